Background: an optimization exercise with open tools, aiming at small area and a short achievable clock period. Do not read the settings as production practice.
Where RTL was checked, it was by simulation tests only, not by an equivalence proof against the original.
Order is by start time. A run may have started before the one above it ended, and the first run may already hold edits.
The series may have gaps, and a smaller design here may also do less where the tests do not look.
For runs 2 to 5, 8, 9, 13 and 14, only the layout was checked, not whether the RTL still works.
Power figures rest on the tool's default switching activity, not on a simulated workload.

[constraint.sdc]
create_clock -name core_clock -period 21.0 [get_ports {clk}]
set_input_delay 4.2000 -clock core_clock [delete_from_list [all_inputs] [get_ports {clk}]]
set_output_delay 4.2000 -clock core_clock [all_outputs]
set_load 0.01 [all_outputs]
[design.v]
module sde_sine_rom (
    input  wire [11:0] index,
    output reg  [15:0] value
);
    reg [15:0] sine_value;
    always @(*) begin
        case (index[5:0])
            6'd0: sine_value = 16'd12800;
            6'd1: sine_value = 16'd15222;
            6'd2: sine_value = 16'd17557;
            6'd3: sine_value = 16'd19720;
            6'd4: sine_value = 16'd21633;
            6'd5: sine_value = 16'd23227;
            6'd6: sine_value = 16'd24443;
            6'd7: sine_value = 16'd25239;
            6'd8: sine_value = 16'd25586;
            6'd9: sine_value = 16'd25470;
            6'd10: sine_value = 16'd24896;
            6'd11: sine_value = 16'd23885;
            6'd12: sine_value = 16'd22474;
            6'd13: sine_value = 16'd20712;
            6'd14: sine_value = 16'd18665;
            6'd15: sine_value = 16'd16406;
            6'd16: sine_value = 16'd14017;
            6'd17: sine_value = 16'd11583;
            6'd18: sine_value = 16'd9194;
            6'd19: sine_value = 16'd6935;
            6'd20: sine_value = 16'd4888;
            6'd21: sine_value = 16'd3126;
            6'd22: sine_value = 16'd1715;
            6'd23: sine_value = 16'd704;
            6'd24: sine_value = 16'd130;
            6'd25: sine_value = 16'd14;
            6'd26: sine_value = 16'd361;
            6'd27: sine_value = 16'd1157;
            6'd28: sine_value = 16'd2373;
            6'd29: sine_value = 16'd3967;
            6'd30: sine_value = 16'd5880;
            6'd31: sine_value = 16'd8043;
            6'd32: sine_value = 16'd10378;
            default: sine_value = 16'd12800;
        endcase
        value = (index < 12'd33) ? sine_value : 16'd12800;
    end
endmodule
module sde_duty_law (
    input  wire [15:0] table_value,
    input  wire [15:0] scale,
    output wire [15:0] duty
);
    wire signed [16:0] dev     = $signed({1'b0, table_value}) - 17'sd12800;
    wire signed [16:0] scale_s = $signed({1'b0, scale});
    wire signed [33:0] product = dev * scale_s;
    wire signed [33:0] rounded = (product + 34'sd16384) >>> 15;
    wire signed [33:0] result  = rounded + 34'sd12800;
    assign duty = result[15:0];
endmodule
module sde_norm #(
    parameter ADC_BITS = 12
) (
    input  wire [ADC_BITS-1:0] raw,
    output wire [15:0]         scale
);
    localparam [31:0] ADC_MAX = (32'd1 << ADC_BITS) - 32'd1;
    wire [31:0] numerator = ({{(32-ADC_BITS){1'b0}}, raw} << 16) + ADC_MAX;
    wire [31:0] quotient  = numerator / (2 * ADC_MAX);
    assign scale = quotient[15:0];
endmodule
module sde_freq_law #(
    parameter MIN_FREQ = 40,
    parameter MAX_FREQ = 60,
    parameter N        = 33
) (
    input  wire [15:0] scale,
    output wire [31:0] elec_freq,
    output wire [31:0] carrier
);
    wire [47:0] span = (MAX_FREQ - MIN_FREQ) * {32'd0, scale};
    wire [47:0] elec = MIN_FREQ * 256 + ((span + 48'd64) >> 7);
    wire [47:0] carr = elec * N;
    assign elec_freq = elec[31:0];
    assign carrier   = carr[31:0];
endmodule
module sde_top (
    input  wire        clk,
    input  wire        rst,
    input  wire        bus_valid,
    input  wire        bus_write,
    input  wire [7:0]  bus_addr,
    input  wire [1:0]  bus_size,      
    input  wire [31:0] bus_wdata,
    output wire        bus_ready,
    output reg         bus_rvalid,
    output reg  [31:0] bus_rdata,
    input  wire [31:0] int_st,        
    output reg         pwm_valid,
    output reg  [3:0]  pwm_op,
    output reg  [1:0]  pwm_ph,
    output reg  [31:0] pwm_data,
    input  wire [11:0] adc_raw,
    output reg         adc_valid,
    output reg  [1:0]  adc_op,
    input  wire [63:0] now_us
);
    localparam [11:0] N                = 12'd33;
    localparam        ADC_BITS         = 12;
    localparam        MIN_FREQ         = 40;
    localparam        MAX_FREQ         = 60;
    localparam [63:0] SAMPLE_PERIOD_US = 64'd1000000;
    localparam [31:0] CARRIER_DEFAULT  = 32'h00067200;
    localparam [63:0] LAST_T_INIT      = 64'd0;
    localparam [31:0] IDENT_VALUE      = 32'h53505737;
    localparam [31:0] PARAM_VALUE      = (ADC_BITS << 16) | {20'd0, N};
    localparam [3:0] PWM_BIND_PIN      = 4'h1;
    localparam [3:0] PWM_CONFIGURE     = 4'h2;
    localparam [3:0] PWM_DEADTIME      = 4'h3;
    localparam [3:0] PWM_ENABLE_INT    = 4'h4;
    localparam [3:0] PWM_START         = 4'h5;
    localparam [3:0] PWM_REGISTER      = 4'h6;
    localparam [3:0] PWM_SET_FREQUENCY = 4'h7;
    localparam [3:0] PWM_SET_DUTY      = 4'h8;
    localparam [3:0] PWM_READ_STATUS   = 4'h9;
    localparam [3:0] PWM_CLEAR_STATUS  = 4'hA;
    localparam [1:0] ADC_CONF_RES      = 2'd1;
    localparam [1:0] ADC_CONF_RANGE    = 2'd2;
    localparam [1:0] ADC_READ_RAW      = 2'd3;
    localparam [3:0] OP_NOP            = 4'h0;
    localparam [3:0] OP_TBL_READ       = 4'h1;
    localparam [3:0] OP_PH_INIT        = 4'h2;
    localparam [3:0] OP_PH_APPLY       = 4'h3;
    localparam [3:0] OP_PH_SET_CARRIER = 4'h4;
    localparam [3:0] OP_INV_INIT       = 4'h5;
    localparam [3:0] OP_INV_UPDATE_FS  = 4'h6;
    localparam [3:0] OP_SCALER_CHECK   = 4'h7;
    localparam [3:0] OP_FG_ITER        = 4'h8;
    localparam [3:0] OP_ADC_INIT       = 4'h9;
    localparam E_ILLEGAL_OP   = 0;
    localparam E_RSV_FIELD    = 1;
    localparam E_BAD_PHASE    = 2;
    localparam E_BUSY         = 3;
    localparam E_NOT_INIT     = 4;
    localparam E_ALREADY_INIT = 5;
    localparam E_BAD_INDEX    = 6;
    localparam E_RANGE        = 7;
    localparam E_BUS          = 8;
    localparam [7:0] A_IDENT     = 8'h00;
    localparam [7:0] A_PARAM     = 8'h04;
    localparam [7:0] A_STATUS    = 8'h08;
    localparam [7:0] A_CTRL      = 8'h0C;
    localparam [7:0] A_CMD       = 8'h10;
    localparam [7:0] A_ARG       = 8'h14;
    localparam [7:0] A_RESULT    = 8'h18;
    localparam [7:0] A_ERR       = 8'h1C;
    localparam [7:0] A_SCALE     = 8'h20;
    localparam [7:0] A_ELEC_FREQ = 8'h24;
    localparam [7:0] A_CARRIER   = 8'h28;
    localparam [7:0] A_ISR_M     = 8'h2C;
    localparam [7:0] A_LAST_T_LO = 8'h30;
    localparam [7:0] A_LAST_T_HI = 8'h34;
    localparam [3:0] S_IDLE   = 4'd0;
    localparam [3:0] S_PHINIT = 4'd1;    
    localparam [3:0] S_REGH   = 4'd2;    
    localparam [3:0] S_APPLY  = 4'd3;    
    localparam [3:0] S_SETCAR = 4'd4;    
    localparam [3:0] S_UPD0   = 4'd5;    
    localparam [3:0] S_UPDF   = 4'd6;    
    localparam [3:0] S_SCHK   = 4'd7;    
    localparam [3:0] S_SREAD  = 4'd8;    
    localparam [3:0] S_ADC0   = 4'd9;    
    localparam [3:0] S_ADC1   = 4'd10;   
    localparam [3:0] S_ISR_E  = 4'd11;   
    localparam [3:0] S_ISR_A  = 4'd12;   
    localparam [2:0] J_CMD     = 3'd0;   
    localparam [2:0] J_INVINIT = 3'd1;   
    localparam [2:0] J_FGITER  = 3'd2;   
    localparam [2:0] J_SEQ     = 3'd3;   
    localparam [2:0] J_ISR     = 3'd4;   
    reg [11:0] cursor   [0:2];
    reg [2:0]  pending;
    reg [2:0]  ch_init;
    reg [15:0] duty     [0:2];
    reg [31:0] freq     [0:2];
    reg [15:0] scale;
    reg [31:0] elec_freq;
    reg [31:0] carrier;
    reg        handler_reg;
    reg [63:0] last_t;
    reg        isr_active;
    reg [31:0] isr_m;
    reg [3:0]  fg_todo;
    reg        run_req;
    reg [31:0] arg;
    reg [31:0] result;
    reg [8:0]  err;
    reg [3:0]  state;
    reg [2:0]  job;
    reg [1:0]  ph;
    reg [2:0]  sub;
    reg [15:0] scale_in;    
    wire init_done  = handler_reg & (&ch_init);
    wire irq        = handler_reg & (int_st != 32'd0);
    wire seq_active = run_req | (fg_todo != 4'd0);
    wire [15:0] apply_table;
    wire [15:0] apply_duty;
    wire [15:0] read_table;
    wire [15:0] norm_scale;
    wire [31:0] law_elec;
    wire [31:0] law_carrier;
    sde_sine_rom u_rom_apply (.index(cursor[ph]), .value(apply_table));
    sde_sine_rom u_rom_read  (.index(bus_wdata[11:0]), .value(read_table));
    sde_duty_law u_duty (
        .table_value (apply_table),
        .scale       (scale),
        .duty        (apply_duty)
    );
    sde_norm #(.ADC_BITS(ADC_BITS)) u_norm (
        .raw   (adc_raw),
        .scale (norm_scale)
    );
    sde_freq_law #(.MIN_FREQ(MIN_FREQ), .MAX_FREQ(MAX_FREQ), .N(N)) u_freq (
        .scale     (scale_in),
        .elec_freq (law_elec),
        .carrier   (law_carrier)
    );
    wire [63:0] elapsed       = now_us - last_t;
    wire        sample_due    = elapsed > SAMPLE_PERIOD_US;
    wire [11:0] cursor_next   = (cursor[ph] == N - 12'd1) ? 12'd0 : cursor[ph] + 12'd1;
    wire bus_legal   = (bus_size == 2'd2) && (bus_addr[1:0] == 2'b00);
    wire is_cmd_wr   = bus_valid && bus_write && bus_legal && (bus_addr == A_CMD);
    wire engine_free = (state == S_IDLE) && !irq;
    wire cmd_accept  = is_cmd_wr && engine_free;
    wire bus_fire    = bus_valid && bus_ready;
    assign bus_ready = !is_cmd_wr || engine_free;
    wire       ph_reg    = (bus_addr >= 8'h40) && (bus_addr < 8'h70);
    wire [1:0] ph_idx    = (bus_addr[7:4] == 4'h4) ? 2'd0 :
                           (bus_addr[7:4] == 4'h5) ? 2'd1 : 2'd2;
    reg [31:0] rd_value;
    reg        rd_mapped;
    always @(*) begin
        rd_value  = 32'd0;
        rd_mapped = 1'b1;
        if (ph_reg) begin
            case (bus_addr[3:2])
                2'd0: rd_value = {20'd0, cursor[ph_idx]};
                2'd1: rd_value = {16'd0, duty[ph_idx]};
                2'd2: rd_value = freq[ph_idx];
                default: rd_value = {29'd0, 1'b1, ch_init[ph_idx], pending[ph_idx]};
            endcase
        end else begin
            case (bus_addr)
                A_IDENT:     rd_value = IDENT_VALUE;
                A_PARAM:     rd_value = PARAM_VALUE;
                A_STATUS:    rd_value = {20'd0, fg_todo, 3'd0, irq, handler_reg,
                                         isr_active, seq_active, init_done};
                A_CTRL:      rd_value = {31'd0, run_req};
                A_ARG:       rd_value = arg;
                A_RESULT:    rd_value = result;
                A_ERR:       rd_value = {23'd0, err};
                A_SCALE:     rd_value = {16'd0, scale};
                A_ELEC_FREQ: rd_value = elec_freq;
                A_CARRIER:   rd_value = carrier;
                A_ISR_M:     rd_value = isr_m;
                A_LAST_T_LO: rd_value = last_t[31:0];
                A_LAST_T_HI: rd_value = last_t[63:32];
                default:     rd_mapped = 1'b0;    
            endcase
        end
    end
    wire wr_mapped = (bus_addr == A_CTRL) || (bus_addr == A_CMD) ||
                     (bus_addr == A_ARG)  || (bus_addr == A_ERR);
    wire [3:0]  c_op  = bus_wdata[31:28];
    wire [1:0]  c_ph  = bus_wdata[27:26];
    wire [11:0] c_idx = bus_wdata[11:0];
    wire [15:0] c_imm = bus_wdata[15:0];
    reg [31:0] c_mbz;
    reg        c_phase_form;
    always @(*) begin
        c_phase_form = 1'b0;
        case (c_op)
            OP_TBL_READ:       c_mbz = 32'h0FFFF000;
            OP_PH_INIT,
            OP_PH_APPLY,
            OP_PH_SET_CARRIER: begin c_mbz = 32'h03FFFFFF; c_phase_form = 1'b1; end
            OP_INV_UPDATE_FS:  c_mbz = 32'h0FFF0000;
            default:           c_mbz = 32'h0FFFFFFF;
        endcase
    end
    reg [8:0] c_err;         
    always @(*) begin
        c_err = 9'd0;
        if (c_op >= 4'hA)
            c_err[E_ILLEGAL_OP] = 1'b1;
        else if ((bus_wdata & c_mbz) != 32'd0)
            c_err[E_RSV_FIELD] = 1'b1;
        else if (c_phase_form && c_ph == 2'd3)
            c_err[E_BAD_PHASE] = 1'b1;
        else if (c_op != OP_NOP && c_op != OP_TBL_READ && seq_active)
            c_err[E_BUSY] = 1'b1;
        else begin
            case (c_op)
                OP_TBL_READ:
                    if (c_idx >= N) c_err[E_BAD_INDEX] = 1'b1;
                OP_PH_INIT:
                    if (ch_init[c_ph]) c_err[E_ALREADY_INIT] = 1'b1;
                OP_PH_APPLY, OP_PH_SET_CARRIER:
                    if (!ch_init[c_ph]) c_err[E_NOT_INIT] = 1'b1;
                OP_INV_INIT:
                    if (handler_reg || ch_init != 3'd0) c_err[E_ALREADY_INIT] = 1'b1;
                OP_INV_UPDATE_FS:
                    if (!init_done) c_err[E_NOT_INIT] = 1'b1;
                    else if (c_imm > 16'h8000) c_err[E_RANGE] = 1'b1;
                OP_SCALER_CHECK, OP_FG_ITER:
                    if (!init_done) c_err[E_NOT_INIT] = 1'b1;
                default: ;
            endcase
        end
    end
    always @(*) begin
        pwm_valid = 1'b0;
        pwm_op    = 4'd0;
        pwm_ph    = ph;
        pwm_data  = 32'd0;
        adc_valid = 1'b0;
        adc_op    = 2'd0;
        case (state)
            S_PHINIT: begin
                pwm_valid = 1'b1;
                case (sub)
                    3'd0: pwm_op = PWM_BIND_PIN;
                    3'd1: begin pwm_op = PWM_BIND_PIN; pwm_data = 32'd1; end
                    3'd2: begin pwm_op = PWM_CONFIGURE; pwm_data = CARRIER_DEFAULT; end
                    3'd3: pwm_op = PWM_DEADTIME;
                    3'd4: pwm_op = PWM_ENABLE_INT;
                    default: pwm_op = PWM_START;
                endcase
            end
            S_REGH: begin
                pwm_valid = 1'b1;
                pwm_op    = PWM_REGISTER;
                pwm_ph    = 2'd0;
            end
            S_APPLY: begin
                pwm_valid = pending[ph];
                pwm_op    = PWM_SET_DUTY;
                pwm_data  = {16'd0, apply_duty};
            end
            S_SETCAR: begin
                pwm_valid = 1'b1;
                pwm_op    = PWM_SET_FREQUENCY;
                pwm_data  = arg;
            end
            S_UPDF: begin
                pwm_valid = 1'b1;
                pwm_op    = PWM_SET_FREQUENCY;
                pwm_data  = carrier;
            end
            S_ISR_E: begin
                pwm_valid = 1'b1;
                pwm_op    = PWM_READ_STATUS;
                pwm_ph    = 2'd0;
                pwm_data  = int_st;
            end
            S_ISR_A: begin
                pwm_valid = 1'b1;
                pwm_op    = PWM_CLEAR_STATUS;
                pwm_ph    = 2'd0;
                pwm_data  = isr_m;
            end
            S_SREAD: begin
                adc_valid = 1'b1;
                adc_op    = ADC_READ_RAW;
            end
            S_ADC0: begin
                adc_valid = 1'b1;
                adc_op    = ADC_CONF_RES;
            end
            S_ADC1: begin
                adc_valid = 1'b1;
                adc_op    = ADC_CONF_RANGE;
            end
            default: ;
        endcase
    end
    integer k;
    always @(posedge clk) begin
        if (rst) begin
            cursor[0]   <= 12'd0;
            cursor[1]   <= N / 3;
            cursor[2]   <= (2 * N) / 3;
            for (k = 0; k < 3; k = k + 1) begin
                duty[k] <= 16'd0;
                freq[k] <= 32'd0;
            end
            pending     <= 3'd0;
            ch_init     <= 3'd0;
            scale       <= 16'd0;
            elec_freq   <= 32'd0;
            carrier     <= 32'd0;
            handler_reg <= 1'b0;
            last_t      <= LAST_T_INIT;
            isr_active  <= 1'b0;
            isr_m       <= 32'd0;
            fg_todo     <= 4'd0;
            run_req     <= 1'b0;
            arg         <= 32'd0;
            result      <= 32'd0;
            err         <= 9'd0;
            state       <= S_IDLE;
            job         <= J_CMD;
            ph          <= 2'd0;
            sub         <= 3'd0;
            scale_in    <= 16'd0;
            bus_rvalid  <= 1'b0;
            bus_rdata   <= 32'd0;
        end else begin
            bus_rvalid <= bus_fire && !bus_write;
            if (bus_fire) begin
                if (!bus_write) begin
                    if (bus_legal && rd_mapped)
                        bus_rdata <= rd_value;
                    else begin
                        bus_rdata  <= 32'd0;
                        err[E_BUS] <= 1'b1;
                    end
                end else if (!bus_legal || !wr_mapped) begin
                    err[E_BUS] <= 1'b1;
                end else begin
                    case (bus_addr)
                        A_CTRL:
                            if (bus_wdata[0]) begin
                                if (!init_done) err[E_NOT_INIT] <= 1'b1;
                                else            run_req <= 1'b1;
                            end else
                                run_req <= 1'b0;
                        A_ARG: arg <= bus_wdata;
                        A_ERR: err <= err & ~bus_wdata[8:0];
                        default: ;    
                    endcase
                end
            end
            case (state)
                S_IDLE: begin
                    if (irq) begin
                        state <= S_ISR_E;
                        job   <= J_ISR;
                    end else if (cmd_accept) begin
                        if (c_err != 9'd0) begin
                            err <= err | c_err;
                        end else begin
                            ph  <= c_ph;
                            sub <= 3'd0;
                            job <= J_CMD;
                            case (c_op)
                                OP_TBL_READ:       result <= {16'd0, read_table};
                                OP_PH_INIT:        state  <= S_PHINIT;
                                OP_PH_APPLY:       state  <= S_APPLY;
                                OP_PH_SET_CARRIER: state  <= S_SETCAR;
                                OP_INV_INIT: begin
                                    state <= S_PHINIT;
                                    job   <= J_INVINIT;
                                    ph    <= 2'd0;
                                end
                                OP_INV_UPDATE_FS: begin
                                    state    <= S_UPD0;
                                    scale_in <= c_imm;
                                end
                                OP_SCALER_CHECK:   state <= S_SCHK;
                                OP_FG_ITER: begin
                                    state <= S_SCHK;
                                    job   <= J_FGITER;
                                end
                                OP_ADC_INIT:       state <= S_ADC0;
                                default: ;          
                            endcase
                        end
                    end else begin
                        if (run_req && fg_todo == 4'd0) begin
                            fg_todo <= 4'b1111;                  
                        end else if (fg_todo[0]) begin
                            state <= S_SCHK;  job <= J_SEQ;
                        end else if (fg_todo[1]) begin
                            state <= S_APPLY; job <= J_SEQ; ph <= 2'd0;
                        end else if (fg_todo[2]) begin
                            state <= S_APPLY; job <= J_SEQ; ph <= 2'd1;
                        end else if (fg_todo[3]) begin
                            state <= S_APPLY; job <= J_SEQ; ph <= 2'd2;
                        end
                    end
                end
                S_ISR_E: begin
                    isr_m      <= int_st;
                    isr_active <= 1'b1;
                    state      <= S_ISR_A;
                end
                S_ISR_A: begin
                    for (k = 0; k < 3; k = k + 1)
                        if (isr_m[k]) pending[k] <= 1'b1;
                    isr_active <= 1'b0;
                    state      <= S_IDLE;
                end
                S_PHINIT: begin
                    if (sub == 3'd5) begin
                        ch_init[ph] <= 1'b1;
                        duty[ph]    <= 16'd0;
                        freq[ph]    <= CARRIER_DEFAULT;
                        sub         <= 3'd0;
                        if (job == J_INVINIT) begin
                            if (ph == 2'd2) state <= S_REGH;
                            else            ph    <= ph + 2'd1;
                        end else begin
                            state <= S_IDLE;
                        end
                    end else begin
                        sub <= sub + 3'd1;
                    end
                end
                S_REGH: begin
                    handler_reg <= 1'b1;
                    state       <= S_IDLE;
                end
                S_APPLY: begin
                    if (pending[ph]) begin
                        pending[ph] <= 1'b0;
                        duty[ph]    <= apply_duty;
                        cursor[ph]  <= cursor_next;
                    end
                    if (job == J_FGITER && ph != 2'd2) begin
                        ph <= ph + 2'd1;
                    end else begin
                        if (job == J_SEQ) fg_todo[ph + 2'd1] <= 1'b0;
                        state <= S_IDLE;
                    end
                end
                S_SETCAR: begin
                    freq[ph] <= arg;
                    state    <= S_IDLE;
                end
                S_UPD0: begin
                    scale     <= scale_in;
                    elec_freq <= law_elec;
                    carrier   <= law_carrier;
                    ph        <= 2'd0;
                    state     <= S_UPDF;
                end
                S_UPDF: begin
                    freq[ph] <= carrier;
                    if (ph != 2'd2) begin
                        ph <= ph + 2'd1;
                    end else if (job == J_FGITER) begin
                        ph    <= 2'd0;
                        state <= S_APPLY;
                    end else begin
                        if (job == J_SEQ) fg_todo[0] <= 1'b0;
                        state <= S_IDLE;
                    end
                end
                S_SCHK: begin
                    if (sample_due) begin
                        last_t <= now_us;
                        state  <= S_SREAD;
                    end else if (job == J_FGITER) begin
                        ph    <= 2'd0;
                        state <= S_APPLY;
                    end else begin
                        if (job == J_SEQ) fg_todo[0] <= 1'b0;
                        state <= S_IDLE;
                    end
                end
                S_SREAD: begin
                    scale_in <= norm_scale;
                    state    <= S_UPD0;
                end
                S_ADC0: state <= S_ADC1;
                S_ADC1: state <= S_IDLE;
                default: state <= S_IDLE;
            endcase
        end
    end
endmodule
[run.sh]
#!/bin/bash
# synth_recipe.tcl (not shown) runs the flow's synth.tcl, then flattens the netlist and writes it again
# the make line also repeats each setting of config.mk as NAME=value (left out here)
make -C /OpenROAD-flow-scripts/flow DESIGN_CONFIG=/design/flow/config.mk WORK_HOME=/design/flow/orfs CLKGATE_MAP_FILE= SYNTH_SCRIPT=/design/flow/synth_recipe.tcl finish
[config.mk]
export PLATFORM = sky130hd
export DESIGN_NAME = sde_top
export DESIGN_NICKNAME = sde_top
export VERILOG_FILES = /design/flow/design.v
export SDC_FILE = /design/flow/constraint.sdc
export NUM_CORES = 4
export LEC_CHECK = 0
export CAP_MARGIN = 20
export CORE_MARGIN = 2
export CORE_UTILIZATION = 40
export SLEW_MARGIN = 20
==> flow_summary_export.csv, run 1 <==
group,metric,value,unit
setup_path,critPathBufInv,11,
timing,tightest_slew,1130,ps
setup_path,end_kind,"flop",
flow_run,cap_violations,0,
placed_design,globalplace.congestion,1.00,
grt,grt_pass1_wl,279000,um
die,ios,230,
final_layout,most-common-layout-cells,"778 x nand2_1, 617 x nor2_1, 496 x inv_1",
die,start_util,0.402,
die,die_width,348,um
worst_hold_path,min_from,"err[8]",
setup_path,cp.depth,79,
yosys,synth_top_area_share,0.122,
cts,clockRootBuffer,"clkbuf_16",
setup_path,critPathMaxStageDelay,610,ps
die,core_area,118000,um^2
yosys,syn-num-nets,6624,
placed_design,port_buffers,229,
die,fp.dieH,348,um
yosys,ys_async_sr_fraction,0,
timing,clock_skew,31.8,ps
route,wire_per_inst,23.8,um
setup_path,slowest_stage,"or4_4",
yosys,netlist_area,47300,um^2
grt,grt_overflow_total,0,
power,power_density,55.7,nW/um^2
grt,grt_max_degree,132,
cts,cts_sinks,469,
placed_design,place_hpwl,139000,um
cts,cts_htree_levels,2,
final_layout,fin_nets,6810,
route,antenna_left,0,
timing,relSlewSlack,0.246,
grt,grt_util_all_layers,0.296,
cts,cts_made_buffers,53,
timing,final.min_clock_period,20150,ps
final_layout,area_delta_synth_final,15.6,%
worst_hold_path,min_path_type,"flop to flop",
yosys,synth_area_leaders,"edfxtp_1 12%, dfxtp_1 12%, fa_1 11%",
final_layout,fin_cells,7732,
timing,fin_crit_sh,0.959,
timing,max_freq,49.6,MHz
setup_path,cp.arrival,20650,ps
status,status,"complete, no violations",
timing,setup_viol,0,
grt,antenna_found_initial,9,
route,drt-pass1-iter-count,12,
final_layout,largest_reg_flops,96,
cts,clkTransAtPathRegs,60,ps
setup_path,worstSetupStartpoint,"adc_raw[1]",
yosys,synth-seq-cells,469,
cts,cts_tree,"built",
timing,hold_violations,0,
setup_path,worst-r2r-cell-count,41,
setup_path,cp_common_cell,"ha_4",
final_layout,design_area,54700,um^2
setup_path,critPathLaunchType,"input port",
yosys,postSynthAreaPerCell,7.94,um^2
timing,finalMaxSlewViolations,0,
yosys,synth_area_leader_cell,"edfxtp_1",
setup_path,cp.required,21500,ps
placed_design,placed_area,52600,um^2
power,power.leakage,21.3,nW
cts,hold_buffers,0,
route,drc,0,
yosys,synth-edff-count,192,
placed_design,dp_cells,7613,
yosys,ys_warn_count,2,
final_layout,top_register,"freq",
final_layout,top_regs,"freq (96), last_t (64)",
route,vias,46800,
setup_path,critPathTopFamily,"simple AND/OR/NAND/NOR gates",
grt,grt_pass1_vias,44900,
final_layout,layout_commonest_cell,"nand2_1",
cts,clockBufferDepth,3,
power,ir_worst_vdd,0.0621,mV
die,die_area,121000,um^2
die,rows,126,
yosys,synth_ff_type,"dfxtp_1",
yosys,ys_types,140,
route,avgViaCountPerCell,6.05,
setup_path,worstPathMaxFanout,17,
power,power.total,3.04,mW
final_layout,drive_above_1_share,0.0971,
route,drt_iter0_markers,5121,
cts,clock_latency,640,ps
route,drt_wl_total,184000,um
worst_hold_path,hold_depth,2,
yosys,synthCells,5959,
yosys,synth-seq-area-share,0.239,
setup_path,worstSetupPathType,"input port to flop",
## metal layers
layer  global-route usage  up-vias  routed length (um)
met3               0.0438      375               15300
met5                    0        -                  72
li1                     -    21400                   -
met4                0.122       10                8180
met1                0.395    22700               76700
met2                0.477     2225               83500
## power breakdown
| group | switching, mW | internal, mW | leakage [nW] | total [mW] |
|---|---|---|---|---|
| clock network | 0.422 | 0.544 | 0.854 | 0.966 |
| registers | 0.0335 | 0.971 | 4.18 | 1.00 |
| logic | 0.704 | 0.370 | 16.2 | 1.07 |
| total | 1.16 | 1.89 | 21.3 | 3.04 |
## synth_stat cells, types with 72 or more instances
master	count
nand2_1	784
dfxtp_1	277
o21ai_0	191
and3_1	72
a31oi_1	83
fa_1	261
xnor2_1	133
ha_1	250
nand2b_1	77
a21oi_1	471
edfxtp_1	192
nand3_1	143
and2_1	174
a211oi_1	83
a22oi_1	80
mux2i_1	92
nor2_1	634
clkbuf_1	268
inv_1	499
nor3_1	128
## timing repair
action / in CTS / in global routing
gates resized for setup: 0 / 36
setup buffers: 0 / 12
endpoints found under the setup margin: 0 / 2
## stage by stage
| stage | hold slack [ps] | util | TNS (ps) | setup WS [ps] |
|---|---|---|---|---|
| after global routing | 474 | 0.465 | -13.7 | -13.7 |
| final | 468 | 0.465 | 0 | 853 |
| after global placement | 451 | 0.447 | -141 | -141 |
| after CTS | 463 | 0.462 | 0 | 135 |
| after detailed placement | 452 | 0.447 | -390 | -390 |
| after floorplan | 432 | - | -83.6 | -83.6 |
## worst register-to-register path, delay by kind of cell, from the launching register on
kind,cells,cell delay [ps]
fa+ha+maj,9,4160
compound gates,18,3850
simple gates,7,1970
buf+inv,5,1150
flops,1,940
xor+xnor,1,700
mux,1,430
## final cells by class
class,instances,area (um^2)
antenna,7,17.5
clock inverter,30,334
inverter,509,1950
sequential,469,11300
fill,11600,62900
clock buffer,69,1420
multi-input combinational,4654,33700
timing repair buffer,458,4030
tap,1536,1920
## final timing paths
check | end | slack [ps]
max | scale_in[0] | 850
min | err[8] | 470
max reg2reg | duty[1][15] | 7570
min reg2reg | err[8] | 470
## cells by family (layout without fill, tap and decap cells)
logic type,count (synthesis),after routing,share of synthesized area
XOR/XNOR,200,200,0.0373
multiplexers,129,129,0.0326
buffers and inverters,837,1066,0.0678
other,1,8,0.0000793
AO/OA/AOI/OAI,1447,1447,0.206
AND/OR/NAND/NOR,2365,2366,0.241
flip-flops,469,469,0.239
adder cells (fa/ha/maj),511,511,0.177
==> inputs of run 2 (changes only) <==
==> design.v (replaced) <==
module sde_sine_rom (
    input  wire [5:0]  index,
    output reg  [14:0] value
);
    always @(*) begin
        case (index)
            6'd0: value = 15'd12800;
            6'd1: value = 15'd15222;
            6'd2: value = 15'd17557;
            6'd3: value = 15'd19720;
            6'd4: value = 15'd21633;
            6'd5: value = 15'd23227;
            6'd6: value = 15'd24443;
            6'd7: value = 15'd25239;
            6'd8: value = 15'd25586;
            6'd9: value = 15'd25470;
            6'd10: value = 15'd24896;
            6'd11: value = 15'd23885;
            6'd12: value = 15'd22474;
            6'd13: value = 15'd20712;
            6'd14: value = 15'd18665;
            6'd15: value = 15'd16406;
            6'd16: value = 15'd14017;
            6'd17: value = 15'd11583;
            6'd18: value = 15'd9194;
            6'd19: value = 15'd6935;
            6'd20: value = 15'd4888;
            6'd21: value = 15'd3126;
            6'd22: value = 15'd1715;
            6'd23: value = 15'd704;
            6'd24: value = 15'd130;
            6'd25: value = 15'd14;
            6'd26: value = 15'd361;
            6'd27: value = 15'd1157;
            6'd28: value = 15'd2373;
            6'd29: value = 15'd3967;
            6'd30: value = 15'd5880;
            6'd31: value = 15'd8043;
            6'd32: value = 15'd10378;
            default: value = 15'd0;
        endcase
    end
endmodule
module sde_sine_mag (
    input  wire [5:0]  index,
    output reg  [13:0] mag
);
    always @(*) begin
        case (index)
            6'd0: mag = 14'd0;
            6'd1, 6'd32: mag = 14'd2422;
            6'd2, 6'd31: mag = 14'd4757;
            6'd3, 6'd30: mag = 14'd6920;
            6'd4, 6'd29: mag = 14'd8833;
            6'd5, 6'd28: mag = 14'd10427;
            6'd6, 6'd27: mag = 14'd11643;
            6'd7, 6'd26: mag = 14'd12439;
            6'd8, 6'd25: mag = 14'd12786;
            6'd9, 6'd24: mag = 14'd12670;
            6'd10, 6'd23: mag = 14'd12096;
            6'd11, 6'd22: mag = 14'd11085;
            6'd12, 6'd21: mag = 14'd9674;
            6'd13, 6'd20: mag = 14'd7912;
            6'd14, 6'd19: mag = 14'd5865;
            6'd15, 6'd18: mag = 14'd3606;
            6'd16, 6'd17: mag = 14'd1217;
            default: mag = 14'd0;
        endcase
    end
endmodule
module sde_duty_law (
    input  wire [5:0]  index,
    input  wire [15:0] scale,
    output wire [14:0] duty
);
    wire [13:0] mag;
    wire        neg = (index > 6'd16);
    sde_sine_mag u_mag (.index(index), .mag(mag));
    wire [28:0] product = mag * scale[14:0];
    wire [28:0] rounded = product + 29'h3FFF + {28'd0, ~neg};
    wire [13:0] dev     = rounded[28:15] | (scale[15] ? mag : 14'd0);
    assign duty = neg ? (15'd12800 - {1'b0, dev}) : (15'd12800 + {1'b0, dev});
endmodule
module sde_norm (
    input  wire [11:0] raw,
    output wire [15:0] scale
);
    wire [3:0] q = {1'b0, raw[11:9]} + {3'd0, raw[8]};
    assign scale = {1'b0, raw, 3'd0} + {12'd0, q};
endmodule
module sde_elec_law (
    input  wire [15:0] scale,
    output wire [13:0] elec
);
    wire [17:0] five = {2'd0, scale} + {scale, 2'd0} + 18'd16;
    assign elec = 14'd10240 + {1'b0, five[17:5]};
endmodule
module sde_top (
    input  wire        clk,
    input  wire        rst,
    input  wire        bus_valid,
    input  wire        bus_write,
    input  wire [7:0]  bus_addr,
    input  wire [1:0]  bus_size,      
    input  wire [31:0] bus_wdata,
    output wire        bus_ready,
    output reg         bus_rvalid,
    output reg  [31:0] bus_rdata,
    input  wire [31:0] int_st,        
    output reg         pwm_valid,
    output reg  [3:0]  pwm_op,
    output wire [1:0]  pwm_ph,
    output reg  [31:0] pwm_data,
    input  wire [11:0] adc_raw,
    output reg         adc_valid,
    output reg  [1:0]  adc_op,
    input  wire [63:0] now_us
);
    localparam [31:0] CARRIER_DEFAULT  = 32'h00067200;
    localparam [31:0] IDENT_VALUE      = 32'h53505737;
    localparam [31:0] PARAM_VALUE      = 32'h000C0021;
    localparam [19:0] SAMPLE_PERIOD_US = 20'd1000000;
    localparam [3:0] PWM_BIND_PIN      = 4'h1;
    localparam [3:0] PWM_CONFIGURE     = 4'h2;
    localparam [3:0] PWM_DEADTIME      = 4'h3;
    localparam [3:0] PWM_ENABLE_INT    = 4'h4;
    localparam [3:0] PWM_START         = 4'h5;
    localparam [3:0] PWM_REGISTER      = 4'h6;
    localparam [3:0] PWM_SET_FREQUENCY = 4'h7;
    localparam [3:0] PWM_SET_DUTY      = 4'h8;
    localparam [3:0] PWM_READ_STATUS   = 4'h9;
    localparam [3:0] PWM_CLEAR_STATUS  = 4'hA;
    localparam [1:0] ADC_CONF_RES      = 2'd1;
    localparam [1:0] ADC_CONF_RANGE    = 2'd2;
    localparam [1:0] ADC_READ_RAW      = 2'd3;
    localparam [3:0] OP_NOP            = 4'h0;
    localparam [3:0] OP_TBL_READ       = 4'h1;
    localparam [3:0] OP_PH_INIT        = 4'h2;
    localparam [3:0] OP_PH_APPLY       = 4'h3;
    localparam [3:0] OP_PH_SET_CARRIER = 4'h4;
    localparam [3:0] OP_INV_INIT       = 4'h5;
    localparam [3:0] OP_INV_UPDATE_FS  = 4'h6;
    localparam [3:0] OP_SCALER_CHECK   = 4'h7;
    localparam [3:0] OP_FG_ITER        = 4'h8;
    localparam [3:0] OP_ADC_INIT       = 4'h9;
    localparam E_ILLEGAL_OP   = 0;
    localparam E_RSV_FIELD    = 1;
    localparam E_BAD_PHASE    = 2;
    localparam E_BUSY         = 3;
    localparam E_NOT_INIT     = 4;
    localparam E_ALREADY_INIT = 5;
    localparam E_BAD_INDEX    = 6;
    localparam E_RANGE        = 7;
    localparam E_BUS          = 8;
    localparam [7:0] A_IDENT     = 8'h00;
    localparam [7:0] A_PARAM     = 8'h04;
    localparam [7:0] A_STATUS    = 8'h08;
    localparam [7:0] A_CTRL      = 8'h0C;
    localparam [7:0] A_CMD       = 8'h10;
    localparam [7:0] A_ARG       = 8'h14;
    localparam [7:0] A_RESULT    = 8'h18;
    localparam [7:0] A_ERR       = 8'h1C;
    localparam [7:0] A_SCALE     = 8'h20;
    localparam [7:0] A_ELEC_FREQ = 8'h24;
    localparam [7:0] A_CARRIER   = 8'h28;
    localparam [7:0] A_ISR_M     = 8'h2C;
    localparam [7:0] A_LAST_T_LO = 8'h30;
    localparam [7:0] A_LAST_T_HI = 8'h34;
    localparam [3:0] S_IDLE   = 4'd0;
    localparam [3:0] S_PHINIT = 4'd1;    
    localparam [3:0] S_REGH   = 4'd2;    
    localparam [3:0] S_APPLY  = 4'd3;    
    localparam [3:0] S_SETCAR = 4'd4;    
    localparam [3:0] S_UPD0   = 4'd5;    
    localparam [3:0] S_UPDF   = 4'd6;    
    localparam [3:0] S_SCHK   = 4'd7;    
    localparam [3:0] S_SREAD  = 4'd8;    
    localparam [3:0] S_ADC0   = 4'd9;    
    localparam [3:0] S_ADC1   = 4'd10;   
    localparam [3:0] S_ISR_E  = 4'd11;   
    localparam [3:0] S_ISR_A  = 4'd12;   
    reg [5:0]  cursor   [0:2];
    reg [2:0]  pending;
    reg [2:0]  ch_init;
    reg [14:0] duty     [0:2];
    reg [31:0] freq     [0:2];
    reg [15:0] scale;
    reg [13:0] elec;         
    reg        handler_reg;
    reg [63:0] last_t;
    reg [31:0] isr_m;
    reg [3:0]  fg_todo;      
    reg        run_req;
    reg [31:0] arg;
    reg [5:0]  res_idx;      
    reg [8:0]  err;
    reg [3:0]  state;
    reg        j_chain;      
    reg        j_seq;        
    reg [1:0]  ph;
    reg [2:0]  sub;
    reg [15:0] scale_in;     
    reg [1:0]  rr;
    reg [14:0] dq0, dq1, dq2;
    wire init_done  = handler_reg & (&ch_init);
    wire irq        = handler_reg & (|int_st);
    wire seq_active = run_req | fg_todo[3];
    wire isr_active = (state == S_ISR_A);
    wire [14:0] law_duty;
    wire [15:0] norm_scale;
    wire [13:0] law_elec;
    wire [14:0] result_value;
    sde_duty_law u_duty (
        .index (cursor[rr]),
        .scale (scale),
        .duty  (law_duty)
    );
    sde_norm u_norm (
        .raw   (adc_raw),
        .scale (norm_scale)
    );
    sde_elec_law u_elec (
        .scale (scale_in),
        .elec  (law_elec)
    );
    sde_sine_rom u_rom_result (.index(res_idx), .value(result_value));
    wire [18:0] carrier = {elec, 5'd0} + {5'd0, elec};
    reg [14:0] apply_duty;
    always @(*) begin
        case ({ph, rr})
            4'b00_01, 4'b01_10, 4'b10_00: apply_duty = dq0;
            4'b00_10, 4'b01_00, 4'b10_01: apply_duty = dq1;
            default:                      apply_duty = dq2;
        endcase
    end
    wire [5:0] cur_ph      = cursor[ph];
    wire [5:0] cursor_next = (cur_ph == 6'd32) ? 6'd0 : cur_ph + 6'd1;
    wire [20:0] lo_diff = {1'b0, now_us[19:0]} - {1'b0, last_t[19:0]};
    wire        lo_borrow = lo_diff[20];
    wire [43:0] hi_x    = now_us[63:20] ^ last_t[63:20];
    wire [43:0] hi_g    = last_t[63:20] & ~now_us[63:20];
    wire        hi_eq   = ~|hi_x;                                   
    wire        hi_inc  = &(hi_x ~^ {hi_g[42:0], 1'b1});            
    wire        hi_zero = lo_borrow ? hi_inc : hi_eq;
    wire        sample_due = ~hi_zero | (lo_diff[19:0] > SAMPLE_PERIOD_US);
    wire bus_legal   = (bus_size == 2'd2) && (bus_addr[1:0] == 2'b00);
    wire is_cmd_wr   = bus_write && (bus_size == 2'd2) && (bus_addr == A_CMD);
    wire engine_free = (state == S_IDLE) && !irq;
    wire cmd_accept  = bus_valid && is_cmd_wr && engine_free;
    wire bus_fire    = bus_valid && bus_ready;
    assign bus_ready = !is_cmd_wr || engine_free;
    wire       ph_reg = (bus_addr >= 8'h40) && (bus_addr < 8'h70);
    wire [1:0] ph_idx = {bus_addr[5], bus_addr[4] & ~bus_addr[5]};
    reg [31:0] rd_value;
    reg        rd_mapped;
    always @(*) begin
        rd_value  = 32'd0;
        rd_mapped = 1'b1;
        if (ph_reg) begin
            case (bus_addr[3:2])
                2'd0: rd_value = {26'd0, cursor[ph_idx]};
                2'd1: rd_value = {17'd0, duty[ph_idx]};
                2'd2: rd_value = freq[ph_idx];
                default: rd_value = {29'd0, 1'b1, ch_init[ph_idx], pending[ph_idx]};
            endcase
        end else begin
            case (bus_addr)
                A_IDENT:     rd_value = IDENT_VALUE;
                A_PARAM:     rd_value = PARAM_VALUE;
                A_STATUS:    rd_value = {20'd0, fg_todo, 3'd0, irq, handler_reg,
                                         isr_active, seq_active, init_done};
                A_CTRL:      rd_value = {31'd0, run_req};
                A_ARG:       rd_value = arg;
                A_RESULT:    rd_value = {17'd0, result_value};
                A_ERR:       rd_value = {23'd0, err};
                A_SCALE:     rd_value = {16'd0, scale};
                A_ELEC_FREQ: rd_value = {18'd0, elec};
                A_CARRIER:   rd_value = {13'd0, carrier};
                A_ISR_M:     rd_value = isr_m;
                A_LAST_T_LO: rd_value = last_t[31:0];
                A_LAST_T_HI: rd_value = last_t[63:32];
                default:     rd_mapped = 1'b0;    
            endcase
        end
    end
    wire rd_ok = bus_legal && rd_mapped;
    wire wr_mapped = (bus_addr == A_CTRL) || (bus_addr == A_CMD) ||
                     (bus_addr == A_ARG)  || (bus_addr == A_ERR);
    wire [3:0]  c_op  = bus_wdata[31:28];
    wire [1:0]  c_ph  = bus_wdata[27:26];
    wire [11:0] c_idx = bus_wdata[11:0];
    wire [15:0] c_imm = bus_wdata[15:0];
    reg [31:0] c_mbz;
    reg        c_phase_form;
    always @(*) begin
        c_phase_form = 1'b0;
        case (c_op)
            OP_TBL_READ:       c_mbz = 32'h0FFFF000;
            OP_PH_INIT,
            OP_PH_APPLY,
            OP_PH_SET_CARRIER: begin c_mbz = 32'h03FFFFFF; c_phase_form = 1'b1; end
            OP_INV_UPDATE_FS:  c_mbz = 32'h0FFF0000;
            default:           c_mbz = 32'h0FFFFFFF;
        endcase
    end
    reg [8:0] c_err;         
    always @(*) begin
        c_err = 9'd0;
        if (c_op >= 4'hA)
            c_err[E_ILLEGAL_OP] = 1'b1;
        else if ((bus_wdata & c_mbz) != 32'd0)
            c_err[E_RSV_FIELD] = 1'b1;
        else if (c_phase_form && c_ph == 2'd3)
            c_err[E_BAD_PHASE] = 1'b1;
        else if (c_op != OP_NOP && c_op != OP_TBL_READ && seq_active)
            c_err[E_BUSY] = 1'b1;
        else begin
            case (c_op)
                OP_TBL_READ:
                    if (c_idx >= 12'd33) c_err[E_BAD_INDEX] = 1'b1;
                OP_PH_INIT:
                    if (ch_init[c_ph]) c_err[E_ALREADY_INIT] = 1'b1;
                OP_PH_APPLY, OP_PH_SET_CARRIER:
                    if (!ch_init[c_ph]) c_err[E_NOT_INIT] = 1'b1;
                OP_INV_INIT:
                    if (handler_reg || ch_init != 3'd0) c_err[E_ALREADY_INIT] = 1'b1;
                OP_INV_UPDATE_FS:
                    if (!init_done) c_err[E_NOT_INIT] = 1'b1;
                    else if (c_imm > 16'h8000) c_err[E_RANGE] = 1'b1;
                OP_SCALER_CHECK, OP_FG_ITER:
                    if (!init_done) c_err[E_NOT_INIT] = 1'b1;
                default: ;
            endcase
        end
    end
    assign pwm_ph = ph;      
    always @(*) begin
        pwm_valid = 1'b0;
        pwm_op    = 4'd0;
        pwm_data  = 32'd0;
        adc_valid = 1'b0;
        adc_op    = 2'd0;
        case (state)
            S_PHINIT: begin
                pwm_valid = 1'b1;
                case (sub)
                    3'd0: pwm_op = PWM_BIND_PIN;
                    3'd1: begin pwm_op = PWM_BIND_PIN; pwm_data = 32'd1; end
                    3'd2: begin pwm_op = PWM_CONFIGURE; pwm_data = CARRIER_DEFAULT; end
                    3'd3: pwm_op = PWM_DEADTIME;
                    3'd4: pwm_op = PWM_ENABLE_INT;
                    default: pwm_op = PWM_START;
                endcase
            end
            S_REGH: begin
                pwm_valid = 1'b1;
                pwm_op    = PWM_REGISTER;
            end
            S_APPLY: begin
                pwm_valid = pending[ph];
                pwm_op    = PWM_SET_DUTY;
                pwm_data  = {17'd0, apply_duty};
            end
            S_SETCAR: begin
                pwm_valid = 1'b1;
                pwm_op    = PWM_SET_FREQUENCY;
                pwm_data  = arg;
            end
            S_UPDF: begin
                pwm_valid = 1'b1;
                pwm_op    = PWM_SET_FREQUENCY;
                pwm_data  = {13'd0, carrier};
            end
            S_ISR_E: begin
                pwm_valid = 1'b1;
                pwm_op    = PWM_READ_STATUS;
                pwm_data  = int_st;
            end
            S_ISR_A: begin
                pwm_valid = 1'b1;
                pwm_op    = PWM_CLEAR_STATUS;
                pwm_data  = isr_m;
            end
            S_SREAD: begin
                adc_valid = 1'b1;
                adc_op    = ADC_READ_RAW;
            end
            S_ADC0: begin
                adc_valid = 1'b1;
                adc_op    = ADC_CONF_RES;
            end
            S_ADC1: begin
                adc_valid = 1'b1;
                adc_op    = ADC_CONF_RANGE;
            end
            default: ;
        endcase
    end
    always @(posedge clk)
        bus_rdata <= rd_ok ? rd_value : 32'd0;
    always @(posedge clk) begin
        dq0 <= law_duty;
        dq1 <= dq0;
        dq2 <= dq1;
        if (rst)              rr <= 2'd0;
        else if (rr == 2'd2)  rr <= 2'd0;
        else                  rr <= rr + 2'd1;
    end
    always @(posedge clk) begin
        if (state == S_SREAD)
            scale_in <= norm_scale;
        else if (state == S_IDLE)
            scale_in <= c_imm;
    end
    integer k;
    always @(posedge clk) begin
        if (rst) begin
            cursor[0]   <= 6'd0;
            cursor[1]   <= 6'd11;
            cursor[2]   <= 6'd22;
            for (k = 0; k < 3; k = k + 1) begin
                duty[k] <= 15'd0;
                freq[k] <= 32'd0;
            end
            pending     <= 3'd0;
            ch_init     <= 3'd0;
            scale       <= 16'd0;
            elec        <= 14'd0;
            handler_reg <= 1'b0;
            last_t      <= 64'd0;
            isr_m       <= 32'd0;
            fg_todo     <= 4'd0;
            run_req     <= 1'b0;
            arg         <= 32'd0;
            res_idx     <= 6'd63;
            err         <= 9'd0;
            state       <= S_IDLE;
            j_chain     <= 1'b0;
            j_seq       <= 1'b0;
            ph          <= 2'd0;
            sub         <= 3'd0;
            bus_rvalid  <= 1'b0;
        end else begin
            bus_rvalid <= bus_fire && !bus_write;
            if (bus_fire) begin
                if (!bus_write) begin
                    if (!rd_ok) err[E_BUS] <= 1'b1;
                end else if (!bus_legal || !wr_mapped) begin
                    err[E_BUS] <= 1'b1;
                end else begin
                    case (bus_addr)
                        A_CTRL:
                            if (bus_wdata[0]) begin
                                if (!init_done) err[E_NOT_INIT] <= 1'b1;
                                else            run_req <= 1'b1;
                            end else
                                run_req <= 1'b0;
                        A_ARG: arg <= bus_wdata;
                        A_ERR: err <= err & ~bus_wdata[8:0];
                        default: ;    
                    endcase
                end
            end
            case (state)
                S_IDLE: begin
                    if (irq) begin
                        state <= S_ISR_E;
                        ph    <= 2'd0;
                    end else if (cmd_accept) begin
                        if (c_err != 9'd0) begin
                            err <= err | c_err;
                        end else begin
                            ph      <= c_ph;
                            sub     <= 3'd0;
                            j_chain <= (c_op == OP_INV_INIT) || (c_op == OP_FG_ITER);
                            j_seq   <= 1'b0;
                            case (c_op)
                                OP_TBL_READ:       res_idx <= c_idx[5:0];
                                OP_PH_INIT:        state   <= S_PHINIT;
                                OP_PH_APPLY:       state   <= S_APPLY;
                                OP_PH_SET_CARRIER: state   <= S_SETCAR;
                                OP_INV_INIT: begin
                                    state <= S_PHINIT;
                                    ph    <= 2'd0;
                                end
                                OP_INV_UPDATE_FS:  state <= S_UPD0;
                                OP_SCALER_CHECK:   state <= S_SCHK;
                                OP_FG_ITER:        state <= S_SCHK;
                                OP_ADC_INIT:       state <= S_ADC0;
                                default: ;          
                            endcase
                        end
                    end else begin
                        j_chain <= 1'b0;
                        j_seq   <= 1'b1;
                        if (run_req && !fg_todo[3]) begin
                            fg_todo <= 4'b1111;                  
                        end else if (fg_todo[0]) begin
                            state <= S_SCHK;
                        end else if (fg_todo[1]) begin
                            state <= S_APPLY; ph <= 2'd0;
                        end else if (fg_todo[2]) begin
                            state <= S_APPLY; ph <= 2'd1;
                        end else if (fg_todo[3]) begin
                            state <= S_APPLY; ph <= 2'd2;
                        end
                    end
                end
                S_ISR_E: begin
                    isr_m <= int_st;
                    state <= S_ISR_A;
                end
                S_ISR_A: begin
                    pending <= pending | isr_m[2:0];
                    state   <= S_IDLE;
                end
                S_PHINIT: begin
                    if (sub == 3'd5) begin
                        ch_init[ph] <= 1'b1;
                        duty[ph]    <= 15'd0;
                        freq[ph]    <= CARRIER_DEFAULT;
                        sub         <= 3'd0;
                        if (j_chain) begin
                            if (ph == 2'd2) begin
                                state <= S_REGH;
                                ph    <= 2'd0;
                            end else
                                ph    <= ph + 2'd1;
                        end else begin
                            state <= S_IDLE;
                        end
                    end else begin
                        sub <= sub + 3'd1;
                    end
                end
                S_REGH: begin
                    handler_reg <= 1'b1;
                    state       <= S_IDLE;
                end
                S_APPLY: begin
                    if (pending[ph]) begin
                        pending[ph] <= 1'b0;
                        duty[ph]    <= apply_duty;
                        cursor[ph]  <= cursor_next;
                    end
                    if (j_chain && ph != 2'd2) begin
                        ph <= ph + 2'd1;
                    end else begin
                        if (j_seq) fg_todo <= {fg_todo[2:0], 1'b0};
                        state <= S_IDLE;
                    end
                end
                S_SETCAR: begin
                    freq[ph] <= arg;
                    state    <= S_IDLE;
                end
                S_UPD0: begin
                    scale <= scale_in;
                    elec  <= law_elec;
                    ph    <= 2'd0;
                    state <= S_UPDF;
                end
                S_UPDF: begin
                    freq[ph] <= {13'd0, carrier};
                    if (ph != 2'd2) begin
                        ph <= ph + 2'd1;
                    end else if (j_chain) begin
                        ph    <= 2'd0;
                        state <= S_APPLY;
                    end else begin
                        if (j_seq) fg_todo <= {fg_todo[2:0], 1'b0};
                        state <= S_IDLE;
                    end
                end
                S_SCHK: begin
                    if (sample_due) begin
                        last_t <= now_us;
                        state  <= S_SREAD;
                    end else if (j_chain) begin
                        ph    <= 2'd0;
                        state <= S_APPLY;
                    end else begin
                        if (j_seq) fg_todo <= {fg_todo[2:0], 1'b0};
                        state <= S_IDLE;
                    end
                end
                S_SREAD: state <= S_UPD0;
                S_ADC0:  state <= S_ADC1;
                S_ADC1:  state <= S_IDLE;
                default: state <= S_IDLE;
            endcase
        end
    end
endmodule
==> run 2 against run 1 <==
  * Final cell count fell by 31%
  * Non-clock buffer count fell by 177
  * Sequential power rose by 5%
  * Routed wire length down 29%
  * Clock skew is 2.0 ps lower
  * Register-to-register slack gained 3500 ps
  * Sequential cell count increased by 5
  * Power fell by 11%
  * Worst setup slack better by 8700 ps
  * Count of clock-buffer cells in the layout increased by 2
  * Critical endpoint is now bus_ready
==> flow_summary_export.csv, run 2 <==
group,metric,value,unit
status,status,"complete, no violations",
grt,grt_max_degree,73,
final_layout,drive_above_1_share,0.0538,
timing,final.min_clock_period,11480,ps
die,die_area,88800,um^2
route,avgViaCountPerCell,5.96,
worst_hold_path,hold_path_end,"dq2[8]",
yosys,postSynthAreaPerCell,8.62,um^2
final_layout,area_delta_synth_final,14.2,%
timing,setup_viol,0,
final_layout,top_regs,"freq (96), last_t (64), duty (45)",
setup_path,timing.rr.end,"dq0[13]",
timing,clock_skew,29.9,ps
yosys,synth-seq-cells,474,
cts,cts_htree_levels,2,
final_layout,layout_commonest_cell,"nand2_1",
yosys,synth-seq-area-share,0.327,
power,power.leakage,15.5,nW
power,swShare,0.348,
setup_path,end_kind,"primary output",
final_layout,most-common-layout-cells,"517 x nand2_1, 350 x a21oi_1, 337 x nor2_1",
power,p_seq_frac,0.387,
grt,grt-busiest-layer,"met2",
grt,use_met2,0.438,
yosys,ys_types,111,
timing,fin_tns_setup,0,ps
worst_hold_path,min_path_type,"flop to flop",
timing,hold_violations,0,
cts,hold_buffers,0,
cts,clkTransAtPathRegs,60,ps
grt,grt_pass1_wl,193000,um
timing,whs,349,ps
power,p_sw,0.943,mW
route,drc,0,
die,fp.dieH,298,um
cts,post_cts_buffers,0,
power,intPower,1.77,mW
route,drt_wl_total,130000,um
final_layout,top_register,"freq",
cts,cts_sinks,474,
route,antenna_left,0,
power,clockPowerShare,0.337,
cts,clock_latency,620,ps
grt,grt_use_met3,0.0641,
route,wire_per_inst,24.5,um
setup_path,worstSetupStartpoint,"int_st[8]",
power,p_comb_frac,0.275,
die,start_util,0.405,
timing,max_freq,87.1,MHz
setup_path,ff2ff_setup_slack,11040,ps
die,rows,107,
final_layout,fin_cells,5298,
setup_path,worstSetupPathType,"input port to primary output",
die,core_area,85400,um^2
final_layout,fin_nets,4642,
route,drt_iter0_markers,3594,
cts,clockBufferDepth,3,
yosys,synth_area_leaders,"dfxtp_1 17%, edfxtp_1 16%, fa_1 9.7%",
yosys,synthCells,4010,
worst_hold_path,min_from,"dq1[8]",
setup_path,cp.required,16800,ps
placed_design,dp_cells,5195,
grt,grt_overflow_total,0,
worst_hold_path,hold_depth,0,
yosys,yosysMostFrequentCell,"nand2_1",
grt,antenna_found_initial,8,
timing,finalMaxSlewViolations,0,
final_layout,largest_reg_flops,96,
route,drt-pass1-iter-count,9,
cts,cts_resized,0,
cts,cts_tree,"built",
yosys,synth-edff-count,181,
die,die_width,298,um
grt,grt_pass1_vias,29600,
setup_path,critPathLaunchType,"input port",
timing,setup_slack,9520,ps
grt,use_met1,0.387,
cts,cts_made_buffers,52,
timing,rsz0062_at_grt,"no",
yosys,ys_async_sr_fraction,0,
timing,tightest_slew,1070,ps
die,ios,230,
grt,grt_util_all_layers,0.284,
placed_design,port_buffers,229,
yosys,netlist_area,34600,um^2
placed_design,place_hpwl,97000,um
timing,relSlewSlack,0.284,
timing,fin_crit_sh,0.547,
setup_path,cp.arrival,7280,ps
power,ir_worst_vdd,0.0744,mV
placed_design,pre_cts_ws,9650,ps
yosys,synthTopCellsByCount,"519 x nand2_1, 350 x a21oi_1, 348 x nor2_1",
setup_path,rr_startpoint,"rr[0]",
setup_path,worst-r2r-cell-count,29,
flow_run,cap_violations,0,
cts,clockRootBuffer,"clkbuf_16",
power,power_density,68.7,nW/um^2
yosys,synth_area_leader_cell,"dfxtp_1",
yosys,synth_ff_type,"dfxtp_1",
final_layout,finish.utilization,0.462,
route,vias,31600,
yosys,ys_warn_count,3,
placed_design,globalplace.congestion,0.958,
setup_path,worstPathMaxFanout,8,
yosys,synth_top_area_share,0.170,
yosys,syn-num-nets,4547,
==> run 2: cells by family after synthesis <==
family,after synthesis,synth area share
buffers and inverters,578,0.0649
AOI/OAI and AO/OA,982,0.184
muxes,107,0.0374
DFF,474,0.327
xor gates and xnor gates,107,0.0271
and+or+nand+nor,1378,0.184
adders and majority gates,384,0.175
==> run 2: power by group through the flow <==
stage	Sequential (mW)	Combinational, mW	Clock (mW)
after detailed placement	1.07	0.733	0
after global placement	1.07	0.733	0
after CTS	1.05	0.737	0.920
after floorplan	1.04	0.485	0
after global routing	1.05	0.817	0.956
final	1.05	0.747	0.914
==> run 2: worst max path at each step <==
stage	to	slack [ps]	cells after the start
floorplan	bus_ready	11590	5
global placement	bus_ready	9690	7
detailed placement	bus_ready	9650	7
CTS	bus_ready	9650	7
global route	bus_ready	9530	7
finish	bus_ready	9520	7
==> run 2: area by class of cell <==
type	instances	area (um^2)
fill	8458	45900
multi-input combinational	2958	21100
sequential	474	11300
timing repair buffer	281	2680
clock buffer	71	1490
tap	1144	1430
inverter	338	1270
clock inverter	26	180
antenna	6	15.0
==> run 2: metrics by stage <==
step | total power, mW | cell area [um^2]
after floorplan | 1.52 | 34600
after global placement | 1.80 | 37800
after detailed placement | 1.80 | 37800
after CTS | 2.71 | 39400
after global routing | 2.83 | 39500
final | 2.71 | 39500
==> run 2: critical path, cell delays in order <==
cell             delay, ps
clkdlybuf4s50_1        490
nor4_1                 400
nand4_1                260
o21ai_1                830
nand2_1                320
nand2_1                210
clkdlybuf4s50_1        560
==> run 2: layer usage <==
metal	wire [um]	share of wire	vias to the layer above
met3	13900	0.11	287
met2	57200	0.44	1672
li1	-	-	14300
met4	5550	0.043	2
met5	15	0.00012	-
met1	53100	0.41	15300
==> inputs of run 3 (changes only) <==
--- a/design.v
+++ b/design.v
@@ -2,42 +2,24 @@
     input  wire [5:0]  index,
-    output reg  [14:0] value
+    output wire [14:0] value
 );
-    always @(*) begin
-        case (index)
-            6'd0: value = 15'd12800;
-            6'd1: value = 15'd15222;
-            6'd2: value = 15'd17557;
-            6'd3: value = 15'd19720;
-            6'd4: value = 15'd21633;
-            6'd5: value = 15'd23227;
-            6'd6: value = 15'd24443;
-            6'd7: value = 15'd25239;
-            6'd8: value = 15'd25586;
-            6'd9: value = 15'd25470;
-            6'd10: value = 15'd24896;
-            6'd11: value = 15'd23885;
-            6'd12: value = 15'd22474;
-            6'd13: value = 15'd20712;
-            6'd14: value = 15'd18665;
-            6'd15: value = 15'd16406;
-            6'd16: value = 15'd14017;
-            6'd17: value = 15'd11583;
-            6'd18: value = 15'd9194;
-            6'd19: value = 15'd6935;
-            6'd20: value = 15'd4888;
-            6'd21: value = 15'd3126;
-            6'd22: value = 15'd1715;
-            6'd23: value = 15'd704;
-            6'd24: value = 15'd130;
-            6'd25: value = 15'd14;
-            6'd26: value = 15'd361;
-            6'd27: value = 15'd1157;
-            6'd28: value = 15'd2373;
-            6'd29: value = 15'd3967;
-            6'd30: value = 15'd5880;
-            6'd31: value = 15'd8043;
-            6'd32: value = 15'd10378;
-            default: value = 15'd0;
-        endcase
-    end
+    wire [32:0] hit;
+    genvar i;
+    generate for (i = 0; i < 33; i = i + 1) begin : dec
+        assign hit[i] = (index == i);
+    end endgenerate
+    assign value[0] = hit[2] | hit[4] | hit[5] | hit[6] | hit[7] | hit[11] | hit[14] | hit[16] | hit[17] | hit[19] | hit[22] | hit[26] | hit[27] | hit[28] | hit[29] | hit[31];
+    assign value[1] = hit[1] | hit[5] | hit[6] | hit[7] | hit[8] | hit[9] | hit[12] | hit[15] | hit[17] | hit[18] | hit[19] | hit[21] | hit[22] | hit[24] | hit[25] | hit[29] | hit[31] | hit[32];
+    assign value[2] = hit[1] | hit[2] | hit[7] | hit[9] | hit[11] | hit[15] | hit[17] | hit[19] | hit[21] | hit[25] | hit[27] | hit[28] | hit[29];
+    assign value[3] = hit[3] | hit[5] | hit[6] | hit[9] | hit[11] | hit[12] | hit[13] | hit[14] | hit[17] | hit[18] | hit[20] | hit[25] | hit[26] | hit[29] | hit[30] | hit[31] | hit[32];
+    assign value[4] = hit[1] | hit[2] | hit[5] | hit[6] | hit[7] | hit[8] | hit[9] | hit[15] | hit[17] | hit[19] | hit[20] | hit[21] | hit[22] | hit[29] | hit[30];
+    assign value[5] = hit[1] | hit[5] | hit[6] | hit[8] | hit[9] | hit[13] | hit[14] | hit[17] | hit[18] | hit[21] | hit[22] | hit[26] | hit[29] | hit[30] | hit[31];
+    assign value[6] = hit[1] | hit[6] | hit[8] | hit[9] | hit[10] | hit[11] | hit[12] | hit[13] | hit[14] | hit[16] | hit[18] | hit[23] | hit[26] | hit[28] | hit[29] | hit[30] | hit[31];
+    assign value[7] = hit[2] | hit[4] | hit[5] | hit[7] | hit[8] | hit[12] | hit[13] | hit[14] | hit[16] | hit[18] | hit[22] | hit[23] | hit[24] | hit[27] | hit[30] | hit[32];
+    assign value[8] = hit[1] | hit[3] | hit[6] | hit[8] | hit[9] | hit[10] | hit[11] | hit[12] | hit[17] | hit[18] | hit[19] | hit[20] | hit[26] | hit[28] | hit[29] | hit[31];
+    assign value[9] = hit[0] | hit[1] | hit[5] | hit[6] | hit[7] | hit[8] | hit[9] | hit[12] | hit[16] | hit[18] | hit[19] | hit[20] | hit[22] | hit[23] | hit[29] | hit[30] | hit[31];
+    assign value[10] = hit[2] | hit[3] | hit[4] | hit[6] | hit[11] | hit[12] | hit[16] | hit[17] | hit[21] | hit[22] | hit[27] | hit[29] | hit[30] | hit[31];
+    assign value[11] = hit[1] | hit[3] | hit[5] | hit[6] | hit[11] | hit[14] | hit[17] | hit[19] | hit[21] | hit[28] | hit[29] | hit[31] | hit[32];
+    assign value[12] = hit[0] | hit[1] | hit[4] | hit[5] | hit[6] | hit[11] | hit[12] | hit[13] | hit[16] | hit[19] | hit[20] | hit[30] | hit[31];
+    assign value[13] = hit[0] | hit[1] | hit[7] | hit[8] | hit[9] | hit[10] | hit[16] | hit[17] | hit[18] | hit[32];
+    assign value[14] = hit[2] | hit[3] | hit[4] | hit[5] | hit[6] | hit[7] | hit[8] | hit[9] | hit[10] | hit[11] | hit[12] | hit[13] | hit[14] | hit[15];
 endmodule
@@ -45,26 +27,23 @@
     input  wire [5:0]  index,
-    output reg  [13:0] mag
+    output wire [13:0] mag
 );
-    always @(*) begin
-        case (index)
-            6'd0: mag = 14'd0;
-            6'd1, 6'd32: mag = 14'd2422;
-            6'd2, 6'd31: mag = 14'd4757;
-            6'd3, 6'd30: mag = 14'd6920;
-            6'd4, 6'd29: mag = 14'd8833;
-            6'd5, 6'd28: mag = 14'd10427;
-            6'd6, 6'd27: mag = 14'd11643;
-            6'd7, 6'd26: mag = 14'd12439;
-            6'd8, 6'd25: mag = 14'd12786;
-            6'd9, 6'd24: mag = 14'd12670;
-            6'd10, 6'd23: mag = 14'd12096;
-            6'd11, 6'd22: mag = 14'd11085;
-            6'd12, 6'd21: mag = 14'd9674;
-            6'd13, 6'd20: mag = 14'd7912;
-            6'd14, 6'd19: mag = 14'd5865;
-            6'd15, 6'd18: mag = 14'd3606;
-            6'd16, 6'd17: mag = 14'd1217;
-            default: mag = 14'd0;
-        endcase
-    end
+    wire [32:0] hit;
+    genvar i;
+    generate for (i = 0; i < 33; i = i + 1) begin : dec
+        assign hit[i] = (index == i);
+    end endgenerate
+    assign mag[0] = hit[2] | hit[4] | hit[5] | hit[6] | hit[7] | hit[11] | hit[14] | hit[16] | hit[17] | hit[19] | hit[22] | hit[26] | hit[27] | hit[28] | hit[29] | hit[31];
+    assign mag[1] = hit[1] | hit[5] | hit[6] | hit[7] | hit[8] | hit[9] | hit[12] | hit[15] | hit[18] | hit[21] | hit[24] | hit[25] | hit[26] | hit[27] | hit[28] | hit[32];
+    assign mag[2] = hit[1] | hit[2] | hit[7] | hit[9] | hit[11] | hit[15] | hit[18] | hit[22] | hit[24] | hit[26] | hit[31] | hit[32];
+    assign mag[3] = hit[3] | hit[5] | hit[6] | hit[9] | hit[11] | hit[12] | hit[13] | hit[14] | hit[19] | hit[20] | hit[21] | hit[22] | hit[24] | hit[27] | hit[28] | hit[30];
+    assign mag[4] = hit[1] | hit[2] | hit[5] | hit[6] | hit[7] | hit[8] | hit[9] | hit[15] | hit[18] | hit[24] | hit[25] | hit[26] | hit[27] | hit[28] | hit[31] | hit[32];
+    assign mag[5] = hit[1] | hit[5] | hit[6] | hit[8] | hit[9] | hit[13] | hit[14] | hit[19] | hit[20] | hit[24] | hit[25] | hit[27] | hit[28] | hit[32];
+    assign mag[6] = hit[1] | hit[6] | hit[8] | hit[9] | hit[10] | hit[11] | hit[12] | hit[13] | hit[14] | hit[16] | hit[17] | hit[19] | hit[20] | hit[21] | hit[22] | hit[23] | hit[24] | hit[25] | hit[27] | hit[32];
+    assign mag[7] = hit[2] | hit[4] | hit[5] | hit[7] | hit[8] | hit[12] | hit[13] | hit[14] | hit[16] | hit[17] | hit[19] | hit[20] | hit[21] | hit[25] | hit[26] | hit[28] | hit[29] | hit[31];
+    assign mag[8] = hit[1] | hit[3] | hit[6] | hit[8] | hit[9] | hit[10] | hit[11] | hit[12] | hit[21] | hit[22] | hit[23] | hit[24] | hit[25] | hit[27] | hit[30] | hit[32];
+    assign mag[9] = hit[2] | hit[3] | hit[4] | hit[10] | hit[11] | hit[13] | hit[14] | hit[15] | hit[18] | hit[19] | hit[20] | hit[22] | hit[23] | hit[29] | hit[30] | hit[31];
+    assign mag[10] = hit[6] | hit[10] | hit[12] | hit[13] | hit[14] | hit[15] | hit[16] | hit[17] | hit[18] | hit[19] | hit[20] | hit[21] | hit[23] | hit[27];
+    assign mag[11] = hit[1] | hit[3] | hit[5] | hit[6] | hit[10] | hit[11] | hit[13] | hit[15] | hit[18] | hit[20] | hit[22] | hit[23] | hit[27] | hit[28] | hit[30] | hit[32];
+    assign mag[12] = hit[2] | hit[3] | hit[7] | hit[8] | hit[9] | hit[13] | hit[14] | hit[19] | hit[20] | hit[24] | hit[25] | hit[26] | hit[30] | hit[31];
+    assign mag[13] = hit[4] | hit[5] | hit[6] | hit[7] | hit[8] | hit[9] | hit[10] | hit[11] | hit[12] | hit[21] | hit[22] | hit[23] | hit[24] | hit[25] | hit[26] | hit[27] | hit[28] | hit[29];
 endmodule
@@ -181,7 +160,7 @@
     localparam [3:0] S_ISR_A  = 4'd12;   
-    reg [5:0]  cursor   [0:2];
+    reg [5:0]  cursor0, cursor1, cursor2;
     reg [2:0]  pending;
     reg [2:0]  ch_init;
-    reg [14:0] duty     [0:2];
-    reg [31:0] freq     [0:2];
+    reg [14:0] duty0, duty1, duty2;
+    reg [31:0] freq0, freq1, freq2;
     reg [15:0] scale;
@@ -202,2 +181,7 @@
     reg [15:0] scale_in;     
+    reg [2:0]  freq_v;       
+    reg [2:0]  duty_v;       
+    reg        isr_m_v;
+    reg        arg_v;        
+    reg        elec_v;
     reg [1:0]  rr;
@@ -208,2 +192,3 @@
     wire isr_active = (state == S_ISR_A);
+    wire [5:0]  cursor_rr = (rr == 2'd0) ? cursor0 : (rr == 2'd1) ? cursor1 : cursor2;
     wire [14:0] law_duty;
@@ -213,3 +198,3 @@
     sde_duty_law u_duty (
-        .index (cursor[rr]),
+        .index (cursor_rr),
         .scale (scale),
@@ -235,3 +220,4 @@
     end
-    wire [5:0] cur_ph      = cursor[ph];
+    wire [5:0] cur_ph      = (ph == 2'd0) ? cursor0 : (ph == 2'd1) ? cursor1 : cursor2;
+    wire       pend_ph     = (ph == 2'd0) ? pending[0] : (ph == 2'd1) ? pending[1] : pending[2];
     wire [5:0] cursor_next = (cur_ph == 6'd32) ? 6'd0 : cur_ph + 6'd1;
@@ -252,3 +238,2 @@
     wire       ph_reg = (bus_addr >= 8'h40) && (bus_addr < 8'h70);
-    wire [1:0] ph_idx = {bus_addr[5], bus_addr[4] & ~bus_addr[5]};
     reg [31:0] rd_value;
@@ -259,7 +244,15 @@
         if (ph_reg) begin
-            case (bus_addr[3:2])
-                2'd0: rd_value = {26'd0, cursor[ph_idx]};
-                2'd1: rd_value = {17'd0, duty[ph_idx]};
-                2'd2: rd_value = freq[ph_idx];
-                default: rd_value = {29'd0, 1'b1, ch_init[ph_idx], pending[ph_idx]};
+            case ({bus_addr[5:4], bus_addr[3:2]})
+                4'b00_00: rd_value = {26'd0, cursor0};
+                4'b01_00: rd_value = {26'd0, cursor1};
+                4'b10_00: rd_value = {26'd0, cursor2};
+                4'b00_01: rd_value = {17'd0, duty0 & {15{duty_v[0]}}};
+                4'b01_01: rd_value = {17'd0, duty1 & {15{duty_v[1]}}};
+                4'b10_01: rd_value = {17'd0, duty2 & {15{duty_v[2]}}};
+                4'b00_10: rd_value = freq0 & {32{freq_v[0]}};
+                4'b01_10: rd_value = freq1 & {32{freq_v[1]}};
+                4'b10_10: rd_value = freq2 & {32{freq_v[2]}};
+                4'b00_11: rd_value = {29'd0, 1'b1, ch_init[0], pending[0]};
+                4'b01_11: rd_value = {29'd0, 1'b1, ch_init[1], pending[1]};
+                default:  rd_value = {29'd0, 1'b1, ch_init[2], pending[2]};
             endcase
@@ -272,3 +265,3 @@
                 A_CTRL:      rd_value = {31'd0, run_req};
-                A_ARG:       rd_value = arg;
+                A_ARG:       rd_value = arg & {32{arg_v}};
                 A_RESULT:    rd_value = {17'd0, result_value};
@@ -276,5 +269,5 @@
                 A_SCALE:     rd_value = {16'd0, scale};
-                A_ELEC_FREQ: rd_value = {18'd0, elec};
-                A_CARRIER:   rd_value = {13'd0, carrier};
-                A_ISR_M:     rd_value = isr_m;
+                A_ELEC_FREQ: rd_value = {18'd0, elec & {14{elec_v}}};
+                A_CARRIER:   rd_value = {13'd0, carrier & {19{elec_v}}};
+                A_ISR_M:     rd_value = isr_m & {32{isr_m_v}};
                 A_LAST_T_LO: rd_value = last_t[31:0];
@@ -359,3 +352,3 @@
             S_APPLY: begin
-                pwm_valid = pending[ph];
+                pwm_valid = pend_ph;
                 pwm_op    = PWM_SET_DUTY;
@@ -366,3 +359,3 @@
                 pwm_op    = PWM_SET_FREQUENCY;
-                pwm_data  = arg;
+                pwm_data  = arg & {32{arg_v}};
             end
@@ -414,12 +407,12 @@
     end
-    integer k;
     always @(posedge clk) begin
         if (rst) begin
-            cursor[0]   <= 6'd0;
-            cursor[1]   <= 6'd11;
-            cursor[2]   <= 6'd22;
-            for (k = 0; k < 3; k = k + 1) begin
-                duty[k] <= 15'd0;
-                freq[k] <= 32'd0;
-            end
+            cursor0     <= 6'd0;
+            cursor1     <= 6'd11;
+            cursor2     <= 6'd22;
+            freq_v      <= 3'd0;
+            duty_v      <= 3'd0;
+            isr_m_v     <= 1'b0;
+            arg_v       <= 1'b0;
+            elec_v      <= 1'b0;
             pending     <= 3'd0;
@@ -427,9 +420,6 @@
             scale       <= 16'd0;
-            elec        <= 14'd0;
             handler_reg <= 1'b0;
             last_t      <= 64'd0;
-            isr_m       <= 32'd0;
             fg_todo     <= 4'd0;
             run_req     <= 1'b0;
-            arg         <= 32'd0;
             res_idx     <= 6'd63;
@@ -457,3 +447,3 @@
                                 run_req <= 1'b0;
-                        A_ARG: arg <= bus_wdata;
+                        A_ARG: begin arg <= bus_wdata; arg_v <= 1'b1; end
                         A_ERR: err <= err & ~bus_wdata[8:0];
@@ -509,3 +499,4 @@
                 S_ISR_E: begin
-                    isr_m <= int_st;
+                    isr_m   <= int_st;
+                    isr_m_v <= 1'b1;
                     state <= S_ISR_A;
@@ -519,4 +510,9 @@
                         ch_init[ph] <= 1'b1;
-                        duty[ph]    <= 15'd0;
-                        freq[ph]    <= CARRIER_DEFAULT;
+                        duty_v[ph]  <= 1'b0;
+                        freq_v[ph]  <= 1'b1;
+                        case (ph)
+                            2'd0:    freq0 <= CARRIER_DEFAULT;
+                            2'd1:    freq1 <= CARRIER_DEFAULT;
+                            default: freq2 <= CARRIER_DEFAULT;
+                        endcase
                         sub         <= 3'd0;
@@ -540,6 +536,10 @@
                 S_APPLY: begin
-                    if (pending[ph]) begin
+                    if (pend_ph) begin
                         pending[ph] <= 1'b0;
-                        duty[ph]    <= apply_duty;
-                        cursor[ph]  <= cursor_next;
+                        duty_v[ph]  <= 1'b1;
+                        case (ph)
+                            2'd0:    begin duty0 <= apply_duty; cursor0 <= cursor_next; end
+                            2'd1:    begin duty1 <= apply_duty; cursor1 <= cursor_next; end
+                            default: begin duty2 <= apply_duty; cursor2 <= cursor_next; end
+                        endcase
                     end
@@ -553,3 +553,8 @@
                 S_SETCAR: begin
-                    freq[ph] <= arg;
+                    freq_v[ph] <= arg_v;
+                    case (ph)
+                        2'd0:    freq0 <= arg;
+                        2'd1:    freq1 <= arg;
+                        default: freq2 <= arg;
+                    endcase
                     state    <= S_IDLE;
@@ -558,3 +563,4 @@
                     scale <= scale_in;
-                    elec  <= law_elec;
+                    elec   <= law_elec;
+                    elec_v <= 1'b1;
                     ph    <= 2'd0;
@@ -563,3 +569,8 @@
                 S_UPDF: begin
-                    freq[ph] <= {13'd0, carrier};
+                    freq_v[ph] <= 1'b1;
+                    case (ph)
+                        2'd0:    freq0 <= {13'd0, carrier};
+                        2'd1:    freq1 <= {13'd0, carrier};
+                        default: freq2 <= {13'd0, carrier};
+                    endcase
                     if (ph != 2'd2) begin
==> flow/run.sh (new file) <==
#!/bin/bash
set -euo pipefail
MARGIN=${SDE_SETUP_MARGIN:-11}
bash standard.sh SETUP_SLACK_MARGIN=$MARGIN finish > flow_standard.log 2>&1
==> standard.sh (new file) <==
#!/bin/bash
# synth_recipe.tcl (not shown) runs the flow's synth.tcl, then flattens the netlist and writes it again
# the make line also repeats each setting of config.mk as NAME=value (left out here)
make -C /OpenROAD-flow-scripts/flow DESIGN_CONFIG=/design/flow/config.mk WORK_HOME=/design/flow/orfs CLKGATE_MAP_FILE= SYNTH_SCRIPT=/design/flow/synth_recipe.tcl "${@:-finish}"
removed: run.sh
==> run 3 against run 2 <==
  * Still clean
  * Cell area decreased by 3.2%
  * Combinational power about the same
  * Die area decreased by 4.8%
  * Synthesized cell count decreased by 10%
  * Utilization increased by 0.56 points
  * Power increased by 0.64%
  * Final cell count decreased by 8.4%
  * Worst setup slack improved by 1500 ps
  * Clock power increased by 5.0%
==> flow_summary_export.csv, run 3 <==
group,metric,value,unit
yosys,synth_area_leaders,"edfxtp_1 21%, dfxtp_1 14%, fa_1 10%",
cts,clockRootBuffer,"clkbuf_16",
cts,cts_sinks,460,
setup_path,cp.arrival,5770,ps
yosys,synth-seq-cells,460,
setup_path,worst-r2r-cell-count,30,
die,ios,230,
yosys,yosysMostFrequentCell,"nand2_1",
die,die_area,84500,um^2
setup_path,critPathLaunchType,"input port",
setup_path,worstPathMaxFanout,4,
die,fp.dieH,291,um
flow_run,cap_violations,0,
yosys,synthTopCellsByCount,"426 x nand2_1, 333 x inv_1, 237 x a21oi_1",
route,avgViaCountPerCell,6.02,
setup_path,cp.required,16800,ps
route,antenna_left,0,
setup_path,worstSetupPathType,"input port to primary output",
yosys,synth_top_area_share,0.215,
cts,clock_latency,620,ps
die,die_width,291,um
timing,relSlewSlack,0.165,
timing,max_freq,100,MHz
timing,final.min_clock_period,9970,ps
route,drt_iter0_markers,3336,
placed_design,port_buffers,229,
yosys,netlist_area,32900,um^2
timing,rsz0062_at_grt,"yes",
worst_hold_path,min_from,"dq1[13]",
setup_path,rr_startpoint,"rr[1]",
route,drt-pass1-iter-count,10,
grt,grt_pass1_wl,183000,um
die,core_area,81700,um^2
timing,hold_violations,0,
power,power.total,2.73,mW
power,power.leakage,15.1,nW
route,wire_per_inst,25.4,um
timing,setup_slack,11030,ps
cts,clockBufferDepth,3,
timing,finalMaxSlewViolations,0,
power,ir_worst_vdd,0.0622,mV
final_layout,layout_commonest_cell,"nand2_1",
cts,clkTransAtPathRegs,50,ps
timing,fin_tns_setup,0,ps
setup_path,end_kind,"primary output",
worst_hold_path,hold_depth,0,
final_layout,largest_reg_flops,64,
timing,clock_skew,30.0,ps
yosys,ys_types,91,
cts,cts_htree_levels,2,
yosys,postSynthAreaPerCell,9.11,um^2
final_layout,fillers,7870,
yosys,ys_warn_count,1,
timing,tightest_slew,1250,ps
route,vias,29200,
yosys,syn-num-nets,4132,
final_layout,fin_nets,4253,
setup_path,ff2ff_setup_slack,11450,ps
power,power_density,71.4,nW/um^2
final_layout,most-common-layout-cells,"426 x nand2_1, 333 x inv_1, 237 x a21oi_1",
setup_path,timing.rr.end,"dq0[13]",
yosys,synth_area_leader_cell,"edfxtp_1",
yosys,synthCells,3611,
grt,grt_pass1_vias,28000,
timing,setup_viol,0,
status,status,"complete, no violations",
yosys,synth-seq-area-share,0.351,
yosys,synth_ff_type,"edfxtp_1",
worst_hold_path,hold_path_end,"dq2[13]",
timing,fin_crit_sh,0.475,
route,drc,0,
placed_design,pre_cts_ws,9560,ps
cts,hold_buffers,0,
final_layout,area_delta_synth_final,16.2,%
final_layout,drive_above_1_share,0.0697,
route,drt_wl_total,123000,um
yosys,ys_async_sr_fraction,0,
cts,cts_tree,"built",
final_layout,top_register,"last_t",
placed_design,place_hpwl,92300,um
die,rows,105,
placed_design,globalplace.congestion,0.998,
grt,grt_overflow_total,0,
cts,cts_made_buffers,52,
grt,grt_max_degree,72,
worst_hold_path,min_path_type,"flop to flop",
grt,antenna_found_initial,10,
grt,grt_util_all_layers,0.284,
die,start_util,0.403,
yosys,synth-edff-count,235,
==> run 3: final cells by class <==
| cell class | count | area (um^2) | area share |
|---|---|---|---|
| clock buffer | 75 | 1520 | 0.0398 |
| multi-input combinational | 2583 | 19400 | 0.508 |
| timing repair buffer | 301 | 2820 | 0.0739 |
| sequential | 460 | 11600 | 0.303 |
| antenna | 7 | 17.5 | 0.000458 |
| clock inverter | 23 | 274 | 0.00717 |
| inverter | 334 | 1250 | 0.0328 |
| tap | 1070 | 1340 | 0.0350 |
==> run 3: how the worst max path moves through the flow <==
| stage | start | end | slack, ps | cells after the start |
|---|---|---|---|---|
| finish | bus_size[0] | bus_ready | 11030 | 5 |
| detailed placement | int_st[2] | bus_ready | 9560 | 8 |
| floorplan | int_st[19] | bus_ready | 11550 | 5 |
| global route | int_st[7] | bus_ready | 10990 | 8 |
| global placement | int_st[2] | bus_ready | 9580 | 8 |
| CTS | int_st[16] | bus_ready | 10810 | 8 |
==> run 3: timing repair <==
action,in CTS,in global routing
setup buffers,3,1
setup endpoints to repair,15,18
pin swaps,23,13
cloned,0,1
hold endpoints to repair,0,0
resized for setup,55,45
==> run 3: worst max-delay path: stages <==
cell             delay, ps
clkdlybuf4s50_1        460
nor2b_1                520
and3_2                 350
nand3_4                 90
buf_6                  150
==> run 3: kinds of logic (layout without fill, tap and decap cells) <==
family / Yosys count / count (layout) / synth area share
adder cells (fa/ha/maj): 368 / 368 / 0.178
multiplexers: 38 / 38 / 0.0116
flip-flops: 460 / 460 / 0.351
buffers and inverters: 569 / 733 / 0.0682
AO/OA/AOI/OAI: 939 / 940 / 0.198
AND/OR/NAND/NOR: 1120 / 1120 / 0.161
other: 0 / 7 / 0
XOR/XNOR: 117 / 117 / 0.0312
==> run 3: metrics by stage <==
step                hold slack, ps  cells  utilization  instance area (um^2)
floorplan                      331   3611            -                 32900
global placement               332   4743        0.443                 36200
detailed placement             337   4743        0.443                 36200
CTS                            347   4844        0.466                 38100
global route                   352   4849        0.468                 38200
finish                         350   4853        0.468                 38200
==> run 3: layer usage <==
layer | vias up | global-route usage | routed length, um | share of wire
met2 | 1474 | 0.455 | 56000 | 0.45
met1 | 14200 | 0.378 | 50200 | 0.41
met5 | - | 0 | 30 | 0.00024
met4 | 4 | 0.131 | 6470 | 0.052
li1 | 13200 | - | - | -
met3 | 279 | 0.0464 | 10700 | 0.087
==> run 3: report_power, final <==
group / switching (mW) / internal (mW) / total (mW)
Clock: 0.393 / 0.567 / 0.960
Combinational: 0.498 / 0.250 / 0.748
Sequential: 0.0331 / 0.989 / 1.02
==> inputs of run 4 (changes only) <==
--- a/config.mk
+++ b/config.mk
@@ -9,3 +9,3 @@
 export CORE_MARGIN = 2
-export CORE_UTILIZATION = 40
+export CORE_UTILIZATION = 65
 export SLEW_MARGIN = 20
==> run 4 against run 3 <==
  * Sequential cell count is the same
  * Cell area is 1.9% lower
  * Routed wire length down 1.4%
  * Sequential power barely moved
  * Die area is 38% lower
  * Via count is 6.8% higher
  * Sequential share of layout area up 0.59 points
  * Critical path type unchanged
  * Count of clock-buffer cells in the layout fell by 12
  * Power down 2.6%
  * Synthesized cell count unchanged
  * Combinational power is 3.1% higher
  * Clock power fell by about 10%
==> flow_summary_export.csv, run 4 <==
group,metric,value,unit
yosys,synth_area_leaders,"edfxtp_1 21%, dfxtp_1 14%, fa_1 10%",
timing,setup_viol,0,
final_layout,layout_commonest_cell,"nand2_1",
yosys,synth_ff_type,"edfxtp_1",
route,drc,0,
final_layout,largest_reg_flops,64,
setup_path,critPathLaunchType,"input port",
yosys,syn-num-nets,4132,
placed_design,globalplace.congestion,1.03,
setup_path,end_kind,"primary output",
status,status,"complete, no violations",
power,ir_worst_vdd,0.0804,mV
timing,fin_crit_sh,0.477,
final_layout,area_delta_synth_final,14.0,%
cts,cts_made_buffers,47,
yosys,synth_area_leader_cell,"edfxtp_1",
placed_design,place_hpwl,88500,um
timing,clock_skew,46.9,ps
setup_path,cp.required,16800,ps
worst_hold_path,min_path_type,"flop to flop",
yosys,synth-seq-cells,460,
timing,fin_tns_setup,0,ps
route,vias,31200,
setup_path,critPathTopFamily,"simple AND/OR/NAND/NOR gates",
timing,rsz0062_at_grt,"no",
setup_path,cp_common_cell,"nand3_4",
yosys,netlist_area,32900,um^2
cts,cts_sinks,460,
yosys,postSynthAreaPerCell,9.11,um^2
setup_path,worstPathMaxFanout,4,
setup_path,cp.arrival,5810,ps
cts,hold_buffers,0,
die,ios,230,
timing,max_freq,99.9,MHz
placed_design,port_buffers,229,
setup_path,cp_cell_sequence,"dlygate4sd2_1 -> nor4_2 -> nand4_1 -> o21ai_1 -> buf_4 -> nand3_4 -> nand3_4 -> buf_6",
final_layout,fillers,3526,
yosys,ys_types,91,
grt,grt_pass1_wl,183000,um
grt,grt_pass1_vias,30200,
die,die_area,52400,um^2
cts,clock_latency,630,ps
die,start_util,0.657,
final_layout,top_register,"last_t",
timing,hold_violations,0,
yosys,synth_top_area_share,0.215,
timing,relSlewSlack,0.186,
yosys,synthTopCellsByCount,"426 x nand2_1, 333 x inv_1, 237 x a21oi_1",
setup_path,critPathMaxStageDelay,370,ps
yosys,yosysMostFrequentCell,"nand2_1",
final_layout,drive_above_1_share,0.0646,
cts,cts_tree,"built",
die,core_area,50100,um^2
cts,clockBufferDepth,3,
setup_path,cp.depth,8,
yosys,ys_async_sr_fraction,0,
grt,grt_max_degree,71,
timing,final.min_clock_period,10010,ps
route,antenna_left,0,
route,avgViaCountPerCell,7.02,
cts,cts_htree_levels,2,
yosys,ys_warn_count,1,
timing,tightest_slew,1220,ps
worst_hold_path,hold_depth,0,
grt,antenna_found_initial,10,
flow_run,cap_violations,0,
cts,clockRootBuffer,"clkbuf_16",
power,power_density,70.9,nW/um^2
yosys,synth-edff-count,235,
yosys,synth-seq-area-share,0.351,
cts,clkTransAtPathRegs,60,ps
route,wire_per_inst,27.4,um
yosys,synthCells,3611,
final_layout,fin_nets,4244,
setup_path,slowest_stage,"dlygate4sd2_1",
die,fp.dieH,229,um
setup_path,worstSetupPathType,"input port to primary output",
setup_path,critPathBufInv,3,
power,power.total,2.66,mW
route,drt_iter0_markers,4908,
grt,grt_overflow_total,0,
timing,finalMaxSlewViolations,0,
grt,grt_util_all_layers,0.457,
die,rows,82,
power,power.leakage,14.9,nW
final_layout,most-common-layout-cells,"425 x nand2_1, 333 x inv_1, 237 x a21oi_1",
setup_path,worst-r2r-cell-count,29,
die,die_width,229,um
route,drt-pass1-iter-count,15,
route,drt_wl_total,122000,um
-- run 4: worst paths after layout --
path                                start        end  slack, ps
worst max-delay path            int_st[6]  bus_ready      10990
worst min-delay path               dq1[2]     dq2[2]        350
worst max register to register      rr[1]    dq0[13]      11370
worst min register to register     dq1[2]     dq2[2]        350
-- run 4: cell families after synthesis --
kind of cell | share of synthesized area
simple gates | 0.161
compound gates | 0.198
buf+inv | 0.0682
flops | 0.351
fa+ha+maj | 0.178
xor+xnor | 0.0312
mux | 0.0116
-- run 4: power by group --
part / internal, mW / switching [mW]
logic: 0.255 / 0.516
registers: 0.989 / 0.0351
clock network: 0.483 / 0.380
-- run 4: timing repair --
action / CTS / global route
resized for setup: 52 / 31
pin swaps: 15 / 14
setup buffers: 6 / 1
endpoints found under the setup margin: 12 / 18
-- run 4: area by class of cell --
cell class | instances | area (um^2) | area share
repair buffers | 298 | 2800 | 0.0747
flip-flops and latches | 460 | 11600 | 0.308
multi-input cells | 2582 | 19400 | 0.518
inverters | 334 | 1250 | 0.0334
clock inverters | 25 | 299 | 0.00798
well taps | 672 | 841 | 0.0224
clock buffers | 63 | 1280 | 0.0340
diodes | 9 | 22.5 | 0.000601
-- run 4: stage by stage --
| stage | instance area, um^2 | setup WS [ps] | instances | utilization | hold WS [ps] |
|---|---|---|---|---|---|
| global placement | 35600 | 9890 | 4338 | 0.712 | 332 |
| finish | 37500 | 10990 | 4443 | 0.749 | 351 |
| CTS | 37400 | 10830 | 4432 | 0.747 | 351 |
| global route | 37500 | 11020 | 4436 | 0.748 | 353 |
| floorplan | 32900 | 11550 | 3611 | - | 331 |
| detailed placement | 35600 | 9890 | 4338 | 0.712 | 337 |
-- run 4: metal layers --
layer  share of wire  GRT usage  up-vias  wire [um]
li1                -          -    13200          -
met1            0.34      0.563    14800      41400
met2            0.44      0.708     2560      53400
met3            0.14      0.125      604      16500
met4           0.085      0.299        4      10300
met5         0.00017          0        -         21
==> inputs of run 5 (changes only) <==
==> flow/run.sh (replaced) <==
#!/bin/bash
set -euo pipefail
MARGIN=${SDE_SETUP_MARGIN:-11}
bash standard.sh SETUP_SLACK_MARGIN=$MARGIN \
    "BUFFER_PORTS_ARGS=-buffer_cell sky130_fd_sc_hd__buf_1" finish > flow_standard.log 2>&1
--- a/config.mk
+++ b/config.mk
@@ -9,3 +9,4 @@
 export CORE_MARGIN = 2
-export CORE_UTILIZATION = 65
+export CORE_UTILIZATION = 55
+export CTS_BUF_LIST = sky130_fd_sc_hd__clkbuf_4 sky130_fd_sc_hd__clkbuf_8
 export SLEW_MARGIN = 20
==> run 5 against run 4 <==
  * Synthesized area unchanged
  * Sequential power about the same
  * Global-route usage down 6.6 points
  * Worst setup slack better by 12 ps
  * Critical path depth down 3
  * Power up 0.85%
  * Via count down 3.3%
  * Final cell count up 3.4%
  * Combinational power down 3.6%
  * Critical path type unchanged
  * Critical endpoint unchanged
  * Largest power group unchanged
==> flow_summary_export.csv, run 5 <==
group,metric,value,unit
timing,fin_tns_setup,0,ps
timing,tightest_slew,1120,ps
timing,relSlewSlack,0.245,
placed_design,port_buffers,229,
timing,final.min_clock_period,10000,ps
die,start_util,0.557,
grt,grt_overflow_total,0,
die,fp.dieH,249,um
route,avgViaCountPerCell,6.57,
setup_path,worstSetupPathType,"input port to primary output",
power,ir_worst_vdd,0.0688,mV
grt,grt_pass1_vias,29600,
grt,grt_max_degree,71,
final_layout,layout_commonest_cell,"nand2_1",
timing,hold_violations,0,
cts,cts_tree,"built",
yosys,synth_ff_type,"edfxtp_1",
yosys,ys_async_sr_fraction,0,
final_layout,largest_reg_flops,64,
worst_hold_path,min_from,"dq1[7]",
placed_design,place_hpwl,90700,um
status,status,"complete, no violations",
final_layout,top_register,"last_t",
die,ios,230,
yosys,syn-num-nets,4132,
yosys,synthTopCellsByCount,"426 x nand2_1, 333 x inv_1, 237 x a21oi_1",
yosys,ys_types,91,
cts,clkTransAtPathRegs,60,ps
flow_run,cap_violations,0,
timing,rsz0062_at_grt,"no",
route,drc,0,
setup_path,cp.required,16800,ps
final_layout,fin_nets,4270,
route,drt_iter0_markers,3333,
grt,grt_pass1_wl,184000,um
cts,cts_htree_levels,3,
setup_path,timing.rr.end,"dq0[13]",
power,power.leakage,14.3,nW
route,drt-pass1-iter-count,11,
yosys,yosysMostFrequentCell,"nand2_1",
die,rows,89,
placed_design,dp_cells,4440,
yosys,netlist_area,32900,um^2
setup_path,cp.arrival,5800,ps
final_layout,most-common-layout-cells,"424 x nand2_1, 333 x inv_1, 237 x a21oi_1",
route,wire_per_inst,26.8,um
cts,cts_made_buffers,77,
timing,max_freq,100,MHz
final_layout,drive_above_1_share,0.0787,
yosys,synth_area_leader_cell,"edfxtp_1",
setup_path,ff2ff_setup_slack,11410,ps
worst_hold_path,hold_depth,0,
route,vias,30200,
setup_path,worstPathMaxFanout,14,
final_layout,fin_cells,4592,
timing,fin_crit_sh,0.476,
cts,clock_latency,700,ps
timing,finalMaxSlewViolations,0,
timing,clock_skew,49.2,ps
grt,antenna_found_initial,14,
route,drt_wl_total,123000,um
setup_path,critPathLaunchType,"input port",
power,power_density,73.8,nW/um^2
yosys,synthCells,3611,
setup_path,rr_startpoint,"rr[1]",
yosys,ys_warn_count,1,
yosys,synth_top_area_share,0.215,
yosys,postSynthAreaPerCell,9.11,um^2
cts,clockRootBuffer,"clkbuf_8",
yosys,synth-edff-count,235,
setup_path,worstSetupStartpoint,"bus_addr[5]",
cts,cts_sinks,460,
die,core_area,59000,um^2
die,die_area,61800,um^2
setup_path,worst-r2r-cell-count,29,
setup_path,critPathCapture,"bus_ready",
timing,setup_viol,0,
grt,grt_util_all_layers,0.391,
power,power.total,2.68,mW
route,antenna_left,0,
yosys,synth_area_leaders,"edfxtp_1 21%, dfxtp_1 14%, fa_1 10%",
worst_hold_path,min_path_type,"flop to flop",
yosys,synth-seq-cells,460,
timing,whs,345,ps
setup_path,end_kind,"primary output",
cts,clockBufferDepth,3,
yosys,synth-seq-area-share,0.351,
placed_design,globalplace.congestion,0.992,
final_layout,area_delta_synth_final,10.4,%
die,die_width,249,um
[run 5: cell count changes in the layout (fill, tap and decap cells not counted), sizes merged]
cell / delta
clkinvlp: -3
inv: +3
clkdlybuf4s50: -192
o21ai: +1
diode: -2
clkdlybuf4s15: -3
dlygate4sd2: -23
clkinv: +4
buf: +222
dlymetal6s2s: -7
clkbuf: +46
bufinv: +2
[run 5: cell families after synthesis]
logic type | count (synthesis) | synth area share
AND/OR/NAND/NOR | 1120 | 0.161
XOR/XNOR | 117 | 0.0312
multiplexers | 38 | 0.0116
flip-flops | 460 | 0.351
adder cells (fa/ha/maj) | 368 | 0.178
buffers and inverters | 569 | 0.0682
AO/OA/AOI/OAI | 939 | 0.198
[run 5: how the worst min path moves through the flow]
stage | end | slack, ps
detailed placement | dq2[11] | 340
global route | dq2[4] | 350
floorplan | dq2[0] | 330
CTS | dq2[7] | 350
global placement | dq2[5] | 330
finish | dq2[7] | 340
[run 5: power by group]
part | switching [mW] | internal (mW) | total [mW]
registers | 0.0356 | 0.989 | 1.02
clock network | 0.401 | 0.512 | 0.913
logic | 0.521 | 0.222 | 0.743
total | 0.958 | 1.72 | 2.68
[run 5: layout make-up]
| class | count | area (um^2) |
|---|---|---|
| Sequential cell | 460 | 11600 |
| Timing Repair Buffer | 293 | 1350 |
| Clock inverter | 31 | 342 |
| Multi-Input combinational cell | 2583 | 19400 |
| Antenna cell | 7 | 17.5 |
| Inverter | 334 | 1250 |
| Fill cell | 5108 | 22700 |
| Clock buffer | 111 | 1410 |
| Tap cell | 773 | 967 |
[run 5: metal layers]
layer | vias up | routed length [um] | global-route usage
met5 | - | 98 | 0
met4 | 16 | 8540 | 0.248
met3 | 422 | 12900 | 0.0843
met2 | 1844 | 55600 | 0.613
met1 | 14600 | 45800 | 0.491
li1 | 13300 | - | -
[run 5: metrics by stage]
stage / setup slack [ps] / utilization / area [um^2]
after floorplan: 11550 / - / 32900
after global placement: 10060 / 0.582 / 34400
after detailed placement: 10080 / 0.582 / 34400
after CTS: 10980 / 0.614 / 36200
after global routing: 11000 / 0.615 / 36300
final: 11000 / 0.615 / 36300
[run 5: critical path, cell delays in order]
cell and delay (ps):
buf_1 360, nor4b_2 620, and3_1 290, nand3_2 140, buf_1 170
[run 5: what timing repair did]
item,4_1_cts,5_1_grt
gates resized for setup,18,13
cloned,0,1
endpoints found under the setup margin,10,13
pin swaps,2,4
hold buffers,0,0
setup buffers,2,0
==> inputs of run 6 (changes only) <==
--- a/design.v
+++ b/design.v
@@ -25,26 +25,2 @@
 endmodule
-module sde_sine_mag (
-    input  wire [5:0]  index,
-    output wire [13:0] mag
-);
-    wire [32:0] hit;
-    genvar i;
-    generate for (i = 0; i < 33; i = i + 1) begin : dec
-        assign hit[i] = (index == i);
-    end endgenerate
-    assign mag[0] = hit[2] | hit[4] | hit[5] | hit[6] | hit[7] | hit[11] | hit[14] | hit[16] | hit[17] | hit[19] | hit[22] | hit[26] | hit[27] | hit[28] | hit[29] | hit[31];
-    assign mag[1] = hit[1] | hit[5] | hit[6] | hit[7] | hit[8] | hit[9] | hit[12] | hit[15] | hit[18] | hit[21] | hit[24] | hit[25] | hit[26] | hit[27] | hit[28] | hit[32];
-    assign mag[2] = hit[1] | hit[2] | hit[7] | hit[9] | hit[11] | hit[15] | hit[18] | hit[22] | hit[24] | hit[26] | hit[31] | hit[32];
-    assign mag[3] = hit[3] | hit[5] | hit[6] | hit[9] | hit[11] | hit[12] | hit[13] | hit[14] | hit[19] | hit[20] | hit[21] | hit[22] | hit[24] | hit[27] | hit[28] | hit[30];
-    assign mag[4] = hit[1] | hit[2] | hit[5] | hit[6] | hit[7] | hit[8] | hit[9] | hit[15] | hit[18] | hit[24] | hit[25] | hit[26] | hit[27] | hit[28] | hit[31] | hit[32];
-    assign mag[5] = hit[1] | hit[5] | hit[6] | hit[8] | hit[9] | hit[13] | hit[14] | hit[19] | hit[20] | hit[24] | hit[25] | hit[27] | hit[28] | hit[32];
-    assign mag[6] = hit[1] | hit[6] | hit[8] | hit[9] | hit[10] | hit[11] | hit[12] | hit[13] | hit[14] | hit[16] | hit[17] | hit[19] | hit[20] | hit[21] | hit[22] | hit[23] | hit[24] | hit[25] | hit[27] | hit[32];
-    assign mag[7] = hit[2] | hit[4] | hit[5] | hit[7] | hit[8] | hit[12] | hit[13] | hit[14] | hit[16] | hit[17] | hit[19] | hit[20] | hit[21] | hit[25] | hit[26] | hit[28] | hit[29] | hit[31];
-    assign mag[8] = hit[1] | hit[3] | hit[6] | hit[8] | hit[9] | hit[10] | hit[11] | hit[12] | hit[21] | hit[22] | hit[23] | hit[24] | hit[25] | hit[27] | hit[30] | hit[32];
-    assign mag[9] = hit[2] | hit[3] | hit[4] | hit[10] | hit[11] | hit[13] | hit[14] | hit[15] | hit[18] | hit[19] | hit[20] | hit[22] | hit[23] | hit[29] | hit[30] | hit[31];
-    assign mag[10] = hit[6] | hit[10] | hit[12] | hit[13] | hit[14] | hit[15] | hit[16] | hit[17] | hit[18] | hit[19] | hit[20] | hit[21] | hit[23] | hit[27];
-    assign mag[11] = hit[1] | hit[3] | hit[5] | hit[6] | hit[10] | hit[11] | hit[13] | hit[15] | hit[18] | hit[20] | hit[22] | hit[23] | hit[27] | hit[28] | hit[30] | hit[32];
-    assign mag[12] = hit[2] | hit[3] | hit[7] | hit[8] | hit[9] | hit[13] | hit[14] | hit[19] | hit[20] | hit[24] | hit[25] | hit[26] | hit[30] | hit[31];
-    assign mag[13] = hit[4] | hit[5] | hit[6] | hit[7] | hit[8] | hit[9] | hit[10] | hit[11] | hit[12] | hit[21] | hit[22] | hit[23] | hit[24] | hit[25] | hit[26] | hit[27] | hit[28] | hit[29];
-endmodule
 module sde_duty_law (
@@ -54,9 +30,730 @@
 );
-    wire [13:0] mag;
-    wire        neg = (index > 6'd16);
-    sde_sine_mag u_mag (.index(index), .mag(mag));
-    wire [28:0] product = mag * scale[14:0];
-    wire [28:0] rounded = product + 29'h3FFF + {28'd0, ~neg};
-    wire [13:0] dev     = rounded[28:15] | (scale[15] ? mag : 14'd0);
-    assign duty = neg ? (15'd12800 - {1'b0, dev}) : (15'd12800 + {1'b0, dev});
+    wire [14:0] sp = scale[14:0] | {15{scale[15]}};
+    wire [32:0] hit;
+    genvar gi;
+    generate for (gi = 0; gi < 33; gi = gi + 1) begin : dec
+        assign hit[gi] = (index == gi);
+    end endgenerate
+    wire [14:0] dev;
+    assign dev[0] = hit[2] | hit[4] | hit[5] | hit[6] | hit[7] | hit[11] | hit[14] | hit[16] | hit[17] | hit[19] | hit[22] | hit[26] | hit[27] | hit[28] | hit[29] | hit[31];
+    assign dev[1] = hit[1] | hit[5] | hit[6] | hit[7] | hit[8] | hit[9] | hit[12] | hit[15] | hit[17] | hit[18] | hit[19] | hit[21] | hit[22] | hit[24] | hit[25] | hit[29] | hit[31] | hit[32];
+    assign dev[2] = hit[1] | hit[2] | hit[7] | hit[9] | hit[11] | hit[15] | hit[17] | hit[19] | hit[21] | hit[25] | hit[27] | hit[28] | hit[29];
+    assign dev[3] = hit[3] | hit[5] | hit[6] | hit[9] | hit[11] | hit[12] | hit[13] | hit[14] | hit[17] | hit[18] | hit[20] | hit[25] | hit[26] | hit[29] | hit[30] | hit[31] | hit[32];
+    assign dev[4] = hit[1] | hit[2] | hit[5] | hit[6] | hit[7] | hit[8] | hit[9] | hit[15] | hit[17] | hit[19] | hit[20] | hit[21] | hit[22] | hit[29] | hit[30];
+    assign dev[5] = hit[1] | hit[5] | hit[6] | hit[8] | hit[9] | hit[13] | hit[14] | hit[17] | hit[18] | hit[21] | hit[22] | hit[26] | hit[29] | hit[30] | hit[31];
+    assign dev[6] = hit[1] | hit[6] | hit[8] | hit[9] | hit[10] | hit[11] | hit[12] | hit[13] | hit[14] | hit[16] | hit[18] | hit[23] | hit[26] | hit[28] | hit[29] | hit[30] | hit[31];
+    assign dev[7] = hit[2] | hit[4] | hit[5] | hit[7] | hit[8] | hit[12] | hit[13] | hit[14] | hit[16] | hit[18] | hit[22] | hit[23] | hit[24] | hit[27] | hit[30] | hit[32];
+    assign dev[8] = hit[1] | hit[3] | hit[6] | hit[8] | hit[9] | hit[10] | hit[11] | hit[12] | hit[17] | hit[18] | hit[19] | hit[20] | hit[26] | hit[28] | hit[29] | hit[31];
+    assign dev[9] = hit[2] | hit[3] | hit[4] | hit[10] | hit[11] | hit[13] | hit[14] | hit[15] | hit[17] | hit[21] | hit[24] | hit[25] | hit[26] | hit[27] | hit[28] | hit[32];
+    assign dev[10] = hit[6] | hit[10] | hit[12] | hit[13] | hit[14] | hit[15] | hit[16] | hit[22] | hit[24] | hit[25] | hit[26] | hit[28] | hit[29] | hit[30] | hit[31] | hit[32];
+    assign dev[11] = hit[1] | hit[3] | hit[5] | hit[6] | hit[10] | hit[11] | hit[13] | hit[15] | hit[17] | hit[19] | hit[21] | hit[24] | hit[25] | hit[26] | hit[29] | hit[31];
+    assign dev[12] = hit[2] | hit[3] | hit[7] | hit[8] | hit[9] | hit[13] | hit[14] | hit[17] | hit[18] | hit[21] | hit[22] | hit[23] | hit[27] | hit[28] | hit[29] | hit[32];
+    assign dev[13] = hit[4] | hit[5] | hit[6] | hit[7] | hit[8] | hit[9] | hit[10] | hit[11] | hit[12] | hit[17] | hit[18] | hit[19] | hit[20] | hit[30] | hit[31] | hit[32];
+    assign dev[14] = hit[17] | hit[18] | hit[19] | hit[20] | hit[21] | hit[22] | hit[23] | hit[24] | hit[25] | hit[26] | hit[27] | hit[28] | hit[29] | hit[30] | hit[31] | hit[32];
+    wire m1 = dev[0] & sp[0];
+    wire m2 = dev[0] & sp[1];
+    wire m3 = dev[0] & sp[2];
+    wire m4 = dev[0] & sp[3];
+    wire m5 = dev[0] & sp[4];
+    wire m6 = dev[0] & sp[5];
+    wire m7 = dev[0] & sp[6];
+    wire m8 = dev[0] & sp[7];
+    wire m9 = dev[0] & sp[8];
+    wire m10 = dev[0] & sp[9];
+    wire m11 = dev[0] & sp[10];
+    wire m12 = dev[0] & sp[11];
+    wire m13 = dev[0] & sp[12];
+    wire m14 = dev[0] & sp[13];
+    wire m15 = dev[0] & sp[14];
+    wire m16 = dev[1] & sp[0];
+    wire m17 = dev[1] & sp[1];
+    wire m18 = dev[1] & sp[2];
+    wire m19 = dev[1] & sp[3];
+    wire m20 = dev[1] & sp[4];
+    wire m21 = dev[1] & sp[5];
+    wire m22 = dev[1] & sp[6];
+    wire m23 = dev[1] & sp[7];
+    wire m24 = dev[1] & sp[8];
+    wire m25 = dev[1] & sp[9];
+    wire m26 = dev[1] & sp[10];
+    wire m27 = dev[1] & sp[11];
+    wire m28 = dev[1] & sp[12];
+    wire m29 = dev[1] & sp[13];
+    wire m30 = dev[1] & sp[14];
+    wire m31 = dev[2] & sp[0];
+    wire m32 = dev[2] & sp[1];
+    wire m33 = dev[2] & sp[2];
+    wire m34 = dev[2] & sp[3];
+    wire m35 = dev[2] & sp[4];
+    wire m36 = dev[2] & sp[5];
+    wire m37 = dev[2] & sp[6];
+    wire m38 = dev[2] & sp[7];
+    wire m39 = dev[2] & sp[8];
+    wire m40 = dev[2] & sp[9];
+    wire m41 = dev[2] & sp[10];
+    wire m42 = dev[2] & sp[11];
+    wire m43 = dev[2] & sp[12];
+    wire m44 = dev[2] & sp[13];
+    wire m45 = dev[2] & sp[14];
+    wire m46 = dev[3] & sp[0];
+    wire m47 = dev[3] & sp[1];
+    wire m48 = dev[3] & sp[2];
+    wire m49 = dev[3] & sp[3];
+    wire m50 = dev[3] & sp[4];
+    wire m51 = dev[3] & sp[5];
+    wire m52 = dev[3] & sp[6];
+    wire m53 = dev[3] & sp[7];
+    wire m54 = dev[3] & sp[8];
+    wire m55 = dev[3] & sp[9];
+    wire m56 = dev[3] & sp[10];
+    wire m57 = dev[3] & sp[11];
+    wire m58 = dev[3] & sp[12];
+    wire m59 = dev[3] & sp[13];
+    wire m60 = dev[3] & sp[14];
+    wire m61 = dev[4] & sp[0];
+    wire m62 = dev[4] & sp[1];
+    wire m63 = dev[4] & sp[2];
+    wire m64 = dev[4] & sp[3];
+    wire m65 = dev[4] & sp[4];
+    wire m66 = dev[4] & sp[5];
+    wire m67 = dev[4] & sp[6];
+    wire m68 = dev[4] & sp[7];
+    wire m69 = dev[4] & sp[8];
+    wire m70 = dev[4] & sp[9];
+    wire m71 = dev[4] & sp[10];
+    wire m72 = dev[4] & sp[11];
+    wire m73 = dev[4] & sp[12];
+    wire m74 = dev[4] & sp[13];
+    wire m75 = dev[4] & sp[14];
+    wire m76 = dev[5] & sp[0];
+    wire m77 = dev[5] & sp[1];
+    wire m78 = dev[5] & sp[2];
+    wire m79 = dev[5] & sp[3];
+    wire m80 = dev[5] & sp[4];
+    wire m81 = dev[5] & sp[5];
+    wire m82 = dev[5] & sp[6];
+    wire m83 = dev[5] & sp[7];
+    wire m84 = dev[5] & sp[8];
+    wire m85 = dev[5] & sp[9];
+    wire m86 = dev[5] & sp[10];
+    wire m87 = dev[5] & sp[11];
+    wire m88 = dev[5] & sp[12];
+    wire m89 = dev[5] & sp[13];
+    wire m90 = dev[5] & sp[14];
+    wire m91 = dev[6] & sp[0];
+    wire m92 = dev[6] & sp[1];
+    wire m93 = dev[6] & sp[2];
+    wire m94 = dev[6] & sp[3];
+    wire m95 = dev[6] & sp[4];
+    wire m96 = dev[6] & sp[5];
+    wire m97 = dev[6] & sp[6];
+    wire m98 = dev[6] & sp[7];
+    wire m99 = dev[6] & sp[8];
+    wire m100 = dev[6] & sp[9];
+    wire m101 = dev[6] & sp[10];
+    wire m102 = dev[6] & sp[11];
+    wire m103 = dev[6] & sp[12];
+    wire m104 = dev[6] & sp[13];
+    wire m105 = dev[6] & sp[14];
+    wire m106 = dev[7] & sp[0];
+    wire m107 = dev[7] & sp[1];
+    wire m108 = dev[7] & sp[2];
+    wire m109 = dev[7] & sp[3];
+    wire m110 = dev[7] & sp[4];
+    wire m111 = dev[7] & sp[5];
+    wire m112 = dev[7] & sp[6];
+    wire m113 = dev[7] & sp[7];
+    wire m114 = dev[7] & sp[8];
+    wire m115 = dev[7] & sp[9];
+    wire m116 = dev[7] & sp[10];
+    wire m117 = dev[7] & sp[11];
+    wire m118 = dev[7] & sp[12];
+    wire m119 = dev[7] & sp[13];
+    wire m120 = dev[7] & sp[14];
+    wire m121 = dev[8] & sp[0];
+    wire m122 = dev[8] & sp[1];
+    wire m123 = dev[8] & sp[2];
+    wire m124 = dev[8] & sp[3];
+    wire m125 = dev[8] & sp[4];
+    wire m126 = dev[8] & sp[5];
+    wire m127 = dev[8] & sp[6];
+    wire m128 = dev[8] & sp[7];
+    wire m129 = dev[8] & sp[8];
+    wire m130 = dev[8] & sp[9];
+    wire m131 = dev[8] & sp[10];
+    wire m132 = dev[8] & sp[11];
+    wire m133 = dev[8] & sp[12];
+    wire m134 = dev[8] & sp[13];
+    wire m135 = dev[8] & sp[14];
+    wire m136 = dev[9] & sp[0];
+    wire m137 = dev[9] & sp[1];
+    wire m138 = dev[9] & sp[2];
+    wire m139 = dev[9] & sp[3];
+    wire m140 = dev[9] & sp[4];
+    wire m141 = dev[9] & sp[5];
+    wire m142 = dev[9] & sp[6];
+    wire m143 = dev[9] & sp[7];
+    wire m144 = dev[9] & sp[8];
+    wire m145 = dev[9] & sp[9];
+    wire m146 = dev[9] & sp[10];
+    wire m147 = dev[9] & sp[11];
+    wire m148 = dev[9] & sp[12];
+    wire m149 = dev[9] & sp[13];
+    wire m150 = dev[9] & sp[14];
+    wire m151 = dev[10] & sp[0];
+    wire m152 = dev[10] & sp[1];
+    wire m153 = dev[10] & sp[2];
+    wire m154 = dev[10] & sp[3];
+    wire m155 = dev[10] & sp[4];
+    wire m156 = dev[10] & sp[5];
+    wire m157 = dev[10] & sp[6];
+    wire m158 = dev[10] & sp[7];
+    wire m159 = dev[10] & sp[8];
+    wire m160 = dev[10] & sp[9];
+    wire m161 = dev[10] & sp[10];
+    wire m162 = dev[10] & sp[11];
+    wire m163 = dev[10] & sp[12];
+    wire m164 = dev[10] & sp[13];
+    wire m165 = dev[10] & sp[14];
+    wire m166 = dev[11] & sp[0];
+    wire m167 = dev[11] & sp[1];
+    wire m168 = dev[11] & sp[2];
+    wire m169 = dev[11] & sp[3];
+    wire m170 = dev[11] & sp[4];
+    wire m171 = dev[11] & sp[5];
+    wire m172 = dev[11] & sp[6];
+    wire m173 = dev[11] & sp[7];
+    wire m174 = dev[11] & sp[8];
+    wire m175 = dev[11] & sp[9];
+    wire m176 = dev[11] & sp[10];
+    wire m177 = dev[11] & sp[11];
+    wire m178 = dev[11] & sp[12];
+    wire m179 = dev[11] & sp[13];
+    wire m180 = dev[11] & sp[14];
+    wire m181 = dev[12] & sp[0];
+    wire m182 = dev[12] & sp[1];
+    wire m183 = dev[12] & sp[2];
+    wire m184 = dev[12] & sp[3];
+    wire m185 = dev[12] & sp[4];
+    wire m186 = dev[12] & sp[5];
+    wire m187 = dev[12] & sp[6];
+    wire m188 = dev[12] & sp[7];
+    wire m189 = dev[12] & sp[8];
+    wire m190 = dev[12] & sp[9];
+    wire m191 = dev[12] & sp[10];
+    wire m192 = dev[12] & sp[11];
+    wire m193 = dev[12] & sp[12];
+    wire m194 = dev[12] & sp[13];
+    wire m195 = dev[12] & sp[14];
+    wire m196 = dev[13] & sp[0];
+    wire m197 = dev[13] & sp[1];
+    wire m198 = dev[13] & sp[2];
+    wire m199 = dev[13] & sp[3];
+    wire m200 = dev[13] & sp[4];
+    wire m201 = dev[13] & sp[5];
+    wire m202 = dev[13] & sp[6];
+    wire m203 = dev[13] & sp[7];
+    wire m204 = dev[13] & sp[8];
+    wire m205 = dev[13] & sp[9];
+    wire m206 = dev[13] & sp[10];
+    wire m207 = dev[13] & sp[11];
+    wire m208 = dev[13] & sp[12];
+    wire m209 = dev[13] & sp[13];
+    wire m210 = dev[13] & sp[14];
+    wire m211 = ~(dev[14] & sp[0]);
+    wire m212 = ~(dev[14] & sp[1]);
+    wire m213 = ~(dev[14] & sp[2]);
+    wire m214 = ~(dev[14] & sp[3]);
+    wire m215 = ~(dev[14] & sp[4]);
+    wire m216 = ~(dev[14] & sp[5]);
+    wire m217 = ~(dev[14] & sp[6]);
+    wire m218 = ~(dev[14] & sp[7]);
+    wire m219 = ~(dev[14] & sp[8]);
+    wire m220 = ~(dev[14] & sp[9]);
+    wire m221 = ~(dev[14] & sp[10]);
+    wire m222 = ~(dev[14] & sp[11]);
+    wire m223 = ~(dev[14] & sp[12]);
+    wire m224 = ~(dev[14] & sp[13]);
+    wire m225 = ~(dev[14] & sp[14]);
+    wire m226 = m14 ^ m28;
+    wire m227 = m14 & m28;
+    wire m228 = m15 ^ m29 ^ m43;
+    wire m229 = (m15 & m29) | (m15 & m43) | (m29 & m43);
+    wire m230 = m57 ^ m71;
+    wire m231 = m57 & m71;
+    wire m232 = m30 ^ m44 ^ m58;
+    wire m233 = (m30 & m44) | (m30 & m58) | (m44 & m58);
+    wire m234 = m72 ^ m86 ^ m100;
+    wire m235 = (m72 & m86) | (m72 & m100) | (m86 & m100);
+    wire m236 = m45 ^ m59 ^ m73;
+    wire m237 = (m45 & m59) | (m45 & m73) | (m59 & m73);
+    wire m238 = m10 ^ m24;
+    wire m239 = m10 & m24;
+    wire m240 = m11 ^ m25 ^ m39;
+    wire m241 = (m11 & m25) | (m11 & m39) | (m25 & m39);
+    wire m242 = m53 ^ m67;
+    wire m243 = m53 & m67;
+    wire m244 = m12 ^ m26 ^ m40;
+    wire m245 = (m12 & m26) | (m12 & m40) | (m26 & m40);
+    wire m246 = m54 ^ m68 ^ m82;
+    wire m247 = (m54 & m68) | (m54 & m82) | (m68 & m82);
+    wire m248 = m96 ^ m110;
+    wire m249 = m96 & m110;
+    wire m250 = m13 ^ m27 ^ m41;
+    wire m251 = (m13 & m27) | (m13 & m41) | (m27 & m41);
+    wire m252 = m55 ^ m69 ^ m83;
+    wire m253 = (m55 & m69) | (m55 & m83) | (m69 & m83);
+    wire m254 = m97 ^ m111 ^ m125;
+    wire m255 = (m97 & m111) | (m97 & m125) | (m111 & m125);
+    wire m256 = m139 ^ m153;
+    wire m257 = m139 & m153;
+    wire m258 = m42 ^ m56 ^ m70;
+    wire m259 = (m42 & m56) | (m42 & m70) | (m56 & m70);
+    wire m260 = m84 ^ m98 ^ m112;
+    wire m261 = (m84 & m98) | (m84 & m112) | (m98 & m112);
+    wire m262 = m126 ^ m140 ^ m154;
+    wire m263 = (m126 & m140) | (m126 & m154) | (m140 & m154);
+    wire m264 = m168 ^ m182 ^ m196;
+    wire m265 = (m168 & m182) | (m168 & m196) | (m182 & m196);
+    wire m266 = m85 ^ m99 ^ m113;
+    wire m267 = (m85 & m99) | (m85 & m113) | (m99 & m113);
+    wire m268 = m127 ^ m141 ^ m155;
+    wire m269 = (m127 & m141) | (m127 & m155) | (m141 & m155);
+    wire m270 = m169 ^ m183 ^ m197;
+    wire m271 = (m169 & m183) | (m169 & m197) | (m183 & m197);
+    wire m272 = m211 ^ m227 ^ m228;
+    wire m273 = (m211 & m227) | (m211 & m228) | (m227 & m228);
+    wire m274 = m114 ^ m128 ^ m142;
+    wire m275 = (m114 & m128) | (m114 & m142) | (m128 & m142);
+    wire m276 = m156 ^ m170 ^ m184;
+    wire m277 = (m156 & m170) | (m156 & m184) | (m170 & m184);
+    wire m278 = m198 ^ m212 ^ 1'b1;
+    wire m279 = (m198 & m212) | (m198 & 1'b1) | (m212 & 1'b1);
+    wire m280 = m229 ^ m231 ^ m232;
+    wire m281 = (m229 & m231) | (m229 & m232) | (m231 & m232);
+    wire m282 = m87 ^ m101 ^ m115;
+    wire m283 = (m87 & m101) | (m87 & m115) | (m101 & m115);
+    wire m284 = m129 ^ m143 ^ m157;
+    wire m285 = (m129 & m143) | (m129 & m157) | (m143 & m157);
+    wire m286 = m171 ^ m185 ^ m199;
+    wire m287 = (m171 & m185) | (m171 & m199) | (m185 & m199);
+    wire m288 = m213 ^ m233 ^ m235;
+    wire m289 = (m213 & m233) | (m213 & m235) | (m233 & m235);
+    wire m290 = m60 ^ m74 ^ m88;
+    wire m291 = (m60 & m74) | (m60 & m88) | (m74 & m88);
+    wire m292 = m102 ^ m116 ^ m130;
+    wire m293 = (m102 & m116) | (m102 & m130) | (m116 & m130);
+    wire m294 = m144 ^ m158 ^ m172;
+    wire m295 = (m144 & m158) | (m144 & m172) | (m158 & m172);
+    wire m296 = m186 ^ m200 ^ m214;
+    wire m297 = (m186 & m200) | (m186 & m214) | (m200 & m214);
+    wire m298 = m75 ^ m89 ^ m103;
+    wire m299 = (m75 & m89) | (m75 & m103) | (m89 & m103);
+    wire m300 = m117 ^ m131 ^ m145;
+    wire m301 = (m117 & m131) | (m117 & m145) | (m131 & m145);
+    wire m302 = m159 ^ m173 ^ m187;
+    wire m303 = (m159 & m173) | (m159 & m187) | (m173 & m187);
+    wire m304 = m90 ^ m104 ^ m118;
+    wire m305 = (m90 & m104) | (m90 & m118) | (m104 & m118);
+    wire m306 = m132 ^ m146 ^ m160;
+    wire m307 = (m132 & m146) | (m132 & m160) | (m146 & m160);
+    wire m308 = m105 ^ m119 ^ m133;
+    wire m309 = (m105 & m119) | (m105 & m133) | (m119 & m133);
+    wire m310 = m7 ^ m21;
+    wire m311 = m7 & m21;
+    wire m312 = m8 ^ m22 ^ m36;
+    wire m313 = (m8 & m22) | (m8 & m36) | (m22 & m36);
+    wire m314 = m50 ^ m64;
+    wire m315 = m50 & m64;
+    wire m316 = m9 ^ m23 ^ m37;
+    wire m317 = (m9 & m23) | (m9 & m37) | (m23 & m37);
+    wire m318 = m51 ^ m65 ^ m79;
+    wire m319 = (m51 & m65) | (m51 & m79) | (m65 & m79);
+    wire m320 = m93 ^ m107;
+    wire m321 = m93 & m107;
+    wire m322 = m38 ^ m52 ^ m66;
+    wire m323 = (m38 & m52) | (m38 & m66) | (m52 & m66);
+    wire m324 = m80 ^ m94 ^ m108;
+    wire m325 = (m80 & m94) | (m80 & m108) | (m94 & m108);
+    wire m326 = m122 ^ m136 ^ m238;
+    wire m327 = (m122 & m136) | (m122 & m238) | (m136 & m238);
+    wire m328 = m81 ^ m95 ^ m109;
+    wire m329 = (m81 & m95) | (m81 & m109) | (m95 & m109);
+    wire m330 = m123 ^ m137 ^ m151;
+    wire m331 = (m123 & m137) | (m123 & m151) | (m137 & m151);
+    wire m332 = m239 ^ m240 ^ m242;
+    wire m333 = (m239 & m240) | (m239 & m242) | (m240 & m242);
+    wire m334 = m124 ^ m138 ^ m152;
+    wire m335 = (m124 & m138) | (m124 & m152) | (m138 & m152);
+    wire m336 = m166 ^ m241 ^ m243;
+    wire m337 = (m166 & m241) | (m166 & m243) | (m241 & m243);
+    wire m338 = m244 ^ m246 ^ m248;
+    wire m339 = (m244 & m246) | (m244 & m248) | (m246 & m248);
+    wire m340 = m167 ^ m181 ^ m245;
+    wire m341 = (m167 & m181) | (m167 & m245) | (m181 & m245);
+    wire m342 = m247 ^ m249 ^ m250;
+    wire m343 = (m247 & m249) | (m247 & m250) | (m249 & m250);
+    wire m344 = m252 ^ m254 ^ m256;
+    wire m345 = (m252 & m254) | (m252 & m256) | (m254 & m256);
+    wire m346 = m226 ^ m251 ^ m253;
+    wire m347 = (m226 & m251) | (m226 & m253) | (m251 & m253);
+    wire m348 = m255 ^ m257 ^ m258;
+    wire m349 = (m255 & m257) | (m255 & m258) | (m257 & m258);
+    wire m350 = m260 ^ m262 ^ m264;
+    wire m351 = (m260 & m262) | (m260 & m264) | (m262 & m264);
+    wire m352 = m230 ^ m259 ^ m261;
+    wire m353 = (m230 & m259) | (m230 & m261) | (m259 & m261);
+    wire m354 = m263 ^ m265 ^ m266;
+    wire m355 = (m263 & m265) | (m263 & m266) | (m265 & m266);
+    wire m356 = m268 ^ m270 ^ m272;
+    wire m357 = (m268 & m270) | (m268 & m272) | (m270 & m272);
+    wire m358 = m234 ^ m267 ^ m269;
+    wire m359 = (m234 & m267) | (m234 & m269) | (m267 & m269);
+    wire m360 = m271 ^ m273 ^ m274;
+    wire m361 = (m271 & m273) | (m271 & m274) | (m273 & m274);
+    wire m362 = m276 ^ m278 ^ m280;
+    wire m363 = (m276 & m278) | (m276 & m280) | (m278 & m280);
+    wire m364 = m236 ^ m275 ^ m277;
+    wire m365 = (m236 & m275) | (m236 & m277) | (m275 & m277);
+    wire m366 = m279 ^ m281 ^ m282;
+    wire m367 = (m279 & m281) | (m279 & m282) | (m281 & m282);
+    wire m368 = m284 ^ m286 ^ m288;
+    wire m369 = (m284 & m286) | (m284 & m288) | (m286 & m288);
+    wire m370 = m237 ^ m283 ^ m285;
+    wire m371 = (m237 & m283) | (m237 & m285) | (m283 & m285);
+    wire m372 = m287 ^ m289 ^ m290;
+    wire m373 = (m287 & m289) | (m287 & m290) | (m289 & m290);
+    wire m374 = m292 ^ m294 ^ m296;
+    wire m375 = (m292 & m294) | (m292 & m296) | (m294 & m296);
+    wire m376 = m201 ^ m215 ^ m291;
+    wire m377 = (m201 & m215) | (m201 & m291) | (m215 & m291);
+    wire m378 = m293 ^ m295 ^ m297;
+    wire m379 = (m293 & m295) | (m293 & m297) | (m295 & m297);
+    wire m380 = m298 ^ m300 ^ m302;
+    wire m381 = (m298 & m300) | (m298 & m302) | (m300 & m302);
+    wire m382 = m174 ^ m188 ^ m202;
+    wire m383 = (m174 & m188) | (m174 & m202) | (m188 & m202);
+    wire m384 = m216 ^ m299 ^ m301;
+    wire m385 = (m216 & m299) | (m216 & m301) | (m299 & m301);
+    wire m386 = m303 ^ m304 ^ m306;
+    wire m387 = (m303 & m304) | (m303 & m306) | (m304 & m306);
+    wire m388 = m147 ^ m161 ^ m175;
+    wire m389 = (m147 & m161) | (m147 & m175) | (m161 & m175);
+    wire m390 = m189 ^ m203 ^ m217;
+    wire m391 = (m189 & m203) | (m189 & m217) | (m203 & m217);
+    wire m392 = m305 ^ m307 ^ m308;
+    wire m393 = (m305 & m307) | (m305 & m308) | (m307 & m308);
+    wire m394 = m120 ^ m134 ^ m148;
+    wire m395 = (m120 & m134) | (m120 & m148) | (m134 & m148);
+    wire m396 = m162 ^ m176 ^ m190;
+    wire m397 = (m162 & m176) | (m162 & m190) | (m176 & m190);
+    wire m398 = m204 ^ m218 ^ m309;
+    wire m399 = (m204 & m218) | (m204 & m309) | (m218 & m309);
+    wire m400 = m135 ^ m149 ^ m163;
+    wire m401 = (m135 & m149) | (m135 & m163) | (m149 & m163);
+    wire m402 = m177 ^ m191 ^ m205;
+    wire m403 = (m177 & m191) | (m177 & m205) | (m191 & m205);
+    wire m404 = m150 ^ m164 ^ m178;
+    wire m405 = (m150 & m164) | (m150 & m178) | (m164 & m178);
+    wire m406 = m165 ^ m179;
+    wire m407 = m165 & m179;
+    wire m408 = m5 ^ m19;
+    wire m409 = m5 & m19;
+    wire m410 = m6 ^ m20 ^ m34;
+    wire m411 = (m6 & m20) | (m6 & m34) | (m20 & m34);
+    wire m412 = m48 ^ m62;
+    wire m413 = m48 & m62;
+    wire m414 = m35 ^ m49 ^ m63;
+    wire m415 = (m35 & m49) | (m35 & m63) | (m49 & m63);
+    wire m416 = m77 ^ m91 ^ m310;
+    wire m417 = (m77 & m91) | (m77 & m310) | (m91 & m310);
+    wire m418 = m78 ^ m92 ^ m106;
+    wire m419 = (m78 & m92) | (m78 & m106) | (m92 & m106);
+    wire m420 = m311 ^ m312 ^ m314;
+    wire m421 = (m311 & m312) | (m311 & m314) | (m312 & m314);
+    wire m422 = m121 ^ m313 ^ m315;
+    wire m423 = (m121 & m313) | (m121 & m315) | (m313 & m315);
+    wire m424 = m316 ^ m318 ^ m320;
+    wire m425 = (m316 & m318) | (m316 & m320) | (m318 & m320);
+    wire m426 = m317 ^ m319 ^ m321;
+    wire m427 = (m317 & m319) | (m317 & m321) | (m319 & m321);
+    wire m428 = m322 ^ m324 ^ m326;
+    wire m429 = (m322 & m324) | (m322 & m326) | (m324 & m326);
+    wire m430 = m323 ^ m325 ^ m327;
+    wire m431 = (m323 & m325) | (m323 & m327) | (m325 & m327);
+    wire m432 = m328 ^ m330 ^ m332;
+    wire m433 = (m328 & m330) | (m328 & m332) | (m330 & m332);
+    wire m434 = m329 ^ m331 ^ m333;
+    wire m435 = (m329 & m331) | (m329 & m333) | (m331 & m333);
+    wire m436 = m334 ^ m336 ^ m338;
+    wire m437 = (m334 & m336) | (m334 & m338) | (m336 & m338);
+    wire m438 = m335 ^ m337 ^ m339;
+    wire m439 = (m335 & m337) | (m335 & m339) | (m337 & m339);
+    wire m440 = m340 ^ m342 ^ m344;
+    wire m441 = (m340 & m342) | (m340 & m344) | (m342 & m344);
+    wire m442 = m341 ^ m343 ^ m345;
+    wire m443 = (m341 & m343) | (m341 & m345) | (m343 & m345);
+    wire m444 = m346 ^ m348 ^ m350;
+    wire m445 = (m346 & m348) | (m346 & m350) | (m348 & m350);
+    wire m446 = m347 ^ m349 ^ m351;
+    wire m447 = (m347 & m349) | (m347 & m351) | (m349 & m351);
+    wire m448 = m352 ^ m354 ^ m356;
+    wire m449 = (m352 & m354) | (m352 & m356) | (m354 & m356);
+    wire m450 = m353 ^ m355 ^ m357;
+    wire m451 = (m353 & m355) | (m353 & m357) | (m355 & m357);
+    wire m452 = m358 ^ m360 ^ m362;
+    wire m453 = (m358 & m360) | (m358 & m362) | (m360 & m362);
+    wire m454 = m359 ^ m361 ^ m363;
+    wire m455 = (m359 & m361) | (m359 & m363) | (m361 & m363);
+    wire m456 = m364 ^ m366 ^ m368;
+    wire m457 = (m364 & m366) | (m364 & m368) | (m366 & m368);
+    wire m458 = m365 ^ m367 ^ m369;
+    wire m459 = (m365 & m367) | (m365 & m369) | (m367 & m369);
+    wire m460 = m370 ^ m372 ^ m374;
+    wire m461 = (m370 & m372) | (m370 & m374) | (m372 & m374);
+    wire m462 = m371 ^ m373 ^ m375;
+    wire m463 = (m371 & m373) | (m371 & m375) | (m373 & m375);
+    wire m464 = m376 ^ m378 ^ m380;
+    wire m465 = (m376 & m378) | (m376 & m380) | (m378 & m380);
+    wire m466 = m377 ^ m379 ^ m381;
+    wire m467 = (m377 & m379) | (m377 & m381) | (m379 & m381);
+    wire m468 = m382 ^ m384 ^ m386;
+    wire m469 = (m382 & m384) | (m382 & m386) | (m384 & m386);
+    wire m470 = m383 ^ m385 ^ m387;
+    wire m471 = (m383 & m385) | (m383 & m387) | (m385 & m387);
+    wire m472 = m388 ^ m390 ^ m392;
+    wire m473 = (m388 & m390) | (m388 & m392) | (m390 & m392);
+    wire m474 = m389 ^ m391 ^ m393;
+    wire m475 = (m389 & m391) | (m389 & m393) | (m391 & m393);
+    wire m476 = m394 ^ m396 ^ m398;
+    wire m477 = (m394 & m396) | (m394 & m398) | (m396 & m398);
+    wire m478 = m219 ^ m395 ^ m397;
+    wire m479 = (m219 & m395) | (m219 & m397) | (m395 & m397);
+    wire m480 = m399 ^ m400 ^ m402;
+    wire m481 = (m399 & m400) | (m399 & m402) | (m400 & m402);
+    wire m482 = m192 ^ m206 ^ m220;
+    wire m483 = (m192 & m206) | (m192 & m220) | (m206 & m220);
+    wire m484 = m401 ^ m403 ^ m404;
+    wire m485 = (m401 & m403) | (m401 & m404) | (m403 & m404);
+    wire m486 = m193 ^ m207 ^ m221;
+    wire m487 = (m193 & m207) | (m193 & m221) | (m207 & m221);
+    wire m488 = 1'b1 ^ m405 ^ m406;
+    wire m489 = (1'b1 & m405) | (1'b1 & m406) | (m405 & m406);
+    wire m490 = m180 ^ m194 ^ m208;
+    wire m491 = (m180 & m194) | (m180 & m208) | (m194 & m208);
+    wire m492 = m222 ^ m407;
+    wire m493 = m222 & m407;
+    wire m494 = m195 ^ m209;
+    wire m495 = m195 & m209;
+    wire m496 = m4 ^ m18;
+    wire m497 = m4 & m18;
+    wire m498 = m33 ^ m47 ^ m61;
+    wire m499 = (m33 & m47) | (m33 & m61) | (m47 & m61);
+    wire m500 = m76 ^ m409 ^ m410;
+    wire m501 = (m76 & m409) | (m76 & m410) | (m409 & m410);
+    wire m502 = m411 ^ m413 ^ m414;
+    wire m503 = (m411 & m413) | (m411 & m414) | (m413 & m414);
+    wire m504 = m415 ^ m417 ^ m418;
+    wire m505 = (m415 & m417) | (m415 & m418) | (m417 & m418);
+    wire m506 = m419 ^ m421 ^ m422;
+    wire m507 = (m419 & m421) | (m419 & m422) | (m421 & m422);
+    wire m508 = m423 ^ m425 ^ m426;
+    wire m509 = (m423 & m425) | (m423 & m426) | (m425 & m426);
+    wire m510 = m427 ^ m429 ^ m430;
+    wire m511 = (m427 & m429) | (m427 & m430) | (m429 & m430);
+    wire m512 = m431 ^ m433 ^ m434;
+    wire m513 = (m431 & m433) | (m431 & m434) | (m433 & m434);
+    wire m514 = m435 ^ m437 ^ m438;
+    wire m515 = (m435 & m437) | (m435 & m438) | (m437 & m438);
+    wire m516 = m439 ^ m441 ^ m442;
+    wire m517 = (m439 & m441) | (m439 & m442) | (m441 & m442);
+    wire m518 = m443 ^ m445 ^ m446;
+    wire m519 = (m443 & m445) | (m443 & m446) | (m445 & m446);
+    wire m520 = m447 ^ m449 ^ m450;
+    wire m521 = (m447 & m449) | (m447 & m450) | (m449 & m450);
+    wire m522 = m451 ^ m453 ^ m454;
+    wire m523 = (m451 & m453) | (m451 & m454) | (m453 & m454);
+    wire m524 = m455 ^ m457 ^ m458;
+    wire m525 = (m455 & m457) | (m455 & m458) | (m457 & m458);
+    wire m526 = m459 ^ m461 ^ m462;
+    wire m527 = (m459 & m461) | (m459 & m462) | (m461 & m462);
+    wire m528 = m463 ^ m465 ^ m466;
+    wire m529 = (m463 & m465) | (m463 & m466) | (m465 & m466);
+    wire m530 = m467 ^ m469 ^ m470;
+    wire m531 = (m467 & m469) | (m467 & m470) | (m469 & m470);
+    wire m532 = m471 ^ m473 ^ m474;
+    wire m533 = (m471 & m473) | (m471 & m474) | (m473 & m474);
+    wire m534 = m475 ^ m477 ^ m478;
+    wire m535 = (m475 & m477) | (m475 & m478) | (m477 & m478);
+    wire m536 = m479 ^ m481 ^ m482;
+    wire m537 = (m479 & m481) | (m479 & m482) | (m481 & m482);
+    wire m538 = m483 ^ m485 ^ m486;
+    wire m539 = (m483 & m485) | (m483 & m486) | (m485 & m486);
+    wire m540 = m487 ^ m489 ^ m490;
+    wire m541 = (m487 & m489) | (m487 & m490) | (m489 & m490);
+    wire m542 = m223 ^ m491 ^ m493;
+    wire m543 = (m223 & m491) | (m223 & m493) | (m491 & m493);
+    wire m544 = m210 ^ m224 ^ 1'b1;
+    wire m545 = (m210 & m224) | (m210 & 1'b1) | (m224 & 1'b1);
+    wire m546 = m3 ^ m17;
+    wire m547 = m3 & m17;
+    wire m548 = m32 ^ m46 ^ m496;
+    wire m549 = (m32 & m46) | (m32 & m496) | (m46 & m496);
+    wire m550 = m408 ^ m497 ^ m498;
+    wire m551 = (m408 & m497) | (m408 & m498) | (m497 & m498);
+    wire m552 = m412 ^ m499 ^ m500;
+    wire m553 = (m412 & m499) | (m412 & m500) | (m499 & m500);
+    wire m554 = m416 ^ m501 ^ m502;
+    wire m555 = (m416 & m501) | (m416 & m502) | (m501 & m502);
+    wire m556 = m420 ^ m503 ^ m504;
+    wire m557 = (m420 & m503) | (m420 & m504) | (m503 & m504);
+    wire m558 = m424 ^ m505 ^ m506;
+    wire m559 = (m424 & m505) | (m424 & m506) | (m505 & m506);
+    wire m560 = m428 ^ m507 ^ m508;
+    wire m561 = (m428 & m507) | (m428 & m508) | (m507 & m508);
+    wire m562 = m432 ^ m509 ^ m510;
+    wire m563 = (m432 & m509) | (m432 & m510) | (m509 & m510);
+    wire m564 = m436 ^ m511 ^ m512;
+    wire m565 = (m436 & m511) | (m436 & m512) | (m511 & m512);
+    wire m566 = m440 ^ m513 ^ m514;
+    wire m567 = (m440 & m513) | (m440 & m514) | (m513 & m514);
+    wire m568 = m444 ^ m515 ^ m516;
+    wire m569 = (m444 & m515) | (m444 & m516) | (m515 & m516);
+    wire m570 = m448 ^ m517 ^ m518;
+    wire m571 = (m448 & m517) | (m448 & m518) | (m517 & m518);
+    wire m572 = m452 ^ m519 ^ m520;
+    wire m573 = (m452 & m519) | (m452 & m520) | (m519 & m520);
+    wire m574 = m456 ^ m521 ^ m522;
+    wire m575 = (m456 & m521) | (m456 & m522) | (m521 & m522);
+    wire m576 = m460 ^ m523 ^ m524;
+    wire m577 = (m460 & m523) | (m460 & m524) | (m523 & m524);
+    wire m578 = m464 ^ m525 ^ m526;
+    wire m579 = (m464 & m525) | (m464 & m526) | (m525 & m526);
+    wire m580 = m468 ^ m527 ^ m528;
+    wire m581 = (m468 & m527) | (m468 & m528) | (m527 & m528);
+    wire m582 = m472 ^ m529 ^ m530;
+    wire m583 = (m472 & m529) | (m472 & m530) | (m529 & m530);
+    wire m584 = m476 ^ m531 ^ m532;
+    wire m585 = (m476 & m531) | (m476 & m532) | (m531 & m532);
+    wire m586 = m480 ^ m533 ^ m534;
+    wire m587 = (m480 & m533) | (m480 & m534) | (m533 & m534);
+    wire m588 = m484 ^ m535 ^ m536;
+    wire m589 = (m484 & m535) | (m484 & m536) | (m535 & m536);
+    wire m590 = m488 ^ m537 ^ m538;
+    wire m591 = (m488 & m537) | (m488 & m538) | (m537 & m538);
+    wire m592 = m492 ^ m539 ^ m540;
+    wire m593 = (m492 & m539) | (m492 & m540) | (m539 & m540);
+    wire m594 = m494 ^ m541 ^ m542;
+    wire m595 = (m494 & m541) | (m494 & m542) | (m541 & m542);
+    wire m596 = m495 ^ m543 ^ m544;
+    wire m597 = (m495 & m543) | (m495 & m544) | (m543 & m544);
+    wire m598 = m225 ^ 1'b1 ^ m545;
+    wire m599 = (m225 & 1'b1) | (m225 & m545) | (1'b1 & m545);
+    wire m600 = m2 ^ m16;
+    wire m601 = m2 & m16;
+    wire m602 = m31 ^ m546 ^ m601;
+    wire m603 = (m31 & m546) | (m31 & m601) | (m546 & m601);
+    wire m604 = m547 ^ m548 ^ m603;
+    wire m605 = (m547 & m548) | (m547 & m603) | (m548 & m603);
+    wire m606 = m549 ^ m550 ^ m605;
+    wire m607 = (m549 & m550) | (m549 & m605) | (m550 & m605);
+    wire m608 = m551 ^ m552 ^ m607;
+    wire m609 = (m551 & m552) | (m551 & m607) | (m552 & m607);
+    wire m610 = m553 ^ m554 ^ m609;
+    wire m611 = (m553 & m554) | (m553 & m609) | (m554 & m609);
+    wire m612 = m555 ^ m556 ^ m611;
+    wire m613 = (m555 & m556) | (m555 & m611) | (m556 & m611);
+    wire m614 = m557 ^ m558 ^ m613;
+    wire m615 = (m557 & m558) | (m557 & m613) | (m558 & m613);
+    wire m616 = m559 ^ m560 ^ m615;
+    wire m617 = (m559 & m560) | (m559 & m615) | (m560 & m615);
+    wire m618 = m561 ^ m562 ^ m617;
+    wire m619 = (m561 & m562) | (m561 & m617) | (m562 & m617);
+    wire m620 = m563 ^ m564 ^ m619;
+    wire m621 = (m563 & m564) | (m563 & m619) | (m564 & m619);
+    wire m622 = m565 ^ m566 ^ m621;
+    wire m623 = (m565 & m566) | (m565 & m621) | (m566 & m621);
+    wire m624 = m567 ^ m568 ^ m623;
+    wire m625 = (m567 & m568) | (m567 & m623) | (m568 & m623);
+    wire m626 = m569 ^ m570 ^ m625;
+    wire m627 = (m569 & m570) | (m569 & m625) | (m570 & m625);
+    wire m628 = m571 ^ m572;
+    wire m629 = m571 & m572;
+    wire m630 = m573 ^ m574 ^ m629;
+    wire m631 = (m573 & m574) | (m573 & m629) | (m574 & m629);
+    wire m632 = m575 ^ m576 ^ m631;
+    wire m633 = (m575 & m576) | (m575 & m631) | (m576 & m631);
+    wire m634 = m577 ^ m578 ^ m633;
+    wire m635 = (m577 & m578) | (m577 & m633) | (m578 & m633);
+    wire m636 = m579 ^ m580 ^ m635;
+    wire m637 = (m579 & m580) | (m579 & m635) | (m580 & m635);
+    wire m638 = m571 ^ m572 ^ 1'b1;
+    wire m639 = (m571 & m572) | (m571 & 1'b1) | (m572 & 1'b1);
+    wire m640 = m573 ^ m574 ^ m639;
+    wire m641 = (m573 & m574) | (m573 & m639) | (m574 & m639);
+    wire m642 = m575 ^ m576 ^ m641;
+    wire m643 = (m575 & m576) | (m575 & m641) | (m576 & m641);
+    wire m644 = m577 ^ m578 ^ m643;
+    wire m645 = (m577 & m578) | (m577 & m643) | (m578 & m643);
+    wire m646 = m579 ^ m580 ^ m645;
+    wire m647 = (m579 & m580) | (m579 & m645) | (m580 & m645);
+    wire m648 = m627 ? m638 : m628;
+    wire m649 = m627 ? m640 : m630;
+    wire m650 = m627 ? m642 : m632;
+    wire m651 = m627 ? m644 : m634;
+    wire m652 = m627 ? m646 : m636;
+    wire m653 = m627 ? m647 : m637;
+    wire m654 = m581 ^ m582;
+    wire m655 = m581 & m582;
+    wire m656 = m583 ^ m584 ^ m655;
+    wire m657 = (m583 & m584) | (m583 & m655) | (m584 & m655);
+    wire m658 = m585 ^ m586 ^ m657;
+    wire m659 = (m585 & m586) | (m585 & m657) | (m586 & m657);
+    wire m660 = m587 ^ m588 ^ m659;
+    wire m661 = (m587 & m588) | (m587 & m659) | (m588 & m659);
+    wire m662 = m589 ^ m590 ^ m661;
+    wire m663 = (m589 & m590) | (m589 & m661) | (m590 & m661);
+    wire m664 = m581 ^ m582 ^ 1'b1;
+    wire m665 = (m581 & m582) | (m581 & 1'b1) | (m582 & 1'b1);
+    wire m666 = m583 ^ m584 ^ m665;
+    wire m667 = (m583 & m584) | (m583 & m665) | (m584 & m665);
+    wire m668 = m585 ^ m586 ^ m667;
+    wire m669 = (m585 & m586) | (m585 & m667) | (m586 & m667);
+    wire m670 = m587 ^ m588 ^ m669;
+    wire m671 = (m587 & m588) | (m587 & m669) | (m588 & m669);
+    wire m672 = m589 ^ m590 ^ m671;
+    wire m673 = (m589 & m590) | (m589 & m671) | (m590 & m671);
+    wire m674 = m653 ? m664 : m654;
+    wire m675 = m653 ? m666 : m656;
+    wire m676 = m653 ? m668 : m658;
+    wire m677 = m653 ? m670 : m660;
+    wire m678 = m653 ? m672 : m662;
+    wire m679 = m653 ? m673 : m663;
+    wire m680 = m591 ^ m592;
+    wire m681 = m591 & m592;
+    wire m682 = m593 ^ m594 ^ m681;
+    wire m683 = (m593 & m594) | (m593 & m681) | (m594 & m681);
+    wire m684 = m595 ^ m596 ^ m683;
+    wire m685 = (m595 & m596) | (m595 & m683) | (m596 & m683);
+    wire m686 = m597 ^ m598 ^ m685;
+    wire m687 = (m597 & m598) | (m597 & m685) | (m598 & m685);
+    wire m688 = 1'b1 ^ m599 ^ m687;
+    wire m689 = (1'b1 & m599) | (1'b1 & m687) | (m599 & m687);
+    wire m690 = m591 ^ m592 ^ 1'b1;
+    wire m691 = (m591 & m592) | (m591 & 1'b1) | (m592 & 1'b1);
+    wire m692 = m593 ^ m594 ^ m691;
+    wire m693 = (m593 & m594) | (m593 & m691) | (m594 & m691);
+    wire m694 = m595 ^ m596 ^ m693;
+    wire m695 = (m595 & m596) | (m595 & m693) | (m596 & m693);
+    wire m696 = m597 ^ m598 ^ m695;
+    wire m697 = (m597 & m598) | (m597 & m695) | (m598 & m695);
+    wire m698 = 1'b1 ^ m599 ^ m697;
+    wire m699 = (1'b1 & m599) | (1'b1 & m697) | (m599 & m697);
+    wire m700 = m679 ? m690 : m680;
+    wire m701 = m679 ? m692 : m682;
+    wire m702 = m679 ? m694 : m684;
+    wire m703 = m679 ? m696 : m686;
+    wire m704 = m679 ? m698 : m688;
+    wire m705 = m679 ? m699 : m689;
+    assign duty = {m704, m703, m702, m701, m700, m678, m677, m676, m675, m674, m652, m651, m650, m649, m648};
 endmodule
@@ -66,4 +763,36 @@
 );
-    wire [3:0] q = {1'b0, raw[11:9]} + {3'd0, raw[8]};
-    assign scale = {1'b0, raw, 3'd0} + {12'd0, q};
+    wire [2:0] hi = raw[11:9];
+    wire n1 = hi[0] ^ raw[8];
+    wire n2 = hi[0] & raw[8];
+    wire n3 = hi[1] ^ n2;
+    wire n4 = hi[1] & n2;
+    wire n5 = hi[2] ^ n4;
+    wire n6 = hi[2] & n4;
+    wire n7 = raw[0] ^ n6;
+    wire n8 = raw[0] & n6;
+    wire n9 = raw[1] ^ n8;
+    wire n10 = raw[1] & n8;
+    wire n11 = raw[2] ^ n10;
+    wire n12 = raw[2] & n10;
+    wire n13 = raw[3] ^ n12;
+    wire n14 = raw[3] & n12;
+    wire n15 = raw[4] ^ n14;
+    wire n16 = raw[4] & n14;
+    wire n17 = raw[5] ^ n16;
+    wire n18 = raw[5] & n16;
+    wire n19 = raw[6] ^ n18;
+    wire n20 = raw[6] & n18;
+    wire n21 = raw[7] ^ n20;
+    wire n22 = raw[7] & n20;
+    wire n23 = raw[8] ^ n22;
+    wire n24 = raw[8] & n22;
+    wire n25 = raw[9] ^ n24;
+    wire n26 = raw[9] & n24;
+    wire n27 = raw[10] ^ n26;
+    wire n28 = raw[10] & n26;
+    wire n29 = raw[11] ^ n28;
+    wire n30 = raw[11] & n28;
+    wire n31 = 1'b0 ^ n30;
+    wire n32 = 1'b0 & n30;
+    assign scale = {n31, n29, n27, n25, n23, n21, n19, n17, n15, n13, n11, n9, n7, n5, n3, n1};
 endmodule
@@ -73,4 +802,119 @@
 );
-    wire [17:0] five = {2'd0, scale} + {scale, 2'd0} + 18'd16;
-    assign elec = 14'd10240 + {1'b0, five[17:5]};
+    wire e1 = scale[4] ^ scale[2];
+    wire e2 = scale[4] & scale[2];
+    wire e3 = scale[5] ^ scale[3];
+    wire e4 = scale[5] & scale[3];
+    wire e5 = scale[6] ^ scale[4];
+    wire e6 = scale[6] & scale[4];
+    wire e7 = scale[7] ^ scale[5];
+    wire e8 = scale[7] & scale[5];
+    wire e9 = scale[8] ^ scale[6];
+    wire e10 = scale[8] & scale[6];
+    wire e11 = scale[9] ^ scale[7];
+    wire e12 = scale[9] & scale[7];
+    wire e13 = scale[10] ^ scale[8];
+    wire e14 = scale[10] & scale[8];
+    wire e15 = scale[11] ^ scale[9];
+    wire e16 = scale[11] & scale[9];
+    wire e17 = scale[12] ^ scale[10];
+    wire e18 = scale[12] & scale[10];
+    wire e19 = scale[13] ^ scale[11];
+    wire e20 = scale[13] & scale[11];
+    wire e21 = scale[14] ^ scale[12];
+    wire e22 = scale[14] & scale[12];
+    wire e23 = scale[15] ^ scale[13];
+    wire e24 = scale[15] & scale[13];
+    wire e25 = scale[14] ^ 1'b1;
+    wire e26 = scale[14] & 1'b1;
+    wire e27 = scale[2] ^ scale[0];
+    wire e28 = scale[2] & scale[0];
+    wire e29 = scale[3] ^ scale[1] ^ e28;
+    wire e30 = (scale[3] & scale[1]) | (scale[3] & e28) | (scale[1] & e28);
+    wire e31 = 1'b1 ^ e1 ^ e30;
+    wire e32 = (1'b1 & e1) | (1'b1 & e30) | (e1 & e30);
+    wire e33 = e2 ^ e3 ^ e32;
+    wire e34 = (e2 & e3) | (e2 & e32) | (e3 & e32);
+    wire e35 = e4 ^ e5 ^ e34;
+    wire e36 = (e4 & e5) | (e4 & e34) | (e5 & e34);
+    wire e37 = e6 ^ e7 ^ e36;
+    wire e38 = (e6 & e7) | (e6 & e36) | (e7 & e36);
+    wire e39 = e8 ^ e9 ^ e38;
+    wire e40 = (e8 & e9) | (e8 & e38) | (e9 & e38);
+    wire e41 = e10 ^ e11 ^ e40;
+    wire e42 = (e10 & e11) | (e10 & e40) | (e11 & e40);
+    wire e43 = e12 ^ e13 ^ e42;
+    wire e44 = (e12 & e13) | (e12 & e42) | (e13 & e42);
+    wire e45 = e14 ^ e15 ^ e44;
+    wire e46 = (e14 & e15) | (e14 & e44) | (e15 & e44);
+    wire e47 = e16 ^ e17 ^ e46;
+    wire e48 = (e16 & e17) | (e16 & e46) | (e17 & e46);
+    wire e49 = e18 ^ e19 ^ e48;
+    wire e50 = (e18 & e19) | (e18 & e48) | (e19 & e48);
+    wire e51 = e20 ^ e21 ^ e50;
+    wire e52 = (e20 & e21) | (e20 & e50) | (e21 & e50);
+    wire e53 = e22 ^ e23 ^ e52;
+    wire e54 = (e22 & e23) | (e22 & e52) | (e23 & e52);
+    wire e55 = e24 ^ e25 ^ e54;
+    wire e56 = (e24 & e25) | (e24 & e54) | (e25 & e54);
+    wire e57 = scale[15] ^ e26 ^ e56;
+    wire e58 = (scale[15] & e26) | (scale[15] & e56) | (e26 & e56);
+    wire e59 = 1'b1 ^ e58;
+    wire e60 = 1'b1 & e58;
+    assign elec = {e59, e57, e55, e53, e51, e49, e47, e45, e43, e41, e39, e37, e35, e33};
+endmodule
+module sde_carrier (
+    input  wire [13:0] elec,
+    output wire [18:0] carrier
+);
+    wire c1 = elec[5] ^ elec[0];
+    wire c2 = elec[5] & elec[0];
+    wire c3 = elec[6] ^ elec[1] ^ c2;
+    wire c4 = (elec[6] & elec[1]) | (elec[6] & c2) | (elec[1] & c2);
+    wire c5 = elec[7] ^ elec[2] ^ c4;
+    wire c6 = (elec[7] & elec[2]) | (elec[7] & c4) | (elec[2] & c4);
+    wire c7 = elec[8] ^ elec[3] ^ c6;
+    wire c8 = (elec[8] & elec[3]) | (elec[8] & c6) | (elec[3] & c6);
+    wire c9 = elec[9] ^ elec[4] ^ c8;
+    wire c10 = (elec[9] & elec[4]) | (elec[9] & c8) | (elec[4] & c8);
+    wire c11 = elec[10] ^ elec[5] ^ c10;
+    wire c12 = (elec[10] & elec[5]) | (elec[10] & c10) | (elec[5] & c10);
+    wire c13 = elec[11] ^ elec[6] ^ c12;
+    wire c14 = (elec[11] & elec[6]) | (elec[11] & c12) | (elec[6] & c12);
+    wire c15 = elec[12] ^ elec[7];
+    wire c16 = elec[12] & elec[7];
+    wire c17 = elec[13] ^ elec[8] ^ c16;
+    wire c18 = (elec[13] & elec[8]) | (elec[13] & c16) | (elec[8] & c16);
+    wire c19 = elec[9] ^ c18;
+    wire c20 = elec[9] & c18;
+    wire c21 = elec[10] ^ c20;
+    wire c22 = elec[10] & c20;
+    wire c23 = elec[11] ^ c22;
+    wire c24 = elec[11] & c22;
+    wire c25 = elec[12] ^ c24;
+    wire c26 = elec[12] & c24;
+    wire c27 = elec[13] ^ c26;
+    wire c28 = elec[13] & c26;
+    wire c29 = elec[12] ^ elec[7] ^ 1'b1;
+    wire c30 = (elec[12] & elec[7]) | (elec[12] & 1'b1) | (elec[7] & 1'b1);
+    wire c31 = elec[13] ^ elec[8] ^ c30;
+    wire c32 = (elec[13] & elec[8]) | (elec[13] & c30) | (elec[8] & c30);
+    wire c33 = elec[9] ^ c32;
+    wire c34 = elec[9] & c32;
+    wire c35 = elec[10] ^ c34;
+    wire c36 = elec[10] & c34;
+    wire c37 = elec[11] ^ c36;
+    wire c38 = elec[11] & c36;
+    wire c39 = elec[12] ^ c38;
+    wire c40 = elec[12] & c38;
+    wire c41 = elec[13] ^ c40;
+    wire c42 = elec[13] & c40;
+    wire c43 = c14 ? c29 : c15;
+    wire c44 = c14 ? c31 : c17;
+    wire c45 = c14 ? c33 : c19;
+    wire c46 = c14 ? c35 : c21;
+    wire c47 = c14 ? c37 : c23;
+    wire c48 = c14 ? c39 : c25;
+    wire c49 = c14 ? c41 : c27;
+    wire c50 = c14 ? c42 : c28;
+    assign carrier = {c49, c48, c47, c46, c45, c44, c43, c13, c11, c9, c7, c5, c3, c1, elec[4], elec[3], elec[2], elec[1], elec[0]};
 endmodule
@@ -211,3 +1055,4 @@
     sde_sine_rom u_rom_result (.index(res_idx), .value(result_value));
-    wire [18:0] carrier = {elec, 5'd0} + {5'd0, elec};
+    wire [18:0] carrier;
+    sde_carrier u_carrier (.elec(elec), .carrier(carrier));
     reg [14:0] apply_duty;
@@ -223,10 +1068,4 @@
     wire [5:0] cursor_next = (cur_ph == 6'd32) ? 6'd0 : cur_ph + 6'd1;
-    wire [20:0] lo_diff = {1'b0, now_us[19:0]} - {1'b0, last_t[19:0]};
-    wire        lo_borrow = lo_diff[20];
-    wire [43:0] hi_x    = now_us[63:20] ^ last_t[63:20];
-    wire [43:0] hi_g    = last_t[63:20] & ~now_us[63:20];
-    wire        hi_eq   = ~|hi_x;                                   
-    wire        hi_inc  = &(hi_x ~^ {hi_g[42:0], 1'b1});            
-    wire        hi_zero = lo_borrow ? hi_inc : hi_eq;
-    wire        sample_due = ~hi_zero | (lo_diff[19:0] > SAMPLE_PERIOD_US);
+    wire sample_due;
+    sde_sample_due u_due (.now_us(now_us), .last_t(last_t), .due(sample_due));
     wire bus_legal   = (bus_size == 2'd2) && (bus_addr[1:0] == 2'b00);
@@ -237,44 +1076,49 @@
     assign bus_ready = !is_cmd_wr || engine_free;
-    wire       ph_reg = (bus_addr >= 8'h40) && (bus_addr < 8'h70);
-    reg [31:0] rd_value;
-    reg        rd_mapped;
-    always @(*) begin
-        rd_value  = 32'd0;
-        rd_mapped = 1'b1;
-        if (ph_reg) begin
-            case ({bus_addr[5:4], bus_addr[3:2]})
-                4'b00_00: rd_value = {26'd0, cursor0};
-                4'b01_00: rd_value = {26'd0, cursor1};
-                4'b10_00: rd_value = {26'd0, cursor2};
-                4'b00_01: rd_value = {17'd0, duty0 & {15{duty_v[0]}}};
-                4'b01_01: rd_value = {17'd0, duty1 & {15{duty_v[1]}}};
-                4'b10_01: rd_value = {17'd0, duty2 & {15{duty_v[2]}}};
-                4'b00_10: rd_value = freq0 & {32{freq_v[0]}};
-                4'b01_10: rd_value = freq1 & {32{freq_v[1]}};
-                4'b10_10: rd_value = freq2 & {32{freq_v[2]}};
-                4'b00_11: rd_value = {29'd0, 1'b1, ch_init[0], pending[0]};
-                4'b01_11: rd_value = {29'd0, 1'b1, ch_init[1], pending[1]};
-                default:  rd_value = {29'd0, 1'b1, ch_init[2], pending[2]};
-            endcase
-        end else begin
-            case (bus_addr)
-                A_IDENT:     rd_value = IDENT_VALUE;
-                A_PARAM:     rd_value = PARAM_VALUE;
-                A_STATUS:    rd_value = {20'd0, fg_todo, 3'd0, irq, handler_reg,
-                                         isr_active, seq_active, init_done};
-                A_CTRL:      rd_value = {31'd0, run_req};
-                A_ARG:       rd_value = arg & {32{arg_v}};
-                A_RESULT:    rd_value = {17'd0, result_value};
-                A_ERR:       rd_value = {23'd0, err};
-                A_SCALE:     rd_value = {16'd0, scale};
-                A_ELEC_FREQ: rd_value = {18'd0, elec & {14{elec_v}}};
-                A_CARRIER:   rd_value = {13'd0, carrier & {19{elec_v}}};
-                A_ISR_M:     rd_value = isr_m & {32{isr_m_v}};
-                A_LAST_T_LO: rd_value = last_t[31:0];
-                A_LAST_T_HI: rd_value = last_t[63:32];
-                default:     rd_mapped = 1'b0;    
-            endcase
-        end
-    end
-    wire rd_ok = bus_legal && rd_mapped;
+    wire [3:0] a_w    = bus_addr[5:2];
+    wire       a_base = bus_legal && (bus_addr[7:6] == 2'b00);
+    wire       a_phk  = bus_legal && (bus_addr[7:6] == 2'b01);
+    wire [2:0] a_ph   = {a_phk && bus_addr[5:4] == 2'd2, a_phk && bus_addr[5:4] == 2'd1,
+                         a_phk && bus_addr[5:4] == 2'd0};
+    wire [3:0] a_fld  = {bus_addr[3:2] == 2'd3, bus_addr[3:2] == 2'd2,
+                         bus_addr[3:2] == 2'd1, bus_addr[3:2] == 2'd0};
+    wire r_ident  = a_base && a_w == 4'd0;
+    wire r_param  = a_base && a_w == 4'd1;
+    wire r_status = a_base && a_w == 4'd2;
+    wire r_ctrl   = a_base && a_w == 4'd3;
+    wire r_arg    = a_base && a_w == 4'd5;
+    wire r_result = a_base && a_w == 4'd6;
+    wire r_err    = a_base && a_w == 4'd7;
+    wire r_scale  = a_base && a_w == 4'd8;
+    wire r_elec   = a_base && a_w == 4'd9;
+    wire r_car    = a_base && a_w == 4'd10;
+    wire r_isrm   = a_base && a_w == 4'd11;
+    wire r_ltlo   = a_base && a_w == 4'd12;
+    wire r_lthi   = a_base && a_w == 4'd13;
+    wire rd_ok    = (a_base && a_w != 4'd4 && a_w < 4'd14) || (|a_ph);
+    wire [31:0] rd_value =
+          ({32{r_ident}}  & IDENT_VALUE)
+        | ({32{r_param}}  & PARAM_VALUE)
+        | ({32{r_status}} & {20'd0, fg_todo, 3'd0, irq, handler_reg, isr_active, seq_active, init_done})
+        | ({32{r_ctrl}}   & {31'd0, run_req})
+        | ({32{r_arg && arg_v}}     & arg)
+        | ({32{r_result}} & {17'd0, result_value})
+        | ({32{r_err}}    & {23'd0, err})
+        | ({32{r_scale}}  & {16'd0, scale})
+        | ({32{r_elec && elec_v}}   & {18'd0, elec})
+        | ({32{r_car && elec_v}}    & {13'd0, carrier})
+        | ({32{r_isrm && isr_m_v}}  & isr_m)
+        | ({32{r_ltlo}}   & last_t[31:0])
+        | ({32{r_lthi}}   & last_t[63:32])
+        | ({32{a_ph[0] && a_fld[0]}} & {26'd0, cursor0})
+        | ({32{a_ph[1] && a_fld[0]}} & {26'd0, cursor1})
+        | ({32{a_ph[2] && a_fld[0]}} & {26'd0, cursor2})
+        | ({32{a_ph[0] && a_fld[1] && duty_v[0]}} & {17'd0, duty0})
+        | ({32{a_ph[1] && a_fld[1] && duty_v[1]}} & {17'd0, duty1})
+        | ({32{a_ph[2] && a_fld[1] && duty_v[2]}} & {17'd0, duty2})
+        | ({32{a_ph[0] && a_fld[2] && freq_v[0]}} & freq0)
+        | ({32{a_ph[1] && a_fld[2] && freq_v[1]}} & freq1)
+        | ({32{a_ph[2] && a_fld[2] && freq_v[2]}} & freq2)
+        | ({32{a_ph[0] && a_fld[3]}} & {29'd0, 1'b1, ch_init[0], pending[0]})
+        | ({32{a_ph[1] && a_fld[3]}} & {29'd0, 1'b1, ch_init[1], pending[1]})
+        | ({32{a_ph[2] && a_fld[3]}} & {29'd0, 1'b1, ch_init[2], pending[2]});
     wire wr_mapped = (bus_addr == A_CTRL) || (bus_addr == A_CMD) ||
@@ -392,3 +1236,3 @@
     always @(posedge clk)
-        bus_rdata <= rd_ok ? rd_value : 32'd0;
+        bus_rdata <= rd_value;
     always @(posedge clk) begin
@@ -401,8 +1245,4 @@
     end
-    always @(posedge clk) begin
-        if (state == S_SREAD)
-            scale_in <= norm_scale;
-        else if (state == S_IDLE)
-            scale_in <= c_imm;
-    end
+    always @(posedge clk)
+        scale_in <= (state == S_SREAD) ? norm_scale : c_imm;
     always @(posedge clk) begin
@@ -605 +1445,41 @@
 endmodule
+module sde_sample_due (
+    input  wire [63:0] now_us,
+    input  wire [63:0] last_t,
+    output wire        due
+);
+    localparam [19:0] K = 20'd1000000;
+    wire [19:0] a = now_us[19:0];
+    wire [19:0] b = ~last_t[19:0];
+    wire [10:0] cl, c0, c1;
+    wire [19:0] d;
+    wire [9:0]  d0, d1;
+    assign cl[0] = 1'b1;
+    assign c0[0] = 1'b0;
+    assign c1[0] = 1'b1;
+    genvar i;
+    generate for (i = 0; i < 10; i = i + 1) begin : lo
+        assign d[i]    = a[i] ^ b[i] ^ cl[i];
+        assign cl[i+1] = (a[i] & b[i]) | (a[i] & cl[i]) | (b[i] & cl[i]);
+        assign d0[i]   = a[i+10] ^ b[i+10] ^ c0[i];
+        assign c0[i+1] = (a[i+10] & b[i+10]) | (a[i+10] & c0[i]) | (b[i+10] & c0[i]);
+        assign d1[i]   = a[i+10] ^ b[i+10] ^ c1[i];
+        assign c1[i+1] = (a[i+10] & b[i+10]) | (a[i+10] & c1[i]) | (b[i+10] & c1[i]);
+    end endgenerate
+    assign d[19:10] = cl[10] ? d1 : d0;
+    wire borrow = ~(cl[10] ? c1[10] : c0[10]);
+    wire [20:0] gt;
+    assign gt[0] = 1'b0;
+    generate for (i = 0; i < 20; i = i + 1) begin : cmp
+        if (K[i]) begin : one
+            assign gt[i+1] = d[i] & gt[i];
+        end else begin : zero
+            assign gt[i+1] = d[i] | gt[i];
+        end
+    end endgenerate
+    wire [43:0] x  = now_us[63:20] ^ last_t[63:20];
+    wire [43:0] g  = last_t[63:20] & ~now_us[63:20];
+    wire        e0 = ~|x;                               
+    wire        e1 = &(x ~^ {g[42:0], 1'b1});           
+    assign due = ~(borrow ? e1 : e0) | gt[20];
+endmodule
--- a/config.mk
+++ b/config.mk
@@ -9,4 +9,6 @@
 export CORE_MARGIN = 2
-export CORE_UTILIZATION = 55
-export CTS_BUF_LIST = sky130_fd_sc_hd__clkbuf_4 sky130_fd_sc_hd__clkbuf_8
+export CORE_UTILIZATION = 60
+export CTS_BUF_LIST = sky130_fd_sc_hd__clkbuf_8
+export CTS_CLUSTER_DIAMETER = 60
+export CTS_CLUSTER_SIZE = 14
 export SLEW_MARGIN = 20
==> run 6 against run 5 <==
  * Synthesized area decreased by 7.8%
  * Count of clock-buffer cells in the layout down 64
  * Die area fell by 15%
  * Critical path type unchanged
  * Critical endpoint unchanged
==> flow_summary_export.csv, run 6 <==
group,metric,value,unit
yosys,synth-seq-cells,460,
grt,grt-busiest-layer,"met2",
setup_path,worstSetupPathType,"input port to primary output",
final_layout,area_delta_synth_final,9.88,%
flow_run,cap_violations,0,
power,swShare,0.388,
status,status,"complete, no violations",
timing,finalMaxSlewViolations,0,
grt,grt_use_met3,0.138,
route,avgViaCountPerCell,6.69,
setup_path,cp_common_cell,"clkbuf_2",
final_layout,largest_reg_flops,64,
final_layout,most-common-layout-cells,"392 x nor2_1, 362 x inv_1, 278 x nand2_1",
final_layout,layout_commonest_cell,"nor2_1",
setup_path,cp.required,16800,ps
yosys,synth_area_leader_cell,"edfxtp_1",
route,drt_wl_total,117000,um
setup_path,end_kind,"primary output",
yosys,syn-num-nets,3709,
cts,clockRootBuffer,"clkbuf_8",
die,die_width,229,um
die,rows,82,
cts,hold_buffers,0,
timing,clock_skew,51.4,ps
final_layout,finish.utilization,0.666,
route,drt_iter0_markers,4434,
placed_design,port_buffers,229,
timing,tightest_slew,1230,ps
route,wire_per_inst,28.4,um
yosys,synthTopCellsByCount,"396 x nor2_1, 343 x inv_1, 279 x nand2_1",
yosys,ys_types,86,
yosys,ys_async_sr_fraction,0,
yosys,synthCells,3221,
cts,clkTransAtPathRegs,100,ps
timing,rsz0062_at_grt,"no",
power,p_seq_frac,0.431,
grt,grt_pass1_wl,170000,um
die,die_area,52400,um^2
final_layout,design_area,33300,um^2
cts,clockBufferDepth,3,
yosys,ys_warn_count,1,
timing,relSlewSlack,0.179,
timing,fin_tns_setup,0,ps
power,intPower,1.48,mW
yosys,synth_ff_type,"dfxtp_1",
setup_path,cp.arrival,5810,ps
power,power.leakage,13.3,nW
timing,setup_slack,10990,ps
route,drc,0,
power,power_density,72.5,nW/um^2
power,ir_worst_vdd,0.0982,mV
die,ios,230,
yosys,synth_area_leaders,"edfxtp_1 22%, dfxtp_1 16%, fa_1 13%",
cts,cts_sinks,460,
power,p_sw,0.937,mW
cts,cts_htree_levels,2,
timing,hold_violations,0,
final_layout,drive_above_1_share,0.0861,
die,core_area,50100,um^2
yosys,synth-seq-area-share,0.376,
grt,grt_max_degree,78,
placed_design,globalplace.congestion,1.03,
yosys,postSynthAreaPerCell,9.42,um^2
timing,final.min_clock_period,10010,ps
placed_design,place_hpwl,86900,um
grt,grt_pass1_vias,26700,
setup_path,critPathLaunchType,"input port",
grt,antenna_found_initial,6,
yosys,netlist_area,30300,um^2
final_layout,fillers,4182,
worst_hold_path,min_path_type,"flop to flop",
route,drt-pass1-iter-count,11,
grt,use_met2,0.641,
route,antenna_left,0,
timing,fin_crit_sh,0.476,
route,vias,27500,
die,start_util,0.606,
die,fp.dieH,229,um
setup_path,cp_cell_sequence,"clkbuf_2 -> nor4_4 -> nand4_1 -> o21ai_1 -> buf_4 -> nand3_4 -> nand2_2 -> clkbuf_2",
grt,grt_util_all_layers,0.435,
setup_path,critPathMaxStageDelay,480,ps
yosys,yosysMostFrequentCell,"nor2_1",
yosys,synth-edff-count,219,
cts,cts_made_buffers,44,
placed_design,placed_area,32000,um^2
power,p_comb_frac,0.327,
cts,clock_latency,710,ps
grt,use_met1,0.584,
yosys,synth_top_area_share,0.217,
timing,setup_viol,0,
final_layout,top_register,"last_t",
placed_design,pre_cts_ws,9780,ps
grt,grt_overflow_total,0,
setup_path,worstPathMaxFanout,6,
final_layout,fin_nets,3888,
cts,cts_tree,"built",
power,clockPowerShare,0.242,
setup_path,slowest_stage,"nor4_4",
timing,max_freq,99.9,MHz
run 6: cell types whose count changed after synthesis, sizes merged, moves of 37 or more:
cell / delta
nor2: +214
nand2: -147
and2: -117
o211ai: -71
a21oi: -98
nand3: -64
clkbuf: -37
ha: -60
mux2i: +52
run 6: cells by family (layout without fill, tap and decap cells):
kind of cell | after synthesis | count (layout) | synth area share
xor+xnor | 74 | 74 | 0.0214
fa+ha+maj | 335 | 335 | 0.186
buf+inv | 531 | 745 | 0.0669
simple gates | 1059 | 1059 | 0.159
compound gates | 651 | 652 | 0.153
other cells | 0 | 6 | 0
flops | 460 | 460 | 0.376
mux | 111 | 111 | 0.0376
run 6: worst max-delay path: cells and delay by family:
kind                   cells  cell delay [ps]
and+or+nand+nor            4              930
buffers and inverters      3              500
AOI/OAI and AO/OA          1              160
run 6: worst paths after layout:
path	from	to	slack, ps	cells past startpoint
worst max-delay path	int_st[4]	bus_ready	10990	8
worst min-delay path	dq1[0]	dq2[0]	330	0
worst max register to register	rr[0]	dq0[13]	11530	29
worst min register to register	dq1[0]	dq2[0]	330	0
run 6: through the flow:
step	cells	power [mW]	hold WS, ps
finish	4114	2.42	330
CTS	4091	2.38	327
floorplan	3221	1.53	331
detailed placement	4009	1.81	341
global placement	4009	1.79	333
global route	4109	2.50	327
run 6: per-layer routing:
layer,vias to the layer above,wire [um]
met4,10,6550
met1,13300,43600
met5,-,69
li1,11700,-
met2,2148,49500
met3,387,17200
run 6: what timing repair did:
action,CTS,global route
hold endpoints to repair,0,0
gates resized for setup,10,25
setup buffers,0,6
pin swaps,2,6
cloned,0,11
endpoints found under the setup margin,72,75
run 6: power groups by stage:
stage,combinational (mW),clock (mW),sequential (mW)
5_1_grt,0.839,0.616,1.04
6_report,0.790,0.584,1.04
4_1_cts,0.756,0.581,1.04
2_1_floorplan,0.489,0,1.04
3_3_place_gp,0.736,0,1.06
3_5_place_dp,0.751,0,1.06
run 6: cell type report:
type                            instances  area (um^2)  share of cell area
Multi-Input combinational cell       2231        17200               0.516
Sequential cell                       460        11400               0.342
Timing Repair Buffer                  319         1690              0.0508
Inverter                              344         1290              0.0387
Tap cell                              672          841              0.0252
Clock buffer                           47          647              0.0194
Clock inverter                         35          250             0.00751
Antenna cell                            6         15.0            0.000450
==> inputs of run 7 (changes only) <==
--- a/flow/run.sh
+++ b/flow/run.sh
@@ -2,3 +2,3 @@
 set -euo pipefail
-MARGIN=${SDE_SETUP_MARGIN:-11}
+MARGIN=${SDE_SETUP_MARGIN:-11.5}
 bash standard.sh SETUP_SLACK_MARGIN=$MARGIN \
--- a/config.mk
+++ b/config.mk
@@ -7,3 +7,3 @@
 export LEC_CHECK = 0
-export CAP_MARGIN = 20
+export CAP_MARGIN = 5
 export CORE_MARGIN = 2
@@ -13,2 +13,2 @@
 export CTS_CLUSTER_SIZE = 14
-export SLEW_MARGIN = 20
+export SLEW_MARGIN = 5
==> run 7 against run 6 <==
  * Still clean
  * Combinational power increased by 3.2%
  * Non-clock buffer count rose by 26
  * Clock power barely moved
  * Final cell count increased by 0.51%
  * Largest cell class unchanged
  * Largest power group unchanged
  * Highest routed layer unchanged
  * Critical path type unchanged
  * Die area unchanged
  * Global-route usage up 0.91 points
==> flow_summary_export.csv, run 7 <==
group,metric,value,unit
status,status,"complete, no violations",
final_layout,fillers,4035,
setup_path,timing.rr.end,"dq0[13]",
setup_path,end_kind,"primary output",
yosys,synth_area_leader_cell,"edfxtp_1",
grt,grt_max_degree,73,
route,wire_per_inst,28.8,um
power,power_density,71.6,nW/um^2
yosys,ys_types,86,
power,ir_worst_vdd,0.0849,mV
die,rows,82,
timing,final.min_clock_period,9790,ps
yosys,synth-seq-area-share,0.376,
setup_path,cp_cell_sequence,"buf_1 -> nor4_2 -> nand4_1 -> o21ai_4 -> nand3_4 -> nand2_4 -> buf_6",
flow_run,cap_violations,0,
route,drc,0,
grt,grt_pass1_wl,173000,um
setup_path,worstSetupStartpoint,"int_st[0]",
timing,clock_skew,40.7,ps
yosys,synth_top_area_share,0.217,
setup_path,critPathCapture,"bus_ready",
grt,grt_overflow_total,0,
route,vias,27900,
timing,hold_violations,0,
cts,clock_latency,690,ps
setup_path,worstPathMaxFanout,3,
worst_hold_path,min_path_type,"flop to flop",
final_layout,layout_commonest_cell,"nor2_1",
die,ios,230,
timing,relSlewSlack,0.104,
cts,cts_made_buffers,44,
cts,cts_tree,"built",
cts,clkTransAtPathRegs,90,ps
timing,max_freq,102,MHz
cts,cts_htree_levels,2,
die,start_util,0.606,
yosys,synth_ff_type,"dfxtp_1",
placed_design,place_hpwl,87100,um
yosys,synthCells,3221,
cts,clockBufferDepth,3,
final_layout,finish.utilization,0.680,
route,antenna_left,0,
final_layout,drive_above_1_share,0.110,
die,core_area,50100,um^2
setup_path,cp.required,16800,ps
yosys,synth-seq-cells,460,
grt,grt_pass1_vias,26900,
setup_path,ff2ff_setup_slack,11850,ps
route,drt_wl_total,119000,um
timing,finalMaxSlewViolations,0,
route,avgViaCountPerCell,6.76,
grt,grt_util_all_layers,0.444,
cts,clockRootBuffer,"clkbuf_8",
die,die_area,52400,um^2
die,die_width,229,um
timing,fin_crit_sh,0.466,
setup_path,worst-r2r-cell-count,30,
setup_path,cp.arrival,5590,ps
setup_path,worstSetupPathType,"input port to primary output",
yosys,synth_area_leaders,"edfxtp_1 22%, dfxtp_1 16%, fa_1 13%",
yosys,yosysMostFrequentCell,"nor2_1",
setup_path,critPathLaunchType,"input port",
final_layout,largest_reg_flops,64,
timing,rsz0062_at_grt,"yes",
yosys,synthTopCellsByCount,"396 x nor2_1, 343 x inv_1, 279 x nand2_1",
yosys,ys_warn_count,1,
timing,setup_viol,0,
timing,tightest_slew,1330,ps
placed_design,globalplace.congestion,1.02,
yosys,syn-num-nets,3709,
final_layout,area_delta_synth_final,12.2,%
route,drt_iter0_markers,4829,
setup_path,critPathMaxStageDelay,370,ps
grt,antenna_found_initial,7,
yosys,netlist_area,30300,um^2
cts,cts_sinks,460,
route,drt-pass1-iter-count,13,
placed_design,port_buffers,229,
yosys,synth-edff-count,219,
final_layout,most-common-layout-cells,"393 x nor2_1, 357 x inv_1, 278 x nand2_1",
final_layout,top_register,"last_t",
yosys,ys_async_sr_fraction,0,
cts,hold_buffers,0,
setup_path,slowest_stage,"o21ai_4",
die,fp.dieH,229,um
final_layout,fin_nets,3913,
timing,fin_tns_setup,0,ps
power,power.leakage,13.5,nW
setup_path,rr_startpoint,"rr[1]",
yosys,postSynthAreaPerCell,9.42,um^2
-- run 7: cell counts after synthesis --
Identical to the previous run, type by type.
-- run 7: cells by family after synthesis --
group / count (synthesis) / share of synthesized area
simple gates: 1059 / 0.159
fa+ha+maj: 335 / 0.186
buf+inv: 531 / 0.0669
xor+xnor: 74 / 0.0214
mux: 111 / 0.0376
compound gates: 651 / 0.153
flops: 460 / 0.376
-- run 7: stage by stage --
step,cells,hold WS [ps],power [mW],setup slack (ps),area [um^2]
CTS,4107,349,2.39,11290,33400
finish,4135,353,2.44,11210,34000
floorplan,3221,331,1.53,11200,30400
detailed placement,4007,336,1.81,10100,32000
global route,4134,357,2.52,11120,34000
global placement,4007,333,1.79,10290,32000
-- run 7: what timing repair did --
action                     4_1_cts  5_1_grt
pin swaps                       17       20
setup endpoints to repair       74       85
cloned                           5        6
gates resized for setup         72       67
setup buffers                   14       19
-- run 7: how the worst min path moves through the flow --
stage	start	end	slack, ps	cells past startpoint
floorplan	dq1[0]	dq2[0]	330	0
global placement	dq1[6]	dq2[6]	330	0
detailed placement	dq0[4]	dq1[4]	340	0
CTS	dq1[13]	dq2[13]	350	0
global route	dq0[4]	dq1[4]	360	0
finish	dq0[4]	dq1[4]	350	0
-- run 7: critical path, delay by kind of cell --
family	cells	cell delay (ps)
buffers and inverters	2	290
AOI/OAI and AO/OA	1	370
and+or+nand+nor	4	740
-- run 7: final cells by class --
| class | instances | area [um^2] | share of cell area |
|---|---|---|---|
| repair buffers | 345 | 2160 | 0.0634 |
| multi-input cells | 2230 | 17500 | 0.513 |
| well taps | 672 | 841 | 0.0247 |
| flip-flops and latches | 460 | 11400 | 0.335 |
| clock inverters | 36 | 264 | 0.00775 |
| inverters | 344 | 1290 | 0.0380 |
| clock buffers | 45 | 619 | 0.0182 |
| diodes | 3 | 7.51 | 0.000221 |
-- run 7: power by group --
group          internal [mW]  switching (mW)
logic                  0.255           0.559
registers              0.997          0.0453
clock network          0.235           0.347
total                   1.49           0.951
-- run 7: metal layers --
layer | track usage | up-vias | share of wire
met5 | 0 | - | 0.00034
met2 | 0.645 | 2227 | 0.42
met4 | 0.228 | 6 | 0.066
li1 | - | 11700 | -
met3 | 0.144 | 457 | 0.15
met1 | 0.596 | 13500 | 0.36
==> inputs of run 8 (changes only) <==
--- a/design.v
+++ b/design.v
@@ -689,71 +689,69 @@
     wire m637 = (m579 & m580) | (m579 & m635) | (m580 & m635);
-    wire m638 = m571 ^ m572 ^ 1'b1;
-    wire m639 = (m571 & m572) | (m571 & 1'b1) | (m572 & 1'b1);
-    wire m640 = m573 ^ m574 ^ m639;
-    wire m641 = (m573 & m574) | (m573 & m639) | (m574 & m639);
-    wire m642 = m575 ^ m576 ^ m641;
-    wire m643 = (m575 & m576) | (m575 & m641) | (m576 & m641);
-    wire m644 = m577 ^ m578 ^ m643;
-    wire m645 = (m577 & m578) | (m577 & m643) | (m578 & m643);
-    wire m646 = m579 ^ m580 ^ m645;
-    wire m647 = (m579 & m580) | (m579 & m645) | (m580 & m645);
-    wire m648 = m627 ? m638 : m628;
-    wire m649 = m627 ? m640 : m630;
-    wire m650 = m627 ? m642 : m632;
-    wire m651 = m627 ? m644 : m634;
-    wire m652 = m627 ? m646 : m636;
-    wire m653 = m627 ? m647 : m637;
-    wire m654 = m581 ^ m582;
-    wire m655 = m581 & m582;
-    wire m656 = m583 ^ m584 ^ m655;
-    wire m657 = (m583 & m584) | (m583 & m655) | (m584 & m655);
-    wire m658 = m585 ^ m586 ^ m657;
-    wire m659 = (m585 & m586) | (m585 & m657) | (m586 & m657);
-    wire m660 = m587 ^ m588 ^ m659;
-    wire m661 = (m587 & m588) | (m587 & m659) | (m588 & m659);
-    wire m662 = m589 ^ m590 ^ m661;
-    wire m663 = (m589 & m590) | (m589 & m661) | (m590 & m661);
-    wire m664 = m581 ^ m582 ^ 1'b1;
-    wire m665 = (m581 & m582) | (m581 & 1'b1) | (m582 & 1'b1);
-    wire m666 = m583 ^ m584 ^ m665;
-    wire m667 = (m583 & m584) | (m583 & m665) | (m584 & m665);
-    wire m668 = m585 ^ m586 ^ m667;
-    wire m669 = (m585 & m586) | (m585 & m667) | (m586 & m667);
-    wire m670 = m587 ^ m588 ^ m669;
-    wire m671 = (m587 & m588) | (m587 & m669) | (m588 & m669);
-    wire m672 = m589 ^ m590 ^ m671;
-    wire m673 = (m589 & m590) | (m589 & m671) | (m590 & m671);
-    wire m674 = m653 ? m664 : m654;
-    wire m675 = m653 ? m666 : m656;
-    wire m676 = m653 ? m668 : m658;
-    wire m677 = m653 ? m670 : m660;
-    wire m678 = m653 ? m672 : m662;
-    wire m679 = m653 ? m673 : m663;
-    wire m680 = m591 ^ m592;
-    wire m681 = m591 & m592;
-    wire m682 = m593 ^ m594 ^ m681;
-    wire m683 = (m593 & m594) | (m593 & m681) | (m594 & m681);
-    wire m684 = m595 ^ m596 ^ m683;
-    wire m685 = (m595 & m596) | (m595 & m683) | (m596 & m683);
-    wire m686 = m597 ^ m598 ^ m685;
-    wire m687 = (m597 & m598) | (m597 & m685) | (m598 & m685);
-    wire m688 = 1'b1 ^ m599 ^ m687;
-    wire m689 = (1'b1 & m599) | (1'b1 & m687) | (m599 & m687);
-    wire m690 = m591 ^ m592 ^ 1'b1;
-    wire m691 = (m591 & m592) | (m591 & 1'b1) | (m592 & 1'b1);
-    wire m692 = m593 ^ m594 ^ m691;
-    wire m693 = (m593 & m594) | (m593 & m691) | (m594 & m691);
-    wire m694 = m595 ^ m596 ^ m693;
-    wire m695 = (m595 & m596) | (m595 & m693) | (m596 & m693);
-    wire m696 = m597 ^ m598 ^ m695;
-    wire m697 = (m597 & m598) | (m597 & m695) | (m598 & m695);
-    wire m698 = 1'b1 ^ m599 ^ m697;
-    wire m699 = (1'b1 & m599) | (1'b1 & m697) | (m599 & m697);
-    wire m700 = m679 ? m690 : m680;
-    wire m701 = m679 ? m692 : m682;
-    wire m702 = m679 ? m694 : m684;
-    wire m703 = m679 ? m696 : m686;
-    wire m704 = m679 ? m698 : m688;
-    wire m705 = m679 ? m699 : m689;
-    assign duty = {m704, m703, m702, m701, m700, m678, m677, m676, m675, m674, m652, m651, m650, m649, m648};
+    wire m638 = m581 ^ m582 ^ m637;
+    wire m639 = (m581 & m582) | (m581 & m637) | (m582 & m637);
+    wire m640 = m583 ^ m584 ^ m639;
+    wire m641 = (m583 & m584) | (m583 & m639) | (m584 & m639);
+    wire m642 = m585 ^ m586 ^ m641;
+    wire m643 = (m585 & m586) | (m585 & m641) | (m586 & m641);
+    wire m644 = m587 ^ m588 ^ m643;
+    wire m645 = (m587 & m588) | (m587 & m643) | (m588 & m643);
+    wire m646 = m589 ^ m590 ^ m645;
+    wire m647 = (m589 & m590) | (m589 & m645) | (m590 & m645);
+    wire m648 = m591 ^ m592 ^ m647;
+    wire m649 = (m591 & m592) | (m591 & m647) | (m592 & m647);
+    wire m650 = m593 ^ m594 ^ m649;
+    wire m651 = (m593 & m594) | (m593 & m649) | (m594 & m649);
+    wire m652 = m595 ^ m596 ^ m651;
+    wire m653 = (m595 & m596) | (m595 & m651) | (m596 & m651);
+    wire m654 = m597 ^ m598 ^ m653;
+    wire m655 = (m597 & m598) | (m597 & m653) | (m598 & m653);
+    wire m656 = 1'b1 ^ m599 ^ m655;
+    wire m657 = (1'b1 & m599) | (1'b1 & m655) | (m599 & m655);
+    wire m658 = m571 ^ m572 ^ 1'b1;
+    wire m659 = (m571 & m572) | (m571 & 1'b1) | (m572 & 1'b1);
+    wire m660 = m573 ^ m574 ^ m659;
+    wire m661 = (m573 & m574) | (m573 & m659) | (m574 & m659);
+    wire m662 = m575 ^ m576 ^ m661;
+    wire m663 = (m575 & m576) | (m575 & m661) | (m576 & m661);
+    wire m664 = m577 ^ m578 ^ m663;
+    wire m665 = (m577 & m578) | (m577 & m663) | (m578 & m663);
+    wire m666 = m579 ^ m580 ^ m665;
+    wire m667 = (m579 & m580) | (m579 & m665) | (m580 & m665);
+    wire m668 = m581 ^ m582 ^ m667;
+    wire m669 = (m581 & m582) | (m581 & m667) | (m582 & m667);
+    wire m670 = m583 ^ m584 ^ m669;
+    wire m671 = (m583 & m584) | (m583 & m669) | (m584 & m669);
+    wire m672 = m585 ^ m586 ^ m671;
+    wire m673 = (m585 & m586) | (m585 & m671) | (m586 & m671);
+    wire m674 = m587 ^ m588 ^ m673;
+    wire m675 = (m587 & m588) | (m587 & m673) | (m588 & m673);
+    wire m676 = m589 ^ m590 ^ m675;
+    wire m677 = (m589 & m590) | (m589 & m675) | (m590 & m675);
+    wire m678 = m591 ^ m592 ^ m677;
+    wire m679 = (m591 & m592) | (m591 & m677) | (m592 & m677);
+    wire m680 = m593 ^ m594 ^ m679;
+    wire m681 = (m593 & m594) | (m593 & m679) | (m594 & m679);
+    wire m682 = m595 ^ m596 ^ m681;
+    wire m683 = (m595 & m596) | (m595 & m681) | (m596 & m681);
+    wire m684 = m597 ^ m598 ^ m683;
+    wire m685 = (m597 & m598) | (m597 & m683) | (m598 & m683);
+    wire m686 = 1'b1 ^ m599 ^ m685;
+    wire m687 = (1'b1 & m599) | (1'b1 & m685) | (m599 & m685);
+    wire m688 = m627 ? m658 : m628;
+    wire m689 = m627 ? m660 : m630;
+    wire m690 = m627 ? m662 : m632;
+    wire m691 = m627 ? m664 : m634;
+    wire m692 = m627 ? m666 : m636;
+    wire m693 = m627 ? m668 : m638;
+    wire m694 = m627 ? m670 : m640;
+    wire m695 = m627 ? m672 : m642;
+    wire m696 = m627 ? m674 : m644;
+    wire m697 = m627 ? m676 : m646;
+    wire m698 = m627 ? m678 : m648;
+    wire m699 = m627 ? m680 : m650;
+    wire m700 = m627 ? m682 : m652;
+    wire m701 = m627 ? m684 : m654;
+    wire m702 = m627 ? m686 : m656;
+    wire m703 = m627 ? m687 : m657;
+    assign duty = {m702, m701, m700, m699, m698, m697, m696, m695, m694, m693, m692, m691, m690, m689, m688};
 endmodule
@@ -1267,6 +1265,2 @@
             state       <= S_IDLE;
-            j_chain     <= 1'b0;
-            j_seq       <= 1'b0;
-            ph          <= 2'd0;
-            sub         <= 3'd0;
             bus_rvalid  <= 1'b0;
--- a/flow/run.sh
+++ b/flow/run.sh
@@ -2,3 +2,3 @@
 set -euo pipefail
-MARGIN=${SDE_SETUP_MARGIN:-11.5}
+MARGIN=${SDE_SETUP_MARGIN:-11}
 bash standard.sh SETUP_SLACK_MARGIN=$MARGIN \
--- a/config.mk
+++ b/config.mk
@@ -7,5 +7,5 @@
 export LEC_CHECK = 0
-export CAP_MARGIN = 5
+export CAP_MARGIN = 20
 export CORE_MARGIN = 2
-export CORE_UTILIZATION = 60
+export CORE_UTILIZATION = 70
 export CTS_BUF_LIST = sky130_fd_sc_hd__clkbuf_8
@@ -13,2 +13,2 @@
 export CTS_CLUSTER_SIZE = 14
-export SLEW_MARGIN = 5
+export SLEW_MARGIN = 20
==> run 8 against run 7 <==
  * Still clean
  * Clock skew fell by 7.9 ps
  * Fmax fell by 2.4%
  * Cell area fell by 3.2%
  * First-iteration DRC count rose by 3.0%
  * Non-clock buffer count fell by 44
  * Combinational power fell by 33%
  * Clock power fell by 7.6%
  * Die area fell by 14%
  * Count of clock-buffer cells in the layout fell by 2
  * Utilization rose by 8.9 points
  * Power fell by 15%
  * Synthesized cell count fell by 1.5%
==> flow_summary_export.csv, run 8 <==
group,metric,value,unit
cts,clockBufferDepth,3,
route,drt_iter0_markers,4976,
grt,grt_pass1_vias,27000,
route,drc,0,
worst_hold_path,hold_path_end,"dq2[9]",
setup_path,cp.arrival,10500,ps
yosys,synthTopCellsByCount,"421 x nor2_1, 319 x inv_1, 234 x dfxtp_1",
cts,clkTransAtPathRegs,90,ps
yosys,yosysMostFrequentCell,"nor2_1",
setup_path,worstPathMaxFanout,7,
setup_path,timing.rr.end,"dq0[14]",
placed_design,port_buffers,229,
yosys,ys_async_sr_fraction,0,
cts,clock_latency,640,ps
timing,fin_crit_sh,0.478,
die,core_area,42900,um^2
grt,grt_pass1_wl,161000,um
timing,relSlewSlack,0.182,
setup_path,ff2ff_setup_slack,11750,ps
yosys,ys_warn_count,1,
final_layout,fin_nets,3824,
yosys,synth-seq-area-share,0.379,
die,ios,230,
route,avgViaCountPerCell,7.01,
timing,clock_skew,32.9,ps
route,vias,27800,
placed_design,place_hpwl,79400,um
grt,grt_util_all_layers,0.486,
yosys,synth_area_leader_cell,"edfxtp_1",
power,power_density,63.2,nW/um^2
timing,final.min_clock_period,10030,ps
grt,grt_max_degree,72,
timing,max_freq,99.7,MHz
yosys,postSynthAreaPerCell,9.53,um^2
power,ir_worst_vdd,0.0645,mV
timing,rsz0062_at_grt,"yes",
yosys,synth-seq-cells,460,
setup_path,slowest_stage,"fa_2",
setup_path,critPathLaunchType,"input port",
status,status,"complete, no violations",
setup_path,rr_startpoint,"rr[0]",
setup_path,cp.required,21470,ps
yosys,ys_types,84,
setup_path,end_kind,"flop",
final_layout,most-common-layout-cells,"411 x nor2_1, 336 x inv_1, 234 x dfxtp_1",
die,die_area,44900,um^2
timing,fin_tns_setup,0,ps
timing,finalMaxSlewViolations,0,
cts,cts_made_buffers,42,
timing,tightest_slew,1220,ps
route,antenna_left,0,
grt,grt_overflow_total,0,
final_layout,fin_cells,3961,
setup_path,worst-r2r-cell-count,29,
final_layout,fillers,2964,
setup_path,critPathTopFamily,"adder cells",
cts,cts_tree,"built",
final_layout,largest_reg_flops,64,
cts,cts_sinks,460,
worst_hold_path,min_from,"dq1[9]",
yosys,synth_top_area_share,0.224,
die,start_util,0.705,
die,die_width,212,um
yosys,synth_area_leaders,"edfxtp_1 22%, dfxtp_1 15%, fa_1 13%",
cts,cts_htree_levels,2,
flow_run,cap_violations,0,
route,drt-pass1-iter-count,10,
route,wire_per_inst,27.9,um
yosys,netlist_area,30200,um^2
cts,clockRootBuffer,"clkbuf_8",
yosys,syn-num-nets,3663,
grt,antenna_found_initial,17,
setup_path,worstSetupPathType,"input port to flop",
worst_hold_path,hold_depth,0,
yosys,synth-edff-count,226,
worst_hold_path,min_path_type,"flop to flop",
final_layout,top_register,"last_t",
timing,setup_viol,0,
route,drt_wl_total,111000,um
yosys,synthCells,3173,
setup_path,critPathMaxStageDelay,400,ps
power,power.leakage,13.5,nW
final_layout,layout_commonest_cell,"nor2_1",
placed_design,globalplace.congestion,1.04,
yosys,synth_ff_type,"dfxtp_1",
final_layout,finish.utilization,0.769,
die,fp.dieH,212,um
die,rows,76,
timing,hold_violations,0,
final_layout,drive_above_1_share,0.0835,
final_layout,area_delta_synth_final,9.02,%
setup_path,cp_common_cell,"fa_2",
setup_path,critPathBufInv,9,
placed_design,dp_cells,3858,
==> run 8: cell types whose count changed after synthesis, sizes merged, moves of 12 or more <==
cell / before / now
nand4: 32 / 46
nand2b: 41 / 29
a222oi: 63 / 45
nor2: 396 / 421
xnor2: 57 / 18
xor2: 17 / 55
o21ai: 113 / 125
a22oi: 95 / 111
inv: 343 / 320
nand2: 279 / 232
==> run 8: worst reg2reg max path, delay by kind of cell (launching register included) <==
kind	cells	cell delay [ps]
flip-flops	1	350
AO/OA/AOI/OAI	11	3260
multiplexers	1	140
AND/OR/NAND/NOR	6	1820
buffers and inverters	4	260
adder cells (fa/ha/maj)	7	3300
==> run 8: logic make-up (layout without fill, tap and decap cells) <==
kind of cell / Yosys count / count (layout) / synth area share
XOR/XNOR: 73 / 73 / 0.0214
AO/OA/AOI/OAI: 662 / 662 / 0.153
flip-flops: 460 / 460 / 0.379
buffers and inverters: 506 / 699 / 0.0649
other: 0 / 10 / 0
adder cells (fa/ha/maj): 339 / 339 / 0.188
multiplexers: 113 / 113 / 0.0384
AND/OR/NAND/NOR: 1020 / 1020 / 0.155
==> run 8: how the worst max path moves through the flow <==
stage | cells past startpoint | to | startpoint | slack (ps)
after floorplan | 28 | last_t[56] | now_us[0] | 11010
after global placement | 30 | last_t[4] | now_us[0] | 9690
after detailed placement | 30 | last_t[26] | now_us[0] | 9360
after CTS | 30 | last_t[10] | now_us[0] | 10960
after global routing | 30 | last_t[10] | now_us[0] | 10810
final | 30 | last_t[10] | now_us[0] | 10970
==> run 8: report_power, final <==
group | internal [mW] | switching, mW | leakage [nW]
combinational | 0.145 | 0.403 | 9.11
clock | 0.209 | 0.330 | 0.477
sequential | 0.976 | 0.0223 | 3.95
==> run 8: layout make-up <==
cell class / instances / area [um^2] / area share
diodes: 10 / 25.0 / 0.000759
multi-input cells: 2207 / 17200 / 0.521
clock buffers: 43 / 592 / 0.0180
inverters: 322 / 1210 / 0.0367
well taps: 585 / 732 / 0.0222
repair buffers: 301 / 1570 / 0.0476
flip-flops and latches: 460 / 11500 / 0.348
clock inverters: 33 / 191 / 0.00581
==> run 8: layer usage <==
| layer | wire (um) | track usage |
|---|---|---|
| met1 | 35500 | 0.568 |
| met2 | 48000 | 0.739 |
| met3 | 16500 | 0.163 |
| met4 | 10500 | 0.381 |
| met5 | 102 | 0 |
==> run 8: metrics by stage <==
stage                     power, mW  hold slack (ps)  setup slack, ps  instance area (um^2)
after global placement         1.52              333             9690                 31600
after detailed placement       1.53              338             9360                 31600
after CTS                      2.04              344            10960                 32700
after floorplan                1.33              331            11010                 30300
final                          2.08              340            10970                 33000
after global routing           2.13              355            10810                 32900
==> run 8: timing repair <==
item / CTS / global route
cloned: 3 / 2
gates resized for setup: 35 / 30
endpoints found under the setup margin: 71 / 73
hold buffers: 0 / 0
setup buffers: 6 / 4
pin swaps: 13 / 22
==> inputs of run 9 (changes only) <==
--- a/config.mk
+++ b/config.mk
@@ -9,3 +9,3 @@
 export CORE_MARGIN = 2
-export CORE_UTILIZATION = 70
+export CORE_UTILIZATION = 60
 export CTS_BUF_LIST = sky130_fd_sc_hd__clkbuf_8
@@ -13,2 +13,3 @@
 export CTS_CLUSTER_SIZE = 14
+export GPL_TIMING_DRIVEN = 0
 export SLEW_MARGIN = 20
==> run 9 against run 8 <==
  * Critical endpoint is now bus_ready
  * Register-to-register slack got worse by 90 ps
  * Still clean
  * Synthesized cell count unchanged
  * Count of clock-buffer cells in the layout increased by 1
  * Synthesized area unchanged
  * Power increased by 2.8%
  * Fmax decreased by 2.1%
  * Sequential power about the same
  * Sequential cell count unchanged
  * Worst setup slack got worse by 220 ps
  * Non-clock buffer count increased by 141
  * Worst hold slack improved by 4.7 ps
  * Clock power increased by 7.1%
==> flow_summary_export.csv, run 9 <==
group,metric,value,unit
status,status,"complete, no violations",
yosys,synth_area_leaders,"edfxtp_1 22%, dfxtp_1 15%, fa_1 13%",
die,die_width,228,um
yosys,synth_xor_area_frac,0.0214,
power,ir_worst_vdd,0.0506,mV
timing,max_freq,97.6,MHz
power,power.total,2.14,mW
placed_design,port_buffers,228,
route,avgViaCountPerCell,6.75,
die,ios,230,
setup_path,cp_common_cell,"nand4_1",
grt,grt_util_all_layers,0.458,
final_layout,area_delta_synth_final,10.7,%
setup_path,worstPathMaxFanout,3,
timing,rsz0062_at_grt,"yes",
final_layout,layout_commonest_cell,"nor2_1",
route,antenna_left,0,
die,core_area,50000,um^2
timing,relSlewSlack,0.200,
yosys,netlist_area,30200,um^2
setup_path,rr_startpoint,"rr[0]",
setup_path,critPathCapture,"bus_ready",
grt,grt_pass1_vias,27600,
cts,cts_made_buffers,43,
yosys,ys_async_sr_fraction,0,
yosys,postSynthAreaPerCell,9.53,um^2
setup_path,worstSetupStartpoint,"int_st[8]",
setup_path,critPathBufInv,2,
cts,hold_buffers,0,
yosys,synth_ff_type,"dfxtp_1",
setup_path,cp.arrival,6050,ps
cts,cts_tree,"built",
grt,grt_max_degree,23,
power,power.leakage,13.7,nW
die,start_util,0.605,
yosys,synth-seq-area-share,0.379,
yosys,synth_comb_area_leader,"adder cells",
timing,setup_slack,10750,ps
power,power_density,64.0,nW/um^2
flow_run,cap_violations,0,
yosys,synthMuxAreaShare,0.0384,
cts,clockBufferDepth,3,
yosys,synth-edff-count,226,
yosys,syn-num-nets,3663,
setup_path,critPathTopFamily,"simple AND/OR/NAND/NOR gates",
die,fp.dieH,228,um
placed_design,pre_cts_ws,9160,ps
cts,clock_latency,700,ps
yosys,ys_types,84,
final_layout,regArea,11500,um^2
final_layout,top_register,"last_t",
route,drc,0,
grt,grt_pass1_wl,176000,um
grt,antenna_found_initial,9,
cts,clkTransAtPathRegs,100,ps
final_layout,finish.utilization,0.670,
route,drt_iter0_markers,4293,
die,rows,82,
setup_path,critPathLaunchType,"input port",
yosys,ys_warn_count,1,
final_layout,fillers,4072,
placed_design,globalplace.congestion,1.09,
yosys,synthCells,3173,
route,vias,28300,
final_layout,most-common-layout-cells,"415 x nor2_1, 336 x inv_1, 234 x dfxtp_1",
final_layout,fin_cells,4189,
worst_hold_path,min_path_type,"flop to flop",
setup_path,critPathMaxStageDelay,480,ps
grt,grt_overflow_total,0,
final_layout,largest_reg_flops,64,
setup_path,cp.depth,7,
setup_path,slowest_stage,"nor4_4",
setup_path,cp_cell_sequence,"buf_8 -> nor4_4 -> nand4_1 -> o21ai_4 -> nand2_4 -> nand4_1 -> buf_2",
setup_path,timing.rr.end,"dq0[14]",
yosys,synth_top_area_share,0.224,
timing,clock_skew,42.4,ps
setup_path,ff2ff_setup_slack,11660,ps
yosys,synth-seq-cells,460,
cts,cts_htree_levels,2,
timing,setup_viol,0,
worst_hold_path,min_from,"dq1[8]",
final_layout,drive_above_1_share,0.0698,
timing,fin_crit_sh,0.488,
yosys,synth_fa_ha_area_frac,0.188,
timing,finalMaxSlewViolations,0,
yosys,synth_simple_gate_area_frac,0.155,
setup_path,cp.required,16800,ps
timing,fin_tns_setup,0,ps
yosys,synth-compound-area-share,0.153,
yosys,synthTopCellsByCount,"421 x nor2_1, 319 x inv_1, 234 x dfxtp_1",
cts,cts_sinks,460,
placed_design,place_hpwl,93900,um
yosys,yosysMostFrequentCell,"nor2_1",
route,drt_wl_total,122000,um
setup_path,end_kind,"primary output",
yosys,synth_area_leader_cell,"edfxtp_1",
timing,tightest_slew,1190,ps
die,die_area,52200,um^2
timing,final.min_clock_period,10250,ps
route,drt-pass1-iter-count,12,
final_layout,multi_input_area,17100,um^2
route,wire_per_inst,29.0,um
placed_design,dp_cells,4095,
cts,clockRootBuffer,"clkbuf_8",
final_layout,fin_nets,3966,
setup_path,worst-r2r-cell-count,32,
timing,hold_violations,0,
setup_path,worstSetupPathType,"input port to primary output",
-- run 9: cell types whose count changed in the layout (fill, tap and decap cells not counted), moves of 6 or more --
cell | before | now
buf_1 | 225 | 231
clkbuf_1 | 0 | 156
buf_2 | 0 | 10
buf_4 | 63 | 22
nor3_2 | 12 | 6
buf_6 | 1 | 15
-- run 9: layer usage --
layer  track usage  wire [um]  up-vias  share of wire
met3         0.136      16400      629           0.14
li1              -          -    11800              -
met2         0.722      54100     2299           0.44
met5             0         45        -        0.00037
met1         0.530      39600    13500           0.33
met4         0.339      11400        6          0.094
-- run 9: timing repair --
item | 4_1_cts | 5_1_grt
setup buffers | 4 | 3
cloned | 0 | 1
resized for setup | 31 | 43
setup endpoints to repair | 72 | 77
pin swaps | 8 | 11
-- run 9: kinds of logic after synthesis --
group | count (synthesis)
flip-flops | 460
XOR/XNOR | 73
AO/OA/AOI/OAI | 662
adder cells (fa/ha/maj) | 339
AND/OR/NAND/NOR | 1020
buffers and inverters | 506
multiplexers | 113
-- run 9: report_power, final --
part           total, mW  internal [mW]  leakage (nW)  switching [mW]
sequential         0.998          0.975          3.95          0.0226
clock              0.576          0.240         0.520           0.336
combinational      0.568          0.151          9.21           0.417
-- run 9: final cells by class --
| type | count | area share |
|---|---|---|
| plain buffers | 184 | 0.0247 |
| clock inverters | 35 | 0.00770 |
| diodes | 7 | 0.000523 |
| flip-flops and latches | 460 | 0.343 |
| repair buffers | 258 | 0.0349 |
| clock buffers | 44 | 0.0181 |
| multi-input cells | 2207 | 0.510 |
| well taps | 672 | 0.0251 |
| inverters | 322 | 0.0361 |
-- run 9: worst min path at each step --
stage / slack, ps / depth (start not counted) / to
2_1_floorplan: 330 / 0 / dq2[0]
3_3_place_gp: 330 / 0 / dq2[6]
3_5_place_dp: 340 / 0 / dq1[7]
4_1_cts: 350 / 0 / dq2[8]
5_1_grt: 360 / 0 / dq1[7]
6_report: 340 / 0 / dq2[8]
-- run 9: metrics by stage --
| stage | hold WS (ps) | cell area, um^2 |
|---|---|---|
| after CTS | 350 | 33200 |
| after global placement | 333 | 32000 |
| final | 345 | 33500 |
| after global routing | 357 | 33500 |
| after floorplan | 331 | 30300 |
| after detailed placement | 338 | 32200 |
==> inputs of run 10 (changes only) <==
--- a/design.v
+++ b/design.v
@@ -989,15 +989,15 @@
     localparam [7:0] A_LAST_T_HI = 8'h34;
-    localparam [3:0] S_IDLE   = 4'd0;
-    localparam [3:0] S_PHINIT = 4'd1;    
-    localparam [3:0] S_REGH   = 4'd2;    
-    localparam [3:0] S_APPLY  = 4'd3;    
-    localparam [3:0] S_SETCAR = 4'd4;    
-    localparam [3:0] S_UPD0   = 4'd5;    
-    localparam [3:0] S_UPDF   = 4'd6;    
-    localparam [3:0] S_SCHK   = 4'd7;    
-    localparam [3:0] S_SREAD  = 4'd8;    
-    localparam [3:0] S_ADC0   = 4'd9;    
-    localparam [3:0] S_ADC1   = 4'd10;   
-    localparam [3:0] S_ISR_E  = 4'd11;   
-    localparam [3:0] S_ISR_A  = 4'd12;   
+    localparam [4:0] S_IDLE   = 5'h00;
+    localparam [4:0] S_PHINIT = 5'h11;   
+    localparam [4:0] S_REGH   = 5'h12;   
+    localparam [4:0] S_APPLY  = 5'h13;   
+    localparam [4:0] S_SETCAR = 5'h14;   
+    localparam [4:0] S_UPD0   = 5'h15;   
+    localparam [4:0] S_UPDF   = 5'h16;   
+    localparam [4:0] S_SCHK   = 5'h17;   
+    localparam [4:0] S_SREAD  = 5'h18;   
+    localparam [4:0] S_ADC0   = 5'h19;   
+    localparam [4:0] S_ADC1   = 5'h1A;   
+    localparam [4:0] S_ISR_E  = 5'h1B;   
+    localparam [4:0] S_ISR_A  = 5'h1C;   
     reg [5:0]  cursor0, cursor1, cursor2;
@@ -1017,3 +1017,3 @@
     reg [8:0]  err;
-    reg [3:0]  state;
+    reg [4:0]  state;
     reg        j_chain;      
@@ -1033,3 +1033,3 @@
     wire seq_active = run_req | fg_todo[3];
-    wire isr_active = (state == S_ISR_A);
+    wire isr_active = (state[3:0] == S_ISR_A[3:0]);
     wire [5:0]  cursor_rr = (rr == 2'd0) ? cursor0 : (rr == 2'd1) ? cursor1 : cursor2;
@@ -1070,3 +1070,4 @@
     wire is_cmd_wr   = bus_write && (bus_size == 2'd2) && (bus_addr == A_CMD);
-    wire engine_free = (state == S_IDLE) && !irq;
+    wire st_idle     = !state[4];
+    wire engine_free = st_idle && !irq;
     wire cmd_accept  = bus_valid && is_cmd_wr && engine_free;
@@ -1177,4 +1178,4 @@
         adc_op    = 2'd0;
-        case (state)
-            S_PHINIT: begin
+        case (state[3:0])
+            S_PHINIT[3:0]: begin
                 pwm_valid = 1'b1;
@@ -1189,3 +1190,3 @@
             end
-            S_REGH: begin
+            S_REGH[3:0]: begin
                 pwm_valid = 1'b1;
@@ -1193,3 +1194,3 @@
             end
-            S_APPLY: begin
+            S_APPLY[3:0]: begin
                 pwm_valid = pend_ph;
@@ -1198,3 +1199,3 @@
             end
-            S_SETCAR: begin
+            S_SETCAR[3:0]: begin
                 pwm_valid = 1'b1;
@@ -1203,3 +1204,3 @@
             end
-            S_UPDF: begin
+            S_UPDF[3:0]: begin
                 pwm_valid = 1'b1;
@@ -1208,3 +1209,3 @@
             end
-            S_ISR_E: begin
+            S_ISR_E[3:0]: begin
                 pwm_valid = 1'b1;
@@ -1213,3 +1214,3 @@
             end
-            S_ISR_A: begin
+            S_ISR_A[3:0]: begin
                 pwm_valid = 1'b1;
@@ -1218,3 +1219,3 @@
             end
-            S_SREAD: begin
+            S_SREAD[3:0]: begin
                 adc_valid = 1'b1;
@@ -1222,3 +1223,3 @@
             end
-            S_ADC0: begin
+            S_ADC0[3:0]: begin
                 adc_valid = 1'b1;
@@ -1226,3 +1227,3 @@
             end
-            S_ADC1: begin
+            S_ADC1[3:0]: begin
                 adc_valid = 1'b1;
@@ -1244,3 +1245,3 @@
     always @(posedge clk)
-        scale_in <= (state == S_SREAD) ? norm_scale : c_imm;
+        scale_in <= (state[3:0] == S_SREAD[3:0]) ? norm_scale : c_imm;
     always @(posedge clk) begin
@@ -1287,4 +1288,4 @@
             end
-            case (state)
-                S_IDLE: begin
+            case (state[3:0])
+                S_IDLE[3:0]: begin
                     if (irq) begin
@@ -1332,3 +1333,3 @@
                 end
-                S_ISR_E: begin
+                S_ISR_E[3:0]: begin
                     isr_m   <= int_st;
@@ -1337,3 +1338,3 @@
                 end
-                S_ISR_A: begin
+                S_ISR_A[3:0]: begin
                     pending <= pending | isr_m[2:0];
@@ -1341,3 +1342,3 @@
                 end
-                S_PHINIT: begin
+                S_PHINIT[3:0]: begin
                     if (sub == 3'd5) begin
@@ -1365,3 +1366,3 @@
                 end
-                S_REGH: begin
+                S_REGH[3:0]: begin
                     handler_reg <= 1'b1;
@@ -1369,3 +1370,3 @@
                 end
-                S_APPLY: begin
+                S_APPLY[3:0]: begin
                     if (pend_ph) begin
@@ -1386,3 +1387,3 @@
                 end
-                S_SETCAR: begin
+                S_SETCAR[3:0]: begin
                     freq_v[ph] <= arg_v;
@@ -1395,3 +1396,3 @@
                 end
-                S_UPD0: begin
+                S_UPD0[3:0]: begin
                     scale <= scale_in;
@@ -1402,3 +1403,3 @@
                 end
-                S_UPDF: begin
+                S_UPDF[3:0]: begin
                     freq_v[ph] <= 1'b1;
@@ -1419,3 +1420,3 @@
                 end
-                S_SCHK: begin
+                S_SCHK[3:0]: begin
                     if (sample_due) begin
@@ -1431,5 +1432,5 @@
                 end
-                S_SREAD: state <= S_UPD0;
-                S_ADC0:  state <= S_ADC1;
-                S_ADC1:  state <= S_IDLE;
+                S_SREAD[3:0]: state <= S_UPD0;
+                S_ADC0[3:0]:  state <= S_ADC1;
+                S_ADC1[3:0]:  state <= S_IDLE;
                 default: state <= S_IDLE;
@@ -1447,19 +1448,27 @@
     wire [19:0] b = ~last_t[19:0];
-    wire [10:0] cl, c0, c1;
+    wire [19:0] d0, d1;                   
+    wire [19:0] k0, k1;                   
+    wire [4:0]  cb;                       
     wire [19:0] d;
-    wire [9:0]  d0, d1;
-    assign cl[0] = 1'b1;
-    assign c0[0] = 1'b0;
-    assign c1[0] = 1'b1;
+    assign cb[0] = 1'b1;
     genvar i;
-    generate for (i = 0; i < 10; i = i + 1) begin : lo
-        assign d[i]    = a[i] ^ b[i] ^ cl[i];
-        assign cl[i+1] = (a[i] & b[i]) | (a[i] & cl[i]) | (b[i] & cl[i]);
-        assign d0[i]   = a[i+10] ^ b[i+10] ^ c0[i];
-        assign c0[i+1] = (a[i+10] & b[i+10]) | (a[i+10] & c0[i]) | (b[i+10] & c0[i]);
-        assign d1[i]   = a[i+10] ^ b[i+10] ^ c1[i];
-        assign c1[i+1] = (a[i+10] & b[i+10]) | (a[i+10] & c1[i]) | (b[i+10] & c1[i]);
+    generate for (i = 0; i < 20; i = i + 1) begin : lo
+        wire ci0, ci1;
+        if (i % 5 == 0) begin : first
+            assign ci0 = 1'b0;
+            assign ci1 = 1'b1;
+        end else begin : next
+            assign ci0 = k0[i - 1];
+            assign ci1 = k1[i - 1];
+        end
+        assign d0[i] = a[i] ^ b[i] ^ ci0;
+        assign k0[i] = (a[i] & b[i]) | (a[i] & ci0) | (b[i] & ci0);
+        assign d1[i] = a[i] ^ b[i] ^ ci1;
+        assign k1[i] = (a[i] & b[i]) | (a[i] & ci1) | (b[i] & ci1);
+        assign d[i]  = cb[i / 5] ? d1[i] : d0[i];
+        if (i % 5 == 4) begin : blk
+            assign cb[i / 5 + 1] = cb[i / 5] ? k1[i] : k0[i];
+        end
     end endgenerate
-    assign d[19:10] = cl[10] ? d1 : d0;
-    wire borrow = ~(cl[10] ? c1[10] : c0[10]);
+    wire borrow = ~cb[4];
     wire [20:0] gt;
--- a/flow/run.sh
+++ b/flow/run.sh
@@ -2,3 +2,3 @@
 set -euo pipefail
-MARGIN=${SDE_SETUP_MARGIN:-11}
+MARGIN=${SDE_SETUP_MARGIN:-11.8}
 bash standard.sh SETUP_SLACK_MARGIN=$MARGIN \
--- a/config.mk
+++ b/config.mk
@@ -9,3 +9,3 @@
 export CORE_MARGIN = 2
-export CORE_UTILIZATION = 60
+export CORE_UTILIZATION = 65
 export CTS_BUF_LIST = sky130_fd_sc_hd__clkbuf_8
@@ -13,3 +13,2 @@
 export CTS_CLUSTER_SIZE = 14
-export GPL_TIMING_DRIVEN = 0
 export SLEW_MARGIN = 20
==> run 10 against run 9 <==
  * Final cell count fell by 0.86%
  * Count of clock-buffer cells in the layout did not move
  * Synthesized cell count rose by 5.3%
  * Worst setup slack improved by 610 ps
  * Sequential power barely moved
  * Routed wire length fell by 4.1%
  * Worst hold slack got worse by 5.2 ps
  * Critical path depth fell by 1
  * Die area fell by 5.1%
  * Clock skew fell by 10 ps
  * Utilization rose by 4.7 points
  * Critical endpoint unchanged
  * Highest routed layer unchanged
==> flow_summary_export.csv, run 10 <==
group,metric,value,unit
timing,relSlewSlack,0.158,
final_layout,design_area,34000,um^2
placed_design,place_hpwl,86500,um
yosys,netlist_area,31000,um^2
placed_design,globalplace.congestion,1.04,
power,p_sw,0.832,mW
flow_run,cap_violations,0,
status,status,"complete, no violations",
final_layout,largest_reg_flops,64,
timing,final.min_clock_period,9640,ps
yosys,ys_warn_count,1,
setup_path,critPathLaunchType,"input port",
timing,tightest_slew,1260,ps
setup_path,cp.required,16800,ps
die,die_width,223,um
route,drt_wl_total,117000,um
timing,setup_slack,11360,ps
timing,clock_skew,32.3,ps
yosys,postSynthAreaPerCell,9.29,um^2
grt,grt_util_all_layers,0.462,
placed_design,pre_cts_ws,11060,ps
power,p_comb_frac,0.297,
placed_design,placed_area,32500,um^2
power,p_seq_frac,0.457,
setup_path,rr_startpoint,"rr[1]",
die,rows,80,
setup_path,critPathCapture,"bus_ready",
setup_path,cp.arrival,5440,ps
yosys,synth-seq-cells,461,
cts,clkTransAtPathRegs,100,ps
yosys,yosysMostFrequentCell,"nor2_1",
placed_design,dp_cells,4055,
final_layout,fin_cells,4153,
setup_path,ff2ff_setup_slack,12230,ps
route,avgViaCountPerCell,6.97,
setup_path,worstSetupStartpoint,"int_st[22]",
yosys,synth_area_leaders,"edfxtp_1 22%, dfxtp_1 15%, fa_1 12%",
yosys,syn-num-nets,3834,
die,ios,230,
route,vias,28900,
die,core_area,47400,um^2
final_layout,area_delta_synth_final,9.51,%
power,power.leakage,13.2,nW
route,drt_iter0_markers,4176,
yosys,ys_async_sr_fraction,0,
cts,cts_sinks,461,
power,swShare,0.373,
route,drc,0,
final_layout,most-common-layout-cells,"345 x inv_1, 339 x nor2_1, 252 x nand2_1",
setup_path,worst-r2r-cell-count,28,
yosys,synth_area_leader_cell,"edfxtp_1",
yosys,synth-seq-area-share,0.370,
cts,clock_latency,630,ps
timing,fin_tns_setup,0,ps
setup_path,timing.rr.end,"dq0[14]",
cts,clockBufferDepth,3,
cts,clockRootBuffer,"clkbuf_8",
route,drt-pass1-iter-count,11,
yosys,synth_top_area_share,0.219,
yosys,synthCells,3342,
route,wire_per_inst,28.1,um
placed_design,port_buffers,229,
timing,finalMaxSlewViolations,0,
setup_path,end_kind,"primary output",
die,die_area,49500,um^2
power,clockPowerShare,0.246,
grt,grt_pass1_vias,28000,
cts,cts_tree,"built",
power,intPower,1.40,mW
timing,rsz0062_at_grt,"yes",
timing,max_freq,104,MHz
timing,fin_crit_sh,0.459,
grt,grt_overflow_total,0,
yosys,synth_ff_type,"dfxtp_1",
grt,grt_max_degree,79,
final_layout,fin_nets,3992,
power,ir_worst_vdd,0.0752,mV
die,start_util,0.654,
route,antenna_left,0,
yosys,synth-edff-count,226,
cts,hold_buffers,0,
power,power_density,65.6,nW/um^2
worst_hold_path,min_path_type,"flop to flop",
grt,antenna_found_initial,6,
cts,cts_made_buffers,43,
die,fp.dieH,223,um
timing,setup_viol,0,
setup_path,worstSetupPathType,"input port to primary output",
worst_hold_path,min_from,"dq0[1]",
grt,grt_pass1_wl,172000,um
timing,hold_violations,0,
setup_path,worstPathMaxFanout,3,
cts,cts_htree_levels,2,
final_layout,drive_above_1_share,0.0965,
final_layout,top_register,"last_t",
yosys,synthTopCellsByCount,"350 x nor2_1, 326 x inv_1, 253 x nand2_1",
yosys,ys_types,96,
final_layout,layout_commonest_cell,"inv_1",
run 10: cell types whose count changed in the layout (fill, tap and decap cells not counted), sizes merged, moves of 13 or more:
cell	before	now
xor2	55	29
nor2b	14	28
nand2	232	254
mux2i	95	27
clkbuf	201	53
nand3	75	140
nor2	421	350
a21oi	131	205
o21ai	125	180
xnor2	18	46
buf	285	307
nand2b	29	42
run 10: worst min path at each step:
stage,end,depth (start not counted)
2_1_floorplan,dq2[0],0
3_3_place_gp,dq2[14],0
3_5_place_dp,dq1[4],0
4_1_cts,dq1[1],0
5_1_grt,dq1[1],0
6_report,dq1[1],0
run 10: kinds of logic after synthesis:
group,synth area share
XOR/XNOR,0.0212
adder cells (fa/ha/maj),0.182
flip-flops,0.370
AND/OR/NAND/NOR,0.167
multiplexers,0.0149
buffers and inverters,0.0666
AO/OA/AOI/OAI,0.178
run 10: stage by stage:
stage | hold WS, ps | utilization | total power, mW
finish | 340 | 0.716 | 2.23
global route | 349 | 0.716 | 2.29
CTS | 345 | 0.708 | 2.18
detailed placement | 338 | 0.686 | 1.65
global placement | 333 | 0.685 | 1.63
floorplan | 331 | - | 1.42
run 10: power groups by stage:
stage                     registers [mW]  clock network (mW)  logic [mW]
after CTS                           1.01               0.543       0.626
after global routing                1.02               0.572       0.696
after detailed placement            1.03                   0       0.619
after floorplan                     1.02                   0       0.396
final                               1.02               0.548       0.663
after global placement              1.03                   0       0.602
run 10: repair_timing:
item | CTS | global route
pin swaps | 14 | 33
setup buffers | 9 | 6
gates cloned | 0 | 0
gates resized for setup | 58 | 108
endpoints found under the setup margin | 67 | 80
run 10: cell type report:
class	count	area, um^2
multi-input combinational	2350	17900
fill	3577	13500
sequential	461	11500
timing repair buffer	316	1750
inverter	328	1230
tap	615	769
clock buffer	44	606
clock inverter	33	206
antenna	6	15.0
run 10: critical path, stage by stage:
cell and delay, ps:
clkbuf_2 150, nor4_4 320, nand4_1 180, o21a_4 290
o21ai_2 150, buf_2 140
run 10: per-layer routing:
layer,vias to the layer above,global-route usage,routed length (um)
met5,-,0,16
met4,2,0.375,11700
met3,665,0.116,14300
met2,2464,0.719,51900
met1,13600,0.544,38800
li1,12200,-,-
==> inputs of run 11 (changes only) <==
--- a/flow/run.sh
+++ b/flow/run.sh
@@ -2,3 +2,3 @@
 set -euo pipefail
-MARGIN=${SDE_SETUP_MARGIN:-11.8}
+MARGIN=${SDE_SETUP_MARGIN:-11.5}
 bash standard.sh SETUP_SLACK_MARGIN=$MARGIN \
==> run 11 against run 10 <==
  * Highest routed layer unchanged
  * Worst hold slack better by 3.1 ps
  * Die area unchanged
  * Count of clock-buffer cells in the layout up 1
  * Clock skew up 2.7 ps
  * Sequential power about the same
  * Register-to-register slack worse by 420 ps
  * Still clean
  * Worst setup slack better by 29 ps
  * Synthesized cell count unchanged
  * Sequential cell count unchanged
  * Critical path depth unchanged
==> flow_summary_export.csv, run 11 <==
group,metric,value,unit
grt,grt_pass1_vias,27900,
final_layout,drive_above_1_share,0.0808,
cts,clkTransAtPathRegs,90,ps
placed_design,place_hpwl,86900,um
placed_design,dp_cells,4055,
route,drt_wl_total,117000,um
setup_path,worstSetupPathType,"input port to primary output",
timing,clock_skew,35.0,ps
power,power_density,66.2,nW/um^2
power,p_comb_frac,0.292,
cts,clockRootBuffer,"clkbuf_8",
timing,hold_violations,0,
final_layout,layout_commonest_cell,"inv_1",
final_layout,finish.utilization,0.709,
yosys,syn-num-nets,3834,
route,vias,28900,
worst_hold_path,min_path_type,"flop to flop",
grt,grt_overflow_total,0,
power,power.leakage,13.1,nW
yosys,synth_area_leaders,"edfxtp_1 22%, dfxtp_1 15%, fa_1 12%",
cts,clock_latency,640,ps
final_layout,fin_cells,4150,
yosys,synth_ff_type,"dfxtp_1",
final_layout,top_register,"last_t",
power,p_sw,0.823,mW
setup_path,end_kind,"primary output",
yosys,synth_top_area_share,0.219,
yosys,synth_area_leader_cell,"edfxtp_1",
placed_design,port_buffers,229,
power,clockPowerShare,0.248,
yosys,synthTopCellsByCount,"350 x nor2_1, 326 x inv_1, 253 x nand2_1",
die,rows,80,
route,wire_per_inst,28.3,um
yosys,ys_types,96,
route,drt-pass1-iter-count,10,
setup_path,critPathLaunchType,"input port",
placed_design,globalplace.congestion,1.05,
power,swShare,0.369,
grt,antenna_found_initial,10,
timing,final.min_clock_period,9610,ps
yosys,ys_async_sr_fraction,0,
final_layout,largest_reg_flops,64,
route,antenna_left,0,
route,avgViaCountPerCell,6.97,
yosys,synth-edff-count,226,
yosys,postSynthAreaPerCell,9.29,um^2
timing,relSlewSlack,0.171,
power,ir_worst_vdd,0.0530,mV
yosys,synth-seq-area-share,0.370,
setup_path,worstPathMaxFanout,3,
cts,clockBufferDepth,3,
timing,fin_tns_setup,0,ps
yosys,ys_warn_count,1,
yosys,yosysMostFrequentCell,"nor2_1",
grt,grt_pass1_wl,173000,um
final_layout,fillers,3653,
cts,cts_tree,"built",
die,die_area,49500,um^2
die,start_util,0.654,
cts,cts_sinks,461,
yosys,synth-seq-cells,461,
power,intPower,1.40,mW
timing,fin_crit_sh,0.458,
timing,max_freq,104,MHz
die,fp.dieH,223,um
yosys,netlist_area,31000,um^2
die,core_area,47400,um^2
cts,hold_buffers,0,
flow_run,cap_violations,0,
setup_path,cp.arrival,5410,ps
final_layout,most-common-layout-cells,"347 x inv_1, 338 x nor2_1, 253 x nand2_1",
die,ios,230,
die,die_width,223,um
grt,grt_util_all_layers,0.468,
timing,tightest_slew,1240,ps
route,drt_iter0_markers,4143,
yosys,synthCells,3342,
grt,grt_max_degree,78,
cts,cts_htree_levels,2,
power,p_seq_frac,0.460,
final_layout,area_delta_synth_final,8.39,%
cts,cts_made_buffers,42,
timing,setup_viol,0,
setup_path,cp.required,16800,ps
worst_hold_path,min_from,"dq0[6]",
timing,rsz0062_at_grt,"yes",
setup_path,rr_startpoint,"rr[1]",
status,status,"complete, no violations",
setup_path,worstSetupStartpoint,"int_st[23]",
timing,finalMaxSlewViolations,0,
final_layout,fin_nets,3988,
route,drc,0,
-- run 11: changes by cell type in the layout (fill, tap and decap cells not counted), moves of 4 or more --
cell,change
a22oi_1,+5
a22oi_2,-5
buf_1,+33
buf_2,-9
buf_6,-11
buf_8,-8
clkbuf_2,-6
clkinvlp_4,-4
fa_1,+4
fa_2,-4
-- run 11: metal layers --
metal	up-vias	wire length (um)	GRT usage
met4	4	11700	0.389
met2	2299	52300	0.724
met5	-	23	0
met3	617	14500	0.121
li1	12200	-	-
met1	13800	38900	0.551
-- run 11: through the flow --
stage                     hold WS (ps)  total power, mW  worst slack, ps  cell area, um^2
after CTS                          347             2.18            11430            33500
final                              343             2.23            11390            33600
after global placement             333             1.63            10990            32500
after global routing               347             2.29            11340            33600
after floorplan                    331             1.42            11520            31000
after detailed placement           337             1.65            10910            32500
-- run 11: cells by family (layout without fill, tap and decap cells) --
kind of cell             Yosys count  in the layout  synth area share
other                              0              6                 0
multiplexers                      44             44            0.0149
XOR/XNOR                          75             75            0.0212
buffers and inverters            531            718            0.0666
AO/OA/AOI/OAI                    809            809             0.178
adder cells (fa/ha/maj)          338            338             0.182
AND/OR/NAND/NOR                 1084           1084             0.167
flip-flops                       461            461             0.370
-- run 11: timing repair --
| action | 4_1_cts | 5_1_grt |
|---|---|---|
| setup buffers | 6 | 6 |
| gates resized for setup | 18 | 27 |
| setup endpoints to repair | 6 | 49 |
| pin swaps | 7 | 9 |
-- run 11: cell type report --
class | instances | area, um^2 | share of cell area
sequential | 461 | 11500 | 0.342
clock buffer | 45 | 619 | 0.0184
antenna | 6 | 15.0 | 0.000446
timing repair buffer | 313 | 1530 | 0.0453
multi-input combinational | 2350 | 17800 | 0.529
clock inverter | 32 | 208 | 0.00617
inverter | 328 | 1230 | 0.0366
tap | 615 | 769 | 0.0229
-- run 11: worst max-delay path, cell delays in order --
cell and delay, ps:
clkbuf_2 130, nor4_4 330, nand4_1 150, o21a_4 290, o21ai_2 160, buf_2 150
-- run 11: final timing paths --
path / to / slack (ps) / cells past startpoint
min: dq1[6] / 340 / 0
min reg2reg: dq1[6] / 340 / 0
max: bus_ready / 11390 / 6
max reg2reg: dq0[14] / 11810 / 29
-- run 11: power by group through the flow --
| stage | Clock (mW) | Combinational (mW) | Sequential (mW) |
|---|---|---|---|
| after floorplan | 0 | 0.395 | 1.02 |
| after global placement | 0 | 0.595 | 1.04 |
| after detailed placement | 0 | 0.609 | 1.04 |
| after CTS | 0.547 | 0.616 | 1.02 |
| after global routing | 0.579 | 0.683 | 1.03 |
| final | 0.552 | 0.650 | 1.02 |
==> inputs of run 12 (changes only) <==
--- a/config.mk
+++ b/config.mk
@@ -9,6 +9,6 @@
 export CORE_MARGIN = 2
-export CORE_UTILIZATION = 65
+export CORE_UTILIZATION = 72
 export CTS_BUF_LIST = sky130_fd_sc_hd__clkbuf_8
-export CTS_CLUSTER_DIAMETER = 60
-export CTS_CLUSTER_SIZE = 14
+export CTS_CLUSTER_DIAMETER = 70
+export CTS_CLUSTER_SIZE = 16
 export SLEW_MARGIN = 20
==> run 12 against run 11 <==
  * Still clean
  * Count of clock-buffer cells in the layout fell by 6
  * Register-to-register slack better by 190 ps
  * Worst setup slack lost 60 ps
  * Sequential cell count did not move
  * Final cell count fell by 1.8%
  * Critical endpoint unchanged
==> flow_summary_export.csv, run 12 <==
group,metric,value,unit
timing,fin_tns_setup,0,ps
setup_path,cp.arrival,5470,ps
yosys,synth_simple_gate_area_frac,0.167,
power,swShare,0.372,
placed_design,port_buffers,229,
die,fp.dieH,212,um
final_layout,largest_reg_flops,64,
die,die_width,212,um
route,drt_wl_total,115000,um
final_layout,fillers,2807,
power,intPower,1.37,mW
setup_path,worstSetupPathType,"input port to primary output",
cts,cts_htree_levels,2,
setup_path,worstSetupStartpoint,"int_st[23]",
timing,hold_violations,0,
route,avgViaCountPerCell,7.20,
timing,tightest_slew,1240,ps
grt,grt_pass1_wl,171000,um
route,drt-pass1-iter-count,12,
final_layout,drive_above_1_share,0.0767,
placed_design,globalplace.congestion,1.05,
yosys,synthTopCellsByCount,"350 x nor2_1, 326 x inv_1, 253 x nand2_1",
final_layout,top_register,"last_t",
setup_path,critPathMaxStageDelay,400,ps
setup_path,cp.required,16800,ps
timing,relSlewSlack,0.177,
yosys,synth_xor_area_frac,0.0212,
setup_path,cp.depth,6,
yosys,synth_comb_area_leader,"adder cells",
timing,finalMaxSlewViolations,0,
cts,clock_latency,630,ps
yosys,yosysMostFrequentCell,"nor2_1",
power,power_density,65.2,nW/um^2
flow_run,cap_violations,0,
setup_path,worstPathMaxFanout,3,
die,die_area,44800,um^2
timing,whs,355,ps
yosys,syn-num-nets,3834,
route,wire_per_inst,28.3,um
worst_hold_path,min_path_type,"flop to flop",
power,ir_worst_vdd,0.0621,mV
power,p_sw,0.809,mW
timing,final.min_clock_period,9670,ps
setup_path,end_kind,"primary output",
final_layout,fin_nets,3986,
power,p_seq_frac,0.467,
cts,cts_made_buffers,37,
setup_path,slowest_stage,"nor4_4",
final_layout,most-common-layout-cells,"345 x inv_1, 340 x nor2_1, 252 x nand2_1",
setup_path,critPathBufInv,2,
grt,grt_util_all_layers,0.514,
grt,grt_max_degree,60,
yosys,ys_warn_count,1,
grt,use_met1,0.592,
timing,setup_viol,0,
yosys,synth_area_leader_cell,"edfxtp_1",
grt,use_met2,0.774,
grt,grt-busiest-layer,"met2",
final_layout,area_delta_synth_final,7.54,%
route,drc,0,
worst_hold_path,min_from,"dq1[3]",
final_layout,layout_commonest_cell,"inv_1",
setup_path,rr_startpoint,"rr[1]",
power,clockPowerShare,0.231,
setup_path,critPathTopFamily,"simple AND/OR/NAND/NOR gates",
timing,rsz0062_at_grt,"yes",
yosys,synth-compound-area-share,0.178,
cts,clockBufferDepth,3,
yosys,synthMuxAreaShare,0.0149,
cts,clockRootBuffer,"clkbuf_8",
status,status,"complete, no violations",
grt,grt_use_met3,0.154,
yosys,synth_top_area_share,0.219,
die,core_area,42800,um^2
route,drt_iter0_markers,5014,
die,ios,230,
yosys,synth-edff-count,226,
yosys,synth-seq-cells,461,
route,vias,29300,
cts,cts_sinks,461,
setup_path,worst-r2r-cell-count,28,
timing,clock_skew,45.2,ps
yosys,synth-seq-area-share,0.370,
cts,clkTransAtPathRegs,100,ps
yosys,ys_async_sr_fraction,0,
die,start_util,0.725,
timing,fin_crit_sh,0.460,
timing,max_freq,103,MHz
yosys,netlist_area,31000,um^2
grt,grt_pass1_vias,28800,
die,rows,76,
yosys,synth_area_leaders,"edfxtp_1 22%, dfxtp_1 15%, fa_1 12%",
grt,grt_overflow_total,0,
final_layout,multi_input_area,17700,um^2
yosys,synth_fa_ha_area_frac,0.182,
worst_hold_path,hold_depth,0,
placed_design,place_hpwl,86100,um
power,power.leakage,13.0,nW
power,p_comb_frac,0.302,
yosys,ys_types,96,
setup_path,cp_cell_sequence,"buf_8 -> nor4_4 -> nand4_1 -> o21a_4 -> o21ai_2 -> buf_2",
cts,cts_tree,"built",
yosys,synth_ff_type,"dfxtp_1",
yosys,synthCells,3342,
final_layout,regArea,11500,um^2
route,antenna_left,0,
yosys,postSynthAreaPerCell,9.29,um^2
setup_path,critPathLaunchType,"input port",
cts,hold_buffers,0,
grt,antenna_found_initial,8,
==> run 12: cell counts after synthesis <==
Identical to the previous run, type by type.
==> run 12: cells by family (layout without fill, tap and decap cells) <==
kind of cell,count (synthesis),count (layout)
multiplexers,44,44
flip-flops,461,461
adder cells (fa/ha/maj),338,338
AO/OA/AOI/OAI,809,809
AND/OR/NAND/NOR,1084,1084
other,0,6
buffers and inverters,531,711
XOR/XNOR,75,75
==> run 12: what timing repair did <==
action / CTS / global route
gates resized for setup: 20 / 17
endpoints found under the setup margin: 4 / 63
setup buffers: 4 / 5
gates cloned: 0 / 0
pin swaps: 7 / 5
==> run 12: stage by stage <==
| stage | std cells | area [um^2] | setup slack, ps | power (mW) | util |
|---|---|---|---|---|---|
| detailed placement | 3990 | 32500 | 10640 | 1.65 | 0.759 |
| finish | 4074 | 33400 | 11330 | 2.18 | 0.780 |
| CTS | 4061 | 33300 | 11350 | 2.13 | 0.777 |
| global route | 4068 | 33400 | 11290 | 2.23 | 0.780 |
| global placement | 3990 | 32500 | 10620 | 1.63 | 0.759 |
| floorplan | 3342 | 31000 | 11520 | 1.42 | - |
==> run 12: final cells by class <==
cell class / instances / area share
multi-input cells: 2350 / 0.530
repair buffers: 316 / 0.0464
diodes: 6 / 0.000450
inverters: 328 / 0.0369
well taps: 546 / 0.0205
clock buffers: 39 / 0.0161
flip-flops and latches: 461 / 0.344
clock inverters: 28 / 0.00499
==> run 12: worst register-to-register path: cells and delay by family, from the launching register on <==
family | cells | cell delay [ps]
XOR/XNOR | 1 | 280
buffers and inverters | 3 | 440
AND/OR/NAND/NOR | 6 | 1080
AO/OA/AOI/OAI | 11 | 3500
multiplexers | 1 | 380
flip-flops | 1 | 340
adder cells (fa/ha/maj) | 6 | 2860
==> run 12: power groups by stage <==
stage | logic, mW | clock network [mW] | registers [mW]
after CTS | 0.618 | 0.498 | 1.01
after global routing | 0.687 | 0.525 | 1.02
final | 0.658 | 0.503 | 1.02
after floorplan | 0.395 | 0 | 1.02
after global placement | 0.595 | 0 | 1.03
after detailed placement | 0.612 | 0 | 1.03
==> run 12: layer usage <==
metal / vias to the layer above / routed length, um
li1: 12200 / -
met1: 13600 / 35900
met2: 2716 / 49300
met3: 829 / 16600
met4: 6 / 13300
met5: - / 34
==> run 12: worst paths after layout <==
path                                   to  slack (ps)
worst max-delay path            bus_ready       11330
worst min-delay path               dq2[3]         360
worst max register to register    dq0[13]       12000
worst min register to register     dq2[3]         360
==> inputs of run 13 (changes only) <==
--- a/design.v
+++ b/design.v
@@ -933,3 +933,3 @@
     output wire [1:0]  pwm_ph,
-    output reg  [31:0] pwm_data,
+    output wire [31:0] pwm_data,
     input  wire [11:0] adc_raw,
@@ -1074,3 +1074,5 @@
     wire bus_fire    = bus_valid && bus_ready;
-    assign bus_ready = !is_cmd_wr || engine_free;
+    wire rdy_free = st_idle && !handler_reg;
+    wire rdy_hold = st_idle && handler_reg;
+    assign bus_ready = !is_cmd_wr || rdy_free || (rdy_hold && !(|int_st));
     wire [3:0] a_w    = bus_addr[5:2];
@@ -1172,6 +1174,10 @@
     assign pwm_ph = ph;      
+    reg [31:0] pwm_rest;
+    reg        pwm_isre;
+    assign pwm_data = pwm_rest | (int_st & {32{pwm_isre}});
     always @(*) begin
+        pwm_isre  = 1'b0;
         pwm_valid = 1'b0;
         pwm_op    = 4'd0;
-        pwm_data  = 32'd0;
+        pwm_rest  = 32'd0;
         adc_valid = 1'b0;
@@ -1183,4 +1189,4 @@
                     3'd0: pwm_op = PWM_BIND_PIN;
-                    3'd1: begin pwm_op = PWM_BIND_PIN; pwm_data = 32'd1; end
-                    3'd2: begin pwm_op = PWM_CONFIGURE; pwm_data = CARRIER_DEFAULT; end
+                    3'd1: begin pwm_op = PWM_BIND_PIN; pwm_rest = 32'd1; end
+                    3'd2: begin pwm_op = PWM_CONFIGURE; pwm_rest = CARRIER_DEFAULT; end
                     3'd3: pwm_op = PWM_DEADTIME;
@@ -1197,3 +1203,3 @@
                 pwm_op    = PWM_SET_DUTY;
-                pwm_data  = {17'd0, apply_duty};
+                pwm_rest  = {17'd0, apply_duty};
             end
@@ -1202,3 +1208,3 @@
                 pwm_op    = PWM_SET_FREQUENCY;
-                pwm_data  = arg & {32{arg_v}};
+                pwm_rest  = arg & {32{arg_v}};
             end
@@ -1207,3 +1213,3 @@
                 pwm_op    = PWM_SET_FREQUENCY;
-                pwm_data  = {13'd0, carrier};
+                pwm_rest  = {13'd0, carrier};
             end
@@ -1212,3 +1218,3 @@
                 pwm_op    = PWM_READ_STATUS;
-                pwm_data  = int_st;
+                pwm_isre  = 1'b1;
             end
@@ -1217,3 +1223,3 @@
                 pwm_op    = PWM_CLEAR_STATUS;
-                pwm_data  = isr_m;
+                pwm_rest  = isr_m;
             end
--- a/config.mk
+++ b/config.mk
@@ -9,6 +9,6 @@
 export CORE_MARGIN = 2
-export CORE_UTILIZATION = 72
+export CORE_UTILIZATION = 65
 export CTS_BUF_LIST = sky130_fd_sc_hd__clkbuf_8
-export CTS_CLUSTER_DIAMETER = 70
-export CTS_CLUSTER_SIZE = 16
+export CTS_CLUSTER_DIAMETER = 60
+export CTS_CLUSTER_SIZE = 14
 export SLEW_MARGIN = 20
==> run 13 against run 12 <==
  * First-iteration DRC count down 2.5%
  * Synthesized area shrank 0.56%
  * Power increased by 7.2%
  * Global-route usage is 4.9 points lower
  * Critical path type unchanged
  * Still clean
==> flow_summary_export.csv, run 13 <==
group,metric,value,unit
yosys,synth_area_leaders,"edfxtp_1 22%, dfxtp_1 15%, fa_1 12%",
final_layout,most-common-layout-cells,"339 x inv_1, 331 x nor2_1, 278 x nand2_1",
grt,antenna_found_initial,15,
route,drt-pass1-iter-count,10,
yosys,ys_async_sr_fraction,0,
placed_design,port_buffers,229,
power,intPower,1.45,mW
timing,whs,348,ps
grt,use_met1,0.609,
cts,cts_htree_levels,2,
cts,cts_tree,"built",
timing,final.min_clock_period,9990,ps
die,start_util,0.660,
route,vias,29200,
route,avgViaCountPerCell,7.08,
yosys,synth-edff-count,226,
die,die_area,49200,um^2
grt,grt-busiest-layer,"met2",
setup_path,cp.arrival,5790,ps
power,ir_worst_vdd,0.114,mV
timing,clock_skew,43.2,ps
setup_path,cp_cell_sequence,"buf_1 -> nor4_1 -> nand4_1 -> o21ai_4 -> inv_2 -> o2111ai_2 -> buf_2",
grt,grt_util_all_layers,0.465,
yosys,postSynthAreaPerCell,9.39,um^2
route,antenna_left,0,
power,p_seq_frac,0.451,
final_layout,fin_nets,3967,
route,wire_per_inst,28.4,um
die,core_area,46800,um^2
timing,relSlewSlack,0.220,
route,drc,0,
final_layout,largest_reg_flops,64,
timing,setup_viol,0,
timing,tightest_slew,1150,ps
yosys,synth-seq-cells,461,
yosys,synth_top_area_share,0.220,
worst_hold_path,min_path_type,"flop to flop",
timing,fin_crit_sh,0.476,
final_layout,area_delta_synth_final,9.67,%
final_layout,design_area,33800,um^2
yosys,synth_comb_area_leader,"compound AO/OA/AOI/OAI gates",
cts,clock_latency,700,ps
final_layout,drive_above_1_share,0.103,
status,status,"complete, no violations",
yosys,syn-num-nets,3779,
grt,grt_overflow_total,0,
setup_path,critPathLaunchType,"input port",
grt,grt_pass1_wl,172000,um
die,fp.dieH,222,um
cts,clockBufferDepth,3,
yosys,ys_warn_count,1,
yosys,synth_ff_type,"dfxtp_1",
cts,hold_buffers,0,
timing,max_freq,100,MHz
final_layout,layout_commonest_cell,"inv_1",
yosys,yosysMostFrequentCell,"nor2_1",
power,p_sw,0.884,mW
cts,clockRootBuffer,"clkbuf_8",
final_layout,top_register,"last_t",
setup_path,worstSetupPathType,"input port to primary output",
cts,clkTransAtPathRegs,90,ps
timing,hold_violations,0,
route,drt_wl_total,117000,um
die,die_width,222,um
yosys,synth-seq-area-share,0.372,
yosys,synth_fa_ha_area_frac,0.184,
grt,use_met2,0.682,
yosys,synthTopCellsByCount,"343 x nor2_1, 319 x inv_1, 278 x nand2_1",
placed_design,placed_area,32300,um^2
setup_path,worstPathMaxFanout,3,
setup_path,slowest_stage,"nand4_1",
power,power.leakage,13.4,nW
grt,grt_use_met3,0.163,
power,power.total,2.33,mW
power,power_density,69.0,nW/um^2
setup_path,critPathBufInv,3,
yosys,synth_simple_gate_area_frac,0.156,
power,clockPowerShare,0.241,
grt,grt_max_degree,123,
cts,cts_made_buffers,42,
die,rows,79,
placed_design,place_hpwl,86300,um
setup_path,critPathMaxStageDelay,390,ps
cts,cts_sinks,461,
yosys,netlist_area,30900,um^2
route,drt_iter0_markers,4890,
timing,fin_tns_setup,0,ps
yosys,synth_xor_area_frac,0.0224,
setup_path,critPathTopFamily,"simple AND/OR/NAND/NOR gates",
yosys,ys_types,84,
grt,grt_pass1_vias,27800,
setup_path,end_kind,"primary output",
yosys,synth_area_leader_cell,"edfxtp_1",
yosys,synth-compound-area-share,0.186,
timing,finalMaxSlewViolations,0,
flow_run,cap_violations,0,
timing,rsz0062_at_grt,"yes",
final_layout,finish.utilization,0.724,
yosys,synthMuxAreaShare,0.0150,
power,swShare,0.379,
yosys,synthCells,3287,
power,p_comb_frac,0.308,
die,ios,230,
placed_design,globalplace.congestion,1.02,
setup_path,cp.required,16800,ps
[run 13: changes by cell type after synthesis, sizes merged, moves of 19 or more]
cell   before  now
nand3     140   53
a31o        0   54
o21ai     180  131
a21oi     205  175
nand2     254  278
o31ai       9   28
[run 13: worst paths after layout]
kind         cells after the start   endpoint        from  slack, ps
min                              0     dq1[0]      dq0[0]        350
max reg2reg                     26    dq0[13]       rr[0]      12140
max                              7  bus_ready  int_st[27]      11010
min reg2reg                      0     dq1[0]      dq0[0]        350
[run 13: logic make-up (layout without fill, tap and decap cells)]
family | count (synthesis) | after routing
AO/OA/AOI/OAI | 813 | 813
XOR/XNOR | 79 | 79
adder cells (fa/ha/maj) | 341 | 341
buffers and inverters | 520 | 742
flip-flops | 461 | 461
multiplexers | 44 | 44
other | 0 | 7
AND/OR/NAND/NOR | 1029 | 1029
[run 13: power groups by stage]
stage,Sequential (mW),Clock (mW),Combinational [mW]
final,1.05,0.562,0.720
after global routing,1.06,0.588,0.754
after floorplan,1.05,0,0.386
after detailed placement,1.07,0,0.630
after global placement,1.07,0,0.614
after CTS,1.05,0.554,0.663
[run 13: layer usage]
| layer | part of all wire | up-vias | wire (um) |
|---|---|---|---|
| met3 | 0.17 | 493 | 19300 |
| met2 | 0.42 | 2643 | 49500 |
| met1 | 0.35 | 13900 | 40900 |
| met4 | 0.061 | 12 | 7170 |
| met5 | 0.00061 | - | 71 |
| li1 | - | 12200 | - |
[run 13: per-stage QoR]
step	setup WS (ps)	cells
finish	11010	4123
global route	11010	4121
CTS	11080	4110
detailed placement	10360	3990
global placement	10290	3990
floorplan	11510	3287
[run 13: area by class of cell]
class	instances	area [um^2]
Antenna cell	7	17.5
Inverter	321	1210
Tap cell	607	759
Fill cell	3507	12900
Timing Repair Buffer	343	1890
Clock inverter	34	221
Clock buffer	44	606
Sequential cell	461	11500
Multi-Input combinational cell	2306	17700
[run 13: repair_timing]
action                                  CTS  global route
setup buffers                            42             5
resized for setup                        26            54
pin swaps                                 6            10
endpoints found under the setup margin    4            75
==> inputs of run 14 (changes only) <==
--- a/flow/run.sh
+++ b/flow/run.sh
@@ -2,3 +2,3 @@
 set -euo pipefail
-MARGIN=${SDE_SETUP_MARGIN:-11.5}
+MARGIN=${SDE_SETUP_MARGIN:-11.7}
 bash standard.sh SETUP_SLACK_MARGIN=$MARGIN \
==> run 14 against run 13 <==
  * Die area unchanged
  * Worst setup slack got worse by 18 ps
  * Worst hold slack better by 9.9 ps
  * Sequential power hardly changed
  * Via count decreased by 2.1%
  * Final cell count decreased by 0.99%
  * First-iteration DRC count fell by 6.9%
  * Combinational power is 5.3% lower
  * Utilization shrank 0.36 points
  * Count of clock-buffer cells in the layout did not move
  * Synthesized cell count is the same
  * Critical endpoint unchanged
  * Highest routed layer unchanged
==> flow_summary_export.csv, run 14 <==
group,metric,value,unit
cts,clockRootBuffer,"clkbuf_8",
timing,fin_crit_sh,0.477,
final_layout,regArea,11500,um^2
route,avgViaCountPerCell,7.00,
yosys,synth-seq-area-share,0.372,
final_layout,layout_commonest_cell,"inv_1",
die,die_width,222,um
final_layout,fillers,3582,
setup_path,cp.required,16800,ps
yosys,postSynthAreaPerCell,9.39,um^2
yosys,synthCells,3287,
timing,finalMaxSlewViolations,0,
route,drt_iter0_markers,4555,
route,drt-pass1-iter-count,9,
timing,clock_skew,48.6,ps
placed_design,dp_cells,3991,
timing,setup_viol,0,
die,core_area,46800,um^2
cts,clockBufferDepth,3,
yosys,synth-seq-cells,461,
cts,clkTransAtPathRegs,80,ps
timing,hold_violations,0,
yosys,synth_area_leader_cell,"edfxtp_1",
die,start_util,0.660,
grt,grt_util_all_layers,0.458,
yosys,synth_area_leaders,"edfxtp_1 22%, dfxtp_1 15%, fa_1 12%",
route,vias,28600,
flow_run,cap_violations,0,
die,ios,230,
status,status,"complete, no violations",
cts,hold_buffers,0,
grt,grt_overflow_total,0,
die,rows,79,
route,drt_wl_total,114000,um
grt,antenna_found_initial,3,
yosys,synth_ff_type,"dfxtp_1",
yosys,synthTopCellsByCount,"343 x nor2_1, 319 x inv_1, 278 x nand2_1",
cts,cts_tree,"built",
die,fp.dieH,222,um
yosys,netlist_area,30900,um^2
setup_path,cp.arrival,5810,ps
yosys,syn-num-nets,3779,
final_layout,area_delta_synth_final,9.12,%
grt,grt_max_degree,72,
timing,rsz0062_at_grt,"yes",
timing,fin_tns_setup,0,ps
timing,max_freq,99.9,MHz
final_layout,largest_reg_flops,64,
final_layout,multi_input_area,17700,um^2
yosys,yosysMostFrequentCell,"nor2_1",
cts,cts_htree_levels,2,
route,drc,0,
power,ir_worst_vdd,0.0964,mV
power,power_density,68.4,nW/um^2
final_layout,top_register,"last_t",
worst_hold_path,min_path_type,"flop to flop",
grt,grt_pass1_vias,27400,
timing,relSlewSlack,0.219,
final_layout,fin_nets,3930,
setup_path,end_kind,"primary output",
placed_design,globalplace.congestion,1.04,
setup_path,worstPathMaxFanout,3,
power,power.leakage,13.3,nW
final_layout,drive_above_1_share,0.106,
placed_design,port_buffers,229,
grt,grt_pass1_wl,170000,um
yosys,ys_warn_count,1,
cts,cts_sinks,461,
setup_path,critPathLaunchType,"input port",
final_layout,fin_cells,4082,
setup_path,worstSetupPathType,"input port to primary output",
yosys,ys_types,84,
power,power.total,2.30,mW
route,antenna_left,0,
route,wire_per_inst,27.9,um
yosys,synth-edff-count,226,
timing,tightest_slew,1140,ps
cts,clock_latency,700,ps
yosys,synth_top_area_share,0.220,
placed_design,place_hpwl,84700,um
die,die_area,49200,um^2
final_layout,most-common-layout-cells,"338 x inv_1, 333 x nor2_1, 277 x nand2_1",
timing,final.min_clock_period,10010,ps
yosys,ys_async_sr_fraction,0,
cts,cts_made_buffers,43,
run 14: path summary, 6_finish.rpt:
path | start | endpoint | slack, ps | cells past startpoint
max reg2reg | rr[0] | dq0[4] | 12190 | 25
min reg2reg | dq0[6] | dq1[6] | 360 | 0
max | int_st[19] | bus_ready | 10990 | 7
min | dq0[6] | dq1[6] | 360 | 0
run 14: through the flow:
stage / hold slack (ps) / setup WS (ps) / utilization / instance area [um^2]
floorplan: 331 / 11660 / - / 31000
detailed placement: 341 / 10670 / 0.693 / 32400
finish: 358 / 10990 / 0.720 / 33700
CTS: 357 / 11080 / 0.716 / 33500
global route: 358 / 10970 / 0.720 / 33700
global placement: 335 / 10680 / 0.693 / 32400
run 14: layer usage:
metal / GRT usage / wire [um] / vias to the layer above
met3: 0.139 / 17600 / 457
met5: 0 / 13 / -
met1: 0.611 / 40800 / 13600
li1: - / - / 12100
met2: 0.680 / 48600 / 2444
met4: 0.227 / 6860 / 2
run 14: cell families after synthesis:
| kind of cell | Yosys count | share of synthesized area |
|---|---|---|
| AO/OA/AOI/OAI | 813 | 0.186 |
| XOR/XNOR | 79 | 0.0224 |
| adder cells (fa/ha/maj) | 341 | 0.184 |
| buffers and inverters | 520 | 0.0643 |
| flip-flops | 461 | 0.372 |
| multiplexers | 44 | 0.0150 |
| AND/OR/NAND/NOR | 1029 | 0.156 |
run 14: area by class of cell:
type,count,share of cell area
multi-input cells,2306,0.527
repair buffers,305,0.0477
inverters,321,0.0358
flip-flops and latches,461,0.341
well taps,607,0.0225
clock buffers,44,0.0180
clock inverters,36,0.00784
diodes,2,0.000149
run 14: worst max-delay path, stage by stage:
cell       delay, ps
buf_8            100
nor4_4           300
nand4_1          420
o21ai_4          330
inv_2             80
o2111ai_4        220
buf_6            150
run 14: power by group:
group | leakage (nW) | internal, mW | switching [mW]
clock | 0.507 | 0.239 | 0.338
combinational | 8.87 | 0.192 | 0.490
sequential | 3.90 | 1.01 | 0.0404
run 14: what timing repair did:
action | in CTS | in global routing
setup buffers | 7 | 1
gates resized for setup | 56 | 72
hold endpoints to repair | 0 | 0
pin swaps | 18 | 25
endpoints found under the setup margin | 15 | 89

## afterwards: timing with drivers on the ports
Ports are ideal in the flow. The routed layouts listed here were re-timed in OpenROAD. Step 1, drivers: a clkbuf_16 drives clk and a buf_2 each remaining input, both assumed. Step 2, shift: input delay + t, output delay - t, t = (earliest + latest rising clock arrival at the registers) / 2. This alone moves slack from input paths to output paths. Three values: ideal ports, drivers, drivers and shift; two values: the first two.
| run | t (ns) | slack for setup (ns) | worst setup path after step 2 | worst register clock-pin slew, ns |
|---|---|---|---|---|
| run 1 | 0.696 | 0.853 / 0.904 / 0.208 | input to register | 0.07 / 0.07 |
| run 2 | 0.665 | 9.521 / 9.501 / 9.501 | input to output | 0.07 / 0.07 |
| run 3 | 0.671 | 11.027 / 10.953 / 10.953 | input to output | 0.07 / 0.07 |
| run 4 | 0.671 | 10.993 / 10.970 / 10.970 | input to output | 0.07 / 0.07 |
| run 5 | 0.741 | 11.004 / 10.952 / 10.952 | input to output | 0.07 / 0.07 |
| run 6 | 0.740 | 10.995 / 10.933 / 10.533 | input to register | 0.10 / 0.10 |
| run 7 | 0.726 | 11.206 / 11.135 / 10.629 | input to register | 0.10 / 0.10 |
| run 8 | 0.683 | 10.968 / 10.972 / 10.296 | input to register | 0.11 / 0.11 |
| run 9 | 0.740 | 10.749 / 10.691 / 10.469 | input to register | 0.10 / 0.10 |
| run 10 | 0.670 | 11.362 / 11.338 / 11.338 | input to output | 0.11 / 0.11 |
| run 11 | 0.675 | 11.391 / 11.337 / 11.028 | input to register | 0.10 / 0.10 |
| run 12 | 0.663 | 11.331 / 11.286 / 11.112 | input to register | 0.12 / 0.12 |
| run 13 | 0.736 | 11.009 / 10.967 / 10.738 | input to register | 0.11 / 0.11 |
| run 14 | 0.738 | 10.991 / 10.949 / 10.949 | input to output | 0.10 / 0.10 |
After both steps setup and hold are still met in every run listed. The setup slack of run 8, which loses most, moves by +0.004 ns with the drivers and by -0.672 ns with both steps.
